What follows belongs to an exercise in optimizing a design on an open flow for a short achievable clock period; a production flow would make more cautious choices. At most, simulation tests tie the RTL to the original design; equivalence was not proved. The runs stand in the order in which they began. Some may have run side by side, so a run need not build on the results above it, and the first need not be the original design. The series may have gaps, and a smaller design here may also do less where the tests do not look. For runs 4 and 17, only the layout was checked, not whether the RTL still works. The flow treats the clock pin as an ideal source, which a real chip does not have. Power and IR drop assume default switching activity.

File: flow/design.v
module trace_pack (
    input  wire        clk,
    input  wire        rst,
    input  wire        instruction_valid,
    input  wire        branch_taken,
    input  wire        trap,
    input  wire        is_return,
    input  wire        is_indirect_jump,
    input  wire        retire_valid,
    input  wire        writeback_valid,
    input  wire        breakpoint_valid,
    output wire        flush,           
    output wire [2:0]  pending,
    output wire        nsq,             
    output reg  [1:0]  rr,              
    output wire        wb               
);
    reg [2:0] pending_seq;
    assign nsq = instruction_valid &
                 (trap | is_return | is_indirect_jump | branch_taken);
    assign wb  = retire_valid & writeback_valid;
    wire interesting = nsq | breakpoint_valid | wb;
    wire plain       = instruction_valid & ~interesting;
    always @* begin
        if (trap)                  rr = 2'd0;
        else if (is_return)        rr = 2'd1;
        else if (is_indirect_jump) rr = 2'd2;
        else                       rr = 2'd3;
    end
    assign flush   = ((pending_seq != 3'd0) & interesting) |
                     ((pending_seq == 3'd7) & plain);
    assign pending = pending_seq;
    always @(posedge clk) begin
        if (rst)
            pending_seq <= 3'd0;
        else if (interesting)
            pending_seq <= 3'd0;
        else if (plain)
            pending_seq <= (pending_seq == 3'd7) ? 3'd1 : pending_seq + 3'd1;
    end
endmodule
module trace_encode (
    input  wire        flush,
    input  wire [2:0]  pending,
    input  wire        nsq,
    input  wire [1:0]  rr,
    input  wire        wb,
    input  wire        bkpt_valid,
    input  wire [3:0]  bkpt,
    input  wire [31:0] branch_target,
    input  wire [4:0]  writeback_register,
    input  wire [31:0] writeback_value,
    output reg  [4:0]  count,
    output reg  [63:0] nybble_data
);
    wire [36:0] wbv = {writeback_value, writeback_register};
    function [2:0] nbytes;
        input [39:0] v;
        begin
            if (v[39:32] != 8'd0)      nbytes = 3'd5;
            else if (v[31:24] != 8'd0) nbytes = 3'd4;
            else if (v[23:16] != 8'd0) nbytes = 3'd3;
            else if (v[15:8] != 8'd0)  nbytes = 3'd2;
            else if (v[7:0] != 8'd0)   nbytes = 3'd1;
            else                       nbytes = 3'd0;
        end
    endfunction
    wire [2:0] k_pc = nbytes({8'd0, branch_target});
    wire [2:0] k_wb = nbytes({3'd0, wbv});
    wire        dv = nsq | wb;
    wire [2:0]  k  = nsq ? k_pc : (wb ? k_wb : 3'd0);
    wire [47:0] blk = nsq ? {8'd0, branch_target, 1'b0, k_pc, 4'hC} :
                      wb  ? {3'd0, wbv, 1'b1, k_wb, 4'hC} : 48'd0;
    wire [3:0] seq_n  = {1'b0, pending};
    wire [3:0] nseq_n = {2'b10, rr};
    wire [7:0] bk_n   = {bkpt, 4'hD};
    always @* begin
        case ({flush, nsq, bkpt_valid})
            3'b000: nybble_data = {16'd0, blk};
            3'b001: nybble_data = {8'd0, blk, bk_n};
            3'b010: nybble_data = {12'd0, blk, nseq_n};
            3'b011: nybble_data = {4'd0, blk, bk_n, nseq_n};
            3'b100: nybble_data = {12'd0, blk, seq_n};
            3'b101: nybble_data = {4'd0, blk, bk_n, seq_n};
            3'b110: nybble_data = {8'd0, blk, nseq_n, seq_n};
            default: nybble_data = {blk, bk_n, nseq_n, seq_n};
        endcase
        count = {4'd0, flush} + {4'd0, nsq} + {3'd0, bkpt_valid, 1'b0} +
                (dv ? {1'b0, k, 1'b0} + 5'd2 : 5'd0);
    end
endmodule
module trace_decode (
    input  wire [63:0] window,
    input  wire [4:0]  avail,             
    output reg         ok,
    output reg  [1:0]  fault,             
    output reg  [4:0]  consumed,
    output reg         seq_valid,
    output reg  [2:0]  seq,
    output reg         branch_taken,
    output reg         trap,
    output reg         is_return,
    output reg         is_indirect_jump,
    output reg         pc_valid,
    output reg  [31:0] program_counter,
    output reg         writeback_valid,
    output reg  [4:0]  writeback_register,
    output reg  [31:0] writeback_value,
    output reg         breakpoint_valid,
    output reg  [3:0]  breakpoint_reason
);
    wire [3:0] s [0:15];
    genvar g;
    generate
        for (g = 0; g < 16; g = g + 1) begin : g_nyb
            assign s[g] = window[4*g +: 4];
        end
    endgenerate
    wire [17:0] ge;
    generate
        for (g = 0; g < 18; g = g + 1) begin : g_ge
            assign ge[g] = (avail >= g);
        end
    endgenerate
    wire s0_zero = (s[0] == 4'h0);
    wire s0_res  = (s[0][3:1] == 3'b111);
    wire a       = ~s[0][3] & (s[0][2:0] != 3'd0);      
    wire n0      = (s[0][3:2] == 2'b10);                 
    wire n1      = (s[1][3:2] == 2'b10) & ge[2];         
    wire [2:0] dd;                                       
    wire [4:0] cc;                                       
    generate
        for (g = 0; g < 3; g = g + 1) begin : g_d
            assign dd[g] = (s[g] == 4'hD) & ge[g+1];
        end
        for (g = 0; g < 5; g = g + 1) begin : g_c
            assign cc[g] = (s[g] == 4'hC) & ge[g+1];
        end
    endgenerate
    wire p1_0 = ~a & ~n0;
    wire p1_1 = (~a & n0) | (a & ~n1);
    wire p1_2 = a & n1;
    wire [4:0] p2;
    assign p2[0] = p1_0 & ~dd[0];
    assign p2[1] = p1_1 & ~dd[1];
    assign p2[2] = (p1_2 & ~dd[2]) | (p1_0 & dd[0]);
    assign p2[3] = p1_1 & dd[1];
    assign p2[4] = p1_2 & dd[2];
    wire bk_trunc = (p1_0 & dd[0] & ~ge[2]) | (p1_1 & dd[1] & ~ge[3]) |
                    (p1_2 & dd[2] & ~ge[4]);
    reg  [4:0] dsel;         
    reg  [4:0] d_short;      
    reg  [4:0] d_badlen;     
    reg  [4:0] d_trunc;      
    reg  [4:0] d_pc;         
    reg  [4:0] d_wb;         
    reg  [4:0] nodata;       
    reg  [2:0] k_p [0:4];
    reg  [4:0] len_p [0:4];  
    reg  [5:0] kb_p [0:4];   
    integer p, b;
    always @* begin
        for (p = 0; p < 5; p = p + 1) begin
            k_p[p]      = s[p+1][2:0];
            dsel[p]     = p2[p] & cc[p];
            nodata[p]   = p2[p] & ~cc[p];
            d_short[p]  = ~ge[p+2];
            d_badlen[p] = (k_p[p] > 3'd5);
            d_trunc[p]  = 1'b1;
            len_p[p]    = 5'd0;
            case (k_p[p])
                3'd0: begin d_trunc[p] = ~ge[p+2];  len_p[p] = p + 2;  end
                3'd1: begin d_trunc[p] = ~ge[p+4];  len_p[p] = p + 4;  end
                3'd2: begin d_trunc[p] = ~ge[p+6];  len_p[p] = p + 6;  end
                3'd3: begin d_trunc[p] = ~ge[p+8];  len_p[p] = p + 8;  end
                3'd4: begin d_trunc[p] = ~ge[p+10]; len_p[p] = p + 10; end
                3'd5: begin d_trunc[p] = ~ge[p+12]; len_p[p] = p + 12; end
                default: begin d_trunc[p] = 1'b0; len_p[p] = 5'd0; end
            endcase
            for (b = 0; b < 6; b = b + 1)
                kb_p[p][b] = (k_p[p] > b);
            d_pc[p] = dsel[p] & ~s[p+1][3];
            d_wb[p] = dsel[p] &  s[p+1][3];
        end
    end
    wire f_trunc = bk_trunc |
                   (|(dsel & d_short)) |
                   (|(dsel & ~d_short & ~d_badlen & d_trunc));
    wire f_bad   = |(dsel & ~d_short & d_badlen);
    wire parse = ge[1] & ~s0_zero & ~s0_res;
    always @* begin
        if (~ge[1]) begin
            ok = 1'b0; fault = 2'd0;
        end else if (s0_zero) begin
            ok = 1'b1; fault = 2'd0;
        end else if (s0_res) begin
            ok = 1'b0; fault = 2'd1;
        end else if (bk_trunc | f_trunc) begin
            ok = 1'b0; fault = 2'd2;
        end else if (f_bad) begin
            ok = 1'b0; fault = 2'd3;
        end else begin
            ok = 1'b1; fault = 2'd0;
        end
        consumed = 5'd0;
        if (ge[1] & s0_zero)
            consumed = 5'd1;
        else if (parse & ~bk_trunc & ~f_trunc & ~f_bad) begin
            for (p = 0; p < 5; p = p + 1) begin
                if (nodata[p]) consumed = consumed | p;
                if (dsel[p])   consumed = consumed | len_p[p];
            end
        end
        seq_valid        = a;
        seq              = a ? s[0][2:0] : 3'd0;
        trap             = 1'b0;
        is_return        = 1'b0;
        is_indirect_jump = 1'b0;
        branch_taken     = 1'b0;
        if (~a & n0) begin
            trap             = (s[0][1:0] == 2'd0);
            is_return        = (s[0][1:0] == 2'd1);
            is_indirect_jump = (s[0][1:0] == 2'd2);
            branch_taken     = (s[0][1:0] == 2'd3);
        end
        if (a & n1) begin
            trap             = (s[1][1:0] == 2'd0);
            is_return        = (s[1][1:0] == 2'd1);
            is_indirect_jump = (s[1][1:0] == 2'd2);
            branch_taken     = (s[1][1:0] == 2'd3);
        end
        breakpoint_valid  = (p1_0 & dd[0]) | (p1_1 & dd[1]) | (p1_2 & dd[2]);
        breakpoint_reason = ({4{p1_0 & dd[0]}} & s[1]) |
                            ({4{p1_1 & dd[1]}} & s[2]) |
                            ({4{p1_2 & dd[2]}} & s[3]);
        pc_valid           = |d_pc;
        writeback_valid    = |d_wb;
        program_counter    = 32'd0;
        writeback_register = 5'd0;
        writeback_value    = 32'd0;
        for (p = 0; p < 5; p = p + 1) begin
            for (b = 0; b < 32; b = b + 1) begin
                program_counter[b] = program_counter[b] |
                    (d_pc[p] & kb_p[p][b/8] & window[4*(p+2) + b]);
            end
            for (b = 0; b < 5; b = b + 1) begin
                writeback_register[b] = writeback_register[b] |
                    (d_wb[p] & kb_p[p][b/8] & window[4*(p+2) + b]);
            end
            for (b = 0; b < 32; b = b + 1) begin
                if (4*(p+2) + b + 5 < 64)
                    writeback_value[b] = writeback_value[b] |
                        (d_wb[p] & kb_p[p][(b+5)/8] & window[4*(p+2) + b + 5]);
            end
        end
    end
endmodule
module trace_codec (
    input  wire        clk,
    input  wire        rst,
    input  wire        instruction_valid,
    input  wire        branch_taken,
    input  wire [31:0] branch_target,
    input  wire        trap,
    input  wire        is_return,
    input  wire        is_indirect_jump,
    input  wire        retire_valid,
    input  wire        writeback_valid,
    input  wire [4:0]  writeback_register,
    input  wire [31:0] writeback_value,
    input  wire        breakpoint_valid,
    input  wire [3:0]  breakpoint_reason,
    output reg  [4:0]  enc_count,
    output reg  [63:0] enc_data,
    input  wire [63:0] dec_window,
    input  wire [4:0]  dec_avail,
    output reg         dec_ok,
    output reg  [1:0]  dec_fault,
    output reg  [4:0]  dec_consumed,
    output reg         dec_seq_valid,
    output reg  [2:0]  dec_seq,
    output reg         dec_branch_taken,
    output reg         dec_trap,
    output reg         dec_is_return,
    output reg         dec_is_indirect_jump,
    output reg         dec_pc_valid,
    output reg  [31:0] dec_program_counter,
    output reg         dec_writeback_valid,
    output reg  [4:0]  dec_writeback_register,
    output reg  [31:0] dec_writeback_value,
    output reg         dec_breakpoint_valid,
    output reg  [3:0]  dec_breakpoint_reason
);
    wire        p_flush, p_nsq, p_wb;
    wire [2:0]  p_pending;
    wire [1:0]  p_rr;
    trace_pack u_pack (
        .clk                (clk),
        .rst                (rst),
        .instruction_valid  (instruction_valid),
        .branch_taken       (branch_taken),
        .trap               (trap),
        .is_return          (is_return),
        .is_indirect_jump   (is_indirect_jump),
        .retire_valid       (retire_valid),
        .writeback_valid    (writeback_valid),
        .breakpoint_valid   (breakpoint_valid),
        .flush              (p_flush),
        .pending            (p_pending),
        .nsq                (p_nsq),
        .rr                 (p_rr),
        .wb                 (p_wb)
    );
    wire [4:0]  e_count;
    wire [63:0] e_data;
    trace_encode u_encode (
        .flush              (p_flush),
        .pending            (p_pending),
        .nsq                (p_nsq),
        .rr                 (p_rr),
        .wb                 (p_wb),
        .bkpt_valid         (breakpoint_valid),
        .bkpt               (breakpoint_reason),
        .branch_target      (branch_target),
        .writeback_register (writeback_register),
        .writeback_value    (writeback_value),
        .count              (e_count),
        .nybble_data        (e_data)
    );
    wire        d_ok, d_seq_valid, d_branch_taken, d_trap, d_is_return, d_is_indirect_jump;
    wire        d_pc_valid, d_writeback_valid, d_breakpoint_valid;
    wire [1:0]  d_fault;
    wire [4:0]  d_consumed, d_writeback_register;
    wire [2:0]  d_seq;
    wire [31:0] d_program_counter, d_writeback_value;
    wire [3:0]  d_breakpoint_reason;
    trace_decode u_decode (
        .window             (dec_window),
        .avail              (dec_avail),
        .ok                 (d_ok),
        .fault              (d_fault),
        .consumed           (d_consumed),
        .seq_valid          (d_seq_valid),
        .seq                (d_seq),
        .branch_taken       (d_branch_taken),
        .trap               (d_trap),
        .is_return          (d_is_return),
        .is_indirect_jump   (d_is_indirect_jump),
        .pc_valid           (d_pc_valid),
        .program_counter    (d_program_counter),
        .writeback_valid    (d_writeback_valid),
        .writeback_register (d_writeback_register),
        .writeback_value    (d_writeback_value),
        .breakpoint_valid   (d_breakpoint_valid),
        .breakpoint_reason  (d_breakpoint_reason)
    );
    always @(posedge clk) begin
        if (rst) begin
            enc_count              <= 5'd0;
            enc_data               <= 64'd0;
            dec_ok                 <= 1'b0;
            dec_fault              <= 2'd0;
            dec_consumed           <= 5'd0;
            dec_seq_valid          <= 1'b0;
            dec_seq                <= 3'd0;
            dec_branch_taken       <= 1'b0;
            dec_trap               <= 1'b0;
            dec_is_return          <= 1'b0;
            dec_is_indirect_jump   <= 1'b0;
            dec_pc_valid           <= 1'b0;
            dec_program_counter    <= 32'd0;
            dec_writeback_valid    <= 1'b0;
            dec_writeback_register <= 5'd0;
            dec_writeback_value    <= 32'd0;
            dec_breakpoint_valid   <= 1'b0;
            dec_breakpoint_reason  <= 4'd0;
        end else begin
            enc_count              <= e_count;
            enc_data               <= e_data;
            dec_ok                 <= d_ok;
            dec_fault              <= d_fault;
            dec_consumed           <= d_consumed;
            dec_seq_valid          <= d_seq_valid;
            dec_seq                <= d_seq;
            dec_branch_taken       <= d_branch_taken;
            dec_trap               <= d_trap;
            dec_is_return          <= d_is_return;
            dec_is_indirect_jump   <= d_is_indirect_jump;
            dec_pc_valid           <= d_pc_valid;
            dec_program_counter    <= d_program_counter;
            dec_writeback_valid    <= d_writeback_valid;
            dec_writeback_register <= d_writeback_register;
            dec_writeback_value    <= d_writeback_value;
            dec_breakpoint_valid   <= d_breakpoint_valid;
            dec_breakpoint_reason  <= d_breakpoint_reason;
        end
    end
endmodule
File: flow/config.mk
export PLATFORM = sky130hd
export DESIGN_NAME = trace_codec
export DESIGN_NICKNAME = trace_codec
export VERILOG_FILES = /design/flow/design.v
export SDC_FILE = /design/flow/constraint.sdc
export NUM_CORES = 4
export LEC_CHECK = 0
export CAP_MARGIN = 20
export CORE_MARGIN = 2
export CORE_UTILIZATION = 40
export SLEW_MARGIN = 20
File: flow/constraint.sdc
create_clock -name core_clock -period 30.0 [get_ports {clk}]
set_input_delay 6.0000 -clock core_clock [delete_from_list [all_inputs] [get_ports {clk}]]
set_output_delay 6.0000 -clock core_clock [all_outputs]
set_load 0.01 [all_outputs]
File: flow/run.sh
#!/bin/bash
# synth_recipe.tcl (not shown) runs the flow's synth.tcl, then flattens the netlist and writes it again
# the make line also repeats each setting of config.mk as NAME=value (left out here)
make -C /OpenROAD-flow-scripts/flow DESIGN_CONFIG=/design/flow/config.mk WORK_HOME=/design/flow/orfs CLKGATE_MAP_FILE= SYNTH_SCRIPT=/design/flow/synth_recipe.tcl finish
==> results of run 1 <==
[cells in the final DEF (no fill, tap or decap), types with 8 or more instances in the layout]
cell | Yosys | layout
clkdlybuf4s50_1 | 0 | 305
nand2_1 | 215 | 215
dfxtp_1 | 161 | 161
a22oi_1 | 110 | 110
nor2_1 | 83 | 82
a31oi_1 | 74 | 74
a21oi_1 | 67 | 67
a222oi_1 | 53 | 53
nand3_1 | 49 | 49
nor3_1 | 32 | 30
o21ai_0 | 22 | 22
nor4_1 | 21 | 21
clkbuf_16 | 0 | 17
inv_1 | 16 | 16
nor2b_1 | 16 | 16
buf_4 | 4 | 16
nand2b_1 | 13 | 13
ha_1 | 12 | 12
and2_1 | 8 | 8
and3_1 | 8 | 8
a211oi_1 | 8 | 8
[final cells by class]
| type | count | area share |
|---|---|---|
| clock buffer | 18 | 0.03224 |
| clock inverter | 14 | 0.01448 |
| inverter | 18 | 0.005076 |
| multi-input combinational | 938 | 0.4377 |
| sequential | 161 | 0.2421 |
| tap | 319 | 0.02998 |
| timing repair buffer | 321 | 0.2384 |
[registers in the layout, summed over array words and instances (netlist names), 2 cells and up]
| name | flops |
|---|---|
| dec_writeback_value | 32 |
| u_pack.pending_seq | 3 |
| dec_seq | 3 |
| enc_count | 5 |
| dec_fault | 2 |
| dec_breakpoint_reason | 4 |
| dec_program_counter | 32 |
| enc_data | 61 |
| dec_writeback_register | 5 |
| dec_consumed | 5 |
[power by group]
group / switching, mW / internal, mW / total (mW)
Clock: 0.101 / 0.134 / 0.236
Combinational: 0.0683 / 0.0474 / 0.116
Sequential: 0.00252 / 0.221 / 0.224
[critical path: stages]
cell	delay (ns)
clkdlybuf4s50_1	1.02
o41ai_2	0.26
nor4_4	0.59
nand4_1	0.93
nor3_2	0.91
a22oi_1	0.14
a21oi_1	0.23
[logic make-up (layout without fill, tap and decap cells)]
kind of cell,Yosys count,after routing,share of synthesized area
AO/OA/AOI/OAI,411,411,0.3187
XOR/XNOR,4,4,0.003669
adder cells (fa/ha/maj),15,15,0.01992
buffers and inverters,132,371,0.05634
flip-flops,161,161,0.3375
multiplexers,8,8,0.01232
other,1,7,0.0003927
AND/OR/NAND/NOR,493,493,0.2512
[path summary, 6_finish.rpt]
| check | from | end | slack [ns] | cells after the start |
|---|---|---|---|---|
| hold reg to reg | u_pack.pending_seq[2]$_SDFFE_PP0N_ | enc_data[2]$_SDFF_PP0_ | 0.57 | 2 |
| hold / removal | u_pack.pending_seq[2]$_SDFFE_PP0N_ | enc_data[2]$_SDFF_PP0_ | 0.57 | 2 |
| setup / recovery | dec_avail[3] | dec_program_counter[23]$_SDFF_PP0_ | 20.26 | 7 |
| setup reg to reg | u_pack.pending_seq[0]$_SDFFE_PP0N_ | enc_count[3]$_SDFF_PP0_ | 26.38 | 12 |
[layer usage]
metal	up-vias	global-route usage
met4	0	0.09438
met3	78	0.08982
met1	5400	0.4772
li1	5143	-
met5	-	0
met2	807	0.4685
==> flow_metrics.env, run 1 <==
export IMPL_outcome="complete, no violations"
export IMPL_rsz0062_at_grt="no"
export IMPL_timing_final_crit_share=0.3246
export IMPL_cts_setup_buffers=0
export IMPL_dr_pass1_iters=11
export IMPL_wl_mm=42.00
export IMPL_die_width_microns=158.5
export IMPL_fin_crit_ns=9.739
export IMPL_ys_seq_area_frac=0.3375
export IMPL_leakagePower_nw=4.419
export IMPL_hold_viol=0
export IMPL_drt_iter0_markers=1748
export IMPL_die_h_microns=158.5
export IMPL_synthDistinctLibCells=83
export IMPL_grt_pass1_wl_mm=63.14
export IMPL_dp_cells=1757
export IMPL_tightest_slew_ns=1.134
export IMPL_core_area_sq_um=23470
export IMPL_cp_arrival_ns=10.10
export IMPL_ant_nets=0
export IMPL_crit_required_ns=30.36
export IMPL_setup_tns_ns=0
export IMPL_cts_tree="done"
export IMPL_instances_no_fill=1789
export IMPL_start_kind="primary input"
export IMPL_powerDensity_nw_per_um2=43.18
export IMPL_tritoncts_num_buffers=17
export IMPL_synth_area_leaders="dfxtp_1 34%, a22oi_1 8.6%, nand2_1 8.5%"
export IMPL_area_growth_pct=39.40
export IMPL_cap_violations=0
export IMPL_place_area_sq_um=12680
export IMPL_crit_fanout=20
export IMPL_ys_flop_type="dfxtp_1"
export IMPL_initial_core_util=0.4068
export IMPL_cts_sinks=161
export IMPL_hold_ws_ns=0.5669
export IMPL_synth_cells=1225
export IMPL_yosysMostFrequentCell="nand2_1"
export IMPL_place_hpwl_mm=30.00
export IMPL_fin_skew_ns=0.01291
export IMPL_grt_pass1_vias=10764
export IMPL_design_area_sq_um=13310
export IMPL_final_max_slew_viol_count=0
export IMPL_p_total_uw=574.8
export IMPL_synth_edff_count=0
export IMPL_num_vias=11428
export IMPL_synthTopCellsByCount="215 x nand2_1, 161 x dfxtp_1, 110 x a22oi_1"
export IMPL_cts_repair_resized=0
export IMPL_slew_headroom=0.2384
export IMPL_grt_use_total=0.3274
export IMPL_met2_length_mm=17.64
export IMPL_place_ws_ns=19.91
export IMPL_fin_util=0.5671
export IMPL_fp_dieArea_sq_um=25130
export IMPL_ys_warn_count=7
export IMPL_rows=56
export IMPL_wl_per_cell_microns=23.48
export IMPL_root_buffer="clkbuf_16"
export IMPL_final_layout_size_suffix_gt1_frac=0.05646
export IMPL_syn_area_sq_um=9549
export IMPL_fin_nets=1622
export IMPL_insertedDiodeCount=0
export IMPL_setup_viol=0
export IMPL_critPathCaptureType="register"
export IMPL_synth_top_area_share=0.3375
export IMPL_path_clk_slew_ns=0.07
export IMPL_grt_antenna_before_repair=0
export IMPL_multi_input_area_sq_um=5827
export IMPL_fill_cells=2193
export IMPL_yosys_area_top_type="dfxtp_1"
export IMPL_dr_wl_met3_mm=5.312
export IMPL_io_pins=313
export IMPL_cts_buffer_depth=2
export IMPL_clk_latency_ns=0.44
export IMPL_vias_per_cell=6.388
export IMPL_fmax_mhz=102.7
export IMPL_fin_ws_ns=20.26
export IMPL_cts_hold_buf=0
export IMPL_grt_overflow_total=0
export IMPL_top_layer="met4"
export IMPL_port_buffers=306
export IMPL_seq_area_sq_um=3223
export IMPL_grt_max_degree=58
export IMPL_wl_met1_mm=18.12
export IMPL_syn_avg_cell_area_sq_um=7.795
export IMPL_ir_worst_vdd_mv=0.03397
export IMPL_ys_ff_latch=161
export IMPL_drc_errors=0
export IMPL_cts_max_level=4
export IMPL_gp_congestion=0.9658
export IMPL_hold_path_class="register to register"
export IMPL_criticalPathCategory="primary input to register"
export IMPL_async_flop_share=0
==> run 2, diff against run 1 <==
==> flow/flow/run.sh (new file) <==
#!/bin/bash
# Standard ORFS layout of the design, at the design's clock and constraints,
# with timing repair asked to keep a large setup margin: at the design's
# period the paths already meet timing, so without a margin repair_timing
# leaves the critical path as synthesis mapped it.
set -euo pipefail
cd "$(dirname "$0")/.."
bash standard.sh SETUP_SLACK_MARGIN=24 finish > flow_make.log 2>&1
==> flow/standard.sh (new file) <==
#!/bin/bash
# synth_recipe.tcl (not shown) runs the flow's synth.tcl, then flattens the netlist and writes it again
# the make line also repeats each setting of config.mk as NAME=value (left out here)
make -C /OpenROAD-flow-scripts/flow DESIGN_CONFIG=/design/flow/config.mk WORK_HOME=/design/flow/orfs CLKGATE_MAP_FILE= SYNTH_SCRIPT=/design/flow/synth_recipe.tcl "${@:-finish}"
removed: flow/run.sh
==> flow_metrics.env, run 2 <==
export IMPL_synth_edff_count=0
export IMPL_ir_worst_vdd_mv=0.03379
export IMPL_setup_viol=0
export IMPL_outcome="complete, no violations"
export IMPL_largest_register_ffs=61
export IMPL_fmax_mhz=125.1
export IMPL_path_clk_slew_ns=0.07
export IMPL_clk_latency_ns=0.44
export IMPL_port_buffers=306
export IMPL_num_vias=13459
export IMPL_final_max_slew_viol_count=0
export IMPL_final_layout_size_suffix_gt1_frac=0.5296
export IMPL_grt_max_degree=68
export IMPL_synth_cells=1225
export IMPL_grt_pass1_wl_mm=73.82
export IMPL_fin_crit_ns=7.995
export IMPL_grt_overflow_total=0
export IMPL_ant_nets=0
export IMPL_grt_antenna_before_repair=2
export IMPL_met1_usage=0.4981
export IMPL_setup_tns_ns=0
export IMPL_ys_ff_latch=161
export IMPL_cap_violations=0
export IMPL_leakagePower_nw=6.842
export IMPL_synthTopCellsByCount="215 x nand2_1, 161 x dfxtp_1, 110 x a22oi_1"
export IMPL_hold_ws_ns=0.5628
export IMPL_tightest_slew_ns=0.8883
export IMPL_use_met3=0.09336
export IMPL_final_cell_mix="234 x buf_6, 162 x nand2_1, 155 x dfxtp_2"
export IMPL_ys_flop_type="dfxtp_1"
export IMPL_area_growth_pct=88.94
export IMPL_fin_nets=1823
export IMPL_rsz0062_at_grt="yes"
export IMPL_ys_seq_area_frac=0.3375
export IMPL_die_h_microns=158.5
export IMPL_grt_use_total=0.3846
export IMPL_cts_tree="done"
export IMPL_fp_dieArea_sq_um=25130
export IMPL_gp_congestion=0.9764
export IMPL_fin_skew_ns=0.008411
export IMPL_timing_final_crit_share=0.2665
export IMPL_fill_cells=1561
export IMPL_root_buffer="clkbuf_16"
export IMPL_synthDistinctLibCells=83
export IMPL_yosysMostFrequentCell="nand2_1"
export IMPL_vias_per_cell=6.757
export IMPL_synth_area_leaders="dfxtp_1 34%, a22oi_1 8.6%, nand2_1 8.5%"
export IMPL_critPathCaptureType="register"
export IMPL_rows=56
export IMPL_top_regs="enc_data x61, dec_program_counter x32, dec_writeback_value x32"
export IMPL_cp_arrival_ns=8.27
export IMPL_wl_mm=52.11
export IMPL_wl_per_cell_microns=26.16
export IMPL_die_width_microns=158.5
export IMPL_cts_max_level=4
export IMPL_ys_warn_count=7
export IMPL_drc_errors=0
export IMPL_criticalPathCategory="primary input to register"
export IMPL_crit_required_ns=30.27
export IMPL_final_common_cell="buf_6"
export IMPL_grtUsageMet2=0.5965
export IMPL_crit_fanout=6
export IMPL_async_flop_share=0
export IMPL_powerDensity_nw_per_um2=34.64
export IMPL_syn_avg_cell_area_sq_um=7.795
export IMPL_grt_busiest_layer="met2"
export IMPL_dr_pass1_iters=15
export IMPL_place_hpwl_mm=29.67
export IMPL_yosys_area_top_type="dfxtp_1"
export IMPL_tritoncts_num_buffers=17
export IMPL_initial_core_util=0.4068
export IMPL_start_kind="primary input"
export IMPL_syn_area_sq_um=9549
export IMPL_cts_buffer_depth=2
export IMPL_cts_sinks=161
export IMPL_synth_top_area_share=0.3375
export IMPL_grt_pass1_vias=12547
export IMPL_slew_headroom=0.4078
export IMPL_hold_path_class="register to register"
export IMPL_hold_viol=0
export IMPL_regMostFlops="enc_data"
export IMPL_drt_iter0_markers=2431
export IMPL_core_area_sq_um=23470
export IMPL_io_pins=313
## run 2: logic make-up after synthesis
kind of cell | share of synthesized area
and+or+nand+nor | 0.2512
other | 0.0003927
xor gates and xnor gates | 0.003669
adders and majority gates | 0.01992
DFF | 0.3375
buffers and inverters | 0.05634
AOI/OAI and AO/OA | 0.3187
muxes | 0.01232
## run 2: metrics by stage
step / power [mW] / utilization / setup slack, ns / instances / cell area (sq um)
after floorplan: 0.2883 / - / 21.72 / 1231 / 10220
after global placement: 0.3437 / 0.5604 / 19.78 / 1754 / 13160
after detailed placement: 0.3434 / 0.5609 / 19.66 / 1754 / 13170
after CTS: 0.6053 / 0.7248 / 22.14 / 1939 / 17010
after global routing: 0.6404 / 0.7687 / 21.97 / 1992 / 18040
final: 0.6250 / 0.7687 / 22.00 / 1992 / 18040
## run 2: cell type report
class	count	area, sq um	area share
Timing Repair Buffer	514	5899	0.3270
Clock buffer	19	442.9	0.02455
Sequential cell	161	3425	0.1898
Antenna cell	2	5.005	0.0002774
Multi-Input combinational cell	944	7619	0.4223
Inverter	18	85.08	0.004716
Timing Repair inverter	2	20.02	0.001110
Clock inverter	13	147.6	0.008183
Tap cell	319	399.1	0.02212
## run 2: power by group
group | switching, mW | leakage (nW) | internal [mW]
registers | 0.00460 | 1.38 | 0.222
clock network | 0.101 | 0.287 | 0.120
logic | 0.0968 | 5.17 | 0.0801
total | 0.203 | 6.84 | 0.422
## run 2: routing by layer
metal,up-vias,share of wire
li1,5582,-
met2,1331,0.44
met1,6200,0.35
met5,-,0
met4,0,0.068
met3,346,0.14
## run 2: worst max-delay path, stage by stage
cell       delay (ns)
buf_8            0.10
o41ai_4          0.41
buf_12           0.16
buf_12           0.12
inv_16           0.05
buf_6            0.11
a2111oi_4        0.30
buf_4            0.17
buf_6            0.13
buf_8            0.12
a22oi_1          0.11
a31oi_1          0.48
## run 2: final timing paths
| check | from | endpoint | slack (ns) | cells past startpoint |
|---|---|---|---|---|
| worst max-delay path | is_indirect_jump | enc_data[22]$_SDFF_PP0_ | 22.00 | 12 |
| worst min-delay path | u_pack.pending_seq[1]$_SDFFE_PP0N_ | enc_data[1]$_SDFF_PP0_ | 0.56 | 2 |
| worst max register to register | u_pack.pending_seq[1]$_SDFFE_PP0N_ | enc_data[22]$_SDFF_PP0_ | 27.12 | 11 |
| worst min register to register | u_pack.pending_seq[1]$_SDFFE_PP0N_ | enc_data[1]$_SDFF_PP0_ | 0.56 | 2 |
## run 2: what timing repair did
action / 4_1_cts / 5_1_grt
hold buffers: 0 / 0
gates cloned: 25 / 2
endpoints found under the setup margin: 315 / 315
resized for setup: 1444 / 125
pin swaps: 202 / 147
setup buffers: 128 / 49
==> run 3, diff against run 2 <==
--- a/flow/design.v
+++ b/flow/design.v
@@ -67,10 +67,27 @@
     endfunction
     wire [2:0] k_pc = nbytes({8'd0, branch_target});
     wire [2:0] k_wb = nbytes({3'd0, wbv});
-    wire        dv = nsq | wb;
-    wire [2:0]  k  = nsq ? k_pc : (wb ? k_wb : 3'd0);
     wire [47:0] blk = nsq ? {8'd0, branch_target, 1'b0, k_pc, 4'hC} :
                       wb  ? {3'd0, wbv, 1'b1, k_wb, 4'hC} : 48'd0;
+    wire [4:0] nz_pc, nz_wb;
+    assign nz_pc[4] = 1'b0;
+    assign nz_pc[3] = |branch_target[31:24];
+    assign nz_pc[2] = |branch_target[31:16];
+    assign nz_pc[1] = |branch_target[31:8];
+    assign nz_pc[0] = |branch_target;
+    assign nz_wb[4] = |wbv[36:32];
+    assign nz_wb[3] = |wbv[36:24];
+    assign nz_wb[2] = |wbv[36:16];
+    assign nz_wb[1] = |wbv[36:8];
+    assign nz_wb[0] = |wbv;
+    wire [6:0] mh_pc = {nz_pc[4], nz_pc[3] & ~nz_pc[4], nz_pc[2] & ~nz_pc[3],
+                        nz_pc[1] & ~nz_pc[2], nz_pc[0] & ~nz_pc[1], ~nz_pc[0], 1'b0};
+    wire [6:0] mh_wb = {nz_wb[4], nz_wb[3] & ~nz_wb[4], nz_wb[2] & ~nz_wb[3],
+                        nz_wb[1] & ~nz_wb[2], nz_wb[0] & ~nz_wb[1], ~nz_wb[0], 1'b0};
+    wire [6:0] mh = nsq ? mh_pc : wb ? mh_wb : 7'b0000001;
+    wire       fn = flush & nsq;
+    wire [2:0] eh = {fn & bkpt_valid, fn ^ bkpt_valid, ~fn & ~bkpt_valid};
+    integer e, m;
     wire [3:0] seq_n  = {1'b0, pending};
     wire [3:0] nseq_n = {2'b10, rr};
     wire [7:0] bk_n   = {bkpt, 4'hD};
@@ -85,8 +102,11 @@
             3'b110: nybble_data = {8'd0, blk, nseq_n, seq_n};
             default: nybble_data = {blk, bk_n, nseq_n, seq_n};
         endcase
-        count = {4'd0, flush} + {4'd0, nsq} + {3'd0, bkpt_valid, 1'b0} +
-                (dv ? {1'b0, k, 1'b0} + 5'd2 : 5'd0);
+        count[0] = flush ^ nsq;
+        count[4:1] = 4'd0;
+        for (e = 0; e < 3; e = e + 1)
+            for (m = 0; m < 7; m = m + 1)
+                if (eh[e] & mh[m]) count[4:1] = count[4:1] | (e + m);
     end
 endmodule
 module trace_decode (
@@ -127,89 +147,92 @@
     wire a       = ~s[0][3] & (s[0][2:0] != 3'd0);      
     wire n0      = (s[0][3:2] == 2'b10);                 
     wire n1      = (s[1][3:2] == 2'b10) & ge[2];         
-    wire [2:0] dd;                                       
     wire [4:0] cc;                                       
     generate
-        for (g = 0; g < 3; g = g + 1) begin : g_d
-            assign dd[g] = (s[g] == 4'hD) & ge[g+1];
-        end
         for (g = 0; g < 5; g = g + 1) begin : g_c
             assign cc[g] = (s[g] == 4'hC) & ge[g+1];
         end
     endgenerate
-    wire p1_0 = ~a & ~n0;
-    wire p1_1 = (~a & n0) | (a & ~n1);
-    wire p1_2 = a & n1;
-    wire [4:0] p2;
-    assign p2[0] = p1_0 & ~dd[0];
-    assign p2[1] = p1_1 & ~dd[1];
-    assign p2[2] = (p1_2 & ~dd[2]) | (p1_0 & dd[0]);
-    assign p2[3] = p1_1 & dd[1];
-    assign p2[4] = p1_2 & dd[2];
-    wire bk_trunc = (p1_0 & dd[0] & ~ge[2]) | (p1_1 & dd[1] & ~ge[3]) |
-                    (p1_2 & dd[2] & ~ge[4]);
-    reg  [4:0] dsel;         
-    reg  [4:0] d_short;      
-    reg  [4:0] d_badlen;     
-    reg  [4:0] d_trunc;      
+    wire n1u  = (s[1][3:2] == 2'b10);
+    wire q1_0 = ~a & ~n0;
+    wire q1_1 = (~a & n0) | (a & ~n1u);
+    wire q1_2 = a & n1u;
+    wire [2:0] du;
+    assign du[0] = (s[0] == 4'hD);
+    assign du[1] = (s[1] == 4'hD);
+    assign du[2] = (s[2] == 4'hD);
+    wire [4:0] q2;
+    assign q2[0] = q1_0 & ~du[0];
+    assign q2[1] = q1_1 & ~du[1];
+    assign q2[2] = (q1_2 & ~du[2]) | (q1_0 & du[0]);
+    assign q2[3] = q1_1 & du[1];
+    assign q2[4] = q1_2 & du[2];
+    wire bk_trunc = (q1_0 & du[0] & ~ge[2]) |
+                    (q1_1 & du[1] & ge[2] & ~ge[3]) |
+                    (q1_2 & du[2] & ge[3] & ~ge[4]);
+    reg  [4:0] v_ok;
+    reg  [1:0] v_fault [0:4];
+    reg  [4:0] v_cons  [0:4];
     reg  [4:0] d_pc;         
     reg  [4:0] d_wb;         
-    reg  [4:0] nodata;       
     reg  [2:0] k_p [0:4];
-    reg  [4:0] len_p [0:4];  
     reg  [5:0] kb_p [0:4];   
+    reg        fits;
     integer p, b;
     always @* begin
         for (p = 0; p < 5; p = p + 1) begin
-            k_p[p]      = s[p+1][2:0];
-            dsel[p]     = p2[p] & cc[p];
-            nodata[p]   = p2[p] & ~cc[p];
-            d_short[p]  = ~ge[p+2];
-            d_badlen[p] = (k_p[p] > 3'd5);
-            d_trunc[p]  = 1'b1;
-            len_p[p]    = 5'd0;
+            k_p[p] = s[p+1][2:0];
             case (k_p[p])
-                3'd0: begin d_trunc[p] = ~ge[p+2];  len_p[p] = p + 2;  end
-                3'd1: begin d_trunc[p] = ~ge[p+4];  len_p[p] = p + 4;  end
-                3'd2: begin d_trunc[p] = ~ge[p+6];  len_p[p] = p + 6;  end
-                3'd3: begin d_trunc[p] = ~ge[p+8];  len_p[p] = p + 8;  end
-                3'd4: begin d_trunc[p] = ~ge[p+10]; len_p[p] = p + 10; end
-                3'd5: begin d_trunc[p] = ~ge[p+12]; len_p[p] = p + 12; end
-                default: begin d_trunc[p] = 1'b0; len_p[p] = 5'd0; end
+                3'd0: fits = ge[p+2];
+                3'd1: fits = ge[p+4];
+                3'd2: fits = ge[p+6];
+                3'd3: fits = ge[p+8];
+                3'd4: fits = ge[p+10];
+                3'd5: fits = ge[p+12];
+                default: fits = 1'b0;
             endcase
+            if (~ge[p+1]) begin
+                v_ok[p] = 1'b1; v_fault[p] = 2'd0; v_cons[p] = avail;
+            end else if (s[p] != 4'hC) begin
+                v_ok[p] = 1'b1; v_fault[p] = 2'd0; v_cons[p] = p;
+            end else if (~ge[p+2]) begin
+                v_ok[p] = 1'b0; v_fault[p] = 2'd2; v_cons[p] = 5'd0;
+            end else if (k_p[p] > 3'd5) begin
+                v_ok[p] = 1'b0; v_fault[p] = 2'd3; v_cons[p] = 5'd0;
+            end else if (~fits) begin
+                v_ok[p] = 1'b0; v_fault[p] = 2'd2; v_cons[p] = 5'd0;
+            end else begin
+                v_ok[p] = 1'b1; v_fault[p] = 2'd0;
+                v_cons[p] = p + 2 + {k_p[p], 1'b0};
+            end
             for (b = 0; b < 6; b = b + 1)
                 kb_p[p][b] = (k_p[p] > b);
-            d_pc[p] = dsel[p] & ~s[p+1][3];
-            d_wb[p] = dsel[p] &  s[p+1][3];
+            d_pc[p] = q2[p] & cc[p] & ~s[p+1][3];
+            d_wb[p] = q2[p] & cc[p] &  s[p+1][3];
         end
     end
-    wire f_trunc = bk_trunc |
-                   (|(dsel & d_short)) |
-                   (|(dsel & ~d_short & ~d_badlen & d_trunc));
-    wire f_bad   = |(dsel & ~d_short & d_badlen);
-    wire parse = ge[1] & ~s0_zero & ~s0_res;
+    reg [4:0] sel_cons;
+    reg [1:0] sel_fault;
+    reg       sel_ok;
     always @* begin
+        sel_ok    = 1'b0;
+        sel_fault = 2'd0;
+        sel_cons  = 5'd0;
+        for (p = 0; p < 5; p = p + 1) begin
+            sel_ok    = sel_ok    | (q2[p] & v_ok[p]);
+            sel_fault = sel_fault | ({2{q2[p]}} & v_fault[p]);
+            sel_cons  = sel_cons  | ({5{q2[p]}} & v_cons[p]);
+        end
         if (~ge[1]) begin
-            ok = 1'b0; fault = 2'd0;
+            ok = 1'b0; fault = 2'd0; consumed = 5'd0;
         end else if (s0_zero) begin
-            ok = 1'b1; fault = 2'd0;
+            ok = 1'b1; fault = 2'd0; consumed = 5'd1;
         end else if (s0_res) begin
-            ok = 1'b0; fault = 2'd1;
-        end else if (bk_trunc | f_trunc) begin
-            ok = 1'b0; fault = 2'd2;
-        end else if (f_bad) begin
-            ok = 1'b0; fault = 2'd3;
+            ok = 1'b0; fault = 2'd1; consumed = 5'd0;
+        end else if (bk_trunc) begin
+            ok = 1'b0; fault = 2'd2; consumed = 5'd0;
         end else begin
-            ok = 1'b1; fault = 2'd0;
-        end
-        consumed = 5'd0;
-        if (ge[1] & s0_zero)
-            consumed = 5'd1;
-        else if (parse & ~bk_trunc & ~f_trunc & ~f_bad) begin
-            for (p = 0; p < 5; p = p + 1) begin
-                if (nodata[p]) consumed = consumed | p;
-                if (dsel[p])   consumed = consumed | len_p[p];
-            end
+            ok = sel_ok; fault = sel_fault; consumed = sel_cons;
         end
         seq_valid        = a;
         seq              = a ? s[0][2:0] : 3'd0;
@@ -229,10 +252,10 @@
             is_indirect_jump = (s[1][1:0] == 2'd2);
             branch_taken     = (s[1][1:0] == 2'd3);
         end
-        breakpoint_valid  = (p1_0 & dd[0]) | (p1_1 & dd[1]) | (p1_2 & dd[2]);
-        breakpoint_reason = ({4{p1_0 & dd[0]}} & s[1]) |
-                            ({4{p1_1 & dd[1]}} & s[2]) |
-                            ({4{p1_2 & dd[2]}} & s[3]);
+        breakpoint_valid  = (q1_0 & du[0]) | (q1_1 & du[1] & ge[2]) | (q1_2 & du[2] & ge[3]);
+        breakpoint_reason = ({4{q1_0 & du[0]}} & s[1]) |
+                            ({4{q1_1 & du[1] & ge[2]}} & s[2]) |
+                            ({4{q1_2 & du[2] & ge[3]}} & s[3]);
         pc_valid           = |d_pc;
         writeback_valid    = |d_wb;
         program_counter    = 32'd0;
==> flow_metrics.env, run 3 <==
export IMPL_die_h_microns=164.7
export IMPL_fin_util=0.7662
export IMPL_cts_hold_buf=0
export IMPL_slowest_stage="o41ai_4"
export IMPL_cts_sinks=161
export IMPL_fmax_mhz=129.3
export IMPL_grt_pass1_vias=13079
export IMPL_drt_iter0_markers=2544
export IMPL_hold_viol=0
export IMPL_synthTopCellsByCount="161 x dfxtp_1, 129 x nand2_1, 116 x nor2_1"
export IMPL_setup_viol=0
export IMPL_hold_path_class="register to register"
export IMPL_place_ws_ns=20.29
export IMPL_holdPathEnd="enc_data[1]$_SDFF_PP0_"
export IMPL_rows=58
export IMPL_crit_required_ns=30.34
export IMPL_clk_latency_ns=0.44
export IMPL_gp_congestion=0.9623
export IMPL_rr_worst_depth=13
export IMPL_setup_tns_ns=0
export IMPL_fp_dieArea_sq_um=27110
export IMPL_dr_pass1_iters=13
export IMPL_grt_antenna_before_repair=3
export IMPL_largest_register_ffs=61
export IMPL_critPathCaptureType="register"
export IMPL_synth_area_leaders="dfxtp_1 31%, a22oi_1 7.5%, a21oi_1 5.5%"
export IMPL_synthDistinctLibCells=88
export IMPL_path_clk_slew_ns=0.08
export IMPL_top_regs="enc_data x61, dec_program_counter x32, dec_writeback_value x32"
export IMPL_final_cell_mix="220 x buf_6, 155 x dfxtp_2, 131 x buf_4"
export IMPL_tightest_slew_ns=1.067
export IMPL_yosys_area_top_type="dfxtp_1"
export IMPL_num_vias=14490
export IMPL_cap_violations=0
export IMPL_initial_core_util=0.4088
export IMPL_ys_flop_type="dfxtp_1"
export IMPL_r2r_slack_ns=27.54
export IMPL_reg2reg_to="enc_data[48]$_SDFF_PP0_"
export IMPL_holdPathStages=2
export IMPL_io_pins=313
export IMPL_powerDensity_nw_per_um2=33.02
export IMPL_criticalPathCategory="primary input to register"
export IMPL_hp_start="u_pack.pending_seq[1]$_SDFFE_PP0N_"
export IMPL_timing_final_crit_share=0.2578
export IMPL_crit_fanout=8
export IMPL_final_common_cell="buf_6"
export IMPL_place_hpwl_mm=33.89
export IMPL_die_width_microns=164.7
export IMPL_ant_nets=0
export IMPL_start_kind="primary input"
export IMPL_ys_warn_count=8
export IMPL_async_flop_share=0
export IMPL_wl_per_cell_microns=27.33
export IMPL_cts_max_level=4
export IMPL_grt_overflow_total=0
export IMPL_tritoncts_num_buffers=17
export IMPL_vias_per_cell=6.880
export IMPL_cts_buffer_depth=2
export IMPL_area_growth_pct=87.40
export IMPL_grt_use_total=0.3889
export IMPL_leakagePower_nw=7.292
export IMPL_synth_edff_count=0
export IMPL_slew_headroom=0.2888
export IMPL_worstPathCellList="buf_6 -> o41ai_4 -> buf_12 -> inv_8 -> buf_16 -> nand2_4 -> buf_8 -> o21ai_2 -> buf_8 -> nor2_4 -> buf_4 -> buf_6 -> nand2_1 -> a221oi_2"
export IMPL_cp_arrival_ns=8.08
export IMPL_fin_crit_ns=7.734
export IMPL_synth_top_area_share=0.3122
export IMPL_ys_ff_latch=161
export IMPL_wl_mm=57.56
export IMPL_slowest_delay_ns=0.41
export IMPL_root_buffer="clkbuf_16"
export IMPL_core_area_sq_um=25250
export IMPL_drc_errors=0
export IMPL_grt_max_degree=42
export IMPL_outcome="complete, no violations"
export IMPL_port_buffers=306
export IMPL_grt_pass1_wl_mm=80.47
export IMPL_cts_tree="done"
export IMPL_r2r_start="u_pack.pending_seq[0]$_SDFFE_PP0N_"
export IMPL_fin_nets=1943
export IMPL_fin_skew_ns=0.01358
export IMPL_final_max_slew_viol_count=0
export IMPL_yosysMostFrequentCell="dfxtp_1"
export IMPL_rsz0062_at_grt="yes"
export IMPL_synth_cells=1319
export IMPL_ys_seq_area_frac=0.3122
export IMPL_regMostFlops="enc_data"
export IMPL_fin_ws_ns=22.27
export IMPL_final_layout_size_suffix_gt1_frac=0.5499
export IMPL_ir_worst_vdd_mv=0.02405
export IMPL_syn_area_sq_um=10320
export IMPL_syn_avg_cell_area_sq_um=7.828
run 3: cell count changes in the layout (fill, tap and decap cells not counted), moves of 16 or more:
cell     previous run  this run
nand2_2            27        10
nor2_1             51        79
a21oi_2            10        27
nand2_1           162       111
buf_4              95       131
a21oi_1            54        81
nand3_1            45        19
a22oi_1            64        42
a31oi_1            71        42
o21ai_0            14        30
run 3: layout make-up:
type	count	area (sq um)
clock buffers	18	429.2
fillers	1699	5906
well taps	330	412.9
clock inverters	14	146.4
flip-flops and latches	161	3428
diodes	3	7.507
multi-input cells	1012	8770
inverters	36	178.9
repair buffers	532	5976
run 3: where the power goes:
part           leakage (nW)  switching [mW]  internal (mW)
Clock                 0.279           0.111          0.111
Combinational          5.63           0.106         0.0851
Sequential             1.38         0.00395          0.222
run 3: cell families (layout without fill, tap and decap cells):
family | Yosys count | after routing | synth area share
xor gates and xnor gates | 1 | 1 | 0.0008484
and+or+nand+nor | 435 | 435 | 0.2070
adders and majority gates | 31 | 31 | 0.03757
muxes | 5 | 5 | 0.004969
buffers and inverters | 152 | 600 | 0.06253
other | 1 | 10 | 0.0003632
DFF | 161 | 161 | 0.3122
AOI/OAI and AO/OA | 533 | 533 | 0.3746
run 3: per-layer routing:
metal / track usage / part of all wire
met1: 0.5351 / 0.38
met4: 0.1696 / 0.054
met3: 0.1055 / 0.14
met2: 0.5692 / 0.43
met5: 0 / 0
run 3: what timing repair did:
item,4_1_cts,5_1_grt
gates resized for setup,1331,215
pin swaps,211,165
setup endpoints to repair,315,315
cloned,15,2
setup buffers,132,62
run 3: critical path: cells and delay by family:
| family | cells | cell delay, ns |
|---|---|---|
| AO/OA/AOI/OAI | 3 | 0.70 |
| buffers and inverters | 8 | 1.01 |
| AND/OR/NAND/NOR | 3 | 0.35 |
run 3: worst max-delay path by stage:
| stage | from | end | cells past startpoint |
|---|---|---|---|
| final | branch_taken | enc_data[43]$_SDFF_PP0_ | 14 |
| after floorplan | dec_window[20] | dec_consumed[1]$_SDFF_PP0_ | 11 |
| after global routing | branch_taken | enc_data[37]$_SDFF_PP0_ | 10 |
| after CTS | branch_taken | enc_data[9]$_SDFF_PP0_ | 14 |
| after detailed placement | instruction_valid | enc_data[23]$_SDFF_PP0_ | 11 |
| after global placement | instruction_valid | enc_data[23]$_SDFF_PP0_ | 11 |
run 3: through the flow:
stage          hold WS, ns  area [sq um]  instances  total power [mW]
6_report            0.4828         19350       2106            0.6388
5_1_grt             0.5265         19350       2106            0.6536
4_1_cts             0.4897         17870       2039            0.6157
3_5_place_dp        0.4854         14320       1860            0.3609
3_3_place_gp        0.4712         14320       1860            0.3608
2_1_floorplan       0.4411         11510       1325            0.3028
==> run 4, diff against run 3 <==
--- a/flow/design.v
+++ b/flow/design.v
@@ -54,21 +54,7 @@
     output reg  [63:0] nybble_data
 );
     wire [36:0] wbv = {writeback_value, writeback_register};
-    function [2:0] nbytes;
-        input [39:0] v;
-        begin
-            if (v[39:32] != 8'd0)      nbytes = 3'd5;
-            else if (v[31:24] != 8'd0) nbytes = 3'd4;
-            else if (v[23:16] != 8'd0) nbytes = 3'd3;
-            else if (v[15:8] != 8'd0)  nbytes = 3'd2;
-            else if (v[7:0] != 8'd0)   nbytes = 3'd1;
-            else                       nbytes = 3'd0;
-        end
-    endfunction
-    wire [2:0] k_pc = nbytes({8'd0, branch_target});
-    wire [2:0] k_wb = nbytes({3'd0, wbv});
-    wire [47:0] blk = nsq ? {8'd0, branch_target, 1'b0, k_pc, 4'hC} :
-                      wb  ? {3'd0, wbv, 1'b1, k_wb, 4'hC} : 48'd0;
+    wire        pnz = (pending != 3'd0);
     wire [4:0] nz_pc, nz_wb;
     assign nz_pc[4] = 1'b0;
     assign nz_pc[3] = |branch_target[31:24];
@@ -80,33 +66,63 @@
     assign nz_wb[2] = |wbv[36:16];
     assign nz_wb[1] = |wbv[36:8];
     assign nz_wb[0] = |wbv;
+    wire [2:0] k_pc = {nz_pc[3], nz_pc[1] & ~nz_pc[3],
+                       (nz_pc[0] & ~nz_pc[1]) | (nz_pc[2] & ~nz_pc[3])};
+    wire [2:0] k_wb = {nz_wb[3], nz_wb[1] & ~nz_wb[3],
+                       (nz_wb[0] & ~nz_wb[1]) | (nz_wb[2] & ~nz_wb[3]) | nz_wb[4]};
     wire [6:0] mh_pc = {nz_pc[4], nz_pc[3] & ~nz_pc[4], nz_pc[2] & ~nz_pc[3],
                         nz_pc[1] & ~nz_pc[2], nz_pc[0] & ~nz_pc[1], ~nz_pc[0], 1'b0};
     wire [6:0] mh_wb = {nz_wb[4], nz_wb[3] & ~nz_wb[4], nz_wb[2] & ~nz_wb[3],
                         nz_wb[1] & ~nz_wb[2], nz_wb[0] & ~nz_wb[1], ~nz_wb[0], 1'b0};
-    wire [6:0] mh = nsq ? mh_pc : wb ? mh_wb : 7'b0000001;
-    wire       fn = flush & nsq;
-    wire [2:0] eh = {fn & bkpt_valid, fn ^ bkpt_valid, ~fn & ~bkpt_valid};
-    integer e, m;
+    wire [47:0] blk_pc = {8'd0, branch_target, 1'b0, k_pc, 4'hC};
+    wire [47:0] blk_wb = {3'd0, wbv, 1'b1, k_wb, 4'hC};
+    wire [4:0] x, y;
+    assign x[0] = 1'b0;
+    assign x[1] = nsq & ~pnz & ~bkpt_valid;
+    assign x[2] = nsq &  pnz & ~bkpt_valid;
+    assign x[3] = nsq & ~pnz &  bkpt_valid;
+    assign x[4] = nsq &  pnz &  bkpt_valid;
+    assign y[0] = ~nsq & wb & ~pnz & ~bkpt_valid;
+    assign y[1] = ~nsq & wb &  pnz & ~bkpt_valid;
+    assign y[2] = ~nsq & wb & ~pnz &  bkpt_valid;
+    assign y[3] = ~nsq & wb &  pnz &  bkpt_valid;
+    assign y[4] = 1'b0;
     wire [3:0] seq_n  = {1'b0, pending};
     wire [3:0] nseq_n = {2'b10, rr};
     wire [7:0] bk_n   = {bkpt, 4'hD};
+    wire [2:0] eh = {pnz & bkpt_valid, pnz ^ bkpt_valid, ~pnz & ~bkpt_valid};
+    reg  [63:0] body;
+    reg  [15:0] head;
+    reg  [4:0]  c_pc, c_wb, c_no;
+    integer o, e, m;
     always @* begin
+        body = 64'd0;
+        for (o = 0; o < 5; o = o + 1)
+            body = body | ({64{x[o]}} & ({16'd0, blk_pc} << (4 * o)))
+                        | ({64{y[o]}} & ({16'd0, blk_wb} << (4 * o)));
         case ({flush, nsq, bkpt_valid})
-            3'b000: nybble_data = {16'd0, blk};
-            3'b001: nybble_data = {8'd0, blk, bk_n};
-            3'b010: nybble_data = {12'd0, blk, nseq_n};
-            3'b011: nybble_data = {4'd0, blk, bk_n, nseq_n};
-            3'b100: nybble_data = {12'd0, blk, seq_n};
-            3'b101: nybble_data = {4'd0, blk, bk_n, seq_n};
-            3'b110: nybble_data = {8'd0, blk, nseq_n, seq_n};
-            default: nybble_data = {blk, bk_n, nseq_n, seq_n};
+            3'b000: head = 16'd0;
+            3'b001: head = {8'd0, bk_n};
+            3'b010: head = {12'd0, nseq_n};
+            3'b011: head = {4'd0, bk_n, nseq_n};
+            3'b100: head = {12'd0, seq_n};
+            3'b101: head = {4'd0, bk_n, seq_n};
+            3'b110: head = {8'd0, nseq_n, seq_n};
+            default: head = {bk_n, nseq_n, seq_n};
         endcase
-        count[0] = flush ^ nsq;
-        count[4:1] = 4'd0;
-        for (e = 0; e < 3; e = e + 1)
-            for (m = 0; m < 7; m = m + 1)
-                if (eh[e] & mh[m]) count[4:1] = count[4:1] | (e + m);
+        nybble_data = body | {48'd0, head};
+        c_pc[0] = ~pnz;                          
+        c_pc[4:1] = 4'd0;
+        c_wb[0] = pnz;                           
+        c_wb[4:1] = 4'd0;
+        for (m = 1; m < 7; m = m + 1) begin
+            for (e = 0; e < 3; e = e + 1)
+                if (mh_pc[m] & eh[e]) c_pc[4:1] = c_pc[4:1] | (m + e);
+            if (mh_wb[m] & ~bkpt_valid) c_wb[4:1] = c_wb[4:1] | m;
+            if (mh_wb[m] &  bkpt_valid) c_wb[4:1] = c_wb[4:1] | (m + 1);
+        end
+        c_no = {3'd0, bkpt_valid, flush};        
+        count = nsq ? c_pc : (wb ? c_wb : c_no);
     end
 endmodule
 module trace_decode (
@@ -136,12 +152,25 @@
             assign s[g] = window[4*g +: 4];
         end
     endgenerate
+    function ge_c;
+        input [4:0] a;
+        input [4:0] m;
+        integer i;
+        reg r;
+        begin
+            r = 1'b1;
+            for (i = 0; i < 5; i = i + 1)
+                r = m[i] ? (a[i] & r) : (a[i] | r);
+            ge_c = r;
+        end
+    endfunction
     wire [17:0] ge;
     generate
-        for (g = 0; g < 18; g = g + 1) begin : g_ge
-            assign ge[g] = (avail >= g);
+        for (g = 0; g < 17; g = g + 1) begin : g_ge
+            assign ge[g] = ge_c(avail, g);
         end
     endgenerate
+    assign ge[17] = 1'b0;
     wire s0_zero = (s[0] == 4'h0);
     wire s0_res  = (s[0][3:1] == 3'b111);
     wire a       = ~s[0][3] & (s[0][2:0] != 3'd0);      
@@ -167,6 +196,18 @@
     assign q2[2] = (q1_2 & ~du[2]) | (q1_0 & du[0]);
     assign q2[3] = q1_1 & du[1];
     assign q2[4] = q1_2 & du[2];
+    wire [4:0] c_u;
+    generate
+        for (g = 0; g < 5; g = g + 1) begin : g_cu
+            assign c_u[g] = (s[g] == 4'hC);
+        end
+    endgenerate
+    wire [4:0] dp;
+    assign dp[0] = c_u[0];
+    assign dp[1] = (a | n0) & c_u[1];
+    assign dp[2] = ((a & n1u) | du[0]) & c_u[2];
+    assign dp[3] = (a | n0) & du[1] & c_u[3];
+    assign dp[4] = a & n1u & du[2] & c_u[4];
     wire bk_trunc = (q1_0 & du[0] & ~ge[2]) |
                     (q1_1 & du[1] & ge[2] & ~ge[3]) |
                     (q1_2 & du[2] & ge[3] & ~ge[4]);
@@ -178,18 +219,19 @@
     reg  [2:0] k_p [0:4];
     reg  [5:0] kb_p [0:4];   
     reg        fits;
+    reg  [4:0] len;
     integer p, b;
     always @* begin
         for (p = 0; p < 5; p = p + 1) begin
             k_p[p] = s[p+1][2:0];
             case (k_p[p])
-                3'd0: fits = ge[p+2];
-                3'd1: fits = ge[p+4];
-                3'd2: fits = ge[p+6];
-                3'd3: fits = ge[p+8];
-                3'd4: fits = ge[p+10];
-                3'd5: fits = ge[p+12];
-                default: fits = 1'b0;
+                3'd0: begin fits = ge[p+2];  len = p + 2;  end
+                3'd1: begin fits = ge[p+4];  len = p + 4;  end
+                3'd2: begin fits = ge[p+6];  len = p + 6;  end
+                3'd3: begin fits = ge[p+8];  len = p + 8;  end
+                3'd4: begin fits = ge[p+10]; len = p + 10; end
+                3'd5: begin fits = ge[p+12]; len = p + 12; end
+                default: begin fits = 1'b0;  len = 5'd0;   end
             endcase
             if (~ge[p+1]) begin
                 v_ok[p] = 1'b1; v_fault[p] = 2'd0; v_cons[p] = avail;
@@ -197,18 +239,18 @@
                 v_ok[p] = 1'b1; v_fault[p] = 2'd0; v_cons[p] = p;
             end else if (~ge[p+2]) begin
                 v_ok[p] = 1'b0; v_fault[p] = 2'd2; v_cons[p] = 5'd0;
-            end else if (k_p[p] > 3'd5) begin
+            end else if (k_p[p][2] & k_p[p][1]) begin     
                 v_ok[p] = 1'b0; v_fault[p] = 2'd3; v_cons[p] = 5'd0;
             end else if (~fits) begin
                 v_ok[p] = 1'b0; v_fault[p] = 2'd2; v_cons[p] = 5'd0;
             end else begin
                 v_ok[p] = 1'b1; v_fault[p] = 2'd0;
-                v_cons[p] = p + 2 + {k_p[p], 1'b0};
+                v_cons[p] = len;
             end
             for (b = 0; b < 6; b = b + 1)
-                kb_p[p][b] = (k_p[p] > b);
-            d_pc[p] = q2[p] & cc[p] & ~s[p+1][3];
-            d_wb[p] = q2[p] & cc[p] &  s[p+1][3];
+                kb_p[p][b] = ge_c({2'd0, k_p[p]}, b + 1);
+            d_pc[p] = dp[p] & ge[p+1] & ~s[p+1][3];
+            d_wb[p] = dp[p] & ge[p+1] &  s[p+1][3];
         end
     end
     reg [4:0] sel_cons;
--- a/flow/flow/run.sh
+++ b/flow/flow/run.sh
@@ -5,4 +5,4 @@
 # leaves the critical path as synthesis mapped it.
 set -euo pipefail
 cd "$(dirname "$0")/.."
-bash standard.sh SETUP_SLACK_MARGIN=24 finish > flow_make.log 2>&1
+bash standard.sh SETUP_SLACK_MARGIN=24 ADDER_MAP_FILE= ABC_DRIVER_CELL=sky130_fd_sc_hd__buf_8 finish > flow_make.log 2>&1
==> flow_metrics.env, run 4 <==
export IMPL_slew_headroom=0.4354
export IMPL_rows=57
export IMPL_place_ws_ns=20.49
export IMPL_crit_fanout=5
export IMPL_final_cell_mix="247 x buf_6, 164 x nand2_1, 150 x dfxtp_2"
export IMPL_synthDistinctLibCells=88
export IMPL_final_layout_size_suffix_gt1_frac=0.5693
export IMPL_outcome="complete, no violations"
export IMPL_tightest_slew_ns=0.8469
export IMPL_hold_viol=0
export IMPL_syn_avg_cell_area_sq_um=7.662
export IMPL_root_buffer="clkbuf_16"
export IMPL_start_kind="primary input"
export IMPL_fin_nets=1922
export IMPL_grt_antenna_before_repair=3
export IMPL_grt_pass1_vias=13502
export IMPL_synth_cells=1302
export IMPL_ys_flop_type="dfxtp_1"
export IMPL_powerDensity_nw_per_um2=32.43
export IMPL_ys_ff_latch=156
export IMPL_path_clk_slew_ns=0.08
export IMPL_core_area_sq_um=24390
export IMPL_crit_required_ns=30.35
export IMPL_syn_area_sq_um=9976
export IMPL_ant_nets=0
export IMPL_clk_latency_ns=0.45
export IMPL_grt_pass1_wl_mm=80.72
export IMPL_synth_area_leaders="dfxtp_1 31%, a22oi_1 11%, nand2_1 7.3%"
export IMPL_gp_congestion=0.9463
export IMPL_ir_worst_vdd_mv=0.02851
export IMPL_r2r_slack_ns=27.23
export IMPL_drc_errors=0
export IMPL_synth_top_area_share=0.3131
export IMPL_ys_warn_count=8
export IMPL_top_regs="enc_data x57, dec_program_counter x32, dec_writeback_value x32"
export IMPL_cp_arrival_ns=7.88
export IMPL_fin_crit_ns=7.532
export IMPL_area_growth_pct=89.23
export IMPL_cts_max_level=4
export IMPL_die_h_microns=161.9
export IMPL_vias_per_cell=7.026
export IMPL_tritoncts_num_buffers=17
export IMPL_yosys_area_top_type="dfxtp_1"
export IMPL_place_area_sq_um=13780
export IMPL_fill_cells=1597
export IMPL_wl_mm=58.13
export IMPL_p_total_uw=612.1
export IMPL_cts_tree="done"
export IMPL_cts_hold_buf=0
export IMPL_fp_dieArea_sq_um=26220
export IMPL_synthTopCellsByCount="194 x nand2_1, 156 x dfxtp_1, 149 x a22oi_1"
export IMPL_final_common_cell="buf_6"
export IMPL_criticalPathCategory="primary input to register"
export IMPL_final_max_slew_viol_count=0
export IMPL_largest_register_ffs=57
export IMPL_io_pins=313
export IMPL_ys_seq_area_frac=0.3131
export IMPL_design_area_sq_um=18880
export IMPL_grt_overflow_total=0
export IMPL_cts_sinks=156
export IMPL_setup_tns_ns=0
export IMPL_async_flop_share=0
export IMPL_timing_final_crit_share=0.2511
export IMPL_wl_per_cell_microns=27.57
export IMPL_place_hpwl_mm=32.08
export IMPL_yosysMostFrequentCell="nand2_1"
export IMPL_hold_ws_ns=0.6292
export IMPL_die_width_microns=161.9
export IMPL_drt_iter0_markers=2905
export IMPL_fmax_mhz=132.8
export IMPL_grt_use_total=0.3955
export IMPL_port_buffers=301
export IMPL_fin_ws_ns=22.47
export IMPL_dr_pass1_iters=13
export IMPL_setup_viol=0
export IMPL_fin_skew_ns=0.01404
export IMPL_critPathCaptureType="register"
export IMPL_grt_max_degree=86
export IMPL_rsz0062_at_grt="yes"
export IMPL_initial_core_util=0.4090
export IMPL_hold_path_class="register to register"
export IMPL_cts_buffer_depth=2
export IMPL_regMostFlops="enc_data"
export IMPL_synth_edff_count=0
export IMPL_num_vias=14811
export IMPL_cap_violations=0
export IMPL_leakagePower_nw=6.951
==> run 4: cell types whose count changed in the layout (fill, tap and decap cells not counted), moves of 21 or more <==
cell / before / now
a22oi_1: 42 / 86
clkdlybuf4s50_1: 65 / 41
a31oi_1: 42 / 67
buf_2: 5 / 26
nand2_1: 111 / 164
buf_6: 220 / 247
a222oi_1: 52 / 25
nor2_1: 79 / 47
==> run 4: final timing paths <==
path / from / to / cells after the start
max: branch_target[21] / enc_count[2]$_SDFF_PP0_ / 8
min reg2reg: u_pack.pending_seq[1]$_SDFFE_PP0P_ / enc_data[1]$_SDFF_PP0_ / 2
max reg2reg: u_pack.pending_seq[0]$_SDFFE_PP0P_ / enc_data[27]$_SDFF_PP0_ / 8
min: u_pack.pending_seq[1]$_SDFFE_PP0P_ / enc_data[1]$_SDFF_PP0_ / 2
==> run 4: cell families after synthesis <==
| family | synth area share |
|---|---|
| AOI/OAI and AO/OA | 0.3812 |
| and+or+nand+nor | 0.2345 |
| DFF | 0.3131 |
| buffers and inverters | 0.05619 |
| muxes | 0.01028 |
| xor gates and xnor gates | 0.004391 |
| other | 0.0003759 |
==> run 4: where the power goes <==
group          total [mW]  internal (mW)  leakage [nW]  switching [mW]
Clock               0.224          0.111         0.278           0.113
Sequential          0.218          0.215          1.34         0.00359
Combinational       0.170         0.0742          5.34          0.0963
==> run 4: through the flow <==
| stage | utilization | std cells |
|---|---|---|
| 3_5_place_dp | 0.5649 | 1834 |
| 6_report | 0.7739 | 2108 |
| 5_1_grt | 0.7739 | 2108 |
| 3_3_place_gp | 0.5646 | 1834 |
| 4_1_cts | 0.7227 | 2043 |
| 2_1_floorplan | - | 1309 |
==> run 4: layout make-up <==
type / count / area [sq um] / share of cell area
inverter: 13 / 57.56 / 0.003049
clock buffer: 17 / 425.4 / 0.02254
tap: 324 / 405.4 / 0.02148
antenna: 1 / 2.502 / 0.0001326
clock inverter: 15 / 146.4 / 0.007755
timing repair buffer: 550 / 6000 / 0.3178
multi-input combinational: 1032 / 8526 / 0.4516
sequential: 156 / 3314 / 0.1756
==> run 4: critical path, stage by stage <==
cell	delay (ns)
dlygate4sd2_1	0.30
nor4_2	0.40
nand2_2	0.17
buf_6	0.18
a21oi_2	0.16
o221ai_2	0.11
a221o_1	0.37
a21oi_1	0.19
==> run 4: timing repair <==
action | CTS | global route
endpoints found under the setup margin | 309 | 309
setup buffers | 160 | 60
pin swaps | 218 | 163
resized for setup | 1501 | 243
cloned | 17 | 4
==> run 4: per-layer routing <==
layer / wire, microns / part of all wire / track usage / vias up
met4: 3520 / 0.061 / 0.1830 / 4
met2: 23930 / 0.41 / 0.5605 / 1579
met5: 57 / 0.00098 / 0 / -
met3: 9487 / 0.16 / 0.1359 / 414
li1: - / - / - / 6034
met1: 21130 / 0.36 / 0.5382 / 6780
==> run 5, diff against run 4 <==
--- a/flow/design.v
+++ b/flow/design.v
@@ -27,8 +27,9 @@
         else if (is_indirect_jump) rr = 2'd2;
         else                       rr = 2'd3;
     end
-    assign flush   = ((pending_seq != 3'd0) & interesting) |
-                     ((pending_seq == 3'd7) & plain);
+    assign flush   = (pending_seq != 3'd0) &
+                     ((pending_seq == 3'd7) ? (instruction_valid | breakpoint_valid | wb)
+                                            : interesting);
     assign pending = pending_seq;
     always @(posedge clk) begin
         if (rst)
@@ -76,30 +77,25 @@
                         nz_wb[1] & ~nz_wb[2], nz_wb[0] & ~nz_wb[1], ~nz_wb[0], 1'b0};
     wire [47:0] blk_pc = {8'd0, branch_target, 1'b0, k_pc, 4'hC};
     wire [47:0] blk_wb = {3'd0, wbv, 1'b1, k_wb, 4'hC};
-    wire [4:0] x, y;
-    assign x[0] = 1'b0;
-    assign x[1] = nsq & ~pnz & ~bkpt_valid;
-    assign x[2] = nsq &  pnz & ~bkpt_valid;
-    assign x[3] = nsq & ~pnz &  bkpt_valid;
-    assign x[4] = nsq &  pnz &  bkpt_valid;
-    assign y[0] = ~nsq & wb & ~pnz & ~bkpt_valid;
-    assign y[1] = ~nsq & wb &  pnz & ~bkpt_valid;
-    assign y[2] = ~nsq & wb & ~pnz &  bkpt_valid;
-    assign y[3] = ~nsq & wb &  pnz &  bkpt_valid;
-    assign y[4] = 1'b0;
+    wire [3:0] sh = {pnz & bkpt_valid, ~pnz & bkpt_valid, pnz & ~bkpt_valid, ~pnz & ~bkpt_valid};
+    wire       use_pc = nsq;
+    wire       use_wb = ~nsq & wb;
     wire [3:0] seq_n  = {1'b0, pending};
     wire [3:0] nseq_n = {2'b10, rr};
     wire [7:0] bk_n   = {bkpt, 4'hD};
     wire [2:0] eh = {pnz & bkpt_valid, pnz ^ bkpt_valid, ~pnz & ~bkpt_valid};
-    reg  [63:0] body;
+    reg  [63:0] body, at_pc, at_wb;
     reg  [15:0] head;
     reg  [4:0]  c_pc, c_wb, c_no;
     integer o, e, m;
     always @* begin
-        body = 64'd0;
-        for (o = 0; o < 5; o = o + 1)
-            body = body | ({64{x[o]}} & ({16'd0, blk_pc} << (4 * o)))
-                        | ({64{y[o]}} & ({16'd0, blk_wb} << (4 * o)));
+        at_pc = 64'd0;
+        at_wb = 64'd0;
+        for (o = 0; o < 4; o = o + 1) begin
+            at_pc = at_pc | ({64{sh[o]}} & ({16'd0, blk_pc} << (4 * (o + 1))));
+            at_wb = at_wb | ({64{sh[o]}} & ({16'd0, blk_wb} << (4 * o)));
+        end
+        body = ({64{use_pc}} & at_pc) | ({64{use_wb}} & at_wb);
         case ({flush, nsq, bkpt_valid})
             3'b000: head = 16'd0;
             3'b001: head = {8'd0, bk_n};
==> flow/flow/run.sh (replaced) <==
#!/bin/bash
# Standard ORFS layout of the design, at the design's clock and constraints,
# with these changes to how it is made:
# - timing repair is asked to keep a large setup margin: at the design's
#   period the paths already meet timing, so without a margin repair_timing
#   leaves the critical path as synthesis mapped it;
# - no full/half-adder extraction (it freezes XOR/majority logic into
#   adder cells that ABC cannot restructure);
# - ABC sizes for strong input drivers, as the layout buffers every input;
# - the slow wide OR/NOR cells are kept out of the netlist, on top of the
#   platform's own don't-use list.
set -euo pipefail
cd "$(dirname "$0")/.."
BASE="sky130_fd_sc_hd__probe_p_8 sky130_fd_sc_hd__probec_p_8 sky130_fd_sc_hd__lpflow_bleeder_1 sky130_fd_sc_hd__lpflow_clkbufkapwr_1 sky130_fd_sc_hd__lpflow_clkbufkapwr_16 sky130_fd_sc_hd__lpflow_clkbufkapwr_2 sky130_fd_sc_hd__lpflow_clkbufkapwr_4 sky130_fd_sc_hd__lpflow_clkbufkapwr_8 sky130_fd_sc_hd__lpflow_clkinvkapwr_1 sky130_fd_sc_hd__lpflow_clkinvkapwr_16 sky130_fd_sc_hd__lpflow_clkinvkapwr_2 sky130_fd_sc_hd__lpflow_clkinvkapwr_4 sky130_fd_sc_hd__lpflow_clkinvkapwr_8 sky130_fd_sc_hd__lpflow_decapkapwr_12 sky130_fd_sc_hd__lpflow_decapkapwr_3 sky130_fd_sc_hd__lpflow_decapkapwr_4 sky130_fd_sc_hd__lpflow_decapkapwr_6 sky130_fd_sc_hd__lpflow_decapkapwr_8 sky130_fd_sc_hd__lpflow_inputiso0n_1 sky130_fd_sc_hd__lpflow_inputiso0p_1 sky130_fd_sc_hd__lpflow_inputiso1n_1 sky130_fd_sc_hd__lpflow_inputiso1p_1 sky130_fd_sc_hd__lpflow_inputisolatch_1 sky130_fd_sc_hd__lpflow_isobufsrc_1 sky130_fd_sc_hd__lpflow_isobufsrc_16 sky130_fd_sc_hd__lpflow_isobufsrc_2 sky130_fd_sc_hd__lpflow_isobufsrc_4 sky130_fd_sc_hd__lpflow_isobufsrc_8 sky130_fd_sc_hd__lpflow_isobufsrckapwr_16 sky130_fd_sc_hd__lpflow_lsbuf_lh_hl_isowell_tap_1 sky130_fd_sc_hd__lpflow_lsbuf_lh_hl_isowell_tap_2 sky130_fd_sc_hd__lpflow_lsbuf_lh_hl_isowell_tap_4 sky130_fd_sc_hd__lpflow_lsbuf_lh_isowell_4 sky130_fd_sc_hd__lpflow_lsbuf_lh_isowell_tap_1 sky130_fd_sc_hd__lpflow_lsbuf_lh_isowell_tap_2 sky130_fd_sc_hd__lpflow_lsbuf_lh_isowell_tap_4"
SLOW="sky130_fd_sc_hd__or4_* sky130_fd_sc_hd__or4b_* sky130_fd_sc_hd__or4bb_* sky130_fd_sc_hd__nor4_* sky130_fd_sc_hd__nor4b_* sky130_fd_sc_hd__nor4bb_* sky130_fd_sc_hd__or3_* sky130_fd_sc_hd__or3b_* sky130_fd_sc_hd__nor3_* sky130_fd_sc_hd__nor3b_*"
bash standard.sh SETUP_SLACK_MARGIN=24 ADDER_MAP_FILE= ABC_DRIVER_CELL=sky130_fd_sc_hd__buf_8 "DONT_USE_CELLS=$BASE $SLOW" finish > flow_make.log 2>&1
==> flow_metrics.env, run 5 <==
export IMPL_hold_viol=0
export IMPL_wl_per_cell_microns=26.84
export IMPL_fin_ws_ns=22.46
export IMPL_crit_required_ns=30.32
export IMPL_worstPathCellList="buf_8 -> buf_12 -> a2111o_1 -> nand4_1 -> buf_6 -> a311oi_4 -> buf_6 -> and2_4 -> buf_6 -> a222oi_1 -> a21oi_1"
export IMPL_num_vias=13330
export IMPL_syn_avg_cell_area_sq_um=8.225
export IMPL_cts_hold_buf=0
export IMPL_place_ws_ns=20.41
export IMPL_vias_per_cell=6.773
export IMPL_gp_congestion=0.9362
export IMPL_place_hpwl_mm=31.69
export IMPL_worst_path_buf_inv=5
export IMPL_final_layout_size_suffix_gt1_frac=0.5709
export IMPL_crit_cells=11
export IMPL_grt_pass1_wl_mm=77.34
export IMPL_cp_startpoint="dec_avail[1]"
export IMPL_r2r_slack_ns=27.47
export IMPL_die_h_microns=162.2
export IMPL_outcome="complete, no violations"
export IMPL_tightest_slew_ns=1.017
export IMPL_rsz0062_at_grt="yes"
export IMPL_fill_cells=1809
export IMPL_port_buffers=301
export IMPL_cts_buffer_depth=2
export IMPL_final_cell_mix="203 x buf_6, 152 x dfxtp_2, 113 x buf_4"
export IMPL_tritoncts_num_buffers=17
export IMPL_hold_ws_ns=0.5605
export IMPL_grt_max_degree=75
export IMPL_combPwrFrac=0.267
export IMPL_ant_nets=0
export IMPL_grt_overflow_total=0
export IMPL_synth_top_area_share=0.3120
export IMPL_drt_iter0_markers=2273
export IMPL_start_kind="primary input"
export IMPL_ys_warn_count=8
export IMPL_ir_worst_vdd_mv=0.03989
export IMPL_clkPwrFrac=0.386
export IMPL_seq_power_share=0.348
export IMPL_clk_latency_ns=0.44
export IMPL_path_common_cell="buf_6"
export IMPL_synth_area_leaders="dfxtp_1 31%, mux4_2 7.9%, a22oi_1 6.3%"
export IMPL_fin_skew_ns=0.01223
export IMPL_crit_end="dec_program_counter[29]$_SDFF_PP0_"
export IMPL_leakagePower_nw=6.766
export IMPL_rr_worst_depth=6
export IMPL_crit_fanout=7
export IMPL_p_switching_uw=204.3
export IMPL_async_flop_share=0
export IMPL_grt_pass1_vias=12731
export IMPL_p_int_uw=423.1
export IMPL_setup_viol=0
export IMPL_slowest_stage="a2111o_1"
export IMPL_area_growth_pct=78.00
export IMPL_r2r_start="u_pack.pending_seq[1]$_SDFFE_PP0P_"
export IMPL_synth_edff_count=0
export IMPL_core_area_sq_um=24460
export IMPL_setup_tns_ns=0
export IMPL_cts_sinks=156
export IMPL_synthDistinctLibCells=71
export IMPL_path_clk_slew_ns=0.08
export IMPL_ys_flop_type="dfxtp_1"
export IMPL_dr_pass1_iters=13
export IMPL_slowest_delay_ns=0.40
export IMPL_timing_final_crit_share=0.2512
export IMPL_dp_cells=1757
export IMPL_fin_crit_ns=7.536
export IMPL_cp_arrival_ns=7.86
export IMPL_top_regs="enc_data x57, dec_program_counter x32, dec_writeback_value x32"
export IMPL_hold_path_class="register to register"
export IMPL_largest_register_ffs=57
export IMPL_grt_use_total=0.3841
export IMPL_regMostFlops="enc_data"
export IMPL_design_area_sq_um=17820
export IMPL_reg2reg_to="enc_data[37]$_SDFF_PP0_"
export IMPL_slew_headroom=0.3221
export IMPL_final_common_cell="buf_6"
export IMPL_syn_area_sq_um=10010
export IMPL_criticalPathCategory="primary input to register"
export IMPL_synthTopCellsByCount="156 x dfxtp_1, 155 x nor2_1, 131 x nand2_1"
export IMPL_fin_nets=1782
export IMPL_cts_max_level=4
export IMPL_yosys_area_top_type="dfxtp_1"
export IMPL_crit_family="compound AO/OA/AOI/OAI gates"
export IMPL_place_area_sq_um=13700
export IMPL_powerDensity_nw_per_um2=35.22
export IMPL_fin_util=0.7284
export IMPL_die_width_microns=162.2
export IMPL_ys_seq_area_frac=0.3120
export IMPL_fp_dieArea_sq_um=26310
export IMPL_instances_no_fill=1968
export IMPL_grt_antenna_before_repair=2
export IMPL_cap_violations=0
export IMPL_cts_tree="done"
export IMPL_io_pins=313
export IMPL_p_total_uw=627.4
export IMPL_yosysMostFrequentCell="dfxtp_1"
export IMPL_rows=57
export IMPL_fmax_mhz=132.7
export IMPL_wl_mm=52.82
export IMPL_root_buffer="clkbuf_16"
export IMPL_ys_ff_latch=156
export IMPL_critPathCaptureType="register"
export IMPL_initial_core_util=0.4092
export IMPL_final_max_slew_viol_count=0
export IMPL_synth_cells=1217
export IMPL_drc_errors=0
export IMPL_p_sw_frac=0.3257
run 5: cell types whose count changed after synthesis, sizes merged, moves of 14 or more:
| cell | previous run | this run |
|---|---|---|
| a222oi | 25 | 56 |
| nand3b | 2 | 21 |
| nor4 | 28 | 0 |
| o21ai | 54 | 29 |
| a32oi | 2 | 35 |
| mux4 | 0 | 35 |
| a221oi | 14 | 0 |
| nand2 | 194 | 131 |
| nor3 | 34 | 0 |
| nand3 | 23 | 48 |
| a22oi | 149 | 84 |
| nor2 | 83 | 160 |
| a31oi | 80 | 26 |
run 5: cell type report:
type | instances | area (sq um) | area share
Clock inverter | 15 | 219.0 | 0.01229
Timing Repair Buffer | 492 | 5585 | 0.3135
Antenna cell | 1 | 2.502 | 0.0001404
Sequential cell | 156 | 3317 | 0.1862
Clock buffer | 17 | 425.4 | 0.02388
Tap cell | 324 | 405.4 | 0.02275
Multi-Input combinational cell | 947 | 7796 | 0.4376
Inverter | 16 | 66.31 | 0.003722
run 5: what timing repair did:
action / 4_1_cts / 5_1_grt
hold endpoints to repair: 0 / 0
setup buffers: 122 / 36
resized for setup: 1556 / 88
gates cloned: 20 / 0
pin swaps: 166 / 121
setup endpoints to repair: 309 / 309
run 5: logic make-up (layout without fill, tap and decap cells):
family	after synthesis	count (layout)	share of synthesized area
xor+xnor	4	4	0.003501
fa+ha+maj	1	1	0.001000
other cells	1	9	0.0003746
simple gates	459	459	0.2175
mux	53	53	0.09675
buf+inv	121	540	0.05175
flops	156	156	0.3120
compound gates	422	422	0.3171
run 5: power by group through the flow:
stage          sequential, mW  combinational (mW)  clock, mW
6_report                0.218               0.167      0.242
5_1_grt                 0.219               0.173      0.253
4_1_cts                 0.218               0.152      0.244
3_5_place_dp            0.222               0.119          0
3_3_place_gp            0.222               0.118          0
2_1_floorplan           0.224              0.0592          0
run 5: per-layer routing:
| metal | vias up | wire (microns) | global-route usage |
|---|---|---|---|
| met3 | 232 | 7634 | 0.1131 |
| met1 | 6303 | 20290 | 0.5269 |
| met5 | - | 13 | 0 |
| met4 | 2 | 2419 | 0.1613 |
| met2 | 1220 | 22460 | 0.5631 |
| li1 | 5573 | - | - |
run 5: worst min path at each step:
stage / to / cells past startpoint / startpoint / slack, ns
5_1_grt: enc_data[2]$_SDFF_PP0_ / 2 / u_pack.pending_seq[2]$_SDFFE_PP0P_ / 0.59
3_5_place_dp: enc_data[2]$_SDFF_PP0_ / 2 / u_pack.pending_seq[2]$_SDFFE_PP0P_ / 0.56
4_1_cts: enc_data[2]$_SDFF_PP0_ / 2 / u_pack.pending_seq[2]$_SDFFE_PP0P_ / 0.57
3_3_place_gp: enc_data[2]$_SDFF_PP0_ / 2 / u_pack.pending_seq[2]$_SDFFE_PP0P_ / 0.58
2_1_floorplan: enc_data[2]$_SDFF_PP0_ / 2 / u_pack.pending_seq[2]$_SDFFE_PP0P_ / 0.53
6_report: enc_data[2]$_SDFF_PP0_ / 2 / u_pack.pending_seq[2]$_SDFFE_PP0P_ / 0.56
run 5: tightest hold or removal path, stage by stage, from the launching register on:
cell,delay [ns]
dfxtp_1,0.35
a21oi_1,0.13
nor2_1,0.04
==> run 6, diff against run 5 <==
==> flow/flow/run.sh (replaced) <==
#!/bin/bash
# Standard ORFS layout of the design, at the design's clock and constraints,
# with timing repair asked to keep a large setup margin: at the design's
# period the paths already meet timing, so without a margin repair_timing
# leaves the critical path as synthesis mapped it.
set -euo pipefail
cd "$(dirname "$0")/.."
bash standard.sh SETUP_SLACK_MARGIN=24 ADDER_MAP_FILE= ABC_DRIVER_CELL=sky130_fd_sc_hd__buf_8 finish > flow_make.log 2>&1
==> flow_metrics.env, run 6 <==
export IMPL_outcome="complete, no violations"
export IMPL_cp_startpoint="dec_avail[3]"
export IMPL_hp_start="u_pack.pending_seq[2]$_SDFFE_PP0P_"
export IMPL_fin_skew_ns=0.01134
export IMPL_fmax_mhz=133.4
export IMPL_grt_antenna_before_repair=1
export IMPL_synth_area_leaders="dfxtp_1 32%, a21oi_1 6.0%, a222oi_1 5.8%"
export IMPL_yosys_area_top_type="dfxtp_1"
export IMPL_initial_core_util=0.4048
export IMPL_rows=57
export IMPL_root_buffer="clkbuf_16"
export IMPL_grt_max_degree=76
export IMPL_ys_seq_area_frac=0.3191
export IMPL_cts_tree="done"
export IMPL_port_buffers=301
export IMPL_io_pins=313
export IMPL_die_h_microns=160.4
export IMPL_grt_pass1_vias=12771
export IMPL_rsz0062_at_grt="yes"
export IMPL_wl_per_cell_microns=26.46
export IMPL_async_flop_share=0
export IMPL_tritoncts_num_buffers=17
export IMPL_cts_max_level=4
export IMPL_die_width_microns=160.4
export IMPL_synth_cells=1218
export IMPL_grt_overflow_total=0
export IMPL_clk_latency_ns=0.44
export IMPL_syn_area_sq_um=9786
export IMPL_grt_use_total=0.3756
export IMPL_dr_pass1_iters=13
export IMPL_fin_crit_ns=7.495
export IMPL_hold_path_class="register to register"
export IMPL_critPathCaptureType="register"
export IMPL_yosysMostFrequentCell="dfxtp_1"
export IMPL_setup_tns_ns=0
export IMPL_crit_fanout=4
export IMPL_fp_dieArea_sq_um=25730
export IMPL_place_area_sq_um=13460
export IMPL_synth_edff_count=0
export IMPL_top_regs="enc_data x57, dec_program_counter x32, dec_writeback_value x32"
export IMPL_regMostFlops="enc_data"
export IMPL_cts_buffer_depth=2
export IMPL_grt_pass1_wl_mm=75.99
export IMPL_dp_cells=1759
export IMPL_drc_errors=0
export IMPL_cts_sinks=156
export IMPL_r2r_slack_ns=27.35
export IMPL_drt_iter0_markers=2046
export IMPL_fin_util=0.7215
export IMPL_powerDensity_nw_per_um2=34.80
export IMPL_ys_flop_type="dfxtp_1"
export IMPL_leakagePower_nw=6.553
export IMPL_final_layout_size_suffix_gt1_frac=0.5460
export IMPL_crit_required_ns=30.30
export IMPL_cts_hold_buf=0
export IMPL_r2r_start="u_pack.pending_seq[1]$_SDFFE_PP0P_"
export IMPL_rr_worst_depth=6
export IMPL_syn_avg_cell_area_sq_um=8.034
export IMPL_synthDistinctLibCells=88
export IMPL_gp_congestion=0.9375
export IMPL_criticalPathCategory="primary input to register"
export IMPL_slew_headroom=0.3278
export IMPL_insertedDiodeCount=0
export IMPL_ir_worst_vdd_mv=0.03442
export IMPL_synth_top_area_share=0.3191
export IMPL_setup_viol=0
export IMPL_crit_end="dec_fault[0]$_SDFF_PP0_"
export IMPL_start_kind="primary input"
export IMPL_wl_mm=51.41
export IMPL_synthTopCellsByCount="156 x dfxtp_1, 133 x nand2_1, 117 x a21oi_1"
export IMPL_place_hpwl_mm=31.42
export IMPL_tightest_slew_ns=1.008
export IMPL_core_area_sq_um=24180
export IMPL_num_vias=13225
export IMPL_final_cell_mix="192 x buf_6, 147 x dfxtp_2, 103 x nand2_1"
export IMPL_reg2reg_to="enc_data[24]$_SDFF_PP0_"
export IMPL_instances_no_fill=1943
export IMPL_design_area_sq_um=17440
export IMPL_hold_viol=0
export IMPL_ant_nets=0
export IMPL_area_growth_pct=78.26
export IMPL_largest_register_ffs=57
export IMPL_timing_final_crit_share=0.2498
export IMPL_cap_violations=0
export IMPL_vias_per_cell=6.806
export IMPL_ys_warn_count=8
export IMPL_fin_nets=1758
export IMPL_cp_arrival_ns=7.80
export IMPL_final_max_slew_viol_count=0
export IMPL_path_clk_slew_ns=0.07
export IMPL_ys_ff_latch=156
export IMPL_final_common_cell="buf_6"
[run 6: through the flow]
step                      hold WS (ns)  setup slack, ns  power, mW
after floorplan                 0.4902            22.37     0.2792
after global placement          0.5444            20.64     0.3381
after detailed placement        0.5519            20.66     0.3381
after CTS                       0.5679            22.53     0.5928
after global routing            0.6034            22.48     0.6251
final                           0.5667            22.50     0.6070
[run 6: worst min-delay path by stage]
stage	endpoint	slack (ns)	depth (start not counted)
floorplan	enc_data[2]$_SDFF_PP0_	0.49	2
global placement	enc_data[2]$_SDFF_PP0_	0.54	2
detailed placement	enc_data[2]$_SDFF_PP0_	0.55	2
CTS	enc_data[2]$_SDFF_PP0_	0.57	2
global route	enc_data[2]$_SDFF_PP0_	0.60	2
finish	enc_data[2]$_SDFF_PP0_	0.57	2
[run 6: cells by family (layout without fill, tap and decap cells)]
family / after synthesis / in the layout / synth area share
other: 1 / 8 / 0.0003832
and+or+nand+nor: 448 / 451 / 0.2284
adders and majority gates: 1 / 1 / 0.001023
muxes: 61 / 61 / 0.07787
DFF: 156 / 156 / 0.3191
AOI/OAI and AO/OA: 433 / 433 / 0.3182
xor gates and xnor gates: 5 / 5 / 0.004476
buffers and inverters: 113 / 504 / 0.05050
[run 6: repair_timing]
item                                    in CTS  in global routing
cloned                                      16                  1
setup buffers                              102                 33
resized for setup                         1470                142
pin swaps                                  195                114
endpoints found under the setup margin     309                309
[run 6: critical path, cell delays in order]
cell	delay (ns)
buf_12	0.10
or3_4	0.40
buf_6	0.13
buf_12	0.12
and4_4	0.21
and2_4	0.18
and4_1	0.20
a311oi_2	0.38
nor4_2	0.08
[run 6: report_power, final]
group	total, mW	switching (mW)	internal, mW
combinational	0.164	0.0914	0.0722
sequential	0.218	0.00336	0.214
clock	0.226	0.113	0.112
total	0.607	0.208	0.399
[run 6: metal layers]
layer | track usage | up-vias | part of all wire
met5 | 0 | - | 0
met4 | 0.1953 | 0 | 0.051
met3 | 0.09375 | 222 | 0.13
met2 | 0.5601 | 1148 | 0.44
met1 | 0.5025 | 6293 | 0.38
li1 | - | 5562 | -
[run 6: cell type report]
cell class / count / area (sq um)
clock buffer: 17 / 425.4
clock inverter: 15 / 173.9
fill: 1783 / 6733
inverter: 12 / 45.04
multi-input combinational: 959 / 8043
sequential: 156 / 3311
tap: 324 / 405.4
timing repair buffer: 460 / 5041
==> run 7, diff against run 6 <==
==> flow/flow/run.sh (replaced) <==
#!/bin/bash
# Standard ORFS layout of the design, at the design's clock and constraints,
# with these changes to how it is made:
# - timing repair is asked to keep a large setup margin: at the design's
#   period the paths already meet timing, so without a margin repair_timing
#   leaves the critical path as synthesis mapped it;
# - no full/half-adder extraction (it freezes XOR/majority logic into
#   adder cells that ABC cannot restructure);
# - ABC sizes for strong input drivers, as the layout buffers every input;
# - every port still gets its buffer, but a plain buffer rather than the
#   delay cell the resizer picks by default, and resizing may change a
#   cell's footprint, so those buffers can be sized up;
# - the slow wide OR/NOR cells are kept out of the netlist, on top of the
#   platform's own don't-use list.
set -euo pipefail
cd "$(dirname "$0")/.."
BASE="sky130_fd_sc_hd__probe_p_8 sky130_fd_sc_hd__probec_p_8 sky130_fd_sc_hd__lpflow_bleeder_1 sky130_fd_sc_hd__lpflow_clkbufkapwr_1 sky130_fd_sc_hd__lpflow_clkbufkapwr_16 sky130_fd_sc_hd__lpflow_clkbufkapwr_2 sky130_fd_sc_hd__lpflow_clkbufkapwr_4 sky130_fd_sc_hd__lpflow_clkbufkapwr_8 sky130_fd_sc_hd__lpflow_clkinvkapwr_1 sky130_fd_sc_hd__lpflow_clkinvkapwr_16 sky130_fd_sc_hd__lpflow_clkinvkapwr_2 sky130_fd_sc_hd__lpflow_clkinvkapwr_4 sky130_fd_sc_hd__lpflow_clkinvkapwr_8 sky130_fd_sc_hd__lpflow_decapkapwr_12 sky130_fd_sc_hd__lpflow_decapkapwr_3 sky130_fd_sc_hd__lpflow_decapkapwr_4 sky130_fd_sc_hd__lpflow_decapkapwr_6 sky130_fd_sc_hd__lpflow_decapkapwr_8 sky130_fd_sc_hd__lpflow_inputiso0n_1 sky130_fd_sc_hd__lpflow_inputiso0p_1 sky130_fd_sc_hd__lpflow_inputiso1n_1 sky130_fd_sc_hd__lpflow_inputiso1p_1 sky130_fd_sc_hd__lpflow_inputisolatch_1 sky130_fd_sc_hd__lpflow_isobufsrc_1 sky130_fd_sc_hd__lpflow_isobufsrc_16 sky130_fd_sc_hd__lpflow_isobufsrc_2 sky130_fd_sc_hd__lpflow_isobufsrc_4 sky130_fd_sc_hd__lpflow_isobufsrc_8 sky130_fd_sc_hd__lpflow_isobufsrckapwr_16 sky130_fd_sc_hd__lpflow_lsbuf_lh_hl_isowell_tap_1 sky130_fd_sc_hd__lpflow_lsbuf_lh_hl_isowell_tap_2 sky130_fd_sc_hd__lpflow_lsbuf_lh_hl_isowell_tap_4 sky130_fd_sc_hd__lpflow_lsbuf_lh_isowell_4 sky130_fd_sc_hd__lpflow_lsbuf_lh_isowell_tap_1 sky130_fd_sc_hd__lpflow_lsbuf_lh_isowell_tap_2 sky130_fd_sc_hd__lpflow_lsbuf_lh_isowell_tap_4"
SLOW="sky130_fd_sc_hd__or4_* sky130_fd_sc_hd__or4b_* sky130_fd_sc_hd__or4bb_* sky130_fd_sc_hd__nor4_* sky130_fd_sc_hd__nor4b_* sky130_fd_sc_hd__nor4bb_* sky130_fd_sc_hd__or3_* sky130_fd_sc_hd__or3b_* sky130_fd_sc_hd__nor3_* sky130_fd_sc_hd__nor3b_*"
bash standard.sh SETUP_SLACK_MARGIN=24 ADDER_MAP_FILE= ABC_DRIVER_CELL=sky130_fd_sc_hd__buf_8 \
    MATCH_CELL_FOOTPRINT=0 "BUFFER_PORTS_ARGS=-buffer_cell sky130_fd_sc_hd__buf_4" \
    "DONT_USE_CELLS=$BASE $SLOW" finish > flow_make.log 2>&1
==> flow_metrics.env, run 7 <==
export IMPL_place_hpwl_mm=31.36
export IMPL_tritoncts_num_buffers=17
export IMPL_port_buffers=301
export IMPL_worstPathCellList="buf_12 -> a2111o_1 -> nand4_1 -> buf_4 -> a311oi_4 -> buf_6 -> and2_4 -> a222oi_1 -> a21oi_1"
export IMPL_cts_tree="done"
export IMPL_cts_sinks=156
export IMPL_insertedDiodeCount=0
export IMPL_critPathCaptureType="register"
export IMPL_largest_register_ffs=57
export IMPL_p_sw_frac=0.3222
export IMPL_cts_buffer_depth=2
export IMPL_fill_cells=1876
export IMPL_core_area_sq_um=24460
export IMPL_seq_power_share=0.356
export IMPL_async_flop_share=0
export IMPL_fin_skew_ns=0.01455
export IMPL_wl_mm=50.77
export IMPL_syn_avg_cell_area_sq_um=8.225
export IMPL_worst_path_buf_inv=3
export IMPL_ys_warn_count=8
export IMPL_place_area_sq_um=12900
export IMPL_p_int_uw=416.0
export IMPL_fin_nets=1779
export IMPL_leakagePower_nw=6.710
export IMPL_hold_path_class="register to register"
export IMPL_yosys_area_top_type="dfxtp_1"
export IMPL_regMostFlops="enc_data"
export IMPL_cap_violations=0
export IMPL_final_layout_size_suffix_gt1_frac=0.5963
export IMPL_final_max_slew_viol_count=0
export IMPL_synthTopCellsByCount="156 x dfxtp_1, 155 x nor2_1, 131 x nand2_1"
export IMPL_final_common_cell="buf_6"
export IMPL_ir_worst_vdd_mv=0.03000
export IMPL_slew_headroom=0.4355
export IMPL_synth_cells=1217
export IMPL_clk_latency_ns=0.45
export IMPL_die_h_microns=162.2
export IMPL_fp_dieArea_sq_um=26310
export IMPL_cp_arrival_ns=7.81
export IMPL_ys_flop_type="dfxtp_1"
export IMPL_area_growth_pct=74.83
export IMPL_crit_family="compound AO/OA/AOI/OAI gates"
export IMPL_grt_pass1_wl_mm=74.34
export IMPL_fin_crit_ns=7.507
export IMPL_crit_fanout=8
export IMPL_grt_use_total=0.3664
export IMPL_synthDistinctLibCells=71
export IMPL_grt_overflow_total=0
export IMPL_yosysMostFrequentCell="dfxtp_1"
export IMPL_path_clk_slew_ns=0.08
export IMPL_powerDensity_nw_per_um2=35.07
export IMPL_syn_area_sq_um=10010
export IMPL_synth_area_leaders="dfxtp_1 31%, mux4_2 7.9%, a22oi_1 6.3%"
export IMPL_crit_required_ns=30.30
export IMPL_setup_tns_ns=0
export IMPL_initial_core_util=0.4092
export IMPL_design_area_sq_um=17500
export IMPL_criticalPathCategory="primary input to register"
export IMPL_io_pins=313
export IMPL_root_buffer="clkbuf_16"
export IMPL_slowest_delay_ns=0.49
export IMPL_ys_seq_area_frac=0.3120
export IMPL_start_kind="primary input"
export IMPL_rows=57
export IMPL_grt_antenna_before_repair=0
export IMPL_setup_viol=0
export IMPL_clkPwrFrac=0.382
export IMPL_rsz0062_at_grt="yes"
export IMPL_num_vias=13106
export IMPL_outcome="complete, no violations"
export IMPL_cts_max_level=4
export IMPL_wl_per_cell_microns=25.85
export IMPL_ant_nets=0
export IMPL_vias_per_cell=6.673
export IMPL_drt_iter0_markers=2241
export IMPL_timing_final_crit_share=0.2502
export IMPL_die_width_microns=162.2
export IMPL_grt_pass1_vias=12346
export IMPL_ys_ff_latch=156
export IMPL_p_switching_uw=197.8
export IMPL_final_cell_mix="230 x buf_6, 203 x buf_4, 151 x dfxtp_2"
export IMPL_tightest_slew_ns=0.8468
export IMPL_top_regs="enc_data x57, dec_program_counter x32, dec_writeback_value x32"
export IMPL_cts_hold_buf=0
export IMPL_gp_congestion=0.9605
export IMPL_slowest_stage="a2111o_1"
export IMPL_fmax_mhz=133.2
export IMPL_grt_max_degree=87
export IMPL_drc_errors=0
export IMPL_combPwrFrac=0.262
export IMPL_hold_viol=0
export IMPL_synth_top_area_share=0.3120
export IMPL_synth_edff_count=0
export IMPL_dr_pass1_iters=13
==> run 7: area by class of cell <==
class                      count  area (sq um)  share of cell area
clock buffer                  18         429.2             0.02452
clock inverter                14         173.9            0.009939
inverter                      16         67.56            0.003861
multi-input combinational    949          7889              0.4508
sequential                   156          3319              0.1897
tap                          324         405.4             0.02317
timing repair buffer         487          5215              0.2980
==> run 7: through the flow <==
| step | std cells | setup WS [ns] | hold WS (ns) | total power, mW | utilization |
|---|---|---|---|---|---|
| 6_report | 1964 | 22.49 | 0.5843 | 0.6138 | 0.7154 |
| 5_1_grt | 1964 | 22.46 | 0.6233 | 0.6304 | 0.7154 |
| 3_3_place_gp | 1752 | 21.53 | 0.5951 | 0.3325 | 0.5272 |
| 4_1_cts | 1936 | 22.62 | 0.5812 | 0.6017 | 0.6918 |
| 2_1_floorplan | 1224 | 22.47 | 0.5253 | 0.2825 | - |
| 3_5_place_dp | 1752 | 21.49 | 0.5612 | 0.3326 | 0.5272 |
==> run 7: kinds of logic after synthesis <==
group,count (synthesis),share of synthesized area
XOR/XNOR,4,0.003501
multiplexers,53,0.09675
AND/OR/NAND/NOR,459,0.2175
buffers and inverters,121,0.05175
AO/OA/AOI/OAI,422,0.3171
adder cells (fa/ha/maj),1,0.001000
other,1,0.0003746
flip-flops,156,0.3120
==> run 7: metal layers <==
layer	vias up	global-route usage	part of all wire
met5	-	0	0.0017
met3	201	0.1144	0.14
met2	1203	0.5451	0.43
li1	5559	-	-
met4	2	0.1267	0.041
met1	6141	0.5023	0.38
==> run 7: tightest hold or removal path: cells and delay by family (launching register included) <==
kind / cells / cell delay, ns
AOI/OAI and AO/OA: 1 / 0.14
DFF: 1 / 0.36
and+or+nand+nor: 1 / 0.05
==> run 7: timing repair <==
action	4_1_cts	5_1_grt
cloned	17	1
endpoints found under the setup margin	309	309
pin swaps	168	101
hold endpoints to repair	0	0
setup buffers	135	27
resized for setup	505	71
==> run 7: power groups by stage <==
stage | sequential, mW | combinational [mW] | clock (mW)
final | 0.218 | 0.161 | 0.235
after global routing | 0.219 | 0.167 | 0.245
after CTS | 0.218 | 0.148 | 0.235
after detailed placement | 0.222 | 0.111 | 0
after global placement | 0.222 | 0.111 | 0
after floorplan | 0.224 | 0.0581 | 0
==> run 7: final timing paths <==
check | from | to | slack [ns] | cells past startpoint
max | dec_avail[0] | dec_program_counter[29]$_SDFF_PP0_ | 22.49 | 9
max reg2reg | u_pack.pending_seq[1]$_SDFFE_PP0P_ | enc_data[37]$_SDFF_PP0_ | 27.26 | 7
min | u_pack.pending_seq[2]$_SDFFE_PP0P_ | enc_data[2]$_SDFF_PP0_ | 0.58 | 2
min reg2reg | u_pack.pending_seq[2]$_SDFFE_PP0P_ | enc_data[2]$_SDFF_PP0_ | 0.58 | 2
==> run 8, diff against run 7 <==
==> flow/flow/run.sh (replaced) <==
#!/bin/bash
# Standard ORFS layout of the design, at the design's clock and constraints,
# with these changes to how it is made:
# - timing repair is asked to keep a large setup margin: at the design's
#   period the paths already meet timing, so without a margin repair_timing
#   leaves the critical path as synthesis mapped it;
# - no full/half-adder extraction (it freezes XOR/majority logic into
#   adder cells that ABC cannot restructure);
# - ABC sizes for strong input drivers, as the layout buffers every input;
# - every port still gets its buffer, but a plain buffer rather than the
#   delay cell the resizer picks by default, and resizing may change a
#   cell's footprint, so those buffers can be sized up.
set -euo pipefail
cd "$(dirname "$0")/.."
bash standard.sh SETUP_SLACK_MARGIN=24 ADDER_MAP_FILE= ABC_DRIVER_CELL=sky130_fd_sc_hd__buf_8 \
    MATCH_CELL_FOOTPRINT=0 "BUFFER_PORTS_ARGS=-buffer_cell sky130_fd_sc_hd__buf_4" \
    finish > flow_make.log 2>&1
==> flow_metrics.env, run 8 <==
export IMPL_place_area_sq_um=12740
export IMPL_fmax_mhz=133.7
export IMPL_setup_viol=0
export IMPL_synthDistinctLibCells=88
export IMPL_crit_fanout=8
export IMPL_holdPathStages=2
export IMPL_largest_register_ffs=57
export IMPL_fin_crit_ns=7.477
export IMPL_r2r_slack_ns=27.39
export IMPL_synth_xor_area_share=0.004475
export IMPL_wl_per_cell_microns=25.39
export IMPL_cts_sinks=156
export IMPL_path_clk_slew_ns=0.08
export IMPL_synth_compound_area_frac=0.3182
export IMPL_fin_skew_ns=0.01461
export IMPL_final_layout_size_suffix_gt1_frac=0.5766
export IMPL_synthSimpleGateAreaFrac=0.2284
export IMPL_grt_antenna_before_repair=0
export IMPL_tightest_slew_ns=1.008
export IMPL_grt_pass1_vias=12312
export IMPL_cts_hold_buf=0
export IMPL_dr_wl_met3_mm=6.104
export IMPL_instances_no_fill=1930
export IMPL_yosysMostFrequentCell="dfxtp_1"
export IMPL_core_area_sq_um=24180
export IMPL_leakagePower_nw=6.449
export IMPL_clk_latency_ns=0.44
export IMPL_gp_congestion=0.9567
export IMPL_insertedDiodeCount=0
export IMPL_drc_errors=0
export IMPL_cts_buffer_depth=2
export IMPL_fill_cells=1873
export IMPL_critPathCaptureType="register"
export IMPL_final_max_slew_viol_count=0
export IMPL_p_total_uw=614.5
export IMPL_criticalPathCategory="primary input to register"
export IMPL_met2_length_mm=22.03
export IMPL_ys_seq_area_frac=0.3191
export IMPL_grt_pass1_wl_mm=72.28
export IMPL_powerDensity_nw_per_um2=36.27
export IMPL_ys_flop_type="dfxtp_1"
export IMPL_seq_area_sq_um=3314
export IMPL_final_cell_mix="203 x buf_4, 202 x buf_6, 153 x dfxtp_2"
export IMPL_syn_area_sq_um=9786
export IMPL_ir_worst_vdd_mv=0.02769
export IMPL_vias_per_cell=6.670
export IMPL_synth_area_leaders="dfxtp_1 32%, a21oi_1 6.0%, a222oi_1 5.8%"
export IMPL_outcome="complete, no violations"
export IMPL_cp_arrival_ns=7.83
export IMPL_dp_cells=1757
export IMPL_rows=57
export IMPL_ys_warn_count=8
export IMPL_synth_mux_area_frac=0.07787
export IMPL_timing_final_crit_share=0.2492
export IMPL_die_h_microns=160.4
export IMPL_synthTopCellsByCount="156 x dfxtp_1, 133 x nand2_1, 117 x a21oi_1"
export IMPL_rr_worst_depth=6
export IMPL_initial_core_util=0.4048
export IMPL_synth_edff_count=0
export IMPL_cap_violations=0
export IMPL_wl_mm=49.01
export IMPL_die_width_microns=160.4
export IMPL_dr_pass1_iters=12
export IMPL_num_vias=12874
export IMPL_grt_overflow_total=0
export IMPL_wl_met1_mm=18.91
export IMPL_hold_ws_ns=0.5672
export IMPL_fin_nets=1745
export IMPL_drt_iter0_markers=2004
export IMPL_fp_dieArea_sq_um=25730
export IMPL_start_kind="primary input"
export IMPL_grt_max_degree=77
export IMPL_yosys_area_top_type="dfxtp_1"
export IMPL_synth_fa_ha_area_frac=0.001023
export IMPL_port_buffers=301
export IMPL_cts_max_level=4
export IMPL_multi_input_area_sq_um=7890
export IMPL_syn_avg_cell_area_sq_um=8.034
export IMPL_regMostFlops="enc_data"
export IMPL_rsz0062_at_grt="yes"
export IMPL_hold_path_class="register to register"
export IMPL_synth_cells=1218
export IMPL_async_flop_share=0
export IMPL_root_buffer="clkbuf_16"
export IMPL_io_pins=313
export IMPL_setup_tns_ns=0
export IMPL_synth_top_area_share=0.3191
export IMPL_crit_required_ns=30.35
export IMPL_area_growth_pct=73.12
export IMPL_grt_use_total=0.3578
export IMPL_final_common_cell="buf_4"
export IMPL_place_hpwl_mm=31.06
export IMPL_ant_nets=0
export IMPL_design_area_sq_um=16940
export IMPL_tritoncts_num_buffers=17
export IMPL_top_layer="met4"
export IMPL_ys_ff_latch=156
export IMPL_top_regs="enc_data x57, dec_program_counter x32, dec_writeback_value x32"
export IMPL_hold_viol=0
export IMPL_synth_comb_area_leader="compound AO/OA/AOI/OAI gates"
export IMPL_slew_headroom=0.3279
export IMPL_cts_tree="done"
-- run 8: cell count changes after synthesis, moves of 10 or more --
cell      previous run  this run
nor2_1             155       116
nor3_1               0        33
mux4_2              35        11
a21oi_1             94       117
mux2i_1             18        39
nand3b_1            21         2
nor4_1               0        18
clkbuf_1            71        58
a22oi_1             84        72
o21ai_0             28        40
mux2_2               0        11
nand4_1             19         8
buf_2               15        25
-- run 8: power by group --
part / leakage [nW] / switching, mW / internal [mW]
Combinational: 4.80 / 0.0867 / 0.0672
Clock: 0.309 / 0.113 / 0.129
Sequential: 1.34 / 0.00350 / 0.214
-- run 8: per-stage QoR --
| stage | utilization | setup WS (ns) |
|---|---|---|
| CTS | 0.6637 | 22.53 |
| global route | 0.7007 | 22.49 |
| floorplan | - | 22.37 |
| global placement | 0.5270 | 21.51 |
| detailed placement | 0.5270 | 21.48 |
| finish | 0.7007 | 22.52 |
-- run 8: metal layers --
metal	up-vias	track usage
li1	5508	-
met1	6104	0.4819
met2	1096	0.5374
met3	166	0.09582
met4	0	0.1585
met5	-	0
-- run 8: cell families (layout without fill, tap and decap cells) --
logic type | after synthesis | after routing
buf+inv | 113 | 491
simple gates | 448 | 451
mux | 61 | 61
other cells | 1 | 8
xor+xnor | 5 | 5
fa+ha+maj | 1 | 1
compound gates | 433 | 433
flops | 156 | 156
-- run 8: worst paths after layout --
check,startpoint,endpoint
setup / recovery,dec_window[6],dec_writeback_value[3]$_SDFF_PP0_
hold / removal,u_pack.pending_seq[2]$_SDFFE_PP0P_,enc_data[2]$_SDFF_PP0_
setup reg to reg,u_pack.pending_seq[1]$_SDFFE_PP0P_,enc_data[24]$_SDFF_PP0_
hold reg to reg,u_pack.pending_seq[2]$_SDFFE_PP0P_,enc_data[2]$_SDFF_PP0_
-- run 8: worst max-delay path: stages --
cell and delay, ns:
buf_12 0.11, or3b_4 0.45, a211oi_4 0.26, buf_6 0.16, nand3_4 0.12, nor3_4 0.25
buf_12 0.15, a222oi_1 0.09, a21oi_1 0.24
-- run 8: layout make-up --
cell class	count	area share
clock buffer	17	0.02511
clock inverter	15	0.01285
inverter	12	0.002659
multi-input combinational	959	0.4657
sequential	156	0.1956
tap	324	0.02393
timing repair buffer	447	0.2741
-- run 8: what timing repair did --
action,in CTS,in global routing
cloned,13,0
resized for setup,413,117
pin swaps,124,110
setup buffers,84,44
endpoints found under the setup margin,309,309
==> run 9, diff against run 8 <==
==> flow/flow/run.sh (replaced) <==
#!/bin/bash
# Standard ORFS layout of the design, at the design's clock and constraints,
# with these changes to how it is made:
# - synthesis is the standard synthesis, but ABC maps the logic with the
#   script flow/abc_map.script (choice computation, then delay-driven
#   standard-cell mapping) in place of ORFS's speed script;
# - no full/half-adder extraction (it freezes XOR/majority logic into
#   adder cells that ABC cannot restructure);
# - ABC sizes for strong input drivers, as the layout buffers every input;
# - timing repair is asked to keep a large setup margin: at the design's
#   period the paths already meet timing, so without a margin repair_timing
#   leaves the critical path as synthesis mapped it;
# - every port still gets its buffer, but a plain buffer rather than the
#   delay cell the resizer picks by default, and resizing may change a
#   cell's footprint, so those buffers can be sized up.
set -euo pipefail
cd "$(dirname "$0")/.."
export FLOW_WORK="$PWD"
export ABC_MAP_SCRIPT="$PWD/flow/abc_map.script"
bash standard.sh SYNTH_SCRIPT="$PWD/flow/synth_abc.tcl" \
    SETUP_SLACK_MARGIN=24 ADDER_MAP_FILE= ABC_DRIVER_CELL=sky130_fd_sc_hd__buf_8 \
    MATCH_CELL_FOOTPRINT=0 "BUFFER_PORTS_ARGS=-buffer_cell sky130_fd_sc_hd__buf_4" \
    finish > flow_make.log 2>&1
==> flow/flow/abc_map.script (new file) <==
strash
dch -f
map -D 30
buffer -c
topo
stime -c
upsize -c
dnsize -c
==> flow/flow/synth_abc.tcl (new file) <==
# The standard synthesis (synth_recipe.tcl, sourced unchanged below), with
# one change: the combinational mapping call to ABC runs the script named in
# ABC_MAP_SCRIPT instead of ORFS's speed script. Flip-flops are mapped before
# ABC runs and ABC is not asked to touch them (no -dff), so the registers,
# their names and cell types are those of the standard synthesis.
proc abc {args} {
  set i [lsearch -exact $args -script]
  if {$i >= 0 && [info exists ::env(ABC_MAP_SCRIPT)]} {
    lset args [expr {$i + 1}] $::env(ABC_MAP_SCRIPT)
  }
  yosys abc {*}$args
}
source $::env(FLOW_WORK)/synth_recipe.tcl
==> flow_metrics.env, run 9 <==
export IMPL_outcome="complete, no violations"
export IMPL_die_width_microns=167.7
export IMPL_hold_path_class="register to register"
export IMPL_grt_pass1_vias=15905
export IMPL_core_area_sq_um=26210
export IMPL_place_area_sq_um=13920
export IMPL_yosys_area_top_type="dfxtp_1"
export IMPL_root_buffer="clkbuf_16"
export IMPL_ys_flop_type="dfxtp_1"
export IMPL_cts_hold_buf=0
export IMPL_critPathCaptureType="register"
export IMPL_slowest_delay_ns=0.47
export IMPL_design_area_sq_um=22110
export IMPL_initial_core_util=0.4092
export IMPL_ys_warn_count=8
export IMPL_dr_pass1_iters=20
export IMPL_leakagePower_nw=8.215
export IMPL_setup_tns_ns=0
export IMPL_ant_nets=0
export IMPL_crit_required_ns=30.34
export IMPL_cts_buffer_depth=2
export IMPL_criticalPathCategory="primary input to register"
export IMPL_grt_antenna_before_repair=2
export IMPL_synth_edff_count=0
export IMPL_tritoncts_num_buffers=17
export IMPL_drt_iter0_markers=3723
export IMPL_setup_viol=0
export IMPL_cts_max_level=4
export IMPL_crit_fanout=19
export IMPL_cap_violations=0
export IMPL_wl_mm=76.60
export IMPL_dp_cells=2111
export IMPL_synthTopCellsByCount="203 x nor2_1, 165 x nand3_1, 156 x dfxtp_1"
export IMPL_fmax_mhz=135.2
export IMPL_drc_errors=0
export IMPL_regMostFlops="enc_data"
export IMPL_area_growth_pct=106.2
export IMPL_fill_cells=1397
export IMPL_die_h_microns=167.7
export IMPL_port_buffers=301
export IMPL_clk_latency_ns=0.47
export IMPL_grt_max_degree=41
export IMPL_timing_final_crit_share=0.2466
export IMPL_cts_sinks=156
export IMPL_worst_path_buf_inv=4
export IMPL_final_layout_size_suffix_gt1_frac=0.6491
export IMPL_top_regs="enc_data x57, dec_program_counter x32, dec_writeback_value x32"
export IMPL_async_flop_share=0
export IMPL_final_common_cell="buf_4"
export IMPL_path_clk_slew_ns=0.08
export IMPL_largest_register_ffs=57
export IMPL_synthDistinctLibCells=54
export IMPL_rows=59
export IMPL_syn_avg_cell_area_sq_um=6.839
export IMPL_ir_worst_vdd_mv=0.03015
export IMPL_cts_tree="done"
export IMPL_final_max_slew_viol_count=0
export IMPL_insertedDiodeCount=0
export IMPL_grt_use_total=0.4473
export IMPL_grt_overflow_total=0
export IMPL_final_cell_mix="279 x buf_4, 241 x buf_6, 150 x dfxtp_2"
export IMPL_grt_pass1_wl_mm=97.28
export IMPL_instances_no_fill=2475
export IMPL_synth_cells=1568
export IMPL_rsz0062_at_grt="yes"
export IMPL_crit_family="simple AND/OR/NAND/NOR gates"
export IMPL_ys_ff_latch=156
export IMPL_start_kind="primary input"
export IMPL_powerDensity_nw_per_um2=30.46
export IMPL_ys_seq_area_frac=0.2912
export IMPL_fin_nets=2279
export IMPL_vias_per_cell=7.405
export IMPL_gp_congestion=1.009
export IMPL_fp_dieArea_sq_um=28130
export IMPL_slew_headroom=0.06290
export IMPL_worstPathCellList="buf_6 -> clkinvlp_4 -> buf_12 -> nor2_4 -> nand2_4 -> nor2_4 -> buf_12 -> nand4_1 -> a41oi_4"
export IMPL_yosysMostFrequentCell="nor2_1"
export IMPL_tightest_slew_ns=1.401
export IMPL_slowest_stage="a41oi_4"
export IMPL_cp_arrival_ns=7.73
export IMPL_num_vias=18327
export IMPL_io_pins=313
export IMPL_hold_viol=0
export IMPL_synth_top_area_share=0.2912
export IMPL_synth_area_leaders="dfxtp_1 29%, nand3_1 7.7%, nor2_1 7.1%"
export IMPL_place_hpwl_mm=36.26
export IMPL_wl_per_cell_microns=30.95
export IMPL_fin_skew_ns=0.01260
export IMPL_fin_crit_ns=7.397
export IMPL_syn_area_sq_um=10720
==> run 9: report_power, final <==
group	total, mW	internal [mW]	switching [mW]
sequential	0.217	0.214	0.00346
clock	0.255	0.137	0.118
combinational	0.201	0.0818	0.119
total	0.673	0.433	0.240
==> run 9: worst paths after layout <==
path	cells past startpoint	startpoint	endpoint	slack, ns
worst max-delay path	9	dec_window[15]	dec_program_counter[21]$_SDFF_PP0_	22.60
worst min-delay path	2	u_pack.pending_seq[2]$_SDFFE_PP0P_	u_pack.pending_seq[2]$_SDFFE_PP0P_	0.56
worst max register to register	8	u_pack.pending_seq[0]$_SDFFE_PP0P_	enc_data[12]$_SDFF_PP0_	26.92
worst min register to register	2	u_pack.pending_seq[2]$_SDFFE_PP0P_	u_pack.pending_seq[2]$_SDFFE_PP0P_	0.56
==> run 9: kinds of logic after synthesis <==
family,after synthesis,synth area share
compound gates,486,0.3000
flops,156,0.2912
simple gates,670,0.3077
buf+inv,255,0.1007
other cells,1,0.0003497
==> run 9: metal layers <==
metal / vias up / share of wire / track usage
met5: - / 0.0014 / 0
met1: 8324 / 0.33 / 0.5676
met4: 8 / 0.097 / 0.2427
met3: 849 / 0.18 / 0.1898
li1: 6965 / - / -
met2: 2181 / 0.39 / 0.6390
==> run 9: tightest hold or removal path: stages (launching register included) <==
cell	delay (ns)
dfxtp_1	0.39
o21ai_2	0.08
a21oi_1	0.06
==> run 9: layout make-up <==
cell class | instances | area [sq um] | share of cell area
Tap cell | 335 | 419.2 | 0.01895
Timing Repair inverter | 3 | 45.04 | 0.002037
Clock inverter | 14 | 200.2 | 0.009053
Sequential cell | 156 | 3311 | 0.1497
Timing Repair Buffer | 633 | 7118 | 0.3219
Multi-Input combinational cell | 1171 | 9867 | 0.4462
Clock buffer | 18 | 439.2 | 0.01986
Inverter | 145 | 714.4 | 0.03231
==> run 9: timing repair <==
| item | in CTS | in global routing |
|---|---|---|
| pin swaps | 201 | 195 |
| endpoints found under the setup margin | 309 | 309 |
| cloned | 43 | 11 |
| setup buffers | 174 | 104 |
| gates resized for setup | 679 | 276 |
==> run 9: stage by stage <==
stage / power [mW] / util / worst slack [ns] / hold slack, ns
6_report: 0.6735 / 0.8438 / 22.60 / 0.5648
5_1_grt: 0.6821 / 0.8438 / 22.56 / 0.5834
4_1_cts: 0.6283 / 0.7551 / 22.94 / 0.5716
3_5_place_dp: 0.3376 / 0.5310 / 21.65 / 0.5582
3_3_place_gp: 0.3375 / 0.5304 / 21.55 / 0.5530
2_1_floorplan: 0.2826 / - / 22.78 / 0.5224
==> run 10, diff against run 9 <==
==> flow/flow/abc_map.script (replaced) <==
strash
dch -f
map -D 30 -f
buffer -c
topo
stime -c
upsize -c
dnsize -c
==> flow_metrics.env, run 10 <==
export IMPL_die_h_microns=171.3
export IMPL_crit_fanout=2
export IMPL_powerDensity_nw_per_um2=29.93
export IMPL_met2_length_mm=30.43
export IMPL_path_common_cell="nand4_1"
export IMPL_wl_mm=70.01
export IMPL_setup_tns_ns=0
export IMPL_synth_cells=1663
export IMPL_ys_flop_type="dfxtp_1"
export IMPL_cts_hold_buf=0
export IMPL_die_width_microns=171.3
export IMPL_fill_cells=1882
export IMPL_final_layout_size_suffix_gt1_frac=0.6201
export IMPL_grt_antenna_before_repair=1
export IMPL_hold_path_class="register to register"
export IMPL_final_common_cell="buf_4"
export IMPL_slowest_stage="nand4_1"
export IMPL_start_kind="primary input"
export IMPL_final_max_slew_viol_count=0
export IMPL_wl_met1_mm=23.66
export IMPL_top_layer="met4"
export IMPL_top_regs="enc_data x57, dec_program_counter x32, dec_writeback_value x32"
export IMPL_grt_pass1_vias=15862
export IMPL_fp_dieArea_sq_um=29340
export IMPL_holdPathStages=2
export IMPL_critPathCaptureType="register"
export IMPL_fin_skew_ns=0.01237
export IMPL_tightest_slew_ns=0.9762
export IMPL_insertedDiodeCount=0
export IMPL_core_area_sq_um=27710
export IMPL_setup_viol=0
export IMPL_regMostFlops="enc_data"
export IMPL_drt_iter0_markers=3038
export IMPL_cts_buffer_depth=2
export IMPL_drc_errors=0
export IMPL_grt_pass1_wl_mm=93.98
export IMPL_criticalPathCategory="primary input to register"
export IMPL_r2r_slack_ns=27.40
export IMPL_syn_area_sq_um=11190
export IMPL_fin_nets=2309
export IMPL_cts_tree="done"
export IMPL_outcome="complete, no violations"
export IMPL_dp_cells=2249
export IMPL_root_buffer="clkbuf_16"
export IMPL_dr_wl_met3_mm=9.609
export IMPL_num_vias=17356
export IMPL_rsz0062_at_grt="yes"
export IMPL_synthTopCellsByCount="260 x nand2_1, 156 x dfxtp_1, 153 x nand3_1"
export IMPL_path_clk_slew_ns=0.08
export IMPL_gp_congestion=0.9698
export IMPL_fin_crit_ns=7.363
export IMPL_rows=61
export IMPL_largest_register_ffs=57
export IMPL_ir_worst_vdd_mv=0.03375
export IMPL_synth_area_leaders="dfxtp_1 28%, nand2_1 8.7%, nand3_1 6.8%"
export IMPL_instances_no_fill=2547
export IMPL_async_flop_share=0
export IMPL_synthDistinctLibCells=56
export IMPL_tritoncts_num_buffers=17
export IMPL_initial_core_util=0.4040
export IMPL_port_buffers=301
export IMPL_multi_input_area_sq_um=9958
export IMPL_yosys_area_top_type="dfxtp_1"
export IMPL_grt_overflow_total=0
export IMPL_synth_top_area_share=0.2790
export IMPL_seq_area_sq_um=3319
export IMPL_crit_required_ns=30.35
export IMPL_rr_worst_depth=8
export IMPL_ys_ff_latch=156
export IMPL_synth_edff_count=0
export IMPL_place_hpwl_mm=37.19
export IMPL_cp_arrival_ns=7.72
export IMPL_area_growth_pct=91.20
export IMPL_vias_per_cell=6.814
export IMPL_fin_util=0.7725
export IMPL_grt_use_total=0.4199
export IMPL_ys_warn_count=8
export IMPL_dr_pass1_iters=9
export IMPL_hold_viol=0
export IMPL_clk_latency_ns=0.46
export IMPL_ys_seq_area_frac=0.2790
export IMPL_cts_sinks=156
export IMPL_wl_per_cell_microns=27.49
export IMPL_yosysMostFrequentCell="nand2_1"
export IMPL_timing_final_crit_share=0.2454
export IMPL_syn_avg_cell_area_sq_um=6.731
export IMPL_io_pins=313
export IMPL_worstPathCellList="buf_6 -> inv_4 -> nand4_1 -> nor2_4 -> nand4_1 -> buf_4 -> a21o_1 -> nand2_1 -> a21oi_2 -> o21a_1"
export IMPL_leakagePower_nw=7.941
export IMPL_slew_headroom=0.3469
export IMPL_cts_max_level=4
export IMPL_slowest_delay_ns=0.41
export IMPL_final_cell_mix="247 x buf_4, 227 x buf_6, 169 x nand2_1"
export IMPL_grt_max_degree=47
export IMPL_cap_violations=0
export IMPL_fmax_mhz=135.8
export IMPL_ant_nets=0
[run 10: changes by cell type after synthesis, sizes merged, moves of 11 or more]
cell,previous run,this run
nand2,124,271
o21ai,78,130
a21oi,138,87
o21a,2,53
o22ai,105,65
nor2,216,177
a22oi,37,14
a21boi,0,11
inv,142,153
[run 10: metrics by stage]
| step | hold WS [ns] | area [sq um] | setup WS, ns | total power, mW |
|---|---|---|---|---|
| after floorplan | 0.4675 | 12270 | 22.79 | 0.2873 |
| after global placement | 0.4959 | 14360 | 21.10 | 0.3431 |
| after detailed placement | 0.4950 | 14360 | 21.13 | 0.3431 |
| after CTS | 0.5118 | 19150 | 22.87 | 0.5980 |
| after global routing | 0.5236 | 21400 | 22.62 | 0.6534 |
| final | 0.5090 | 21400 | 22.64 | 0.6405 |
[run 10: area by class of cell]
cell class	count	area share
tap	378	0.02210
clock buffer	17	0.01988
clock inverter	14	0.006022
timing repair inverter	5	0.003742
inverter	157	0.03923
timing repair buffer	561	0.2886
multi-input combinational	1259	0.4653
sequential	156	0.1551
[run 10: where the power goes]
group          leakage [nW]  switching (mW)  internal (mW)
logic                  6.33           0.122         0.0822
registers              1.34         0.00339          0.214
clock network         0.268           0.109          0.109
total                  7.94           0.235          0.405
[run 10: routing by layer]
layer	track usage	vias up
met2	0.6646	1675
met1	0.5058	8072
li1	-	7008
met3	0.1070	601
met4	0.2719	0
met5	0	-
[run 10: kinds of logic after synthesis]
logic type / share of synthesized area
AO/OA/AOI/OAI: 0.2943
other: 0.0003350
flip-flops: 0.2790
buffers and inverters: 0.1004
AND/OR/NAND/NOR: 0.3260
[run 10: worst paths after layout]
path	startpoint	to
min reg2reg	u_pack.pending_seq[2]$_SDFFE_PP0P_	u_pack.pending_seq[2]$_SDFFE_PP0P_
max	writeback_value[11]	enc_count[1]$_SDFF_PP0_
min	u_pack.pending_seq[2]$_SDFFE_PP0P_	u_pack.pending_seq[2]$_SDFFE_PP0P_
max reg2reg	u_pack.pending_seq[2]$_SDFFE_PP0P_	enc_data[12]$_SDFF_PP0_
[run 10: timing repair]
item,CTS,global route
gates resized for setup,611,333
gates cloned,36,6
endpoints found under the setup margin,309,309
setup buffers,144,81
pin swaps,141,171
[run 10: critical path, delay by kind of cell]
family,cells,cell delay (ns)
and+or+nand+nor,4,0.98
AOI/OAI and AO/OA,3,0.36
buffers and inverters,3,0.37
==> run 11, diff against run 10 <==
--- a/flow/design.v
+++ b/flow/design.v
@@ -56,25 +56,39 @@
 );
     wire [36:0] wbv = {writeback_value, writeback_register};
     wire        pnz = (pending != 3'd0);
-    wire [4:0] nz_pc, nz_wb;
-    assign nz_pc[4] = 1'b0;
-    assign nz_pc[3] = |branch_target[31:24];
-    assign nz_pc[2] = |branch_target[31:16];
-    assign nz_pc[1] = |branch_target[31:8];
-    assign nz_pc[0] = |branch_target;
-    assign nz_wb[4] = |wbv[36:32];
-    assign nz_wb[3] = |wbv[36:24];
-    assign nz_wb[2] = |wbv[36:16];
-    assign nz_wb[1] = |wbv[36:8];
-    assign nz_wb[0] = |wbv;
-    wire [2:0] k_pc = {nz_pc[3], nz_pc[1] & ~nz_pc[3],
-                       (nz_pc[0] & ~nz_pc[1]) | (nz_pc[2] & ~nz_pc[3])};
-    wire [2:0] k_wb = {nz_wb[3], nz_wb[1] & ~nz_wb[3],
-                       (nz_wb[0] & ~nz_wb[1]) | (nz_wb[2] & ~nz_wb[3]) | nz_wb[4]};
-    wire [6:0] mh_pc = {nz_pc[4], nz_pc[3] & ~nz_pc[4], nz_pc[2] & ~nz_pc[3],
-                        nz_pc[1] & ~nz_pc[2], nz_pc[0] & ~nz_pc[1], ~nz_pc[0], 1'b0};
-    wire [6:0] mh_wb = {nz_wb[4], nz_wb[3] & ~nz_wb[4], nz_wb[2] & ~nz_wb[3],
-                        nz_wb[1] & ~nz_wb[2], nz_wb[0] & ~nz_wb[1], ~nz_wb[0], 1'b0};
+    wire [3:0] bp;
+    wire [4:0] bw;
+    assign bp[0] = |branch_target[7:0];
+    assign bp[1] = |branch_target[15:8];
+    assign bp[2] = |branch_target[23:16];
+    assign bp[3] = |branch_target[31:24];
+    assign bw[0] = |wbv[7:0];
+    assign bw[1] = |wbv[15:8];
+    assign bw[2] = |wbv[23:16];
+    assign bw[3] = |wbv[31:24];
+    assign bw[4] = |wbv[36:32];
+    wire [4:0] kp;
+    assign kp[4] = bp[3];
+    assign kp[3] = ~bp[3] & bp[2];
+    assign kp[2] = ~bp[3] & ~bp[2] & bp[1];
+    assign kp[1] = ~bp[3] & ~bp[2] & ~bp[1] & bp[0];
+    assign kp[0] = ~bp[3] & ~bp[2] & ~bp[1] & ~bp[0];
+    wire [5:0] kw;
+    assign kw[5] = bw[4];
+    assign kw[4] = ~bw[4] & bw[3];
+    assign kw[3] = ~bw[4] & ~bw[3] & bw[2];
+    assign kw[2] = ~bw[4] & ~bw[3] & ~bw[2] & bw[1];
+    assign kw[1] = ~bw[4] & ~bw[3] & ~bw[2] & ~bw[1] & bw[0];
+    assign kw[0] = ~bw[4] & ~bw[3] & ~bw[2] & ~bw[1] & ~bw[0];
+    wire [2:0] k_pc = {bp[3],
+                       ~bp[3] & (bp[2] | bp[1]),
+                       (~bp[3] & bp[2]) | (~bp[3] & ~bp[2] & ~bp[1] & bp[0])};
+    wire [2:0] k_wb = {bw[4] | bw[3],
+                       ~bw[4] & ~bw[3] & (bw[2] | bw[1]),
+                       bw[4] | (~bw[4] & ~bw[3] & bw[2]) |
+                       (~bw[4] & ~bw[3] & ~bw[2] & ~bw[1] & bw[0])};
+    wire [6:0] mh_pc = {1'b0, kp, 1'b0};
+    wire [6:0] mh_wb = {kw, 1'b0};
     wire [47:0] blk_pc = {8'd0, branch_target, 1'b0, k_pc, 4'hC};
     wire [47:0] blk_wb = {3'd0, wbv, 1'b1, k_wb, 4'hC};
     wire [3:0] sh = {pnz & bkpt_valid, ~pnz & bkpt_valid, pnz & ~bkpt_valid, ~pnz & ~bkpt_valid};
==> flow_metrics.env, run 11 <==
export IMPL_rows=61
export IMPL_crit_fanout=8
export IMPL_hold_viol=0
export IMPL_ys_warn_count=8
export IMPL_cap_violations=0
export IMPL_syn_avg_cell_area_sq_um=6.748
export IMPL_fin_nets=2336
export IMPL_num_vias=16608
export IMPL_cts_tree="done"
export IMPL_largest_register_ffs=57
export IMPL_final_layout_size_suffix_gt1_frac=0.6468
export IMPL_worst_path_buf_inv=3
export IMPL_async_flop_share=0
export IMPL_rr_worst_depth=9
export IMPL_wl_mm=66.53
export IMPL_wl_per_cell_microns=25.83
export IMPL_slowest_stage="a21oi_2"
export IMPL_drt_iter0_markers=2242
export IMPL_synth_top_area_share=0.2796
export IMPL_ys_seq_area_frac=0.2796
export IMPL_ant_nets=0
export IMPL_crit_family="simple AND/OR/NAND/NOR gates"
export IMPL_yosysMostFrequentCell="nand2_1"
export IMPL_ys_ff_latch=156
export IMPL_synthTopCellsByCount="290 x nand2_1, 184 x nor2_1, 156 x dfxtp_1"
export IMPL_r2r_slack_ns=28.01
export IMPL_place_hpwl_mm=37.84
export IMPL_final_max_slew_viol_count=0
export IMPL_synth_cells=1655
export IMPL_setup_tns_ns=0
export IMPL_holdPathEnd="enc_data[1]$_SDFF_PP0_"
export IMPL_cts_max_level=4
export IMPL_final_cell_mix="244 x buf_4, 238 x buf_6, 205 x nand2_1"
export IMPL_synth_area_leaders="dfxtp_1 28%, nand2_1 9.7%, nand3_1 6.5%"
export IMPL_synth_edff_count=0
export IMPL_cts_buffer_depth=2
export IMPL_final_common_cell="buf_4"
export IMPL_critPathCaptureType="register"
export IMPL_cp_arrival_ns=7.59
export IMPL_path_clk_slew_ns=0.08
export IMPL_slowest_delay_ns=0.28
export IMPL_vias_per_cell=6.447
export IMPL_grt_max_degree=45
export IMPL_cts_sinks=156
export IMPL_ys_flop_type="dfxtp_1"
export IMPL_ir_worst_vdd_mv=0.02912
export IMPL_r2r_start="u_pack.pending_seq[0]$_SDFFE_PP0P_"
export IMPL_start_kind="primary input"
export IMPL_grt_antenna_before_repair=3
export IMPL_tritoncts_num_buffers=17
export IMPL_timing_final_crit_share=0.2436
export IMPL_core_area_sq_um=27630
export IMPL_reg2reg_to="enc_data[29]$_SDFF_PP0_"
export IMPL_initial_core_util=0.4042
export IMPL_dr_pass1_iters=10
export IMPL_outcome="complete, no violations"
export IMPL_place_area_sq_um=14340
export IMPL_area_growth_pct=93.87
export IMPL_io_pins=313
export IMPL_grt_pass1_vias=15723
export IMPL_crit_required_ns=30.28
export IMPL_port_buffers=301
export IMPL_fin_skew_ns=0.01393
export IMPL_slew_headroom=0.6653
export IMPL_worstPathCellList="buf_12 -> nor2_4 -> buf_6 -> a31oi_4 -> nand2_4 -> buf_12 -> nor2_4 -> nand2_4 -> nor2_4 -> a21oi_2 -> a41oi_2"
export IMPL_syn_area_sq_um=11170
export IMPL_regMostFlops="enc_data"
export IMPL_path_common_cell="nor2_4"
export IMPL_fin_crit_ns=7.307
export IMPL_yosys_area_top_type="dfxtp_1"
export IMPL_fill_cells=1868
export IMPL_grt_use_total=0.4170
export IMPL_criticalPathCategory="primary input to register"
export IMPL_synthDistinctLibCells=62
export IMPL_rsz0062_at_grt="yes"
export IMPL_seq_area_sq_um=3318
export IMPL_clk_latency_ns=0.45
export IMPL_grt_overflow_total=0
export IMPL_gp_congestion=0.9561
export IMPL_powerDensity_nw_per_um2=29.90
export IMPL_top_regs="enc_data x57, dec_program_counter x32, dec_writeback_value x32"
export IMPL_grt_pass1_wl_mm=92.98
export IMPL_leakagePower_nw=8.289
export IMPL_setup_viol=0
export IMPL_fmax_mhz=136.9
export IMPL_holdPathStages=2
export IMPL_tightest_slew_ns=0.5021
export IMPL_fp_dieArea_sq_um=29270
export IMPL_hold_path_class="register to register"
export IMPL_hp_start="u_pack.pending_seq[1]$_SDFFE_PP0P_"
export IMPL_drc_errors=0
export IMPL_die_width_microns=171.1
export IMPL_multi_input_area_sq_um=9892
export IMPL_root_buffer="clkbuf_16"
export IMPL_design_area_sq_um=21650
export IMPL_die_h_microns=171.1
run 11: where the power goes:
group / switching, mW / internal [mW]
combinational: 0.115 / 0.0782
clock: 0.110 / 0.127
sequential: 0.00332 / 0.214
total: 0.228 / 0.419
run 11: layout make-up:
cell class / count / area share
Sequential cell: 156 / 0.1533
Timing Repair Buffer: 567 / 0.2881
Antenna cell: 1 / 0.0001156
Tap cell: 378 / 0.02184
Multi-Input combinational cell: 1271 / 0.4569
Timing Repair inverter: 14 / 0.008784
Inverter: 157 / 0.04317
Clock buffer: 18 / 0.01982
Clock inverter: 14 / 0.008032
run 11: worst max path at each step:
stage | from | end | slack (ns) | depth (start not counted)
5_1_grt | dec_window[13] | dec_writeback_value[30]$_SDFF_PP0_ | 22.68 | 11
4_1_cts | dec_window[12] | dec_writeback_value[27]$_SDFF_PP0_ | 22.86 | 11
3_3_place_gp | trap | enc_data[12]$_SDFF_PP0_ | 21.69 | 8
3_5_place_dp | trap | enc_data[36]$_SDFF_PP0_ | 21.66 | 8
6_report | dec_avail[3] | dec_writeback_value[2]$_SDFF_PP0_ | 22.69 | 11
2_1_floorplan | dec_window[9] | dec_writeback_value[24]$_SDFF_PP0_ | 22.86 | 9
run 11: repair_timing:
item                                    4_1_cts  5_1_grt
endpoints found under the setup margin      309      309
setup buffers                               165       80
gates cloned                                 31        4
pin swaps                                   251      186
resized for setup                           723      281
hold endpoints to repair                      0        0
hold buffers                                  0        0
run 11: tightest hold or removal path, cell delays in order, from the launching register on:
cell and delay, ns:
dfxtp_1 0.37, nand2_2 0.09, a21oi_2 0.04
run 11: metal layers:
layer	wire length [microns]	track usage
met1	22020	0.4790
met3	8345	0.1145
met4	5978	0.2564
met2	30170	0.6883
met5	13	0
run 11: cell families after synthesis:
| family | Yosys count | share of synthesized area |
|---|---|---|
| simple gates | 787 | 0.3424 |
| compound gates | 472 | 0.2827 |
| flops | 156 | 0.2796 |
| buf+inv | 239 | 0.09500 |
| other cells | 1 | 0.0003358 |
run 11: through the flow:
step | utilization | power [mW] | hold slack, ns | setup slack, ns | instances
floorplan | - | 0.2847 | 0.4825 | 22.86 | 1662
global placement | 0.5188 | 0.3418 | 0.5119 | 21.69 | 2263
detailed placement | 0.5188 | 0.3415 | 0.5138 | 21.66 | 2263
CTS | 0.7147 | 0.6211 | 0.5366 | 22.86 | 2491
global route | 0.7836 | 0.6623 | 0.5685 | 22.68 | 2575
finish | 0.7837 | 0.6474 | 0.5368 | 22.69 | 2576
==> run 12, diff against run 11 <==
--- a/flow/design.v
+++ b/flow/design.v
@@ -181,6 +181,12 @@
         end
     endgenerate
     assign ge[17] = 1'b0;
+    wire [63:0] wm;
+    generate
+        for (g = 0; g < 16; g = g + 1) begin : g_wm
+            assign wm[4*g +: 4] = s[g] & {4{ge[g+1]}};
+        end
+    endgenerate
     wire s0_zero = (s[0] == 4'h0);
     wire s0_res  = (s[0][3:1] == 3'b111);
     wire a       = ~s[0][3] & (s[0][2:0] != 3'd0);      
@@ -226,6 +232,8 @@
     reg  [4:0] v_cons  [0:4];
     reg  [4:0] d_pc;         
     reg  [4:0] d_wb;         
+    reg  [4:0] t_pc;         
+    reg  [4:0] t_wb;         
     reg  [2:0] k_p [0:4];
     reg  [5:0] kb_p [0:4];   
     reg        fits;
@@ -259,8 +267,10 @@
             end
             for (b = 0; b < 6; b = b + 1)
                 kb_p[p][b] = ge_c({2'd0, k_p[p]}, b + 1);
-            d_pc[p] = dp[p] & ge[p+1] & ~s[p+1][3];
-            d_wb[p] = dp[p] & ge[p+1] &  s[p+1][3];
+            t_pc[p] = dp[p] & ~s[p+1][3];
+            t_wb[p] = dp[p] &  s[p+1][3];
+            d_pc[p] = t_pc[p] & ge[p+1];
+            d_wb[p] = t_wb[p] & ge[p+1];
         end
     end
     reg [4:0] sel_cons;
@@ -316,16 +326,16 @@
         for (p = 0; p < 5; p = p + 1) begin
             for (b = 0; b < 32; b = b + 1) begin
                 program_counter[b] = program_counter[b] |
-                    (d_pc[p] & kb_p[p][b/8] & window[4*(p+2) + b]);
+                    (t_pc[p] & kb_p[p][b/8] & wm[4*(p+2) + b]);
             end
             for (b = 0; b < 5; b = b + 1) begin
                 writeback_register[b] = writeback_register[b] |
-                    (d_wb[p] & kb_p[p][b/8] & window[4*(p+2) + b]);
+                    (t_wb[p] & kb_p[p][b/8] & wm[4*(p+2) + b]);
             end
             for (b = 0; b < 32; b = b + 1) begin
                 if (4*(p+2) + b + 5 < 64)
                     writeback_value[b] = writeback_value[b] |
-                        (d_wb[p] & kb_p[p][(b+5)/8] & window[4*(p+2) + b + 5]);
+                        (t_wb[p] & kb_p[p][(b+5)/8] & wm[4*(p+2) + b + 5]);
             end
         end
     end
--- a/flow/flow/run.sh
+++ b/flow/flow/run.sh
@@ -10,6 +10,7 @@
 # - timing repair is asked to keep a large setup margin: at the design's
 #   period the paths already meet timing, so without a margin repair_timing
 #   leaves the critical path as synthesis mapped it;
+# - the core is sized for 50% utilization (shorter wires);
 # - every port still gets its buffer, but a plain buffer rather than the
 #   delay cell the resizer picks by default, and resizing may change a
 #   cell's footprint, so those buffers can be sized up.
@@ -20,4 +21,4 @@
 bash standard.sh SYNTH_SCRIPT="$PWD/flow/synth_abc.tcl" \
     SETUP_SLACK_MARGIN=24 ADDER_MAP_FILE= ABC_DRIVER_CELL=sky130_fd_sc_hd__buf_8 \
     MATCH_CELL_FOOTPRINT=0 "BUFFER_PORTS_ARGS=-buffer_cell sky130_fd_sc_hd__buf_4" \
-    finish > flow_make.log 2>&1
+    CORE_UTILIZATION=50 finish > flow_make.log 2>&1
==> flow_metrics.env, run 12 <==
export IMPL_io_pins=313
export IMPL_synth_fa_ha_area_frac=0
export IMPL_grt_overflow_total=1530
export IMPL_die_width_microns=152.4
export IMPL_synthSimpleGateAreaFrac=0.3305
export IMPL_ys_ff_latch=156
export IMPL_tritoncts_num_buffers=17
export IMPL_port_buffers=301
export IMPL_die_h_microns=152.4
export IMPL_initial_core_util=0.5063
export IMPL_gp_congestion=1.002
export IMPL_worst_endpoint="enc_count[1]$_SDFF_PP0_/D"
export IMPL_ys_flop_type="dfxtp_1"
export IMPL_synth_cells=1732
export IMPL_cts_max_level=4
export IMPL_ys_warn_count=8
export IMPL_cts_buffer_depth=2
export IMPL_synth_xor_area_share=0
export IMPL_dp_cells=2241
export IMPL_place_hpwl_mm=35.49
export IMPL_synth_mux_area_frac=0
export IMPL_ys_seq_area_frac=0.2835
export IMPL_synth_edff_count=0
export IMPL_synth_area_leaders="dfxtp_1 28%, nand2_1 11%, nand3_1 7.3%"
export IMPL_toolErrorMsg="[ERROR GRT-0232] Routing congestion too high. Check the congestion heatmap in the GUI."
export IMPL_grt_use_total=0.9736
export IMPL_place_ws_ns=21.68
export IMPL_async_flop_share=0
export IMPL_synth_top_area_share=0.2835
export IMPL_cts_sinks=156
export IMPL_rows=54
export IMPL_worst_endpoint_kind="register data pin"
export IMPL_synthDistinctLibCells=54
export IMPL_syn_area_sq_um=11010
export IMPL_synthTopCellsByCount="332 x nand2_1, 196 x nor2_1, 190 x inv_1"
export IMPL_outcome="did not finish"
export IMPL_synth_compound_area_frac=0.2760
export IMPL_yosys_area_top_type="dfxtp_1"
export IMPL_synth_comb_area_leader="simple AND/OR/NAND/NOR gates"
export IMPL_root_buffer="clkbuf_16"
export IMPL_syn_avg_cell_area_sq_um=6.359
export IMPL_failed_stage="5_1_grt"
export IMPL_yosysMostFrequentCell="nand2_1"
export IMPL_grt_max_degree=55
==> run 12: cell types whose count changed after synthesis, moves of 8 or more <==
| cell | change |
|---|---|
| nor2_1 | +12 |
| nor2_2 | -12 |
| nor2_4 | -8 |
| nand2_2 | -8 |
| nand3_1 | +16 |
| a41oi_2 | -9 |
| nand2_4 | -9 |
| inv_2 | -11 |
| o22ai_1 | -10 |
| o21ai_0 | +16 |
| nand2_1 | +42 |
| a21boi_0 | -8 |
| a31oi_1 | +12 |
| inv_1 | +56 |
==> run 12: worst min-delay path by stage <==
stage                                                     to  slack (ns)
after floorplan           u_pack.pending_seq[2]$_SDFFE_PP0P_        0.48
after global placement    u_pack.pending_seq[2]$_SDFFE_PP0P_        0.50
after detailed placement  u_pack.pending_seq[2]$_SDFFE_PP0P_        0.51
after CTS                 u_pack.pending_seq[2]$_SDFFE_PP0P_        0.54
==> run 12: power by group through the flow <==
stage,combinational (mW),sequential [mW],clock (mW)
after floorplan,0.0628,0.223,0
after global placement,0.114,0.220,0
after detailed placement,0.115,0.220,0
after CTS,0.152,0.217,0.222
==> run 12: layer usage <==
metal | GRT usage | overflow
met1 | 0.8867 | 15
met2 | 1.222 | 1109
met3 | 0.7890 | 12
met4 | 1.114 | 392
met5 | 0.2816 | 2
==> run 12: stage by stage <==
step / hold slack (ns) / instance area, sq um
detailed placement: 0.5119 / 14250
CTS: 0.5389 / 18770
global placement: 0.5023 / 14250
floorplan: 0.4824 / 12220
==> run 12: cell families after synthesis <==
group	count (synthesis)
DFF	156
other	1
and+or+nand+nor	810
buffers and inverters	287
AOI/OAI and AO/OA	478
==> run 12: repair_timing <==
action | CTS
setup buffers | 134
hold buffers | 0
pin swaps | 205
gates resized for setup | 646
endpoints found under the setup margin | 309
cloned | 25
==> run 13, diff against run 12 <==
--- a/flow/flow/run.sh
+++ b/flow/flow/run.sh
@@ -10,7 +10,6 @@
 # - timing repair is asked to keep a large setup margin: at the design's
 #   period the paths already meet timing, so without a margin repair_timing
 #   leaves the critical path as synthesis mapped it;
-# - the core is sized for 50% utilization (shorter wires);
 # - every port still gets its buffer, but a plain buffer rather than the
 #   delay cell the resizer picks by default, and resizing may change a
 #   cell's footprint, so those buffers can be sized up.
@@ -21,4 +20,4 @@
 bash standard.sh SYNTH_SCRIPT="$PWD/flow/synth_abc.tcl" \
     SETUP_SLACK_MARGIN=24 ADDER_MAP_FILE= ABC_DRIVER_CELL=sky130_fd_sc_hd__buf_8 \
     MATCH_CELL_FOOTPRINT=0 "BUFFER_PORTS_ARGS=-buffer_cell sky130_fd_sc_hd__buf_4" \
-    CORE_UTILIZATION=50 finish > flow_make.log 2>&1
+    finish > flow_make.log 2>&1
==> flow_metrics.env, run 13 <==
export IMPL_async_flop_share=0
export IMPL_synth_cells=1732
export IMPL_p_switching_uw=234.1
export IMPL_multi_input_area_sq_um=9848
export IMPL_initial_core_util=0.4075
export IMPL_clk_latency_ns=0.44
export IMPL_vias_per_cell=6.570
export IMPL_p_sw_frac=0.3582
export IMPL_final_layout_size_suffix_gt1_frac=0.6033
export IMPL_clkPwrFrac=0.376
export IMPL_slew_headroom=0.5348
export IMPL_fin_skew_ns=0.006929
export IMPL_grt_overflow_total=0
export IMPL_die_h_microns=169.9
export IMPL_cts_buffer_depth=2
export IMPL_insertedDiodeCount=0
export IMPL_num_vias=16899
export IMPL_drc_errors=0
export IMPL_fp_dieArea_sq_um=28880
export IMPL_ys_ff_latch=156
export IMPL_dr_pass1_iters=9
export IMPL_cts_sinks=156
export IMPL_ir_worst_vdd_mv=0.03421
export IMPL_root_buffer="clkbuf_16"
export IMPL_synth_edff_count=0
export IMPL_rows=60
export IMPL_cts_hold_buf=0
export IMPL_hold_viol=0
export IMPL_synthDistinctLibCells=54
export IMPL_final_common_cell="buf_4"
export IMPL_core_area_sq_um=27030
export IMPL_cts_tree="done"
export IMPL_top_regs="enc_data x57, dec_program_counter x32, dec_writeback_value x32"
export IMPL_wl_mm=67.53
export IMPL_seq_area_sq_um=3323
export IMPL_fin_crit_ns=7.257
export IMPL_p_int_uw=419.5
export IMPL_powerDensity_nw_per_um2=30.95
export IMPL_timing_final_crit_share=0.2419
export IMPL_place_hpwl_mm=37.96
export IMPL_final_max_slew_viol_count=0
export IMPL_grt_pass1_vias=15711
export IMPL_outcome="complete, no violations"
export IMPL_tritoncts_num_buffers=17
export IMPL_place_area_sq_um=14320
export IMPL_syn_avg_cell_area_sq_um=6.359
export IMPL_wl_per_cell_microns=26.25
export IMPL_setup_viol=0
export IMPL_yosysMostFrequentCell="nand2_1"
export IMPL_ys_seq_area_frac=0.2835
export IMPL_synth_area_leaders="dfxtp_1 28%, nand2_1 11%, nand3_1 7.3%"
export IMPL_design_area_sq_um=21120
export IMPL_final_cell_mix="238 x buf_4, 229 x nand2_1, 211 x buf_6"
export IMPL_fin_nets=2370
export IMPL_worstPathCellList="buf_4 -> inv_1 -> nand3_1 -> nor2_1 -> inv_1 -> nand3b_1 -> inv_2 -> buf_4 -> o21ai_2 -> a41oi_2"
export IMPL_start_kind="primary input"
export IMPL_regMostFlops="enc_data"
export IMPL_tightest_slew_ns=0.6970
export IMPL_hold_path_class="register to register"
export IMPL_ys_warn_count=8
export IMPL_grt_antenna_before_repair=0
export IMPL_synth_top_area_share=0.2835
export IMPL_crit_required_ns=30.32
export IMPL_grt_use_total=0.4171
export IMPL_cts_max_level=4
export IMPL_drt_iter0_markers=2572
export IMPL_fin_util=0.7815
export IMPL_synthTopCellsByCount="332 x nand2_1, 196 x nor2_1, 190 x inv_1"
export IMPL_slowest_stage="nand3b_1"
export IMPL_rsz0062_at_grt="yes"
export IMPL_ant_nets=0
export IMPL_largest_register_ffs=57
export IMPL_area_growth_pct=91.75
export IMPL_cap_violations=0
export IMPL_cp_arrival_ns=7.58
export IMPL_combPwrFrac=0.292
export IMPL_port_buffers=301
export IMPL_critPathCaptureType="register"
export IMPL_dp_cells=2302
export IMPL_ys_flop_type="dfxtp_1"
export IMPL_gp_congestion=0.9548
export IMPL_criticalPathCategory="primary input to register"
export IMPL_syn_area_sq_um=11010
export IMPL_leakagePower_nw=8.246
export IMPL_setup_tns_ns=0
export IMPL_die_width_microns=169.9
export IMPL_grt_pass1_wl_mm=92.23
export IMPL_instances_no_fill=2572
export IMPL_crit_fanout=4
export IMPL_fmax_mhz=137.8
export IMPL_fill_cells=1824
export IMPL_path_clk_slew_ns=0.08
export IMPL_grt_max_degree=69
export IMPL_io_pins=313
export IMPL_yosys_area_top_type="dfxtp_1"
export IMPL_slowest_delay_ns=0.26
export IMPL_seq_power_share=0.331
[run 13: cell counts after synthesis]
No cell type changed its count.
[run 13: logic make-up (layout without fill, tap and decap cells)]
logic type / count (synthesis) / after routing / share of synthesized area
and+or+nand+nor: 810 / 818 / 0.3305
AOI/OAI and AO/OA: 478 / 478 / 0.2760
buffers and inverters: 287 / 771 / 0.1096
DFF: 156 / 156 / 0.2835
other: 1 / 8 / 0.0003405
[run 13: cell type report]
class                           instances  area share
Clock buffer                           19     0.02145
Clock inverter                         13    0.008116
Inverter                              203     0.04733
Multi-Input combinational cell       1304      0.4663
Sequential cell                       156      0.1573
Tap cell                              341     0.02020
Timing Repair Buffer                  526      0.2720
Timing Repair inverter                 10    0.007287
[run 13: repair_timing]
item	4_1_cts	5_1_grt
pin swaps	191	179
setup buffers	152	46
gates resized for setup	666	278
endpoints found under the setup margin	309	309
gates cloned	30	10
[run 13: final timing paths]
path | from | end | slack (ns) | cells past startpoint
min reg2reg | u_pack.pending_seq[2]$_SDFFE_PP0P_ | u_pack.pending_seq[2]$_SDFFE_PP0P_ | 0.54 | 2
min | u_pack.pending_seq[2]$_SDFFE_PP0P_ | u_pack.pending_seq[2]$_SDFFE_PP0P_ | 0.54 | 2
max reg2reg | u_pack.pending_seq[1]$_SDFFE_PP0P_ | enc_data[21]$_SDFF_PP0_ | 27.68 | 10
max | writeback_value[2] | enc_data[4]$_SDFF_PP0_ | 22.74 | 10
[run 13: power by group through the flow]
stage               clock, mW  combinational (mW)  sequential, mW
floorplan                   0              0.0628           0.223
global placement            0               0.118           0.221
detailed placement          0               0.118           0.221
CTS                     0.243               0.160           0.217
global route            0.251               0.196           0.217
finish                  0.246               0.191           0.217
[run 13: metrics by stage]
step / hold WS (ns) / power [mW] / setup WS [ns]
2_1_floorplan: 0.4824 / 0.2860 / 22.79
3_3_place_gp: 0.5082 / 0.3384 / 21.59
3_5_place_dp: 0.5040 / 0.3382 / 21.59
4_1_cts: 0.5290 / 0.6191 / 22.84
5_1_grt: 0.5429 / 0.6636 / 22.66
6_report: 0.5440 / 0.6536 / 22.74
[run 13: critical path: cells and delay by family]
kind,cells,cell delay [ns]
simple gates,3,0.65
compound gates,2,0.25
buf+inv,5,0.68
[run 13: metal layers]
| layer | GRT usage | up-vias | part of all wire |
|---|---|---|---|
| li1 | - | 6989 | - |
| met1 | 0.4791 | 7805 | 0.34 |
| met4 | 0.2962 | 0 | 0.098 |
| met2 | 0.6909 | 1565 | 0.45 |
| met5 | 0 | - | 0 |
| met3 | 0.08860 | 540 | 0.12 |
==> run 14, diff against run 13 <==
--- a/flow/flow/run.sh
+++ b/flow/flow/run.sh
@@ -10,6 +10,8 @@
 # - timing repair is asked to keep a large setup margin: at the design's
 #   period the paths already meet timing, so without a margin repair_timing
 #   leaves the critical path as synthesis mapped it;
+# - after the global-route repair, one more sizing-only repair pass
+#   (flow/post_grt.tcl);
 # - every port still gets its buffer, but a plain buffer rather than the
 #   delay cell the resizer picks by default, and resizing may change a
 #   cell's footprint, so those buffers can be sized up.
@@ -20,4 +22,4 @@
 bash standard.sh SYNTH_SCRIPT="$PWD/flow/synth_abc.tcl" \
     SETUP_SLACK_MARGIN=24 ADDER_MAP_FILE= ABC_DRIVER_CELL=sky130_fd_sc_hd__buf_8 \
     MATCH_CELL_FOOTPRINT=0 "BUFFER_PORTS_ARGS=-buffer_cell sky130_fd_sc_hd__buf_4" \
-    finish > flow_make.log 2>&1
+    POST_GLOBAL_ROUTE_TCL="$PWD/flow/post_grt.tcl" finish > flow_make.log 2>&1
==> flow/flow/post_grt.tcl (new file) <==
# After ORFS's global-route timing repair: one more repair pass that only
# resizes gates and swaps pins (ORFS's pass can stop early on a failed
# buffering move), then re-legalize and re-route the changed nets, as ORFS
# does after its own repair, and rewrite the route guides.
log_cmd global_route -start_incremental
log_cmd repair_timing -setup_margin 24 -sequence "sizeup,swap" -repair_tns 100 -skip_last_gasp -verbose
log_cmd detailed_placement
log_cmd global_route -end_incremental
log_cmd estimate_parasitics -global_routing
report_worst_slack
write_guides $::env(RESULTS_DIR)/route.guide
==> flow_metrics.env, run 14 <==
export IMPL_outcome="complete, no violations"
export IMPL_synth_edff_count=0
export IMPL_timing_final_crit_share=0.2397
export IMPL_fmax_mhz=139.1
export IMPL_syn_area_sq_um=11010
export IMPL_synthTopCellsByCount="332 x nand2_1, 196 x nor2_1, 190 x inv_1"
export IMPL_fin_crit_ns=7.191
export IMPL_final_layout_size_suffix_gt1_frac=0.6392
export IMPL_hold_viol=0
export IMPL_cts_buffer_depth=2
export IMPL_rows=60
export IMPL_async_flop_share=0
export IMPL_ant_nets=0
export IMPL_place_ws_ns=21.59
export IMPL_grt_max_degree=69
export IMPL_drc_errors=0
export IMPL_top_regs="enc_data x57, dec_program_counter x32, dec_writeback_value x32"
export IMPL_slew_headroom=0.5764
export IMPL_synth_area_leaders="dfxtp_1 28%, nand2_1 11%, nand3_1 7.3%"
export IMPL_hold_path_class="register to register"
export IMPL_clk_latency_ns=0.44
export IMPL_ys_ff_latch=156
export IMPL_setup_tns_ns=0
export IMPL_grt_overflow_total=0
export IMPL_instances_no_fill=2574
export IMPL_num_vias=17300
export IMPL_final_common_cell="buf_4"
export IMPL_die_h_microns=169.9
export IMPL_grt_pass1_wl_mm=92.23
export IMPL_drt_iter0_markers=3078
export IMPL_start_kind="primary input"
export IMPL_fp_dieArea_sq_um=28880
export IMPL_die_width_microns=169.9
export IMPL_yosysMostFrequentCell="nand2_1"
export IMPL_ys_flop_type="dfxtp_1"
export IMPL_path_clk_slew_ns=0.08
export IMPL_io_pins=313
export IMPL_cap_violations=0
export IMPL_cts_max_level=4
export IMPL_area_growth_pct=97.21
export IMPL_fin_ws_ns=22.81
export IMPL_final_max_slew_viol_count=0
export IMPL_gp_congestion=0.9548
export IMPL_criticalPathCategory="primary input to register"
export IMPL_synth_cells=1732
export IMPL_synth_top_area_share=0.2835
export IMPL_synthDistinctLibCells=54
export IMPL_syn_avg_cell_area_sq_um=6.359
export IMPL_yosys_area_top_type="dfxtp_1"
export IMPL_fin_skew_ns=0.009087
export IMPL_initial_core_util=0.4075
export IMPL_cts_repair_resized=666
export IMPL_largest_register_ffs=57
export IMPL_vias_per_cell=6.721
export IMPL_ir_worst_vdd_mv=0.03389
export IMPL_root_buffer="clkbuf_16"
export IMPL_grt_pass1_vias=15711
export IMPL_cts_hold_buf=0
export IMPL_grt_use_total=0.4171
export IMPL_crit_fanout=3
export IMPL_crit_required_ns=30.36
export IMPL_ys_warn_count=8
export IMPL_regMostFlops="enc_data"
export IMPL_tritoncts_num_buffers=17
export IMPL_leakagePower_nw=8.293
export IMPL_wl_per_cell_microns=27.14
export IMPL_place_hpwl_mm=37.96
export IMPL_ys_seq_area_frac=0.2835
export IMPL_dp_cells=2302
export IMPL_tightest_slew_ns=0.6354
export IMPL_cts_setup_buffers=152
export IMPL_cp_arrival_ns=7.55
export IMPL_critPathCaptureType="register"
export IMPL_setup_viol=0
export IMPL_cts_tree="done"
export IMPL_port_buffers=301
export IMPL_final_cell_mix="224 x buf_4, 220 x buf_6, 203 x nand2_1"
export IMPL_fill_cells=1691
export IMPL_grt_antenna_before_repair=0
export IMPL_wl_mm=69.86
export IMPL_cts_sinks=156
export IMPL_core_area_sq_um=27030
export IMPL_fin_nets=2370
export IMPL_dr_pass1_iters=14
export IMPL_powerDensity_nw_per_um2=30.45
-- run 14: area by class of cell --
cell class	count	area, sq um	area share
clock buffers	19	452.9	0.02085
inverters	203	1059	0.04873
diodes	2	5.005	0.0002304
flip-flops and latches	156	3323	0.1530
well taps	341	426.7	0.01964
repair buffers	526	5831	0.2684
multi-input cells	1304	10300	0.4741
clock inverters	13	171.4	0.007892
repair inverters	10	153.9	0.007085
-- run 14: kinds of logic after synthesis --
| family | share of synthesized area |
|---|---|
| AO/OA/AOI/OAI | 0.2760 |
| AND/OR/NAND/NOR | 0.3305 |
| flip-flops | 0.2835 |
| other | 0.0003405 |
| buffers and inverters | 0.1096 |
-- run 14: final timing paths --
kind	startpoint	to	slack, ns	cells past startpoint
worst max-delay path	writeback_value[29]	enc_count[1]$_SDFF_PP0_	22.81	9
worst min-delay path	u_pack.pending_seq[2]$_SDFFE_PP0P_	u_pack.pending_seq[2]$_SDFFE_PP0P_	0.54	2
worst max register to register	u_pack.pending_seq[1]$_SDFFE_PP0P_	enc_data[12]$_SDFF_PP0_	27.74	10
worst min register to register	u_pack.pending_seq[2]$_SDFFE_PP0P_	u_pack.pending_seq[2]$_SDFFE_PP0P_	0.54	2
-- run 14: worst max-delay path, cell delays in order --
cell     delay (ns)
buf_8          0.11
nor4_4         0.30
nand2_2        0.18
buf_6          0.18
nor2_4         0.16
nand3_2        0.17
o21ai_1        0.16
o21ai_1        0.12
a31oi_4        0.17
-- run 14: report_power, final --
group	internal, mW	total (mW)	switching, mW
sequential	0.213	0.217	0.00323
clock	0.132	0.245	0.113
combinational	0.0768	0.200	0.123
-- run 14: layer usage --
metal | vias up | track usage | share of wire
li1 | 7003 | - | -
met1 | 7950 | 0.4791 | 0.33
met2 | 1711 | 0.6909 | 0.44
met3 | 636 | 0.08860 | 0.12
met4 | 0 | 0.2962 | 0.11
met5 | - | 0 | 0
-- run 14: stage by stage --
step,instance area (sq um),power (mW),utilization,hold slack (ns)
2_1_floorplan,12220,0.2860,-,0.4824
3_3_place_gp,14320,0.3384,0.5300,0.5082
3_5_place_dp,14320,0.3382,0.5300,0.5040
4_1_cts,19450,0.6191,0.7199,0.5290
6_report,21720,0.6614,0.8037,0.5444
==> run 15, diff against run 14 <==
--- a/flow/flow/run.sh
+++ b/flow/flow/run.sh
@@ -10,8 +10,8 @@
 # - timing repair is asked to keep a large setup margin: at the design's
 #   period the paths already meet timing, so without a margin repair_timing
 #   leaves the critical path as synthesis mapped it;
-# - after the global-route repair, one more sizing-only repair pass
-#   (flow/post_grt.tcl);
+# - after the CTS and global-route repairs, more sizing-only repair passes
+#   (flow/post_cts.tcl, flow/post_grt.tcl);
 # - every port still gets its buffer, but a plain buffer rather than the
 #   delay cell the resizer picks by default, and resizing may change a
 #   cell's footprint, so those buffers can be sized up.
@@ -22,4 +22,4 @@
 bash standard.sh SYNTH_SCRIPT="$PWD/flow/synth_abc.tcl" \
     SETUP_SLACK_MARGIN=24 ADDER_MAP_FILE= ABC_DRIVER_CELL=sky130_fd_sc_hd__buf_8 \
     MATCH_CELL_FOOTPRINT=0 "BUFFER_PORTS_ARGS=-buffer_cell sky130_fd_sc_hd__buf_4" \
-    POST_GLOBAL_ROUTE_TCL="$PWD/flow/post_grt.tcl" finish > flow_make.log 2>&1
+    POST_CTS_TCL="$PWD/flow/post_cts.tcl" POST_GLOBAL_ROUTE_TCL="$PWD/flow/post_grt.tcl" finish > flow_make.log 2>&1
==> flow/flow/post_cts.tcl (new file) <==
# After ORFS's post-CTS timing repair: one more repair pass that only
# resizes gates and swaps pins (ORFS's pass can stop early on a failed
# buffering move), then re-legalize, as ORFS does after its own repair.
log_cmd estimate_parasitics -placement
log_cmd repair_timing -setup_margin 24 -sequence "sizeup,swap" -repair_tns 100 -skip_last_gasp -verbose
log_cmd detailed_placement
check_placement -verbose
report_worst_slack
==> flow/flow/post_grt.tcl (replaced) <==
# After ORFS's global-route timing repair: more repair passes that only
# resize gates and swap pins (ORFS's pass can stop early on a failed
# buffering move), each followed by re-legalizing and re-routing the changed
# nets, as ORFS does after its own repair; then rewrite the route guides.
for {set pass 0} {$pass < 2} {incr pass} {
  log_cmd global_route -start_incremental
  log_cmd repair_timing -setup_margin 24 -sequence "sizeup,swap" -repair_tns 100 -skip_last_gasp -verbose
  log_cmd detailed_placement
  log_cmd global_route -end_incremental
  log_cmd estimate_parasitics -global_routing
  report_worst_slack
}
write_guides $::env(RESULTS_DIR)/route.guide
==> flow_metrics.env, run 15 <==
export IMPL_synth_cells=1732
export IMPL_fill_cells=1632
export IMPL_fp_dieArea_sq_um=28880
export IMPL_port_buffers=301
export IMPL_ys_seq_area_frac=0.2835
export IMPL_async_flop_share=0
export IMPL_place_hpwl_mm=37.96
export IMPL_drt_iter0_markers=2737
export IMPL_die_width_microns=169.9
export IMPL_hold_path_class="register to register"
export IMPL_synthTopCellsByCount="332 x nand2_1, 196 x nor2_1, 190 x inv_1"
export IMPL_grt_max_degree=69
export IMPL_grt_overflow_total=0
export IMPL_cap_violations=0
export IMPL_io_pins=313
export IMPL_cp_startpoint="writeback_value[10]"
export IMPL_holdPathEnd="enc_data[0]$_SDFF_PP0_"
export IMPL_cts_tree="done"
export IMPL_hold_viol=0
export IMPL_ys_ff_latch=156
export IMPL_slowest_delay_ns=0.37
export IMPL_cp_arrival_ns=7.62
export IMPL_ys_warn_count=8
export IMPL_slew_headroom=0.4718
export IMPL_syn_avg_cell_area_sq_um=6.359
export IMPL_crit_required_ns=30.35
export IMPL_critPathCaptureType="register"
export IMPL_cts_sinks=156
export IMPL_core_area_sq_um=27030
export IMPL_grt_pass1_wl_mm=94.35
export IMPL_syn_area_sq_um=11010
export IMPL_yosys_area_top_type="dfxtp_1"
export IMPL_grt_pass1_vias=16003
export IMPL_rows=60
export IMPL_synthDistinctLibCells=54
export IMPL_clk_latency_ns=0.45
export IMPL_synth_area_leaders="dfxtp_1 28%, nand2_1 11%, nand3_1 7.3%"
export IMPL_ys_flop_type="dfxtp_1"
export IMPL_vias_per_cell=6.744
export IMPL_yosysMostFrequentCell="nand2_1"
export IMPL_outcome="complete, no violations"
export IMPL_criticalPathCategory="primary input to register"
export IMPL_die_h_microns=169.9
export IMPL_area_growth_pct=101.0
export IMPL_hp_start="u_pack.pending_seq[0]$_SDFFE_PP0P_"
export IMPL_start_kind="primary input"
export IMPL_crit_fanout=4
export IMPL_final_common_cell="buf_6"
export IMPL_path_clk_slew_ns=0.08
export IMPL_powerDensity_nw_per_um2=29.94
export IMPL_wl_mm=70.52
export IMPL_worstPathCellList="buf_4 -> inv_1 -> nand3_2 -> nor2_4 -> nand2_2 -> nand3b_1 -> a21oi_2 -> o21ai_1 -> a31oi_1"
export IMPL_num_vias=17318
export IMPL_synth_top_area_share=0.2835
export IMPL_tightest_slew_ns=0.7915
export IMPL_r2r_slack_ns=27.62
export IMPL_holdPathStages=2
export IMPL_grt_use_total=0.4275
export IMPL_insertedDiodeCount=0
export IMPL_gp_congestion=0.9548
export IMPL_setup_viol=0
export IMPL_r2r_start="u_pack.pending_seq[2]$_SDFFE_PP0P_"
export IMPL_clkPwrFrac=0.369
export IMPL_reg2reg_to="enc_data[12]$_SDFF_PP0_"
export IMPL_fin_nets=2366
export IMPL_grt_antenna_before_repair=1
export IMPL_final_layout_size_suffix_gt1_frac=0.6655
export IMPL_timing_final_crit_share=0.2423
export IMPL_dr_pass1_iters=15
export IMPL_leakagePower_nw=8.262
export IMPL_p_int_uw=422.1
export IMPL_setup_tns_ns=0
export IMPL_combPwrFrac=0.304
export IMPL_final_max_slew_viol_count=0
export IMPL_regMostFlops="enc_data"
export IMPL_final_cell_mix="236 x buf_6, 208 x buf_4, 192 x nand2_1"
export IMPL_drc_errors=0
export IMPL_p_switching_uw=240.8
export IMPL_ir_worst_vdd_mv=0.03352
export IMPL_largest_register_ffs=57
export IMPL_wl_per_cell_microns=27.46
export IMPL_slowest_stage="nand3b_1"
export IMPL_initial_core_util=0.4075
export IMPL_hold_ws_ns=0.5452
export IMPL_fmax_mhz=137.6
export IMPL_rr_worst_depth=10
export IMPL_fin_crit_ns=7.268
export IMPL_ant_nets=0
export IMPL_fin_skew_ns=0.007109
export IMPL_seq_power_share=0.327
export IMPL_top_regs="enc_data x57, dec_program_counter x32, dec_writeback_value x32"
export IMPL_synth_edff_count=0
export IMPL_p_sw_frac=0.3632
export IMPL_p_total_uw=662.9
run 15: cell families after synthesis:
kind of cell / Yosys count / share of synthesized area
and+or+nand+nor: 810 / 0.3305
AOI/OAI and AO/OA: 478 / 0.2760
buffers and inverters: 287 / 0.1096
DFF: 156 / 0.2835
other: 1 / 0.0003405
run 15: worst max path at each step:
stage,end,slack [ns],depth (start not counted)
finish,enc_data[12]$_SDFF_PP0_,22.73,9
floorplan,dec_writeback_value[18]$_SDFF_PP0_,22.79,10
global placement,dec_writeback_valid$_SDFF_PP0_,21.59,8
detailed placement,dec_writeback_valid$_SDFF_PP0_,21.59,8
run 15: metal layers:
layer	routed length, microns	track usage	part of all wire	vias to the layer above
met3	8638	0.1079	0.12	653
met1	23050	0.4773	0.33	7951
met4	7483	0.3140	0.11	0
met2	31340	0.7074	0.44	1725
met5	0	0	0	-
li1	-	-	-	6989
run 15: power by group through the flow:
stage / combinational, mW / clock [mW] / sequential [mW]
2_1_floorplan: 0.0628 / 0 / 0.223
3_3_place_gp: 0.118 / 0 / 0.221
3_5_place_dp: 0.118 / 0 / 0.221
6_report: 0.201 / 0.245 / 0.217
run 15: layout make-up:
cell class / instances / area (sq um) / area share
Sequential cell: 156 / 3323 / 0.1501
Timing Repair Buffer: 526 / 5908 / 0.2669
Inverter: 203 / 1081 / 0.04883
Tap cell: 341 / 426.7 / 0.01927
Clock inverter: 13 / 171.4 / 0.007742
Timing Repair inverter: 7 / 110.1 / 0.004973
Multi-Input combinational cell: 1303 / 10670 / 0.4818
Clock buffer: 19 / 452.9 / 0.02046
run 15: critical path: cells and delay by family:
family          cells  cell delay, ns
compound gates      3            0.49
buf+inv             2            0.37
simple gates        4            0.74
run 15: metrics by stage:
stage / cells / utilization / setup WS (ns) / cell area [sq um]
final: 2568 / 0.8192 / 22.73 / 22140
after detailed placement: 2302 / 0.5300 / 21.59 / 14320
after global placement: 2302 / 0.5300 / 21.59 / 14320
after floorplan: 1739 / - / 22.79 / 12220
==> run 16, diff against run 15 <==
--- a/flow/design.v
+++ b/flow/design.v
@@ -100,7 +100,6 @@
     wire [2:0] eh = {pnz & bkpt_valid, pnz ^ bkpt_valid, ~pnz & ~bkpt_valid};
     reg  [63:0] body, at_pc, at_wb;
     reg  [15:0] head;
-    reg  [4:0]  c_pc, c_wb, c_no;
     integer o, e, m;
     always @* begin
         at_pc = 64'd0;
@@ -121,18 +120,14 @@
             default: head = {bk_n, nseq_n, seq_n};
         endcase
         nybble_data = body | {48'd0, head};
-        c_pc[0] = ~pnz;                          
-        c_pc[4:1] = 4'd0;
-        c_wb[0] = pnz;                           
-        c_wb[4:1] = 4'd0;
+        count = 5'd0;
         for (m = 1; m < 7; m = m + 1) begin
             for (e = 0; e < 3; e = e + 1)
-                if (mh_pc[m] & eh[e]) c_pc[4:1] = c_pc[4:1] | (m + e);
-            if (mh_wb[m] & ~bkpt_valid) c_wb[4:1] = c_wb[4:1] | m;
-            if (mh_wb[m] &  bkpt_valid) c_wb[4:1] = c_wb[4:1] | (m + 1);
+                if (use_pc & mh_pc[m] & eh[e]) count = count | {m + e, ~pnz};
+            if (use_wb & mh_wb[m] & ~bkpt_valid) count = count | {m[3:0], pnz};
+            if (use_wb & mh_wb[m] &  bkpt_valid) count = count | {m[3:0] + 4'd1, pnz};
         end
-        c_no = {3'd0, bkpt_valid, flush};        
-        count = nsq ? c_pc : (wb ? c_wb : c_no);
+        count = count | ({5{~nsq & ~wb}} & {3'd0, bkpt_valid, flush});
     end
 endmodule
 module trace_decode (
--- a/flow/flow/run.sh
+++ b/flow/flow/run.sh
@@ -10,8 +10,8 @@
 # - timing repair is asked to keep a large setup margin: at the design's
 #   period the paths already meet timing, so without a margin repair_timing
 #   leaves the critical path as synthesis mapped it;
-# - after the CTS and global-route repairs, more sizing-only repair passes
-#   (flow/post_cts.tcl, flow/post_grt.tcl);
+# - after the global-route repair, one more sizing-only repair pass
+#   (flow/post_grt.tcl);
 # - every port still gets its buffer, but a plain buffer rather than the
 #   delay cell the resizer picks by default, and resizing may change a
 #   cell's footprint, so those buffers can be sized up.
@@ -22,4 +22,4 @@
 bash standard.sh SYNTH_SCRIPT="$PWD/flow/synth_abc.tcl" \
     SETUP_SLACK_MARGIN=24 ADDER_MAP_FILE= ABC_DRIVER_CELL=sky130_fd_sc_hd__buf_8 \
     MATCH_CELL_FOOTPRINT=0 "BUFFER_PORTS_ARGS=-buffer_cell sky130_fd_sc_hd__buf_4" \
-    POST_CTS_TCL="$PWD/flow/post_cts.tcl" POST_GLOBAL_ROUTE_TCL="$PWD/flow/post_grt.tcl" finish > flow_make.log 2>&1
+    POST_GLOBAL_ROUTE_TCL="$PWD/flow/post_grt.tcl" finish > flow_make.log 2>&1
==> flow/flow/post_grt.tcl (replaced) <==
# After ORFS's global-route timing repair: one more repair pass that only
# resizes gates and swaps pins (ORFS's pass can stop early on a failed
# buffering move), then re-legalize and re-route the changed nets, as ORFS
# does after its own repair, and rewrite the route guides.
log_cmd global_route -start_incremental
log_cmd repair_timing -setup_margin 24 -sequence "sizeup,swap" -repair_tns 100 -skip_last_gasp -verbose
log_cmd detailed_placement
log_cmd global_route -end_incremental
log_cmd estimate_parasitics -global_routing
report_worst_slack
write_guides $::env(RESULTS_DIR)/route.guide
removed: flow/flow/post_cts.tcl
==> flow_metrics.env, run 16 <==
export IMPL_criticalPathCategory="primary input to register"
export IMPL_num_vias=16673
export IMPL_synth_comb_area_leader="simple AND/OR/NAND/NOR gates"
export IMPL_wl_mm=65.64
export IMPL_met1_usage=0.4533
export IMPL_p_total_uw=661.1
export IMPL_leakagePower_nw=8.251
export IMPL_final_common_cell="buf_4"
export IMPL_synth_top_area_share=0.2843
export IMPL_gp_congestion=0.9407
export IMPL_grt_use_total=0.4017
export IMPL_vias_per_cell=6.495
export IMPL_fp_dieArea_sq_um=28800
export IMPL_cts_max_level=4
export IMPL_r2r_slack_ns=27.82
export IMPL_hp_start="u_pack.pending_seq[0]$_SDFFE_PP0P_"
export IMPL_drt_iter0_markers=2270
export IMPL_io_pins=313
export IMPL_ant_nets=0
export IMPL_syn_area_sq_um=10990
export IMPL_fill_cells=1752
export IMPL_cts_buffer_depth=2
export IMPL_final_cell_mix="232 x buf_4, 226 x buf_6, 178 x nand2_1"
export IMPL_core_area_sq_um=26950
export IMPL_rr_worst_depth=10
export IMPL_final_max_slew_viol_count=0
export IMPL_root_buffer="clkbuf_16"
export IMPL_tritoncts_num_buffers=17
export IMPL_drc_errors=0
export IMPL_final_layout_size_suffix_gt1_frac=0.6168
export IMPL_die_h_microns=169.7
export IMPL_async_flop_share=0
export IMPL_critPathCaptureType="register"
export IMPL_timing_final_crit_share=0.2400
export IMPL_synth_compound_area_frac=0.2970
export IMPL_slew_headroom=0.5670
export IMPL_initial_core_util=0.4076
export IMPL_setup_viol=0
export IMPL_start_kind="primary input"
export IMPL_hold_ws_ns=0.6325
export IMPL_grt_antenna_before_repair=0
export IMPL_fmax_mhz=138.9
export IMPL_grt_overflow_total=0
export IMPL_grt_max_degree=51
export IMPL_fin_nets=2365
export IMPL_worst_path_buf_inv=4
export IMPL_largest_register_ffs=57
export IMPL_slowest_delay_ns=0.34
export IMPL_holdPathEnd="enc_data[0]$_SDFF_PP0_"
export IMPL_powerDensity_nw_per_um2=30.86
export IMPL_fin_crit_ns=7.200
export IMPL_regMostFlops="enc_data"
export IMPL_cts_setup_buffers=139
export IMPL_slowest_stage="nor2_4"
export IMPL_r2r_start="u_pack.pending_seq[0]$_SDFFE_PP0P_"
export IMPL_top_regs="enc_data x57, dec_program_counter x32, dec_writeback_value x32"
export IMPL_cts_tree="done"
export IMPL_area_growth_pct=95.00
export IMPL_use_met3=0.08465
export IMPL_synth_mux_area_frac=0
export IMPL_cp_arrival_ns=7.56
export IMPL_synthTopCellsByCount="266 x nand2_1, 225 x nor2_1, 193 x inv_1"
export IMPL_worstPathCellList="buf_12 -> clkinvlp_4 -> nor2_4 -> clkinv_4 -> buf_16 -> o22ai_1 -> o21ai_0 -> a21oi_2"
export IMPL_synth_xor_area_share=0.0007973
export IMPL_grt_busiest_layer="met2"
export IMPL_grt_pass1_wl_mm=90.00
export IMPL_cap_violations=0
export IMPL_holdPathStages=2
export IMPL_outcome="complete, no violations"
export IMPL_clk_latency_ns=0.45
export IMPL_ys_warn_count=8
export IMPL_fin_skew_ns=0.01743
export IMPL_fin_ws_ns=22.80
export IMPL_yosysMostFrequentCell="nand2_1"
export IMPL_place_hpwl_mm=37.18
export IMPL_grt_pass1_vias=15904
export IMPL_synth_edff_count=0
export IMPL_synth_cells=1724
export IMPL_die_width_microns=169.7
export IMPL_ys_flop_type="dfxtp_1"
export IMPL_crit_fanout=6
export IMPL_cts_repair_resized=629
export IMPL_crit_family="buffers and inverters"
export IMPL_grtUsageMet2=0.6791
export IMPL_hold_path_class="register to register"
export IMPL_ys_seq_area_frac=0.2843
export IMPL_wl_per_cell_microns=25.57
export IMPL_port_buffers=301
export IMPL_hold_viol=0
export IMPL_cp_startpoint="breakpoint_valid"
export IMPL_synthDistinctLibCells=59
export IMPL_insertedDiodeCount=0
export IMPL_setup_tns_ns=0
export IMPL_yosys_area_top_type="dfxtp_1"
export IMPL_syn_avg_cell_area_sq_um=6.372
export IMPL_cts_hold_buf=0
export IMPL_tightest_slew_ns=0.6471
export IMPL_synthSimpleGateAreaFrac=0.3072
export IMPL_rows=60
export IMPL_synth_fa_ha_area_frac=0
export IMPL_synth_area_leaders="dfxtp_1 28%, nand2_1 9.1%, nor2_1 7.7%"
export IMPL_cts_sinks=156
export IMPL_dr_pass1_iters=6
export IMPL_ir_worst_vdd_mv=0.02804
export IMPL_path_clk_slew_ns=0.08
export IMPL_ys_ff_latch=156
export IMPL_reg2reg_to="enc_data[21]$_SDFF_PP0_"
export IMPL_place_ws_ns=21.56
export IMPL_crit_required_ns=30.36
-- run 16: cell types whose count changed after synthesis, sizes merged, moves of 5 or more --
cell    delta
nand3     -25
buf        -5
nand2     -69
o22ai     +10
nor3      +19
nand4     -11
clkbuf     +5
a41oi     -30
nor2      +31
a31oi     +28
a22oi     +34
-- run 16: worst max-delay path by stage --
stage	to	slack [ns]	cells after the start
final	enc_data[21]$_SDFF_PP0_	22.80	8
after CTS	dec_program_counter[17]$_SDFF_PP0_	22.87	11
after detailed placement	dec_consumed[1]$_SDFF_PP0_	21.56	10
after global placement	dec_consumed[1]$_SDFF_PP0_	21.57	10
after floorplan	dec_writeback_value[14]$_SDFF_PP0_	22.78	10
-- run 16: layer usage --
layer	vias to the layer above	wire (microns)
met5	-	27
met4	2	6855
met3	557	7248
met2	1456	29720
met1	7663	21790
li1	6995	-
-- run 16: area by class of cell --
| type | count | area (sq um) | share of cell area |
|---|---|---|---|
| multi-input combinational | 1291 | 10060 | 0.4698 |
| timing repair buffer | 530 | 5728 | 0.2674 |
| sequential | 156 | 3314 | 0.1547 |
| inverter | 205 | 1116 | 0.05210 |
| tap | 341 | 426.7 | 0.01992 |
| clock buffer | 17 | 425.4 | 0.01986 |
| clock inverter | 15 | 192.7 | 0.008995 |
| timing repair inverter | 12 | 153.9 | 0.007184 |
-- run 16: logic make-up after synthesis --
group                  after synthesis
AND/OR/NAND/NOR                    750
other                                1
buffers and inverters              289
XOR/XNOR                             1
AO/OA/AOI/OAI                      527
flip-flops                         156
-- run 16: where the power goes --
group,switching (mW),internal (mW)
sequential,0.00342,0.214
combinational,0.126,0.0819
clock,0.115,0.121
-- run 16: worst reg2reg max path, stage by stage, from the launching register on --
cell,delay [ns]
dfxtp_1,0.51
nor2_4,0.09
nand2_4,0.22
inv_1,0.19
nor2_4,0.15
buf_8,0.16
clkinv_8,0.11
buf_12,0.18
o22ai_1,0.15
o21ai_0,0.13
a21oi_2,0.22
-- run 16: stage by stage --
step           instance area, sq um  instances  utilization
3_3_place_gp                  14560       2297       0.5403
6_report                      21420       2567       0.7948
3_5_place_dp                  14560       2297       0.5403
4_1_cts                       19320       2499       0.7168
2_1_floorplan                 12460       1731            -
==> run 17, diff against run 16 <==
--- a/flow/design.v
+++ b/flow/design.v
@@ -98,17 +98,14 @@
     wire [3:0] nseq_n = {2'b10, rr};
     wire [7:0] bk_n   = {bkpt, 4'hD};
     wire [2:0] eh = {pnz & bkpt_valid, pnz ^ bkpt_valid, ~pnz & ~bkpt_valid};
-    reg  [63:0] body, at_pc, at_wb;
+    reg  [63:0] body;
     reg  [15:0] head;
     integer o, e, m;
     always @* begin
-        at_pc = 64'd0;
-        at_wb = 64'd0;
-        for (o = 0; o < 4; o = o + 1) begin
-            at_pc = at_pc | ({64{sh[o]}} & ({16'd0, blk_pc} << (4 * (o + 1))));
-            at_wb = at_wb | ({64{sh[o]}} & ({16'd0, blk_wb} << (4 * o)));
-        end
-        body = ({64{use_pc}} & at_pc) | ({64{use_wb}} & at_wb);
+        body = 64'd0;
+        for (o = 0; o < 4; o = o + 1)
+            body = body | ({64{use_pc & sh[o]}} & ({16'd0, blk_pc} << (4 * (o + 1))))
+                        | ({64{use_wb & sh[o]}} & ({16'd0, blk_wb} << (4 * o)));
         case ({flush, nsq, bkpt_valid})
             3'b000: head = 16'd0;
             3'b001: head = {8'd0, bk_n};
==> flow_metrics.env, run 17 <==
export IMPL_port_buffers=301
export IMPL_syn_area_sq_um=11040
export IMPL_setup_viol=0
export IMPL_fin_skew_ns=0.01215
export IMPL_die_h_microns=170.1
export IMPL_final_common_cell="buf_6"
export IMPL_ant_nets=0
export IMPL_top_regs="enc_data x57, dec_program_counter x32, dec_writeback_value x32"
export IMPL_grt_max_degree=60
export IMPL_synthDistinctLibCells=61
export IMPL_hold_path_class="register to register"
export IMPL_tightest_slew_ns=0.6948
export IMPL_regMostFlops="enc_data"
export IMPL_yosys_area_top_type="dfxtp_1"
export IMPL_core_area_sq_um=27030
export IMPL_gp_congestion=0.9679
export IMPL_p_total_uw=642.6
export IMPL_wl_mm=70.53
export IMPL_synth_area_leaders="dfxtp_1 28%, nand2_1 10%, nor2_1 7.1%"
export IMPL_crit_required_ns=30.34
export IMPL_synth_edff_count=0
export IMPL_outcome="complete, no violations"
export IMPL_timing_final_crit_share=0.2476
export IMPL_rows=60
export IMPL_tritoncts_num_buffers=17
export IMPL_cts_tree="done"
export IMPL_largest_register_ffs=57
export IMPL_synth_cells=1636
export IMPL_fin_nets=2315
export IMPL_syn_avg_cell_area_sq_um=6.747
export IMPL_ir_worst_vdd_mv=0.02749
export IMPL_leakagePower_nw=8.406
export IMPL_initial_core_util=0.4084
export IMPL_slew_headroom=0.5368
export IMPL_cts_buffer_depth=2
export IMPL_die_width_microns=170.1
export IMPL_final_max_slew_viol_count=0
export IMPL_cap_violations=0
export IMPL_dr_pass1_iters=14
export IMPL_grt_antenna_before_repair=1
export IMPL_fin_crit_ns=7.429
export IMPL_ys_ff_latch=156
export IMPL_num_vias=17198
export IMPL_fill_cells=1653
export IMPL_fp_dieArea_sq_um=28940
export IMPL_hold_viol=0
export IMPL_grt_use_total=0.4084
export IMPL_ys_seq_area_frac=0.2829
export IMPL_cts_setup_buffers=156
export IMPL_fmax_mhz=134.6
export IMPL_setup_tns_ns=0
export IMPL_drt_iter0_markers=2894
export IMPL_yosysMostFrequentCell="nand2_1"
export IMPL_ys_flop_type="dfxtp_1"
export IMPL_path_clk_slew_ns=0.07
export IMPL_vias_per_cell=6.830
export IMPL_grt_pass1_wl_mm=90.70
export IMPL_grt_overflow_total=0
export IMPL_cts_sinks=156
export IMPL_io_pins=313
export IMPL_crit_fanout=7
export IMPL_cts_max_level=4
export IMPL_root_buffer="clkbuf_16"
export IMPL_area_growth_pct=97.20
export IMPL_cts_hold_buf=0
export IMPL_cts_repair_resized=638
export IMPL_wl_per_cell_microns=28.01
export IMPL_criticalPathCategory="primary input to register"
export IMPL_synth_top_area_share=0.2829
export IMPL_ys_warn_count=8
export IMPL_final_layout_size_suffix_gt1_frac=0.6659
export IMPL_final_cell_mix="258 x buf_6, 231 x buf_4, 166 x nand2_1"
export IMPL_place_hpwl_mm=37.93
export IMPL_start_kind="primary input"
export IMPL_grt_pass1_vias=15663
export IMPL_cp_arrival_ns=7.77
export IMPL_clk_latency_ns=0.45
export IMPL_critPathCaptureType="register"
export IMPL_async_flop_share=0
export IMPL_powerDensity_nw_per_um2=29.52
export IMPL_synthTopCellsByCount="296 x nand2_1, 209 x nor2_1, 164 x inv_1"
export IMPL_drc_errors=0
[run 17: cell types whose count changed after synthesis, sizes merged, moves of 4 or more]
cell    previous run  this run
a41oi             46        86
clkbuf            43        19
o31ai              4         0
buf               41        56
a221oi             1        24
inv              200       176
o22ai             68        46
nand4             22        26
nand2            276       318
a31oi             48        41
nand3            137       141
o21ai            140        21
nor2             262       256
a22oi             53        44
[run 17: per-layer routing]
layer / global-route usage / part of all wire / vias up
met1: 0.4639 / 0.33 / 7910
met5: 0 / 0 / -
met2: 0.6764 / 0.44 / 1751
met3: 0.09419 / 0.12 / 700
met4: 0.2902 / 0.11 / 0
li1: - / - / 6837
[run 17: area by class of cell]
| cell class | count | area [sq um] | share of cell area |
|---|---|---|---|
| well taps | 341 | 426.7 | 0.01960 |
| clock inverters | 12 | 127.6 | 0.005863 |
| clock buffers | 20 | 466.7 | 0.02144 |
| repair buffers | 560 | 6043 | 0.2776 |
| inverters | 179 | 923.4 | 0.04242 |
| repair inverters | 4 | 32.53 | 0.001495 |
| flip-flops and latches | 156 | 3314 | 0.1523 |
| multi-input cells | 1245 | 10430 | 0.4792 |
| diodes | 1 | 2.502 | 0.0001150 |
[run 17: cells by family (layout without fill, tap and decap cells)]
logic type / Yosys count / count (layout) / share of synthesized area
simple gates: 802 / 814 / 0.3401
compound gates: 422 / 422 / 0.2743
buf+inv: 254 / 775 / 0.1016
flops: 156 / 156 / 0.2829
other cells: 1 / 9 / 0.0003397
xor+xnor: 1 / 1 / 0.0007936
[run 17: critical path, stage by stage]
cell	delay [ns]
buf_8	0.10
or2_4	0.26
nor2_4	0.34
nand2_4	0.20
nor3_4	0.37
or2_4	0.23
nand2_4	0.06
a41oi_4	0.20
[run 17: worst paths after layout]
path	from	slack (ns)	end	cells after the start
max reg2reg	u_pack.pending_seq[0]$_SDFFE_PP0P_	27.80	enc_data[39]$_SDFF_PP0_	8
min reg2reg	u_pack.pending_seq[2]$_SDFFE_PP0P_	0.50	enc_data[2]$_SDFF_PP0_	2
min	u_pack.pending_seq[2]$_SDFFE_PP0P_	0.50	enc_data[2]$_SDFF_PP0_	2
max	writeback_value[27]	22.57	enc_data[12]$_SDFF_PP0_	8
[run 17: where the power goes]
group,leakage [nW],internal [mW],switching (mW)
Sequential,1.34,0.215,0.00374
Clock,0.295,0.124,0.105
Combinational,6.77,0.0761,0.120
[run 17: metrics by stage]
step	hold slack [ns]	setup slack (ns)	instance area (sq um)	std cells	util
4_1_cts	0.5084	22.89	19100	2425	0.7068
3_5_place_dp	0.4850	21.63	14210	2214	0.5257
3_3_place_gp	0.4845	21.60	14210	2214	0.5257
6_report	0.5039	22.57	21770	2518	0.8054
2_1_floorplan	0.4596	22.84	12090	1643	-

==> afterwards: timing with drivers on the ports <==
Ports are ideal in the flow. The routed layouts listed here were re-timed in OpenROAD. Step 1 assumes that a clkbuf_16 drives the clock port and a buf_2 every other input. Step 2 times the ports against the registers' clock, not the clock port: input delays grow and output delays shrink by t, the midpoint of the rising clock arrivals with the driver on. a / b / c = ideal / step 1 / step 2; a / b = the first two.
| run | shift t [ns] | setup slack, ns | hold slack, ns |
|---|---|---|---|
| run 1 | 0.480 | 20.261 / 20.280 / 19.800 | 0.567 / 0.567 / 0.567 |
| run 2 | 0.483 | 22.005 / 22.012 / 21.528 | 0.563 / 0.563 / 0.563 |
| run 3 | 0.491 | 22.266 / 22.273 / 21.782 | 0.483 / 0.483 / 0.483 |
| run 4 | 0.498 | 22.468 / 22.491 / 21.993 | 0.629 / 0.629 / 0.629 |
| run 5 | 0.492 | 22.464 / 22.470 / 21.978 | 0.561 / 0.561 / 0.561 |
| run 6 | 0.489 | 22.505 / 22.505 / 22.015 | 0.567 / 0.567 / 0.567 |
| run 7 | 0.490 | 22.493 / 22.448 / 21.958 | 0.584 / 0.584 / 0.584 |
| run 8 | 0.487 | 22.523 / 22.502 / 22.015 | 0.567 / 0.567 / 0.567 |
| run 9 | 0.522 | 22.603 / 22.561 / 22.039 | 0.565 / 0.565 / 0.565 |
| run 10 | 0.510 | 22.637 / 22.652 / 22.143 | 0.509 / 0.509 / 0.509 |
| run 11 | 0.499 | 22.693 / 22.637 / 22.138 | 0.537 / 0.537 / 0.537 |
| run 13 | 0.492 | 22.743 / 22.768 / 22.276 | 0.544 / 0.544 / 0.544 |
| run 14 | 0.491 | 22.809 / 22.813 / 22.322 | 0.544 / 0.544 / 0.544 |
| run 15 | 0.489 | 22.732 / 22.750 / 22.261 | 0.545 / 0.545 / 0.545 |
| run 16 | 0.490 | 22.800 / 22.778 / 22.287 | 0.633 / 0.633 / 0.633 |
| run 17 | 0.492 | 22.571 / 22.579 / 22.087 | 0.504 / 0.504 / 0.504 |
After both steps every run listed still meets setup and hold. For run 9, which loses most, drivers alone change the setup slack by -0.042 ns; drivers and shift together by -0.564 ns.
